Source: an optimization exercise on an open RTL-to-GDS flow (aim: a short achievable clock period). Production flows keep margins and buffers that such runs may drop. RTL that was checked went through simulation tests only; none was proved equivalent to the original. Runs are listed by start time; runs that overlapped did not see each other's results, and the first one shown may already differ from the original design. Some runs may be left out. An edit can pass the tests and still lose a function that they never use. The RTL of runs 2 and 3 was laid out without a check of its function. In runs 5 and 8 the design's own scripts or RTL, not TritonCTS, make the clock network. The clock input has no modelled driver; a real chip could not lean on it and would need a root buffer or a full tree. Power is estimated from default activity; no workload was simulated.

**flow/run.sh**
```bash
#!/bin/bash
# synth_recipe.tcl (not shown) runs the flow's synth.tcl, then flattens the netlist and writes it again
# the make line also repeats each setting of config.mk as NAME=value (left out here)
make -C /OpenROAD-flow-scripts/flow DESIGN_CONFIG=/design/flow/config.mk WORK_HOME=/design/flow/orfs CLKGATE_MAP_FILE= SYNTH_SCRIPT=/design/flow/synth_recipe.tcl finish
```
**flow/config.mk**
```make
export PLATFORM = sky130hd
export DESIGN_NAME = rcl57_scan_engine
export DESIGN_NICKNAME = rcl57_scan_engine
export VERILOG_FILES = /design/flow/design.v
export SDC_FILE = /design/flow/constraint.sdc
export NUM_CORES = 4
export LEC_CHECK = 0
export CAP_MARGIN = 20
export CORE_MARGIN = 2
export CORE_UTILIZATION = 40
export SLEW_MARGIN = 20
```
**flow/constraint.sdc**
```tcl
create_clock -name core_clock -period 7.5 [get_ports {clk}]
set_input_delay 1.5000 -clock core_clock [delete_from_list [all_inputs] [get_ports {clk}]]
set_output_delay 1.5000 -clock core_clock [all_outputs]
set_load 0.01 [all_outputs]
```
**flow/design.v**
```verilog
module rcl57_scan_engine (
    input  wire        clk,
    input  wire        rst,           
    input  wire        tick,          
    input  wire        host_we,       
    input  wire [7:0]  host_addr,
    input  wire [7:0]  host_wdata,
    output reg  [7:0]  host_rdata,    
    input  wire [4:0]  col_in,        
    output reg  [7:0]  seg_en,        
    output reg  [15:0] drv_sr,        
    output reg  [15:0] drv_out,       
    output reg         ddl,           
    output reg         trate          
);
    localparam integer SEG_DP = 0;
    localparam integer SEG_D  = 4;
    localparam integer SEG_G  = 7;
    localparam integer SEGMENT_TICKS      = 4;
    localparam integer IDLE_THRESHOLD     = 16;
    localparam integer PSAVE_IDLE_POLLS   = 10;
    localparam integer PSAVE_BLINK_CYCLES = 3;
    localparam integer DEBOUNCE_TICKS     = 6;
    localparam [7:0] SC_FAULT  = 8'hFE;
    localparam [7:0] SC_CONFIG = 8'hFF;
    localparam POINT_UNDER_BLANK = 1'b1;
    localparam SD_MASK_D         = 1'b0;
    localparam integer PH_W = $clog2(SEGMENT_TICKS);
    localparam [1:0] SEQ_IDLE = 2'd0, SEQ_LATCH = 2'd1, SEQ_SETTLE = 2'd2, SEQ_DONE = 2'd3;
    localparam [1:0] MODE_NONE = 2'd0, MODE_FULL = 2'd1, MODE_SINGLE = 2'd2;
    localparam [1:0] OP_NONE = 2'd0, OP_SCAN = 2'd1, OP_SCAN1 = 2'd2, OP_PSAVE = 2'd3;
    localparam [2:0] PM_ACTIVE = 3'd0, PM_IDLE_COUNTING = 3'd1, PM_PS_POLL = 3'd2,
                     PM_PS_BLINK = 3'd3, PM_DEBOUNCE = 3'd4;
    function [8:0] segtab;    
        input [4:0] c;
        begin
            case (c)
                5'd0:  segtab = {1'b1, 8'h7E};
                5'd1:  segtab = {1'b1, 8'h0C};
                5'd2:  segtab = {1'b1, 8'hB6};
                5'd3:  segtab = {1'b1, 8'h9E};
                5'd4:  segtab = {1'b1, 8'hCC};
                5'd5:  segtab = {1'b1, 8'hDA};
                5'd6:  segtab = {1'b1, 8'hFA};
                5'd7:  segtab = {1'b1, 8'h0E};
                5'd8:  segtab = {1'b1, 8'hFE};
                5'd9:  segtab = {1'b1, 8'hDE};
                5'd10: segtab = {1'b1, 8'hEE};   
                5'd11: segtab = {1'b1, 8'hF8};   
                5'd12: segtab = {1'b1, 8'h72};   
                5'd13: segtab = {1'b1, 8'hBC};   
                5'd14: segtab = {1'b1, 8'hF2};   
                5'd15: segtab = {1'b1, 8'hE2};   
                5'd16: segtab = {1'b1, 8'hEC};   
                5'd17: segtab = {1'b1, 8'h70};   
                5'd18: segtab = {1'b1, 8'hE6};   
                5'd19: segtab = {1'b1, 8'hA0};   
                5'd20: segtab = {1'b1, 8'h7C};   
                5'd21: segtab = {1'b1, 8'hA8};   
                5'd22: segtab = {1'b1, 8'hB8};   
                5'd29: segtab = {1'b1, 8'h01};   
                5'd30: segtab = {1'b1, 8'h80};   
                5'd31: segtab = {1'b1, 8'h00};   
                default: segtab = {1'b0, 8'h00};  
            endcase
        end
    endfunction
    function lookup;
        input [7:0] c;
        input [2:0] s;
        reg [8:0] t;
        begin
            t = segtab(c[4:0]);
            if (c > 8'd31 || !t[8])
                lookup = 1'b0;
            else
                lookup = t[s];
        end
    endfunction
    function [4:0] eff;
        input [7:0] d;
        input [2:0] m;    
        begin
            if (m[0])
                eff = 5'd31;
            else if (m[1])
                eff = 5'd30;
            else if (d > 8'd31)
                eff = 5'd31;
            else
                eff = d[4:0];
        end
    endfunction
    function [7:0] char_to_code;
        input [7:0] a;
        begin
            if (a >= 8'h30 && a <= 8'h39) char_to_code = a - 8'h30;
            else case (a)
                8'h2E: char_to_code = 8'd29;
                8'h2D: char_to_code = 8'd30;
                8'h20: char_to_code = 8'd31;
                8'h41: char_to_code = 8'd10;   
                8'h62: char_to_code = 8'd11;   
                8'h43: char_to_code = 8'd12;   
                8'h64: char_to_code = 8'd13;   
                8'h45: char_to_code = 8'd14;   
                8'h46: char_to_code = 8'd15;   
                8'h48: char_to_code = 8'd16;   
                8'h4C: char_to_code = 8'd17;   
                8'h50: char_to_code = 8'd18;   
                8'h72: char_to_code = 8'd19;   
                8'h55: char_to_code = 8'd20;   
                8'h6E: char_to_code = 8'd21;   
                8'h6F: char_to_code = 8'd22;   
                default: char_to_code = 8'd31;
            endcase
        end
    endfunction
    function [7:0] code_to_char;
        input [7:0] c;
        begin
            if (c <= 8'd9) code_to_char = 8'h30 + c;
            else case (c)
                8'd29: code_to_char = 8'h2E;
                8'd30: code_to_char = 8'h2D;
                8'd10: code_to_char = 8'h41;
                8'd11: code_to_char = 8'h62;
                8'd12: code_to_char = 8'h43;
                8'd13: code_to_char = 8'h64;
                8'd14: code_to_char = 8'h45;
                8'd15: code_to_char = 8'h46;
                8'd16: code_to_char = 8'h48;
                8'd17: code_to_char = 8'h4C;
                8'd18: code_to_char = 8'h50;
                8'd19: code_to_char = 8'h72;
                8'd20: code_to_char = 8'h55;
                8'd21: code_to_char = 8'h6E;
                8'd22: code_to_char = 8'h6F;
                default: code_to_char = 8'h20;
            endcase
        end
    endfunction
    function [7:0] decode;
        input [2:0] s;
        input [4:0] cols;
        reg [3:0] col;
        begin
            if      (cols[0]) col = 4'd1;
            else if (cols[1]) col = 4'd2;
            else if (cols[2]) col = 4'd3;
            else if (cols[3]) col = 4'd4;
            else              col = 4'd5;
            if (cols == 5'b00000)
                decode = 8'h00;
            else
                decode = {({1'b0, s} + 4'd1), col};
        end
    endfunction
    function legal;
        input [15:0] w;
        begin
            legal = ((w & 16'hF800) == 16'h1000) ||    
                    ((w & 16'hFF00) == 16'h2000) ||    
                    ((w & 16'hFF00) == 16'h3000) ||    
                    ((w & 16'hF8FF) == 16'h4000) ||    
                    ((w & 16'hF8FF) == 16'h5000) ||    
                    ((w & 16'hF8E0) == 16'h6000) ||    
                    (w == 16'h7000) ||                 
                    ((w & 16'hFF00) == 16'h8000) ||    
                    (w == 16'h9000) ||                 
                    (w == 16'hA000) ||                 
                    (w == 16'hB000);                   
        end
    endfunction
    reg  [7:0]  dbuf [0:15];
    reg  [2:0]  mbuf [0:11];
    reg  [1:0]  seq;
    reg  [1:0]  seq_mode;
    reg  [2:0]  seg_idx;
    reg  [PH_W-1:0] ph_tick;
    reg  [7:0]  sd_code;
    reg  [39:0] raw;           
    reg  [7:0]  sc_acc;
    reg  [15:0] result;
    reg         st_cfg;
    reg  [1:0]  errcode;
    reg  [2:0]  pm;
    reg  [15:0] idle_cnt;
    reg  [15:0] poll_cnt;
    reg  [15:0] blink_cnt;
    reg  [15:0] deb_cnt;
    reg  [7:0]  cmd_imm;
    reg  [7:0]  cmd_op;
    reg  [1:0]  cur_op;
    reg         pend_valid;
    reg  [15:0] pend_word;
    function seg_on;
        input [7:0] d;
        input [2:0] m;
        input [2:0] s;
        begin
            seg_on = lookup({3'b000, eff(d, m)}, s) |
                     ((s == SEG_DP) && m[2] && (POINT_UNDER_BLANK || !m[0]));
        end
    endfunction
    reg [11:0] digseg_cmd;     
    reg [15:0] outseg_cmd;     
    reg [15:0] outseg_next;    
    reg [15:0] outseg_zero;    
    reg [2:0]  cmd_s;
    reg [2:0]  next_s;
    integer i;
    always @* begin
        digseg_cmd  = 12'd0;
        outseg_cmd  = 16'd0;
        outseg_next = 16'd0;
        outseg_zero = 16'd0;
        for (i = 0; i < 12; i = i + 1) begin
            digseg_cmd[i]       = seg_on(dbuf[i], mbuf[i], cmd_s);
            outseg_cmd[15 - i]  = seg_on(dbuf[i], mbuf[i], cmd_s);
            outseg_next[15 - i] = seg_on(dbuf[i], mbuf[i], next_s);
            outseg_zero[15 - i] = seg_on(dbuf[i], mbuf[i], 3'd0);
        end
        if (cmd_s == SEG_DP)  outseg_cmd[15 - 0]  = 1'b0;
        if (cmd_s == SEG_D)   outseg_cmd[15 - 11] = 1'b0;
        if (next_s == SEG_DP) outseg_next[15 - 0]  = 1'b0;
        if (next_s == SEG_D)  outseg_next[15 - 11] = 1'b0;
        outseg_zero[15 - 0] = 1'b0;
    end
    reg  [7:0]  n_seg_en;
    reg  [15:0] n_sr, n_out;
    reg         n_ddl, n_trate;
    reg  [1:0]  n_seq, n_seq_mode;
    reg  [2:0]  n_seg_idx;
    reg  [PH_W-1:0] n_ph_tick;
    reg  [7:0]  n_sd_code;
    reg  [39:0] n_raw;
    reg  [7:0]  n_sc_acc;
    reg  [15:0] n_result;
    reg         n_st_cfg;
    reg  [1:0]  n_errcode;
    reg  [2:0]  n_pm;
    reg  [15:0] n_idle_cnt, n_poll_cnt, n_blink_cnt, n_deb_cnt;
    reg  [7:0]  n_cmd_imm, n_cmd_op;
    reg  [1:0]  n_cur_op;
    reg         n_pend_valid;
    reg  [15:0] n_pend_word;
    reg         do_exec;       
    reg  [15:0] exec_w;
    reg         cyc_end;       
    reg         cmd_end;       
    reg  [7:0]  contrib;
    reg  [7:0]  r;
    reg         cfg;
    reg         poll_active;
    wire [15:0] host_w = {host_wdata, cmd_imm};
    always @* begin
        n_seg_en     = seg_en;
        n_sr         = drv_sr;
        n_out        = drv_out;
        n_ddl        = ddl;
        n_trate      = trate;
        n_seq        = seq;
        n_seq_mode   = seq_mode;
        n_seg_idx    = seg_idx;
        n_ph_tick    = ph_tick;
        n_sd_code    = sd_code;
        n_raw        = raw;
        n_sc_acc     = sc_acc;
        n_result     = result;
        n_st_cfg     = st_cfg;
        n_errcode    = errcode;
        n_pm         = pm;
        n_idle_cnt   = idle_cnt;
        n_poll_cnt   = poll_cnt;
        n_blink_cnt  = blink_cnt;
        n_deb_cnt    = deb_cnt;
        n_cmd_imm    = cmd_imm;
        n_cmd_op     = cmd_op;
        n_cur_op     = cur_op;
        n_pend_valid = pend_valid;
        n_pend_word  = pend_word;
        do_exec     = 1'b0;
        exec_w      = host_w;
        cyc_end     = 1'b0;
        cmd_end     = 1'b0;
        contrib     = 8'h00;
        r           = 8'h00;
        cfg         = 1'b0;
        poll_active = (col_in != 5'b00000);
        next_s      = seg_idx + 3'd1;
        if (host_we) begin
            if (host_addr == 8'h20)
                n_cmd_imm = host_wdata;
            if (host_addr == 8'h21) begin
                n_cmd_op = host_wdata;
                if (!legal(host_w)) begin
                    n_errcode = 2'd1;
                end else if (cur_op != OP_NONE) begin
                    if (pend_valid) begin
                        n_errcode = 2'd2;
                    end else begin
                        n_pend_word  = host_w;
                        n_pend_valid = 1'b1;
                        n_errcode    = 2'd0;
                    end
                end else begin
                    n_errcode = 2'd0;
                    do_exec   = 1'b1;
                    exec_w    = host_w;
                end
            end
        end else if (tick) begin
            if (cur_op == OP_PSAVE && pm == PM_PS_POLL) begin
                if (poll_active) begin
                    n_trate   = 1'b0;
                    n_ddl     = 1'b0;
                    n_seg_en  = 8'hFF;
                    n_pm      = PM_DEBOUNCE;
                    n_deb_cnt = 16'd0;
                end else begin
                    n_poll_cnt = poll_cnt + 16'd1;
                    if (n_poll_cnt == PSAVE_IDLE_POLLS) begin
                        n_seg_en    = 8'h00;
                        n_trate     = 1'b0;
                        n_blink_cnt = 16'd0;
                        n_pm        = PM_PS_BLINK;
                        n_seq_mode = MODE_SINGLE;
                        n_sd_code  = 8'd29;
                        n_seg_idx  = 3'd0;
                        n_ph_tick  = {PH_W{1'b0}};
                        n_sc_acc   = 8'h00;
                        n_ddl      = 1'b0;
                        n_sr       = 16'h0000;
                        n_seq      = SEQ_LATCH;
                    end
                end
            end else if (cur_op == OP_PSAVE && pm == PM_DEBOUNCE) begin
                if (!poll_active) begin
                    cmd_end = 1'b1;
                end else begin
                    n_deb_cnt = deb_cnt + 16'd1;
                    if (n_deb_cnt == DEBOUNCE_TICKS)
                        cmd_end = 1'b1;
                end
                if (cmd_end) begin
                    n_seg_en   = 8'h00;
                    n_pm       = PM_ACTIVE;
                    n_idle_cnt = 16'd0;
                    n_result   = 16'h0000;
                end
            end else if (seq != SEQ_IDLE) begin
                case (seq)
                    SEQ_LATCH: begin
                        n_out = drv_sr;
                        if (seq_mode == MODE_SINGLE)
                            n_ddl = lookup(sd_code, seg_idx) & ~(SD_MASK_D && seg_idx == SEG_D);
                        n_seg_en  = 8'd1 << seg_idx;
                        n_ph_tick = 1;
                        n_seq     = SEQ_SETTLE;
                    end
                    SEQ_SETTLE: begin
                        if (ph_tick < SEGMENT_TICKS - 1) begin
                            n_ph_tick = ph_tick + 1'b1;
                        end else begin
                            n_raw[5*seg_idx +: 5] = col_in;
                            contrib = decode(seg_idx, col_in);
                            if (sc_acc == 8'h00)
                                n_sc_acc = contrib;
                            if (seg_idx < 3'd7) begin
                                n_sr      = (seq_mode == MODE_FULL) ? outseg_next : 16'h0000;
                                n_seg_idx = seg_idx + 3'd1;
                                n_seq     = SEQ_LATCH;
                            end else begin
                                n_sr  = 16'h0000;
                                n_seq = SEQ_DONE;
                            end
                        end
                    end
                    default: begin    
                        cyc_end    = 1'b1;
                        n_seg_en   = 8'h00;
                        n_out      = drv_sr;
                        n_ddl      = 1'b0;
                        if (raw[4:0] == 5'b10001) begin
                            r   = SC_CONFIG;
                            cfg = 1'b1;
                        end else begin
                            r   = sc_acc;
                            cfg = 1'b0;
                        end
                        n_seq      = SEQ_IDLE;
                        n_seq_mode = MODE_NONE;
                        n_seg_idx  = 3'd0;
                        n_ph_tick  = {PH_W{1'b0}};
                        if (cur_op == OP_SCAN || cur_op == OP_SCAN1) begin
                            n_result = {8'h00, r};
                            n_st_cfg = cfg;
                            cmd_end  = 1'b1;
                        end else begin
                            if (r != 8'h00) begin
                                n_trate   = 1'b0;
                                n_ddl     = 1'b0;
                                n_seg_en  = 8'hFF;
                                n_pm      = PM_DEBOUNCE;
                                n_deb_cnt = 16'd0;
                            end else begin
                                n_blink_cnt = blink_cnt + 16'd1;
                                if (n_blink_cnt == PSAVE_BLINK_CYCLES) begin
                                    n_pm       = PM_PS_POLL;
                                    n_poll_cnt = 16'd0;
                                    n_trate    = 1'b1;
                                    n_seg_en   = 8'hFF;
                                end else begin
                                    n_seq_mode = MODE_SINGLE;
                                    n_sd_code  = 8'd29;
                                    n_seg_idx  = 3'd0;
                                    n_ph_tick  = {PH_W{1'b0}};
                                    n_sc_acc   = 8'h00;
                                    n_seg_en   = 8'h00;
                                    n_ddl      = 1'b0;
                                    n_sr       = 16'h0000;
                                    n_seq      = SEQ_LATCH;
                                end
                            end
                        end
                    end
                endcase
            end
            if (cmd_end) begin
                n_cur_op = OP_NONE;
                if (pend_valid) begin
                    n_pend_valid = 1'b0;
                    do_exec      = 1'b1;
                    exec_w       = pend_word;
                end
            end
        end
        cmd_s = exec_w[10:8];
        if (do_exec) begin
            case (exec_w[15:12])
                4'h1: n_result = {15'd0, lookup(exec_w[7:0], cmd_s)};      
                4'h2: n_result = {8'd0, char_to_code(exec_w[7:0])};         
                4'h3: n_result = {8'd0, code_to_char(exec_w[7:0])};         
                4'h4: n_result = {4'd0, digseg_cmd};                        
                4'h5: n_result = outseg_cmd;                                
                4'h6: n_result = {8'd0, decode(cmd_s, exec_w[4:0])};        
                4'h7: begin                                                 
                    n_cur_op   = OP_SCAN;
                    n_seq_mode = MODE_FULL;
                    n_seg_idx  = 3'd0;
                    n_ph_tick  = {PH_W{1'b0}};
                    n_sc_acc   = 8'h00;
                    n_seg_en   = 8'h00;
                    n_sr       = outseg_zero;
                    n_seq      = SEQ_LATCH;
                end
                4'h8: begin                                                 
                    n_cur_op   = OP_SCAN1;
                    n_seq_mode = MODE_SINGLE;
                    n_sd_code  = exec_w[7:0];
                    n_seg_idx  = 3'd0;
                    n_ph_tick  = {PH_W{1'b0}};
                    n_sc_acc   = 8'h00;
                    n_seg_en   = 8'h00;
                    n_ddl      = 1'b0;
                    n_sr       = 16'h0000;
                    n_seq      = SEQ_LATCH;
                end
                4'h9: begin                                                 
                    n_cur_op   = OP_PSAVE;
                    n_pm       = PM_PS_POLL;
                    n_ddl      = 1'b0;
                    n_sr       = 16'h0000;
                    n_out      = 16'h0000;
                    n_trate    = 1'b1;
                    n_seg_en   = 8'hFF;
                    n_poll_cnt = 16'd0;
                end
                4'hA: begin                                                 
                    if (n_idle_cnt != 16'hFFFF)
                        n_idle_cnt = n_idle_cnt + 16'd1;
                    if (n_pm == PM_ACTIVE)
                        n_pm = PM_IDLE_COUNTING;
                    n_result = n_idle_cnt;
                end
                4'hB: begin                                                 
                    n_idle_cnt = 16'd0;
                    n_pm       = PM_ACTIVE;
                    n_result   = 16'd0;
                end
                default: ;
            endcase
        end
    end
    always @(posedge clk) begin
        if (host_we && host_addr <= 8'h0F)
            dbuf[host_addr[3:0]] <= host_wdata;
        if (host_we && host_addr >= 8'h10 && host_addr <= 8'h1B)
            mbuf[host_addr[3:0]] <= host_wdata[2:0];
    end
    always @(posedge clk) begin
        if (rst) begin
            seg_en     <= 8'h00;
            drv_sr     <= 16'h0000;
            drv_out    <= 16'h0000;
            ddl        <= 1'b0;
            trate      <= 1'b0;
            seq        <= SEQ_IDLE;
            seq_mode   <= MODE_NONE;
            seg_idx    <= 3'd0;
            ph_tick    <= {PH_W{1'b0}};
            sd_code    <= 8'h1F;
            raw        <= 40'd0;
            sc_acc     <= 8'h00;
            result     <= 16'h0000;
            st_cfg     <= 1'b0;
            errcode    <= 2'd0;
            pm         <= PM_ACTIVE;
            idle_cnt   <= 16'h0000;
            poll_cnt   <= 16'h0000;
            blink_cnt  <= 16'h0000;
            deb_cnt    <= 16'h0000;
            cmd_imm    <= 8'h00;
            cmd_op     <= 8'h00;
            cur_op     <= OP_NONE;
            pend_valid <= 1'b0;
            pend_word  <= 16'h0000;
        end else begin
            seg_en     <= n_seg_en;
            drv_sr     <= n_sr;
            drv_out    <= n_out;
            ddl        <= n_ddl;
            trate      <= n_trate;
            seq        <= n_seq;
            seq_mode   <= n_seq_mode;
            seg_idx    <= n_seg_idx;
            ph_tick    <= n_ph_tick;
            sd_code    <= n_sd_code;
            raw        <= n_raw;
            sc_acc     <= n_sc_acc;
            result     <= n_result;
            st_cfg     <= n_st_cfg;
            errcode    <= n_errcode;
            pm         <= n_pm;
            idle_cnt   <= n_idle_cnt;
            poll_cnt   <= n_poll_cnt;
            blink_cnt  <= n_blink_cnt;
            deb_cnt    <= n_deb_cnt;
            cmd_imm    <= n_cmd_imm;
            cmd_op     <= n_cmd_op;
            cur_op     <= n_cur_op;
            pend_valid <= n_pend_valid;
            pend_word  <= n_pend_word;
        end
    end
    wire [7:0] status = {2'b00, 1'b0  , (idle_cnt >= IDLE_THRESHOLD),
                         st_cfg, (errcode != 2'd0), pend_valid, (cur_op != OP_NONE)};
    reg  [7:0] rd;
    always @* begin
        rd = 8'h00;
        if (host_addr <= 8'h0F)
            rd = dbuf[host_addr[3:0]];
        else if (host_addr <= 8'h1B)
            rd = {5'd0, mbuf[host_addr[3:0]]};
        else if (host_addr >= 8'h30 && host_addr <= 8'h37)
            rd = {3'd0, raw[5*host_addr[2:0] +: 5]};
        else case (host_addr)
            8'h20: rd = cmd_imm;
            8'h21: rd = cmd_op;
            8'h22: rd = status;
            8'h23: rd = {6'd0, errcode};
            8'h24: rd = result[7:0];
            8'h25: rd = result[15:8];
            8'h26: rd = {5'd0, pm};
            8'h28: rd = idle_cnt[7:0];
            8'h29: rd = idle_cnt[15:8];
            8'h38: rd = drv_out[7:0];
            8'h39: rd = drv_out[15:8];
            8'h3A: rd = drv_sr[7:0];
            8'h3B: rd = drv_sr[15:8];
            8'h3C: rd = seg_en;
            8'h3D: rd = {6'd0, trate, ddl};
            8'h3E: rd = {1'b0, seq_mode, seq, seg_idx};
            default: rd = 8'h00;
        endcase
    end
    always @(posedge clk) begin
        if (rst)
            host_rdata <= 8'h00;
        else
            host_rdata <= rd;
    end
endmodule
```
==> results of run 1 <==
[layout make-up]
class	count	area, µm²	share of cell area
clock buffer	65	1390	0.0403
tap	1040	1300	0.0378
timing repair buffer	158	1360	0.0395
sequential	420	10200	0.296
clock inverter	22	239	0.00695
inverter	102	388	0.0113
multi-input combinational	2870	19600	0.568
[tightest hold or removal path, delay by kind of cell, from the launching register on]
kind             cells  cell delay (ns)
flip-flops           1             0.31
AO/OA/AOI/OAI        1             0.05
AND/OR/NAND/NOR      1             0.05
[cells in the final DEF, fill, tap and decap left out, types with 34 or more instances in the layout]
| cell type | count |
|---|---|
| a221oi_1 | 41 |
| buf_4 | 85 |
| or3_1 | 63 |
| mux2i_1 | 77 |
| a22oi_1 | 87 |
| o211ai_1 | 36 |
| mux4_2 | 110 |
| a31oi_1 | 52 |
| clkbuf_16 | 50 |
| o21ai_0 | 216 |
| nand2_1 | 317 |
| nor3_1 | 126 |
| a21oi_1 | 287 |
| clkdlybuf4s50_1 | 67 |
| o31ai_1 | 34 |
| nor4_1 | 52 |
| nor2_1 | 449 |
| inv_1 | 95 |
| edfxtp_1 | 176 |
| nand4_1 | 37 |
| ha_1 | 138 |
| and3_1 | 38 |
| a211oi_1 | 49 |
| dfxtp_1 | 243 |
| nand3_1 | 108 |
[Yosys cell counts, types with 36 or more instances]
cell      number
nor2_1       449
nand2_1      317
a21oi_1      287
dfxtp_1      244
o21ai_0      216
clkbuf_1     195
edfxtp_1     176
ha_1         138
nor3_1       131
mux4_2       110
nand3_1      108
inv_1         95
a22oi_1       88
mux2i_1       77
or3_1         63
a31oi_1       52
nor4_1        52
a211oi_1      49
a221oi_1      41
and3_1        38
nand4_1       37
o211ai_1      36
[layer usage]
layer	GRT usage	routed length, µm	part of all wire	vias to the layer above
li1	-	-	-	13800
met1	0.440	53400	0.42	15000
met2	0.440	51500	0.41	2000
met3	0.0719	15100	0.12	297
met4	0.114	5570	0.044	8
met5	0	58	0.00046	-
[path summary, 6_finish.rpt]
kind / from / slack [ns] / cells past startpoint / end
worst max-delay path: host_we / 1.18 / 18 / result[6]
worst max register to register: seq[0] / 1.61 / 17 / result[6]
worst min-delay path: sd_code[5] / 0.46 / 2 / sd_code[5]
worst min register to register: sd_code[5] / 0.46 / 2 / sd_code[5]
[kinds of logic (layout without fill, tap and decap cells)]
kind of cell | Yosys count | after routing
and+or+nand+nor | 1393 | 1393
xor gates and xnor gates | 25 | 25
adders and majority gates | 138 | 138
buffers and inverters | 357 | 347
AOI/OAI and AO/OA | 1092 | 1092
muxes | 210 | 210
other | 1 | 12
DFF | 420 | 420
[metrics by stage]
step	hold WS [ns]	power, mW	setup slack (ns)	util	cells
after floorplan	0.427	2.64	1.83	-	3647
after global placement	0.451	2.80	0.842	0.424	4590
after detailed placement	0.448	2.80	0.757	0.424	4590
after CTS	0.457	5.24	1.39	0.445	4677
after global routing	0.484	5.34	0.956	0.446	4677
final	0.461	5.23	1.18	0.446	4677
[power by group]
part           leakage, nW  switching (mW)  internal [mW]  total [mW]
clock                0.784            1.04           1.44        2.47
combinational         7.20           0.243          0.111       0.355
sequential            3.56          0.0165           2.39        2.41
==> out/qor.yml, run 1 <==
crit_slowest_cell: "clkdlybuf4s50_1"
status: "finished clean"
largest_reg_flops: 128
routed_wl_um: 126000
die_w_um: 283
cts_made_buffers: 48
grt.total_usage: 0.305
antenna_found_initial: 6
synth.top_cell.area_share: 0.170
cp_cell_sequence: "clkdlybuf4s50_1, nand2b_1, nor4_4, a32o_1, a22oi_2, buf_4, mux2i_1, inv_1, ha_1, nand2_1, or2_2, a211oi_1, a211oi_1, nor3_2, nor2_1, a22o_1, a221oi_1, a221oi_1"
drt_iter0_markers: 4495
nFillCells: 7597
drc: 0
cp_num_buf_inv: 3
grt_pass1_vias: 27900
cts_hold_buf: 0
clockBufferDepth: 3
grt_pass1_wl_um: 184000
post_cts_resized: 0
yosysTopAreaCell: "edfxtp_1"
syn_inst: 3636
grt_max_degree: 71
fmax_ghz: 0.158
power_density_nw_per_um2: 152
setup_viol: 0
hold_class: "reg -> reg"
syn_area_per_cell_um2: 8.55
rsz0062_at_grt: "no"
start_kind: "primary input"
skew_ns: 0.0244
dr.pass1.iters: 9
die_h_um: 283
initial_utilization: 0.403
htree_levels: 2
design_area_um2: 34400
cp-end-kind: "flop"
crit_arrival_ns: 6.75
maxSlewViolCount: 0
root_buffer: "clkbuf_16"
muxShareOfSynthArea: 0.113
clk_pin_slew_worst_paths_ns: 0.07
synth_compound_area_frac: 0.233
setup_tns_ns: 0
viasPerCell: 6.64
synth_area_leaders: "edfxtp_1 (17%), dfxtp_1 (16%), mux4_2 (8.0%)"
ios: 75
synth_cell_types: 106
ys_seq_area_frac: 0.327
finalCriticalPeriod_ns: 6.32
drive_above_1_share: 0.105
yosysWarnings: 1
crit_family: "simple AND/OR/NAND/NOR gates"
die-area_um2: 80000
dp_hpwl_um: 93200
synth_comb_area_leader: "compound AO/OA/AOI/OAI gates"
p_leak_nw: 11.5
yosys_most_used_dff: "dfxtp_1"
clock_latency_ns: 0.61
post_cts.repair.setup_buffers: 0
rows: 102
routabilityCongestion: 1.03
tightestPinTransition_ns: 1.35
antenna_left: 0
synth_edf_count: 176
timing.slew.headroom: 0.0943
critPathMaxFanout: 14
critPathKind: "in -> reg"
synth-seq-cells: 420
area.growth.synth_to_final_pct: 10.6
vias: 31100
slowest_delay_ns: 0.63
fin_crit_sh: 0.842
synthAdderAreaFrac: 0.0555
place_area_um2: 32800
final_nets: 3763
grt_overflow: 0
max_cap_viol_count: 0
ir_drop_uv: 162
worstPathRequired_ns: 7.94
finalHoldViolCount: 0
async_flop_share: 0
cts_tree: "built"
synthXorXnorAreaFrac: 0.00704
core_um2: 77200
wl_per_cell_um: 26.9
io_buffers: 74
netlist_area_um2: 31100
num_antenna_cells: 0
yosys.area_share.simple: 0.216
cts.sinks: 420
==> inputs of run 2 (changes only) <==
==> flow/design.v (replaced) <==
module rcl57_scan_engine (
    input  wire        clk,
    input  wire        rst,           
    input  wire        tick,          
    input  wire        host_we,       
    input  wire [7:0]  host_addr,
    input  wire [7:0]  host_wdata,
    output reg  [7:0]  host_rdata,    
    input  wire [4:0]  col_in,        
    output reg  [7:0]  seg_en,        
    output reg  [15:0] drv_sr,        
    output reg  [15:0] drv_out,       
    output reg         ddl,           
    output reg         trate          
);
    localparam [1:0] SEQ_IDLE = 2'd0, SEQ_LATCH = 2'd1, SEQ_SETTLE = 2'd2, SEQ_DONE = 2'd3;
    localparam [1:0] MODE_NONE = 2'd0, MODE_FULL = 2'd1, MODE_SINGLE = 2'd2;
    localparam [1:0] OP_NONE = 2'd0, OP_SCAN = 2'd1, OP_SCAN1 = 2'd2, OP_PSAVE = 2'd3;
    localparam [2:0] PM_ACTIVE = 3'd0, PM_IDLE_COUNTING = 3'd1, PM_PS_POLL = 3'd2,
                     PM_PS_BLINK = 3'd3, PM_DEBOUNCE = 3'd4;
    localparam [31:0] GSEG0 = 32'h20000000;
    localparam [31:0] GSEG1 = 32'h0004D7ED;
    localparam [31:0] GSEG2 = 32'h0015279F;
    localparam [31:0] GSEG3 = 32'h00712FFB;
    localparam [31:0] GSEG4 = 32'h00527B6D;
    localparam [31:0] GSEG5 = 32'h007FFD45;
    localparam [31:0] GSEG6 = 32'h0017DF71;
    localparam [31:0] GSEG7 = 32'h406DEF7C;
    function [7:0] glyph;
        input [4:0] c;
        begin
            glyph = {GSEG7[c], GSEG6[c], GSEG5[c], GSEG4[c],
                     GSEG3[c], GSEG2[c], GSEG1[c], GSEG0[c]};
        end
    endfunction
    function [7:0] glyph8;
        input [7:0] c;
        begin
            glyph8 = (c[7:5] != 3'd0) ? 8'h00 : glyph(c[4:0]);
        end
    endfunction
    function [7:0] digit_pat;
        input [7:0] d;
        input [2:0] m;
        begin
            if (m[0])      digit_pat = 8'h00;
            else if (m[1]) digit_pat = 8'h80;
            else           digit_pat = glyph8(d);
            digit_pat[0] = digit_pat[0] | m[2];
        end
    endfunction
    function seg_lit;
        input [7:0] c;
        input [2:0] s;
        reg [7:0] g;
        begin
            g = glyph8(c);
            seg_lit = g[s];
        end
    endfunction
    function [7:0] char_to_code;
        input [7:0] a;
        begin
            char_to_code =
                (a >= 8'h30 && a <= 8'h39) ? {4'd0, a[3:0]} :
                (a == 8'h2E) ? 8'd29 :
                (a == 8'h2D) ? 8'd30 :
                (a == 8'h41) ? 8'd10 :
                (a == 8'h62) ? 8'd11 :
                (a == 8'h43) ? 8'd12 :
                (a == 8'h64) ? 8'd13 :
                (a == 8'h45) ? 8'd14 :
                (a == 8'h46) ? 8'd15 :
                (a == 8'h48) ? 8'd16 :
                (a == 8'h4C) ? 8'd17 :
                (a == 8'h50) ? 8'd18 :
                (a == 8'h72) ? 8'd19 :
                (a == 8'h55) ? 8'd20 :
                (a == 8'h6E) ? 8'd21 :
                (a == 8'h6F) ? 8'd22 :
                8'd31;
        end
    endfunction
    function [7:0] code_to_char;
        input [7:0] c;
        begin
            code_to_char =
                (c <= 8'd9) ? {4'h3, c[3:0]} :
                (c == 8'd29) ? 8'h2E :
                (c == 8'd30) ? 8'h2D :
                (c == 8'd10) ? 8'h41 :
                (c == 8'd11) ? 8'h62 :
                (c == 8'd12) ? 8'h43 :
                (c == 8'd13) ? 8'h64 :
                (c == 8'd14) ? 8'h45 :
                (c == 8'd15) ? 8'h46 :
                (c == 8'd16) ? 8'h48 :
                (c == 8'd17) ? 8'h4C :
                (c == 8'd18) ? 8'h50 :
                (c == 8'd19) ? 8'h72 :
                (c == 8'd20) ? 8'h55 :
                (c == 8'd21) ? 8'h6E :
                (c == 8'd22) ? 8'h6F :
                8'h20;
        end
    endfunction
    function [3:0] col_code;
        input [4:0] cols;
        begin
            if      (cols[0]) col_code = 4'd1;
            else if (cols[1]) col_code = 4'd2;
            else if (cols[2]) col_code = 4'd3;
            else if (cols[3]) col_code = 4'd4;
            else if (cols[4]) col_code = 4'd5;
            else              col_code = 4'd0;
        end
    endfunction
    function [7:0] decode;
        input [2:0] s;
        input [4:0] cols;
        begin
            if (cols == 5'b00000)
                decode = 8'h00;
            else
                decode = {&s, s[2] ^ (s[1] & s[0]), s[1] ^ s[0], ~s[0], col_code(cols)};
        end
    endfunction
    function [15:0] sat_inc;
        input [15:0] v;
        begin
            sat_inc = (v == 16'hFFFF) ? v : v + 16'd1;
        end
    endfunction
    reg  [127:0] dbuf;         
    reg  [35:0]  mbuf;         
    reg  [1:0]  seq;
    reg  [1:0]  seq_mode;
    reg  [2:0]  seg_idx;
    reg  [1:0]  ph_tick;
    reg  [7:0]  sd_code;
    reg  [39:0] raw;
    reg  [7:0]  sc_acc;
    reg  [15:0] result_reg;    
    reg         st_cfg;
    reg  [1:0]  errcode;
    reg  [2:0]  pm;
    reg  [15:0] idle_cnt;
    reg  [3:0]  poll_cnt;      
    reg  [1:0]  blink_cnt;     
    reg  [2:0]  deb_cnt;       
    reg  [7:0]  cmd_imm;
    reg  [7:0]  cmd_op;
    reg  [1:0]  cur_op;
    reg         pend_valid;
    reg  [15:0] pend_word;
    reg         rl_valid;
    reg  [3:0]  rl_op;
    reg         rl_c1;
    reg  [7:0]  rl_c2, rl_c3, rl_c6;
    reg  [11:0] rl_c4;
    reg  [15:0] rl_c5, rl_ca;
    integer i, k;
    reg [7:0]  pat [0:11];         
    reg [11:0] dig [0:7];          
    reg [15:0] ows [0:7];          
    always @* begin
        for (i = 0; i < 12; i = i + 1)
            pat[i] = digit_pat(dbuf[8*i +: 8], mbuf[3*i +: 3]);
        for (k = 0; k < 8; k = k + 1) begin
            ows[k] = 16'd0;
            for (i = 0; i < 12; i = i + 1) begin
                dig[k][i]    = pat[i][k];
                ows[k][15-i] = pat[i][k];
            end
        end
        ows[0][15] = 1'b0;
        ows[4][4]  = 1'b0;
    end
    wire [15:0] result_true = rl_valid ?
        ((rl_op == 4'h1) ? {15'd0, rl_c1} :
         (rl_op == 4'h2) ? {8'd0, rl_c2} :
         (rl_op == 4'h3) ? {8'd0, rl_c3} :
         (rl_op == 4'h4) ? {4'd0, rl_c4} :
         (rl_op == 4'h5) ? rl_c5 :
         (rl_op == 4'h6) ? {8'd0, rl_c6} :
         (rl_op == 4'hA) ? rl_ca : 16'd0) : result_reg;
    wire        busy     = (cur_op != OP_NONE);
    wire        imm_zero = (cmd_imm == 8'd0);
    wire        imm_hz   = (cmd_imm[7:5] == 3'd0);
    wire [15:0] idle_inc = sat_inc(idle_cnt);
    wire [15:0] ows_next = ows[seg_idx + 3'd1];
    wire [3:0]  p_op  = pend_word[15:12];
    wire [2:0]  p_s   = pend_word[10:8];
    wire [7:0]  p_imm = pend_word[7:0];
    reg  [7:0]  t_seg_en   [0:1];
    reg  [15:0] t_sr       [0:1];
    reg  [15:0] t_out      [0:1];
    reg         t_ddl      [0:1];
    reg         t_trate    [0:1];
    reg  [1:0]  t_seq      [0:1];
    reg  [1:0]  t_mode     [0:1];
    reg  [2:0]  t_seg_idx  [0:1];
    reg  [1:0]  t_ph       [0:1];
    reg  [7:0]  t_sd_code  [0:1];
    reg  [7:0]  t_sc_acc   [0:1];
    reg  [15:0] t_result   [0:1];
    reg         t_st_cfg   [0:1];
    reg  [2:0]  t_pm       [0:1];
    reg  [15:0] t_idle     [0:1];
    reg  [3:0]  t_poll     [0:1];
    reg  [1:0]  t_blink    [0:1];
    reg  [2:0]  t_deb      [0:1];
    reg  [1:0]  t_cur_op   [0:1];
    reg         t_pend_valid [0:1];
    wire cls_poll = (cur_op == OP_PSAVE) && (pm == PM_PS_POLL);
    wire cls_deb  = (cur_op == OP_PSAVE) && (pm == PM_DEBOUNCE);
    wire cls_seq  = !cls_poll && !cls_deb && (seq != SEQ_IDLE);
    wire sample   = cls_seq && (seq == SEQ_SETTLE) && (ph_tick == 2'd3);
    reg        cmd_end;
    reg  [7:0] r;
    reg        cfg;
    integer    p;
    always @* begin
        for (p = 0; p < 2; p = p + 1) begin
            t_seg_en[p]     = seg_en;
            t_sr[p]         = drv_sr;
            t_out[p]        = drv_out;
            t_ddl[p]        = ddl;
            t_trate[p]      = trate;
            t_seq[p]        = seq;
            t_mode[p]       = seq_mode;
            t_seg_idx[p]    = seg_idx;
            t_ph[p]         = ph_tick;
            t_sd_code[p]    = sd_code;
            t_sc_acc[p]     = sc_acc;
            t_result[p]     = result_true;
            t_st_cfg[p]     = st_cfg;
            t_pm[p]         = pm;
            t_idle[p]       = idle_cnt;
            t_poll[p]       = poll_cnt;
            t_blink[p]      = blink_cnt;
            t_deb[p]        = deb_cnt;
            t_cur_op[p]     = cur_op;
            t_pend_valid[p] = pend_valid;
            cmd_end = 1'b0;
            r       = 8'h00;
            cfg     = 1'b0;
            if (cls_poll) begin
                if (p == 1) begin
                    t_trate[p]  = 1'b0;
                    t_ddl[p]    = 1'b0;
                    t_seg_en[p] = 8'hFF;
                    t_pm[p]     = PM_DEBOUNCE;
                    t_deb[p]    = 3'd0;
                end else begin
                    t_poll[p] = poll_cnt + 4'd1;
                    if (poll_cnt == 4'd9) begin
                        t_seg_en[p]  = 8'h00;
                        t_trate[p]   = 1'b0;
                        t_blink[p]   = 2'd0;
                        t_pm[p]      = PM_PS_BLINK;
                        t_mode[p]    = MODE_SINGLE;
                        t_sd_code[p] = 8'd29;
                        t_seg_idx[p] = 3'd0;
                        t_ph[p]      = 2'd0;
                        t_sc_acc[p]  = 8'h00;
                        t_ddl[p]     = 1'b0;
                        t_sr[p]      = 16'h0000;
                        t_seq[p]     = SEQ_LATCH;
                    end
                end
            end else if (cls_deb) begin
                t_deb[p] = deb_cnt + 3'd1;
                if (p == 0 || deb_cnt == 3'd5) begin
                    cmd_end       = 1'b1;
                    t_seg_en[p]   = 8'h00;
                    t_pm[p]       = PM_ACTIVE;
                    t_idle[p]     = 16'd0;
                    t_result[p]   = 16'h0000;
                end
            end else if (cls_seq) begin
                case (seq)
                    SEQ_LATCH: begin
                        t_out[p] = drv_sr;
                        if (seq_mode == MODE_SINGLE)
                            t_ddl[p] = seg_lit(sd_code, seg_idx);
                        t_seg_en[p] = 8'd1 << seg_idx;
                        t_ph[p]     = 2'd1;
                        t_seq[p]    = SEQ_SETTLE;
                    end
                    SEQ_SETTLE: begin
                        if (ph_tick != 2'd3) begin
                            t_ph[p] = ph_tick + 2'd1;
                        end else begin
                            if (seg_idx != 3'd7) begin
                                t_sr[p]      = (seq_mode == MODE_FULL) ? ows_next : 16'h0000;
                                t_seg_idx[p] = seg_idx + 3'd1;
                                t_seq[p]     = SEQ_LATCH;
                            end else begin
                                t_sr[p]  = 16'h0000;
                                t_seq[p] = SEQ_DONE;
                            end
                        end
                    end
                    default: begin    
                        t_seg_en[p] = 8'h00;
                        t_out[p]    = drv_sr;
                        t_ddl[p]    = 1'b0;
                        if (raw[4:0] == 5'b10001) begin
                            r   = 8'hFF;
                            cfg = 1'b1;
                        end else begin
                            r   = sc_acc;
                            cfg = 1'b0;
                        end
                        t_seq[p]     = SEQ_IDLE;
                        t_mode[p]    = MODE_NONE;
                        t_seg_idx[p] = 3'd0;
                        t_ph[p]      = 2'd0;
                        if (cur_op == OP_SCAN || cur_op == OP_SCAN1) begin
                            t_result[p] = {8'h00, r};
                            t_st_cfg[p] = cfg;
                            cmd_end     = 1'b1;
                        end else if (r != 8'h00) begin
                            t_trate[p]  = 1'b0;
                            t_ddl[p]    = 1'b0;
                            t_seg_en[p] = 8'hFF;
                            t_pm[p]     = PM_DEBOUNCE;
                            t_deb[p]    = 3'd0;
                        end else if (blink_cnt == 2'd2) begin
                            t_blink[p]  = 2'd3;
                            t_pm[p]     = PM_PS_POLL;
                            t_poll[p]   = 4'd0;
                            t_trate[p]  = 1'b1;
                            t_seg_en[p] = 8'hFF;
                        end else begin
                            t_blink[p]   = blink_cnt + 2'd1;
                            t_mode[p]    = MODE_SINGLE;
                            t_sd_code[p] = 8'd29;
                            t_seg_idx[p] = 3'd0;
                            t_ph[p]      = 2'd0;
                            t_sc_acc[p]  = 8'h00;
                            t_seg_en[p]  = 8'h00;
                            t_ddl[p]     = 1'b0;
                            t_sr[p]      = 16'h0000;
                            t_seq[p]     = SEQ_LATCH;
                        end
                    end
                endcase
            end
            if (cmd_end) begin
                t_cur_op[p] = OP_NONE;
                if (pend_valid) begin
                    t_pend_valid[p] = 1'b0;
                    case (p_op)
                        4'h1: t_result[p] = {15'd0, seg_lit(p_imm, p_s)};
                        4'h2: t_result[p] = {8'd0, char_to_code(p_imm)};
                        4'h3: t_result[p] = {8'd0, code_to_char(p_imm)};
                        4'h4: t_result[p] = {4'd0, dig[p_s]};
                        4'h5: t_result[p] = ows[p_s];
                        4'h6: t_result[p] = {8'd0, decode(p_s, p_imm[4:0])};
                        4'h7: begin
                            t_cur_op[p]  = OP_SCAN;
                            t_mode[p]    = MODE_FULL;
                            t_seg_idx[p] = 3'd0;
                            t_ph[p]      = 2'd0;
                            t_sc_acc[p]  = 8'h00;
                            t_seg_en[p]  = 8'h00;
                            t_sr[p]      = ows[0];
                            t_seq[p]     = SEQ_LATCH;
                        end
                        4'h8: begin
                            t_cur_op[p]  = OP_SCAN1;
                            t_mode[p]    = MODE_SINGLE;
                            t_sd_code[p] = p_imm;
                            t_seg_idx[p] = 3'd0;
                            t_ph[p]      = 2'd0;
                            t_sc_acc[p]  = 8'h00;
                            t_seg_en[p]  = 8'h00;
                            t_ddl[p]     = 1'b0;
                            t_sr[p]      = 16'h0000;
                            t_seq[p]     = SEQ_LATCH;
                        end
                        4'h9: begin
                            t_cur_op[p]  = OP_PSAVE;
                            t_pm[p]      = PM_PS_POLL;
                            t_ddl[p]     = 1'b0;
                            t_sr[p]      = 16'h0000;
                            t_out[p]     = 16'h0000;
                            t_trate[p]   = 1'b1;
                            t_seg_en[p]  = 8'hFF;
                            t_poll[p]    = 4'd0;
                        end
                        4'hA: begin
                            t_idle[p] = sat_inc(t_idle[p]);
                            if (t_pm[p] == PM_ACTIVE)
                                t_pm[p] = PM_IDLE_COUNTING;
                            t_result[p] = t_idle[p];
                        end
                        4'hB: begin
                            t_idle[p]   = 16'd0;
                            t_pm[p]     = PM_ACTIVE;
                            t_result[p] = 16'd0;
                        end
                        default: ;
                    endcase
                end
            end
        end
    end
    wire        tk    = tick && !host_we;
    wire        pa    = (col_in != 5'b00000);
    wire        w20   = host_we && (host_addr == 8'h20);
    wire        w21   = host_we && (host_addr == 8'h21);
    wire [3:0]  h_op  = host_wdata[7:4];
    wire [2:0]  h_s   = host_wdata[2:0];
    wire        lo0   = (host_wdata[3:0] == 4'd0);
    wire        b3    = !host_wdata[3];
    reg legal;
    always @* begin
        case (h_op)
            4'h1:                      legal = b3;
            4'h2, 4'h3, 4'h8:          legal = lo0;
            4'h4, 4'h5:                legal = b3 && imm_zero;
            4'h6:                      legal = b3 && imm_hz;
            4'h7, 4'h9, 4'hA, 4'hB:    legal = lo0 && imm_zero;
            default:                   legal = 1'b0;
        endcase
    end
    wire ex   = w21 && !busy;                               
    wire e7   = ex && (host_wdata == 8'h70) && imm_zero;    
    wire e8   = ex && (host_wdata == 8'h80);                
    wire e9   = ex && (host_wdata == 8'h90) && imm_zero;    
    wire ea   = ex && (host_wdata == 8'hA0) && imm_zero;    
    wire eb   = ex && (host_wdata == 8'hB0) && imm_zero;    
    wire e78  = e7 || e8;
    wire eres = ex && legal && (h_op != 4'h7) && (h_op != 4'h8) && (h_op != 4'h9);
    always @(posedge clk) begin
        for (i = 0; i < 16; i = i + 1)
            if (host_we && host_addr[7:4] == 4'h0 && host_addr[3:0] == i)
                dbuf[8*i +: 8] <= host_wdata;
        for (i = 0; i < 12; i = i + 1)
            if (host_we && host_addr[7:4] == 4'h1 && host_addr[3:0] == i)
                mbuf[3*i +: 3] <= host_wdata[2:0];
    end
    always @(posedge clk) begin
        rl_op <= h_op;
        rl_c1 <= seg_lit(cmd_imm, h_s);
        rl_c2 <= char_to_code(cmd_imm);
        rl_c3 <= code_to_char(cmd_imm);
        rl_c4 <= dig[h_s];
        rl_c5 <= ows[h_s];
        rl_c6 <= decode(h_s, cmd_imm[4:0]);
        rl_ca <= idle_inc;
        if (!pend_valid)
            pend_word <= {host_wdata, cmd_imm};
    end
    always @(posedge clk) begin
        if (rst) begin
            seg_en     <= 8'h00;
            drv_sr     <= 16'h0000;
            drv_out    <= 16'h0000;
            ddl        <= 1'b0;
            trate      <= 1'b0;
            seq        <= SEQ_IDLE;
            seq_mode   <= MODE_NONE;
            seg_idx    <= 3'd0;
            ph_tick    <= 2'd0;
            sd_code    <= 8'h1F;
            raw        <= 40'd0;
            sc_acc     <= 8'h00;
            result_reg <= 16'h0000;
            rl_valid   <= 1'b0;
            st_cfg     <= 1'b0;
            errcode    <= 2'd0;
            pm         <= PM_ACTIVE;
            idle_cnt   <= 16'h0000;
            poll_cnt   <= 4'd0;
            blink_cnt  <= 2'd0;
            deb_cnt    <= 3'd0;
            cmd_imm    <= 8'h00;
            cmd_op     <= 8'h00;
            cur_op     <= OP_NONE;
            pend_valid <= 1'b0;
        end else begin
            if (w20) cmd_imm <= host_wdata;
            if (w21) begin
                cmd_op  <= host_wdata;
                errcode <= !legal ? 2'd1 : (busy && pend_valid) ? 2'd2 : 2'd0;
            end
            rl_valid <= eres;
            for (i = 0; i < 8; i = i + 1)
                if (tk && sample && seg_idx == i)
                    raw[5*i +: 5] <= col_in;
            if (host_we) begin
                if (w21 && legal && busy)
                    pend_valid <= 1'b1;
                if (e7) begin
                    cur_op   <= OP_SCAN;
                    seq_mode <= MODE_FULL;
                    seg_idx  <= 3'd0;
                    ph_tick  <= 2'd0;
                    sc_acc   <= 8'h00;
                    seg_en   <= 8'h00;
                    drv_sr   <= ows[0];
                    seq      <= SEQ_LATCH;
                end
                if (e8) begin
                    cur_op   <= OP_SCAN1;
                    seq_mode <= MODE_SINGLE;
                    sd_code  <= cmd_imm;
                    seg_idx  <= 3'd0;
                    ph_tick  <= 2'd0;
                    sc_acc   <= 8'h00;
                    seg_en   <= 8'h00;
                    ddl      <= 1'b0;
                    drv_sr   <= 16'h0000;
                    seq      <= SEQ_LATCH;
                end
                if (e9) begin
                    cur_op   <= OP_PSAVE;
                    pm       <= PM_PS_POLL;
                    ddl      <= 1'b0;
                    drv_sr   <= 16'h0000;
                    drv_out  <= 16'h0000;
                    trate    <= 1'b1;
                    seg_en   <= 8'hFF;
                    poll_cnt <= 4'd0;
                end
                if (ea) begin
                    idle_cnt <= idle_inc;
                    if (pm == PM_ACTIVE)
                        pm <= PM_IDLE_COUNTING;
                end
                if (eb) begin
                    idle_cnt <= 16'd0;
                    pm       <= PM_ACTIVE;
                end
                result_reg <= result_true;
            end else if (tick) begin
                seg_en     <= t_seg_en[pa];
                drv_sr     <= t_sr[pa];
                drv_out    <= t_out[pa];
                ddl        <= t_ddl[pa];
                trate      <= t_trate[pa];
                seq        <= t_seq[pa];
                seq_mode   <= t_mode[pa];
                seg_idx    <= t_seg_idx[pa];
                ph_tick    <= t_ph[pa];
                sd_code    <= t_sd_code[pa];
                if (sample) begin
                    if (sc_acc == 8'h00)
                        sc_acc <= decode(seg_idx, col_in);
                end else
                    sc_acc <= t_sc_acc[pa];
                result_reg <= t_result[pa];
                st_cfg     <= t_st_cfg[pa];
                pm         <= t_pm[pa];
                idle_cnt   <= t_idle[pa];
                poll_cnt   <= t_poll[pa];
                blink_cnt  <= t_blink[pa];
                deb_cnt    <= t_deb[pa];
                cur_op     <= t_cur_op[pa];
                pend_valid <= t_pend_valid[pa];
            end else begin
                result_reg <= result_true;
            end
        end
    end
    wire [7:0] status = {2'b00, 1'b0, (idle_cnt[15:4] != 12'd0),
                         st_cfg, (errcode != 2'd0), pend_valid, busy};
    reg [7:0] grp [0:3][0:15];
    always @* begin
        for (i = 0; i < 16; i = i + 1) begin
            grp[0][i] = dbuf[8*i +: 8];
            grp[1][i] = (i < 12) ? {5'd0, mbuf[3*(i % 12) +: 3]} : 8'h00;
            grp[2][i] = 8'h00;
            grp[3][i] = 8'h00;
        end
        grp[2][0]  = cmd_imm;
        grp[2][1]  = cmd_op;
        grp[2][2]  = status;
        grp[2][3]  = {6'd0, errcode};
        grp[2][4]  = result_true[7:0];
        grp[2][5]  = result_true[15:8];
        grp[2][6]  = {5'd0, pm};
        grp[2][8]  = idle_cnt[7:0];
        grp[2][9]  = idle_cnt[15:8];
        for (i = 0; i < 8; i = i + 1)
            grp[3][i] = {3'd0, raw[5*i +: 5]};
        grp[3][8]  = drv_out[7:0];
        grp[3][9]  = drv_out[15:8];
        grp[3][10] = drv_sr[7:0];
        grp[3][11] = drv_sr[15:8];
        grp[3][12] = seg_en;
        grp[3][13] = {6'd0, trate, ddl};
        grp[3][14] = {1'b0, seq_mode, seq, seg_idx};
    end
    wire [7:0] rd = (host_addr[7:6] != 2'b00) ? 8'h00 : grp[host_addr[5:4]][host_addr[3:0]];
    always @(posedge clk) begin
        if (rst)
            host_rdata <= 8'h00;
        else
            host_rdata <= rd;
    end
endmodule
--- a/flow/config.mk
+++ b/flow/config.mk
@@ -10,2 +10,3 @@
 export CORE_UTILIZATION = 40
+export SETUP_SLACK_MARGIN = 5
 export SLEW_MARGIN = 20
==> run 2 against run 1 <==
Largest cell class unchanged. Area after synthesis increased by 2.9%. Sequential power about the same. Critical endpoint is now drv_sr[8]. Maximum frequency increased by 75%. Register-to-register slack improved by 2.3 ns.
==> out/qor.yml, run 2 <==
die-area_um2: 82300  # was 80,000 µm²
area.growth.synth_to_final_pct: 41.3  # was 10.6%
place_ws_ns: 2.11  # was 0.757 ns
syn_inst: 4064  # was 3,636
synth_common_cells: "nor2_1 (401), nand2_1 (374), a21oi_1 (306), o21ai_0 (280), clkbuf_1 (247)"  # was nor2_1 (449), nand2_1 (317), a21oi_1 (287), dfxtp_1 (244), o21ai_0 (216)
r2r_start: "dbuf[61]"  # was seq[0]
final_nets: 4675  # was 3,763
cp-end-kind: "flop"  # unchanged
cts.sinks: 415  # was 420
drc: 0  # unchanged
hold_class: "reg -> reg"  # unchanged
r2r_slack_ns: 3.89  # was 1.61 ns
cts_tree: "built"  # unchanged
internal-power_mw: 4.19  # was 3.94 mW
clockBufferDepth: 3  # unchanged
antenna_found_initial: 9  # was 6
drt_iter0_markers: 6978  # was 4,495
largest_reg_flops: 128  # unchanged
crit_slowest_cell: "nor3_1"  # was clkdlybuf4s50_1
dp_hpwl_um: 134000  # was 93,200 µm
synth_cell_types: 105  # was 106
clk_pin_slew_worst_paths_ns: 0.07  # about the same
synth-seq-cells: 415  # was 420
die_h_um: 287  # was 283 µm
htree_levels: 2  # unchanged
initial_utilization: 0.404  # was 0.403
grt_overflow: 0  # unchanged
dr.pass1.iters: 9  # unchanged
crit_family: "compound AO/OA/AOI/OAI gates"  # was simple AND/OR/NAND/NOR gates
synth.top_cell.area_share: 0.168  # was 0.170
critPathMaxFanout: 5  # was 14
maxSlewViolCount: 0  # unchanged
async_flop_share: 0  # unchanged
fmax_ghz: 0.277  # was 0.158 GHz
final_cell_mix: "buf_4 (410), nor2_1 (326), nand2_1 (325)"  # was nor2_1 (449), nand2_1 (317), a21oi_1 (287)
yosysTopAreaCell: "edfxtp_1"  # unchanged
routabilityCongestion: 1.07  # was 1.03
setup_viol: 0  # unchanged
yosysWarnings: 25  # was 1
fin_crit_sh: 0.481  # was 0.842
tightestPinTransition_ns: 1.23  # was 1.35 ns
syn_area_per_cell_um2: 7.87  # was 8.55 µm²
p_clk_frac: 0.435  # was 0.472
ys_seq_area_frac: 0.316  # was 0.327
finalHoldViolCount: 0  # unchanged
cp_cell_sequence: "or3_1, nor3_1, a41o_1, o21ai_0, a31oi_2, o221ai_1, o22ai_1"  # was clkdlybuf4s50_1, nand2b_1, nor4_4, a32o_1, a22oi_2, buf_4, mux2i_1, inv_1, ha_1, nand2_1, or2_2, a211oi_1, a211oi_1, nor3_2, nor2_1, a22o_1, a221oi_1, a221oi_1
hold-path-cell-count: 2  # unchanged
cts_made_buffers: 47  # was 48
wl_per_cell_um: 34.7  # was 26.9 µm
clock_latency_ns: 0.65  # was 0.61 ns
io_buffers: 74  # unchanged
slowest_delay_ns: 0.63  # about the same
vias: 40200  # was 31,100
crit_arrival_ns: 4.15  # was 6.75 ns
yosysMostFrequentCell: "nor2_1"  # unchanged
rr_endpoint: "drv_sr[8]"  # was result[6]
p_sw_mw: 1.72  # was 1.29 mW
start_kind: "flop"  # was primary input
cp_num_buf_inv: 0  # was 3
netSwitchingFraction: 0.292  # was 0.247
core_um2: 79100  # was 77,200 µm²
antenna_left: 0  # unchanged
power_density_nw_per_um2: 131  # was 152 nW/µm²
skew_ns: 0.0384  # was 0.0244 ns
synth_area_leaders: "edfxtp_1 (17%), dfxtp_1 (15%), ha_1 (4.9%)"  # was edfxtp_1 (17%), dfxtp_1 (16%), mux4_2 (8.0%)
routed_wl_um: 195000  # was 126,000 µm
finalCriticalPeriod_ns: 3.61  # was 6.32 ns
power_frac_seq: 0.410  # was 0.460
grt.total_usage: 0.450  # was 0.305
hp-start: "raw[5]"  # was sd_code[5]
grt_max_degree: 57  # was 71
fin_ws_ns: 3.89  # was 1.18 ns
rows: 103  # was 102
viasPerCell: 7.16  # was 6.64
yosys_most_used_dff: "dfxtp_1"  # unchanged
grt_pass1_wl_um: 268000  # was 184,000 µm
die_w_um: 287  # was 283 µm
timing.slew.headroom: 0.171  # was 0.0943
layout_commonest_cell: "buf_4"  # was nor2_1
grt_pass1_vias: 35900  # was 27,900
p_leak_nw: 16.3  # was 11.5 nW
setup_tns_ns: 0  # unchanged
worstPathRequired_ns: 8.04  # was 7.94 ns
power_frac_comb: 0.156  # was 0.068
max_cap_viol_count: 0  # unchanged
status: "finished clean"  # unchanged
critPathKind: "reg -> reg"  # was in -> reg
netlist_area_um2: 32000  # was 31,100 µm²
rsz0062_at_grt: "yes"  # was no
ir_drop_uv: 168  # was 162 µV
ios: 75  # unchanged
worstRegToRegCells: 7  # was 17
synth_edf_count: 179  # was 176
drive_above_1_share: 0.330  # was 0.105
holdPathEnd: "raw[5]"  # was sd_code[5]
root_buffer: "clkbuf_16"  # unchanged
## run 2: worst max-delay path by stage
| stage | startpoint | endpoint | slack [ns] | cells past startpoint |
|---|---|---|---|---|
| 5_1_grt | host_wdata[0] | drv_sr[6] | 3.93 | 14 |
| 3_3_place_gp | host_addr[0] | drv_sr[4] | 2.14 | 11 |
| 3_5_place_dp | host_addr[0] | drv_sr[6] | 2.11 | 11 |
| 6_report | dbuf[61] | drv_sr[8] | 3.89 | 7 |
| 4_1_cts | host_wdata[0] | drv_sr[7] | 4.07 | 12 |
| 2_1_floorplan | host_wdata[1] | drv_sr[4] | 3.72 | 11 |
## run 2: cell families after synthesis
group | count (synthesis) | share of synthesized area
multiplexers | 77 | 0.0266
buffers and inverters | 437 | 0.0528
AO/OA/AOI/OAI | 1461 | 0.313
flip-flops | 415 | 0.316
adder cells (fa/ha/maj) | 125 | 0.0489
AND/OR/NAND/NOR | 1527 | 0.237
XOR/XNOR | 22 | 0.00626
## run 2: power groups by stage
stage / Clock (mW) / Sequential (mW) / Combinational [mW]
final: 2.57 / 2.42 / 0.919
after floorplan: 0 / 2.46 / 0.355
after detailed placement: 0 / 2.49 / 0.567
after global routing: 2.64 / 2.42 / 0.927
after CTS: 2.55 / 2.42 / 0.800
after global placement: 0 / 2.49 / 0.568
## run 2: stage by stage
stage	hold WS (ns)	power, mW	instances	area (µm²)	utilization
final	0.462	5.91	5621	45200	0.571
after CTS	0.460	5.76	5498	42900	0.542
after global placement	0.446	3.06	4986	34700	0.439
after detailed placement	0.451	3.06	4986	34700	0.439
after global routing	0.477	5.98	5613	45200	0.571
after floorplan	0.403	2.81	4064	33700	-
## run 2: metal layers
| metal | vias up | global-route usage | routed length [µm] | share of wire |
|---|---|---|---|---|
| met5 | - | 0 | 44 | 0.00023 |
| met4 | 6 | 0.254 | 15100 | 0.077 |
| met3 | 883 | 0.169 | 30700 | 0.16 |
| met2 | 3613 | 0.634 | 77000 | 0.39 |
| met1 | 19300 | 0.587 | 72400 | 0.37 |
| li1 | 16500 | - | - | - |
## run 2: worst min-delay path, delay by kind of cell, from the launching register on
| kind | cells | cell delay, ns |
|---|---|---|
| DFF | 1 | 0.31 |
| and+or+nand+nor | 1 | 0.05 |
| AOI/OAI and AO/OA | 1 | 0.05 |
## run 2: repair_timing
| action | in CTS | in global routing |
|---|---|---|
| resized for setup | 1060 | 303 |
| setup endpoints to repair | 454 | 380 |
| setup buffers | 409 | 111 |
| pin swaps | 235 | 174 |
| cloned | 16 | 4 |
| hold buffers | 0 | 0 |
## run 2: area by class of cell
class,instances,area [µm²]
fill,7092,33900
multi-input combinational,3221,24100
sequential,415,10300
timing repair buffer,700,7180
tap,1050,1310
clock buffer,60,1280
inverter,140,604
clock inverter,27,378
antenna,8,20.0
==> inputs of run 3 (changes only) <==
==> flow/design.v (replaced) <==
module rcl57_scan_engine (
    input  wire        clk,
    input  wire        rst,           
    input  wire        tick,          
    input  wire        host_we,       
    input  wire [7:0]  host_addr,
    input  wire [7:0]  host_wdata,
    output reg  [7:0]  host_rdata,    
    input  wire [4:0]  col_in,        
    output reg  [7:0]  seg_en,        
    output reg  [15:0] drv_sr,        
    output reg  [15:0] drv_out,       
    output reg         ddl,           
    output reg         trate          
);
    reg  [127:0] dbuf;         
    reg  [35:0]  mbuf;         
    reg  [1:0]   seq;
    reg  [1:0]   seq_mode;
    reg  [2:0]   seg_idx;
    reg  [1:0]   ph_tick;
    reg  [7:0]   sd_code;
    reg  [39:0]  raw;
    reg  [7:0]   sc_acc;
    reg  [15:0]  result_reg;   
    reg          st_cfg;
    reg  [1:0]   errcode;
    reg  [2:0]   pm;
    reg  [15:0]  idle_cnt;
    reg  [3:0]   poll_cnt;     
    reg  [1:0]   blink_cnt;    
    reg  [2:0]   deb_cnt;      
    reg  [7:0]   cmd_imm;
    reg  [7:0]   cmd_op;
    reg  [1:0]   cur_op;
    reg          pend_valid;
    reg  [15:0]  pend_word;
    reg          rl_valid;
    reg  [3:0]   rl_op;
    reg          rl_c1;
    reg  [7:0]   rl_c2, rl_c3;
    reg  [2:0]   rl_s;
    reg  [3:0]   rl_col;
    reg  [11:0]  rl_c4;
    reg  [15:0]  rl_c5, rl_ca;
    wire [114:0] ts = {seg_en, drv_sr, drv_out, ddl, trate, seq, seq_mode, seg_idx,
                       ph_tick, sd_code, sc_acc, result_reg, st_cfg, pm, idle_cnt,
                       poll_cnt, blink_cnt, deb_cnt, cur_op, pend_valid};
    wire [114:0] t0, t1;
    wire         sample, samp_load;
    wire [7:0]   sampsel;
    wire [3:0]   segp1;
    wire [15:0]  ows0;
    wire [95:0]  dig_all;
    wire [127:0] ows_all;
    wire [7:0]   glyph_imm, c2c, c2ch;
    wire [3:0]   colimm;
    wire [15:0]  idle_inc;
    wire [2:0]   pma;
    wire         busy, imm_zero, imm_hz;
    wire [15:0]  result_true;
    wire [511:0] rmap;
    rcl57_early u_early (
        .dbuf(dbuf), .mbuf(mbuf), .ts(ts), .raw(raw), .errcode(errcode),
        .cmd_imm(cmd_imm), .cmd_op(cmd_op), .pend_word(pend_word),
        .rl_valid(rl_valid), .rl_op(rl_op), .rl_c1(rl_c1), .rl_c2(rl_c2), .rl_c3(rl_c3),
        .rl_s(rl_s), .rl_col(rl_col), .rl_c4(rl_c4), .rl_c5(rl_c5), .rl_ca(rl_ca),
        .t0(t0), .t1(t1), .sample(sample), .samp_load(samp_load), .sampsel(sampsel),
        .segp1(segp1), .ows0(ows0), .dig_all(dig_all), .ows_all(ows_all),
        .glyph_imm(glyph_imm), .c2c(c2c), .c2ch(c2ch), .colimm(colimm),
        .idle_inc(idle_inc), .pma(pma), .busy(busy), .imm_zero(imm_zero), .imm_hz(imm_hz),
        .result_true(result_true), .rmap(rmap));
    wire         w20, w21, e7, e8, e9, ea, eb, eres, pend_set;
    wire [15:0]  wd;
    wire [11:0]  wm;
    wire [1:0]   err_new;
    rcl57_hdec u_hdec (
        .host_we(host_we), .host_addr(host_addr), .host_wdata(host_wdata),
        .busy(busy), .pend_valid(pend_valid), .imm_zero(imm_zero), .imm_hz(imm_hz),
        .w20(w20), .w21(w21), .wd(wd), .wm(wm), .e7(e7), .e8(e8), .e9(e9), .ea(ea), .eb(eb),
        .eres(eres), .pend_set(pend_set), .err_new(err_new));
    wire [7:0]   rd_next;
    rcl57_rdmux u_rdmux (.rst(rst), .host_addr(host_addr), .rmap(rmap), .rd_next(rd_next));
    wire [114:0] ts_next;
    wire [127:0] dbuf_next;
    wire [35:0]  mbuf_next;
    wire [39:0]  raw_next;
    wire [7:0]   cmd_imm_next, cmd_op_next;
    wire [1:0]   errcode_next;
    wire [15:0]  pend_word_next;
    wire         rl_valid_next, rl_c1_next;
    wire [11:0]  rl_c4_next;
    wire [15:0]  rl_c5_next;
    rcl57_next u_next (
        .rst(rst), .tick(tick), .host_we(host_we), .host_wdata(host_wdata), .col_in(col_in),
        .w20(w20), .w21(w21), .wd(wd), .wm(wm), .e7(e7), .e8(e8), .e9(e9), .ea(ea), .eb(eb),
        .eres(eres), .pend_set(pend_set), .err_new(err_new),
        .ts(ts), .t0(t0), .t1(t1), .sample(sample), .samp_load(samp_load), .sampsel(sampsel),
        .segp1(segp1), .ows0(ows0), .dig_all(dig_all), .ows_all(ows_all), .glyph_imm(glyph_imm),
        .idle_inc(idle_inc), .pma(pma), .result_true(result_true),
        .dbuf(dbuf), .mbuf(mbuf), .raw(raw), .cmd_imm(cmd_imm), .cmd_op(cmd_op),
        .errcode(errcode), .pend_word(pend_word),
        .ts_next(ts_next), .dbuf_next(dbuf_next), .mbuf_next(mbuf_next), .raw_next(raw_next),
        .cmd_imm_next(cmd_imm_next), .cmd_op_next(cmd_op_next), .errcode_next(errcode_next),
        .pend_word_next(pend_word_next), .rl_valid_next(rl_valid_next), .rl_c1_next(rl_c1_next),
        .rl_c4_next(rl_c4_next), .rl_c5_next(rl_c5_next));
    always @(posedge clk) begin
        {seg_en, drv_sr, drv_out, ddl, trate, seq, seq_mode, seg_idx,
         ph_tick, sd_code, sc_acc, result_reg, st_cfg, pm, idle_cnt,
         poll_cnt, blink_cnt, deb_cnt, cur_op, pend_valid} <= ts_next;
        dbuf       <= dbuf_next;
        mbuf       <= mbuf_next;
        raw        <= raw_next;
        cmd_imm    <= cmd_imm_next;
        cmd_op     <= cmd_op_next;
        errcode    <= errcode_next;
        pend_word  <= pend_word_next;
        host_rdata <= rd_next;
        rl_valid   <= rl_valid_next;
        rl_op      <= host_wdata[7:4];
        rl_s       <= host_wdata[2:0];
        rl_c1      <= rl_c1_next;
        rl_c2      <= c2c;
        rl_c3      <= c2ch;
        rl_col     <= colimm;
        rl_c4      <= rl_c4_next;
        rl_c5      <= rl_c5_next;
        rl_ca      <= idle_inc;
    end
endmodule
module rcl57_early (
    input  wire [127:0] dbuf,
    input  wire [35:0]  mbuf,
    input  wire [114:0] ts,
    input  wire [39:0]  raw,
    input  wire [1:0]   errcode,
    input  wire [7:0]   cmd_imm,
    input  wire [7:0]   cmd_op,
    input  wire [15:0]  pend_word,
    input  wire         rl_valid,
    input  wire [3:0]   rl_op,
    input  wire         rl_c1,
    input  wire [7:0]   rl_c2,
    input  wire [7:0]   rl_c3,
    input  wire [2:0]   rl_s,
    input  wire [3:0]   rl_col,
    input  wire [11:0]  rl_c4,
    input  wire [15:0]  rl_c5,
    input  wire [15:0]  rl_ca,
    output reg  [114:0] t0,
    output reg  [114:0] t1,
    output wire         sample,
    output wire         samp_load,
    output wire [7:0]   sampsel,
    output wire [3:0]   segp1,
    output wire [15:0]  ows0,
    output reg  [95:0]  dig_all,
    output reg  [127:0] ows_all,
    output wire [7:0]   glyph_imm,
    output wire [7:0]   c2c,
    output wire [7:0]   c2ch,
    output wire [3:0]   colimm,
    output wire [15:0]  idle_inc,
    output wire [2:0]   pma,
    output wire         busy,
    output wire         imm_zero,
    output wire         imm_hz,
    output wire [15:0]  result_true,
    output reg  [511:0] rmap
);
    localparam [1:0] SEQ_IDLE = 2'd0, SEQ_LATCH = 2'd1, SEQ_SETTLE = 2'd2, SEQ_DONE = 2'd3;
    localparam [1:0] MODE_NONE = 2'd0, MODE_FULL = 2'd1, MODE_SINGLE = 2'd2;
    localparam [1:0] OP_NONE = 2'd0, OP_SCAN = 2'd1, OP_SCAN1 = 2'd2, OP_PSAVE = 2'd3;
    localparam [2:0] PM_ACTIVE = 3'd0, PM_IDLE_COUNTING = 3'd1, PM_PS_POLL = 3'd2,
                     PM_PS_BLINK = 3'd3, PM_DEBOUNCE = 3'd4;
    localparam [31:0] GSEG0 = 32'h20000000;
    localparam [31:0] GSEG1 = 32'h0004D7ED;
    localparam [31:0] GSEG2 = 32'h0015279F;
    localparam [31:0] GSEG3 = 32'h00712FFB;
    localparam [31:0] GSEG4 = 32'h00527B6D;
    localparam [31:0] GSEG5 = 32'h007FFD45;
    localparam [31:0] GSEG6 = 32'h0017DF71;
    localparam [31:0] GSEG7 = 32'h406DEF7C;
    function [7:0] glyph;
        input [4:0] c;
        begin
            glyph = {GSEG7[c], GSEG6[c], GSEG5[c], GSEG4[c],
                     GSEG3[c], GSEG2[c], GSEG1[c], GSEG0[c]};
        end
    endfunction
    function [7:0] glyph8;
        input [7:0] c;
        begin
            glyph8 = (c[7:5] != 3'd0) ? 8'h00 : glyph(c[4:0]);
        end
    endfunction
    function [7:0] digit_pat;
        input [7:0] d;
        input [2:0] m;
        begin
            if (m[0])      digit_pat = 8'h00;
            else if (m[1]) digit_pat = 8'h80;
            else           digit_pat = glyph8(d);
            digit_pat[0] = digit_pat[0] | m[2];
        end
    endfunction
    function seg_lit;
        input [7:0] c;
        input [2:0] s;
        reg [7:0] g;
        begin
            g = glyph8(c);
            seg_lit = g[s];
        end
    endfunction
    function [7:0] char_to_code;
        input [7:0] a;
        begin
            char_to_code =
                (a[7:4] == 4'h3 && (!a[3] || a[2:1] == 2'b00)) ? {4'd0, a[3:0]} :
                (a == 8'h2E) ? 8'd29 :
                (a == 8'h2D) ? 8'd30 :
                (a == 8'h41) ? 8'd10 :
                (a == 8'h62) ? 8'd11 :
                (a == 8'h43) ? 8'd12 :
                (a == 8'h64) ? 8'd13 :
                (a == 8'h45) ? 8'd14 :
                (a == 8'h46) ? 8'd15 :
                (a == 8'h48) ? 8'd16 :
                (a == 8'h4C) ? 8'd17 :
                (a == 8'h50) ? 8'd18 :
                (a == 8'h72) ? 8'd19 :
                (a == 8'h55) ? 8'd20 :
                (a == 8'h6E) ? 8'd21 :
                (a == 8'h6F) ? 8'd22 :
                8'd31;
        end
    endfunction
    function [7:0] code_to_char;
        input [7:0] c;
        begin
            code_to_char =
                (c[7:4] == 4'h0 && (!c[3] || c[2:1] == 2'b00)) ? {4'h3, c[3:0]} :
                (c == 8'd29) ? 8'h2E :
                (c == 8'd30) ? 8'h2D :
                (c == 8'd10) ? 8'h41 :
                (c == 8'd11) ? 8'h62 :
                (c == 8'd12) ? 8'h43 :
                (c == 8'd13) ? 8'h64 :
                (c == 8'd14) ? 8'h45 :
                (c == 8'd15) ? 8'h46 :
                (c == 8'd16) ? 8'h48 :
                (c == 8'd17) ? 8'h4C :
                (c == 8'd18) ? 8'h50 :
                (c == 8'd19) ? 8'h72 :
                (c == 8'd20) ? 8'h55 :
                (c == 8'd21) ? 8'h6E :
                (c == 8'd22) ? 8'h6F :
                8'h20;
        end
    endfunction
    function [3:0] col_code;
        input [4:0] cols;
        begin
            if      (cols[0]) col_code = 4'd1;
            else if (cols[1]) col_code = 4'd2;
            else if (cols[2]) col_code = 4'd3;
            else if (cols[3]) col_code = 4'd4;
            else if (cols[4]) col_code = 4'd5;
            else              col_code = 4'd0;
        end
    endfunction
    function [7:0] decode;
        input [2:0] s;
        input [4:0] cols;
        begin
            if (cols == 5'b00000)
                decode = 8'h00;
            else
                decode = {&s, s[2] ^ (s[1] & s[0]), s[1] ^ s[0], ~s[0], col_code(cols)};
        end
    endfunction
    function [15:0] sat_inc;
        input [15:0] v;
        integer b;
        begin
            for (b = 0; b < 16; b = b + 1)
                sat_inc[b] = v[b] ^ &(v | ~((16'd1 << b) - 16'd1));
            if (&v)
                sat_inc = v;
        end
    endfunction
    function [3:0] inc4;
        input [3:0] v;
        begin
            inc4 = {v[3] ^ (&v[2:0]), v[2] ^ (&v[1:0]), v[1] ^ v[0], ~v[0]};
        end
    endfunction
    wire [7:0]  seg_en;
    wire [15:0] drv_sr, drv_out;
    wire        ddl, trate;
    wire [1:0]  seq, seq_mode;
    wire [2:0]  seg_idx;
    wire [1:0]  ph_tick;
    wire [7:0]  sd_code, sc_acc;
    wire [15:0] result_reg;
    wire        st_cfg;
    wire [2:0]  pm;
    wire [15:0] idle_cnt;
    wire [3:0]  poll_cnt;
    wire [1:0]  blink_cnt;
    wire [2:0]  deb_cnt;
    wire [1:0]  cur_op;
    wire        pend_valid;
    assign {seg_en, drv_sr, drv_out, ddl, trate, seq, seq_mode, seg_idx,
            ph_tick, sd_code, sc_acc, result_reg, st_cfg, pm, idle_cnt,
            poll_cnt, blink_cnt, deb_cnt, cur_op, pend_valid} = ts;
    integer i, k;
    reg [7:0]  pat [0:11];
    always @* begin
        for (i = 0; i < 12; i = i + 1)
            pat[i] = digit_pat(dbuf[8*i +: 8], mbuf[3*i +: 3]);
        ows_all = 128'd0;
        for (k = 0; k < 8; k = k + 1)
            for (i = 0; i < 12; i = i + 1) begin
                dig_all[12*k + i]       = pat[i][k];
                ows_all[16*k + 15 - i]  = pat[i][k];
            end
        ows_all[16*0 + 15] = 1'b0;
        ows_all[16*4 + 4]  = 1'b0;
    end
    assign ows0 = ows_all[15:0];
    assign result_true = rl_valid ?
        ((rl_op == 4'h1) ? {15'd0, rl_c1} :
         (rl_op == 4'h2) ? {8'd0, rl_c2} :
         (rl_op == 4'h3) ? {8'd0, rl_c3} :
         (rl_op == 4'h4) ? {4'd0, rl_c4} :
         (rl_op == 4'h5) ? rl_c5 :
         (rl_op == 4'h6) ? {8'd0, (rl_col == 4'd0) ? 8'h00 : {inc4({1'b0, rl_s}), rl_col}} :
         (rl_op == 4'hA) ? rl_ca : 16'd0) : result_reg;
    assign busy      = (cur_op != OP_NONE);
    assign imm_zero  = (cmd_imm == 8'd0);
    assign imm_hz    = (cmd_imm[7:5] == 3'd0);
    assign idle_inc  = sat_inc(idle_cnt);
    assign pma       = (pm == PM_ACTIVE) ? PM_IDLE_COUNTING : pm;
    assign glyph_imm = glyph8(cmd_imm);
    assign c2c       = char_to_code(cmd_imm);
    assign c2ch      = code_to_char(cmd_imm);
    assign colimm    = col_code(cmd_imm[4:0]);
    assign segp1     = inc4({1'b0, seg_idx});
    wire [2:0]  seg_nx   = segp1[2:0];
    wire [15:0] ows_next = ows_all[16*seg_nx +: 16];
    wire [3:0]  p_op  = pend_word[15:12];
    wire [2:0]  p_s   = pend_word[10:8];
    wire [7:0]  p_imm = pend_word[7:0];
    wire cls_poll = (cur_op == OP_PSAVE) && (pm == PM_PS_POLL);
    wire cls_deb  = (cur_op == OP_PSAVE) && (pm == PM_DEBOUNCE);
    wire cls_seq  = !cls_poll && !cls_deb && (seq != SEQ_IDLE);
    assign sample    = cls_seq && (seq == SEQ_SETTLE) && (ph_tick == 2'd3);
    assign samp_load = sample && (sc_acc == 8'h00);
    assign sampsel   = sample ? (8'd1 << seg_idx) : 8'd0;
    reg  [7:0]  t_seg_en;
    reg  [15:0] t_sr, t_out;
    reg         t_ddl, t_trate;
    reg  [1:0]  t_seq, t_mode;
    reg  [2:0]  t_seg_idx;
    reg  [1:0]  t_ph;
    reg  [7:0]  t_sd_code, t_sc_acc;
    reg  [15:0] t_result;
    reg         t_st_cfg;
    reg  [2:0]  t_pm;
    reg  [15:0] t_idle;
    reg  [3:0]  t_poll;
    reg  [1:0]  t_blink;
    reg  [2:0]  t_deb;
    reg  [1:0]  t_cur_op;
    reg         t_pend_valid;
    reg         cmd_end;
    reg  [7:0]  r;
    reg         cfg;
    integer     p;
    always @* begin
        t0 = 115'd0;
        t1 = 115'd0;
        for (p = 0; p < 2; p = p + 1) begin
            t_seg_en     = seg_en;
            t_sr         = drv_sr;
            t_out        = drv_out;
            t_ddl        = ddl;
            t_trate      = trate;
            t_seq        = seq;
            t_mode       = seq_mode;
            t_seg_idx    = seg_idx;
            t_ph         = ph_tick;
            t_sd_code    = sd_code;
            t_sc_acc     = sc_acc;
            t_result     = result_true;
            t_st_cfg     = st_cfg;
            t_pm         = pm;
            t_idle       = idle_cnt;
            t_poll       = poll_cnt;
            t_blink      = blink_cnt;
            t_deb        = deb_cnt;
            t_cur_op     = cur_op;
            t_pend_valid = pend_valid;
            cmd_end = 1'b0;
            r       = 8'h00;
            cfg     = 1'b0;
            if (cls_poll) begin
                if (p == 1) begin
                    t_trate  = 1'b0;
                    t_ddl    = 1'b0;
                    t_seg_en = 8'hFF;
                    t_pm     = PM_DEBOUNCE;
                    t_deb    = 3'd0;
                end else begin
                    t_poll = inc4(poll_cnt);
                    if (poll_cnt == 4'd9) begin
                        t_seg_en  = 8'h00;
                        t_trate   = 1'b0;
                        t_blink   = 2'd0;
                        t_pm      = PM_PS_BLINK;
                        t_mode    = MODE_SINGLE;
                        t_sd_code = 8'd29;
                        t_seg_idx = 3'd0;
                        t_ph      = 2'd0;
                        t_sc_acc  = 8'h00;
                        t_ddl     = 1'b0;
                        t_sr      = 16'h0000;
                        t_seq     = SEQ_LATCH;
                    end
                end
            end else if (cls_deb) begin
                t_deb = inc4({1'b0, deb_cnt});
                if (p == 0 || deb_cnt == 3'd5) begin
                    cmd_end  = 1'b1;
                    t_seg_en = 8'h00;
                    t_pm     = PM_ACTIVE;
                    t_idle   = 16'd0;
                    t_result = 16'h0000;
                end
            end else if (cls_seq) begin
                case (seq)
                    SEQ_LATCH: begin
                        t_out = drv_sr;
                        if (seq_mode == MODE_SINGLE)
                            t_ddl = seg_lit(sd_code, seg_idx);
                        t_seg_en = 8'd1 << seg_idx;
                        t_ph     = 2'd1;
                        t_seq    = SEQ_SETTLE;
                    end
                    SEQ_SETTLE: begin
                        if (ph_tick != 2'd3) begin
                            t_ph = inc4({2'b0, ph_tick});
                        end else begin
                            if (seg_idx != 3'd7) begin
                                t_sr      = (seq_mode == MODE_FULL) ? ows_next : 16'h0000;
                                t_seg_idx = seg_nx;
                                t_seq     = SEQ_LATCH;
                            end else begin
                                t_sr  = 16'h0000;
                                t_seq = SEQ_DONE;
                            end
                        end
                    end
                    default: begin    
                        t_seg_en = 8'h00;
                        t_out    = drv_sr;
                        t_ddl    = 1'b0;
                        if (raw[4:0] == 5'b10001) begin
                            r   = 8'hFF;
                            cfg = 1'b1;
                        end else begin
                            r   = sc_acc;
                            cfg = 1'b0;
                        end
                        t_seq     = SEQ_IDLE;
                        t_mode    = MODE_NONE;
                        t_seg_idx = 3'd0;
                        t_ph      = 2'd0;
                        if (cur_op == OP_SCAN || cur_op == OP_SCAN1) begin
                            t_result = {8'h00, r};
                            t_st_cfg = cfg;
                            cmd_end  = 1'b1;
                        end else if (r != 8'h00) begin
                            t_trate  = 1'b0;
                            t_ddl    = 1'b0;
                            t_seg_en = 8'hFF;
                            t_pm     = PM_DEBOUNCE;
                            t_deb    = 3'd0;
                        end else if (blink_cnt == 2'd2) begin
                            t_blink  = 2'd3;
                            t_pm     = PM_PS_POLL;
                            t_poll   = 4'd0;
                            t_trate  = 1'b1;
                            t_seg_en = 8'hFF;
                        end else begin
                            t_blink   = inc4({2'b0, blink_cnt});
                            t_mode    = MODE_SINGLE;
                            t_sd_code = 8'd29;
                            t_seg_idx = 3'd0;
                            t_ph      = 2'd0;
                            t_sc_acc  = 8'h00;
                            t_seg_en  = 8'h00;
                            t_ddl     = 1'b0;
                            t_sr      = 16'h0000;
                            t_seq     = SEQ_LATCH;
                        end
                    end
                endcase
            end
            if (cmd_end) begin
                t_cur_op = OP_NONE;
                if (pend_valid) begin
                    t_pend_valid = 1'b0;
                    case (p_op)
                        4'h1: t_result = {15'd0, seg_lit(p_imm, p_s)};
                        4'h2: t_result = {8'd0, char_to_code(p_imm)};
                        4'h3: t_result = {8'd0, code_to_char(p_imm)};
                        4'h4: t_result = {4'd0, dig_all[12*p_s +: 12]};
                        4'h5: t_result = ows_all[16*p_s +: 16];
                        4'h6: t_result = {8'd0, decode(p_s, p_imm[4:0])};
                        4'h7: begin
                            t_cur_op  = OP_SCAN;
                            t_mode    = MODE_FULL;
                            t_seg_idx = 3'd0;
                            t_ph      = 2'd0;
                            t_sc_acc  = 8'h00;
                            t_seg_en  = 8'h00;
                            t_sr      = ows0;
                            t_seq     = SEQ_LATCH;
                        end
                        4'h8: begin
                            t_cur_op  = OP_SCAN1;
                            t_mode    = MODE_SINGLE;
                            t_sd_code = p_imm;
                            t_seg_idx = 3'd0;
                            t_ph      = 2'd0;
                            t_sc_acc  = 8'h00;
                            t_seg_en  = 8'h00;
                            t_ddl     = 1'b0;
                            t_sr      = 16'h0000;
                            t_seq     = SEQ_LATCH;
                        end
                        4'h9: begin
                            t_cur_op = OP_PSAVE;
                            t_pm     = PM_PS_POLL;
                            t_ddl    = 1'b0;
                            t_sr     = 16'h0000;
                            t_out    = 16'h0000;
                            t_trate  = 1'b1;
                            t_seg_en = 8'hFF;
                            t_poll   = 4'd0;
                        end
                        4'hA: begin
                            t_idle = cls_deb ? 16'd1 : idle_inc;
                            if (t_pm == PM_ACTIVE)
                                t_pm = PM_IDLE_COUNTING;
                            t_result = t_idle;
                        end
                        4'hB: begin
                            t_idle   = 16'd0;
                            t_pm     = PM_ACTIVE;
                            t_result = 16'd0;
                        end
                        default: ;
                    endcase
                end
            end
            if (p == 0)
                t0 = {t_seg_en, t_sr, t_out, t_ddl, t_trate, t_seq, t_mode, t_seg_idx,
                      t_ph, t_sd_code, t_sc_acc, t_result, t_st_cfg, t_pm, t_idle,
                      t_poll, t_blink, t_deb, t_cur_op, t_pend_valid};
            else
                t1 = {t_seg_en, t_sr, t_out, t_ddl, t_trate, t_seq, t_mode, t_seg_idx,
                      t_ph, t_sd_code, t_sc_acc, t_result, t_st_cfg, t_pm, t_idle,
                      t_poll, t_blink, t_deb, t_cur_op, t_pend_valid};
        end
    end
    wire [7:0] status = {2'b00, 1'b0, (idle_cnt[15:4] != 12'd0),
                         st_cfg, (errcode != 2'd0), pend_valid, busy};
    always @* begin
        rmap = 512'd0;
        for (i = 0; i < 16; i = i + 1)
            rmap[8*i +: 8] = dbuf[8*i +: 8];
        for (i = 0; i < 12; i = i + 1)
            rmap[8*(16+i) +: 8] = {5'd0, mbuf[3*i +: 3]};
        rmap[8*8'h20 +: 8] = cmd_imm;
        rmap[8*8'h21 +: 8] = cmd_op;
        rmap[8*8'h22 +: 8] = status;
        rmap[8*8'h23 +: 8] = {6'd0, errcode};
        rmap[8*8'h24 +: 8] = result_true[7:0];
        rmap[8*8'h25 +: 8] = result_true[15:8];
        rmap[8*8'h26 +: 8] = {5'd0, pm};
        rmap[8*8'h28 +: 8] = idle_cnt[7:0];
        rmap[8*8'h29 +: 8] = idle_cnt[15:8];
        for (i = 0; i < 8; i = i + 1)
            rmap[8*(8'h30+i) +: 8] = {3'd0, raw[5*i +: 5]};
        rmap[8*8'h38 +: 8] = drv_out[7:0];
        rmap[8*8'h39 +: 8] = drv_out[15:8];
        rmap[8*8'h3A +: 8] = drv_sr[7:0];
        rmap[8*8'h3B +: 8] = drv_sr[15:8];
        rmap[8*8'h3C +: 8] = seg_en;
        rmap[8*8'h3D +: 8] = {6'd0, trate, ddl};
        rmap[8*8'h3E +: 8] = {1'b0, seq_mode, seq, seg_idx};
    end
endmodule
module rcl57_hdec (
    input  wire        host_we,
    input  wire [7:0]  host_addr,
    input  wire [7:0]  host_wdata,
    input  wire        busy,
    input  wire        pend_valid,
    input  wire        imm_zero,
    input  wire        imm_hz,
    output wire        w20,
    output wire        w21,
    output reg  [15:0] wd,
    output reg  [11:0] wm,
    output wire        e7,           
    output wire        e8,           
    output wire        e9,           
    output wire        ea,           
    output wire        eb,           
    output wire        eres,         
    output wire        pend_set,     
    output wire [1:0]  err_new       
);
    integer i;
    always @* begin
        for (i = 0; i < 16; i = i + 1)
            wd[i] = host_we && host_addr[7:4] == 4'h0 && host_addr[3:0] == i;
        for (i = 0; i < 12; i = i + 1)
            wm[i] = host_we && host_addr[7:4] == 4'h1 && host_addr[3:0] == i;
    end
    assign w20 = host_we && (host_addr == 8'h20);
    assign w21 = host_we && (host_addr == 8'h21);
    wire [3:0] op  = host_wdata[7:4];
    wire       lo0 = (host_wdata[3:0] == 4'd0);
    wire       b3  = !host_wdata[3];
    reg legal;
    always @* begin
        case (op)
            4'h1:                      legal = b3;
            4'h2, 4'h3, 4'h8:          legal = lo0;
            4'h4, 4'h5:                legal = b3 && imm_zero;
            4'h6:                      legal = b3 && imm_hz;
            4'h7, 4'h9, 4'hA, 4'hB:    legal = lo0 && imm_zero;
            default:                   legal = 1'b0;
        endcase
    end
    wire ex  = w21 && !busy;
    assign e7   = ex && (host_wdata == 8'h70) && imm_zero;
    assign e8   = ex && (host_wdata == 8'h80);
    assign e9   = ex && (host_wdata == 8'h90) && imm_zero;
    assign ea   = ex && (host_wdata == 8'hA0) && imm_zero;
    assign eb   = ex && (host_wdata == 8'hB0) && imm_zero;
    assign eres = ex && legal && (op != 4'h7) && (op != 4'h8) && (op != 4'h9);
    assign pend_set = w21 && legal && busy;
    assign err_new  = !legal ? 2'd1 : (busy && pend_valid) ? 2'd2 : 2'd0;
endmodule
module rcl57_rdmux (
    input  wire         rst,
    input  wire [7:0]   host_addr,
    input  wire [511:0] rmap,
    output reg  [7:0]   rd_next
);
    integer i;
    always @* begin
        rd_next = 8'h00;
        for (i = 0; i < 64; i = i + 1)
            if (host_addr == i)
                rd_next = rd_next | rmap[8*i +: 8];
        if (rst)
            rd_next = 8'h00;
    end
endmodule
module rcl57_next (
    input  wire         rst,
    input  wire         tick,
    input  wire         host_we,
    input  wire [7:0]   host_wdata,
    input  wire [4:0]   col_in,
    input  wire         w20,
    input  wire         w21,
    input  wire [15:0]  wd,
    input  wire [11:0]  wm,
    input  wire         e7,
    input  wire         e8,
    input  wire         e9,
    input  wire         ea,
    input  wire         eb,
    input  wire         eres,
    input  wire         pend_set,
    input  wire [1:0]   err_new,
    input  wire [114:0] ts,
    input  wire [114:0] t0,
    input  wire [114:0] t1,
    input  wire         sample,
    input  wire         samp_load,
    input  wire [7:0]   sampsel,
    input  wire [3:0]   segp1,
    input  wire [15:0]  ows0,
    input  wire [95:0]  dig_all,
    input  wire [127:0] ows_all,
    input  wire [7:0]   glyph_imm,
    input  wire [15:0]  idle_inc,
    input  wire [2:0]   pma,
    input  wire [15:0]  result_true,
    input  wire [127:0] dbuf,
    input  wire [35:0]  mbuf,
    input  wire [39:0]  raw,
    input  wire [7:0]   cmd_imm,
    input  wire [7:0]   cmd_op,
    input  wire [1:0]   errcode,
    input  wire [15:0]  pend_word,
    output reg  [114:0] ts_next,
    output reg  [127:0] dbuf_next,
    output reg  [35:0]  mbuf_next,
    output reg  [39:0]  raw_next,
    output wire [7:0]   cmd_imm_next,
    output wire [7:0]   cmd_op_next,
    output wire [1:0]   errcode_next,
    output wire [15:0]  pend_word_next,
    output wire         rl_valid_next,
    output wire         rl_c1_next,
    output wire [11:0]  rl_c4_next,
    output wire [15:0]  rl_c5_next
);
    localparam [1:0] SEQ_LATCH = 2'd1;
    localparam [1:0] MODE_FULL = 2'd1, MODE_SINGLE = 2'd2;
    localparam [1:0] OP_SCAN = 2'd1, OP_SCAN1 = 2'd2, OP_PSAVE = 2'd3;
    localparam [2:0] PM_ACTIVE = 3'd0, PM_PS_POLL = 3'd2;
    wire       pa  = (col_in != 5'b00000);
    wire [2:0] h_s = host_wdata[2:0];
    wire [3:0] colc = col_in[0] ? 4'd1 : col_in[1] ? 4'd2 : col_in[2] ? 4'd3 :
                      col_in[3] ? 4'd4 : 4'd5;
    wire [7:0]  seg_en;
    wire [15:0] drv_sr, drv_out;
    wire        ddl, trate;
    wire [1:0]  seq, seq_mode;
    wire [2:0]  seg_idx;
    wire [1:0]  ph_tick;
    wire [7:0]  sd_code, sc_acc;
    wire [15:0] result_reg;
    wire        st_cfg;
    wire [2:0]  pm;
    wire [15:0] idle_cnt;
    wire [3:0]  poll_cnt;
    wire [1:0]  blink_cnt;
    wire [2:0]  deb_cnt;
    wire [1:0]  cur_op;
    wire        pend_valid;
    assign {seg_en, drv_sr, drv_out, ddl, trate, seq, seq_mode, seg_idx,
            ph_tick, sd_code, sc_acc, result_reg, st_cfg, pm, idle_cnt,
            poll_cnt, blink_cnt, deb_cnt, cur_op, pend_valid} = ts;
    wire        e78 = e7 || e8;
    wire [7:0]  h_seg_en  = e78 ? 8'h00 : e9 ? 8'hFF : seg_en;
    wire [15:0] h_sr      = e7 ? ows0 : (e8 || e9) ? 16'h0000 : drv_sr;
    wire [15:0] h_out     = e9 ? 16'h0000 : drv_out;
    wire        h_ddl     = (e8 || e9) ? 1'b0 : ddl;
    wire        h_trate   = e9 ? 1'b1 : trate;
    wire [1:0]  h_seq     = e78 ? SEQ_LATCH : seq;
    wire [1:0]  h_mode    = e7 ? MODE_FULL : e8 ? MODE_SINGLE : seq_mode;
    wire [2:0]  h_seg_idx = e78 ? 3'd0 : seg_idx;
    wire [1:0]  h_ph      = e78 ? 2'd0 : ph_tick;
    wire [7:0]  h_sd_code = e8 ? cmd_imm : sd_code;
    wire [7:0]  h_sc_acc  = e78 ? 8'h00 : sc_acc;
    wire [2:0]  h_pm      = e9 ? PM_PS_POLL : ea ? pma : eb ? PM_ACTIVE : pm;
    wire [15:0] h_idle    = ea ? idle_inc : eb ? 16'd0 : idle_cnt;
    wire [3:0]  h_poll    = e9 ? 4'd0 : poll_cnt;
    wire [1:0]  h_cur_op  = e7 ? OP_SCAN : e8 ? OP_SCAN1 : e9 ? OP_PSAVE : cur_op;
    wire        h_pv      = pend_valid || pend_set;
    wire [114:0] th = {h_seg_en, h_sr, h_out, h_ddl, h_trate, h_seq, h_mode, h_seg_idx,
                       h_ph, h_sd_code, h_sc_acc, result_true, st_cfg, h_pm, h_idle,
                       h_poll, blink_cnt, deb_cnt, h_cur_op, h_pv};
    wire [114:0] tn = {seg_en, drv_sr, drv_out, ddl, trate, seq, seq_mode, seg_idx,
                       ph_tick, sd_code, sc_acc, result_true, st_cfg, pm, idle_cnt,
                       poll_cnt, blink_cnt, deb_cnt, cur_op, pend_valid};
    wire [114:0] tr = {8'h00, 16'h0000, 16'h0000, 1'b0, 1'b0, 2'd0, 2'd0, 3'd0,
                       2'd0, 8'h1F, 8'h00, 16'h0000, 1'b0, 3'd0, 16'h0000,
                       4'd0, 2'd0, 3'd0, 2'd0, 1'b0};
    localparam integer SC_LSB = 16 + 1 + 3 + 16 + 4 + 2 + 3 + 2 + 1 + 0;
    wire [7:0] sc_sample = pa ? {segp1, colc} : 8'h00;
    reg [114:0] tt;
    integer i;
    always @* begin
        tt = pa ? t1 : t0;
        if (samp_load)
            tt[SC_LSB +: 8] = sc_sample;
        if (rst)
            ts_next = tr;
        else if (host_we)
            ts_next = th;
        else if (tick)
            ts_next = tt;
        else
            ts_next = tn;
        for (i = 0; i < 16; i = i + 1)
            dbuf_next[8*i +: 8] = wd[i] ? host_wdata : dbuf[8*i +: 8];
        for (i = 0; i < 12; i = i + 1)
            mbuf_next[3*i +: 3] = wm[i] ? host_wdata[2:0] : mbuf[3*i +: 3];
        for (i = 0; i < 8; i = i + 1)
            raw_next[5*i +: 5] = rst ? 5'd0 :
                                 (tick && !host_we && sampsel[i]) ? col_in : raw[5*i +: 5];
    end
    assign cmd_imm_next   = rst ? 8'h00 : w20 ? host_wdata : cmd_imm;
    assign cmd_op_next    = rst ? 8'h00 : w21 ? host_wdata : cmd_op;
    assign errcode_next   = rst ? 2'd0 : w21 ? err_new : errcode;
    assign pend_word_next = pend_valid ? pend_word : {host_wdata, cmd_imm};
    assign rl_valid_next  = eres && !rst;
    assign rl_c1_next     = glyph_imm[h_s];
    assign rl_c4_next     = dig_all[12*h_s +: 12];
    assign rl_c5_next     = ows_all[16*h_s +: 16];
endmodule
--- a/flow/config.mk
+++ b/flow/config.mk
@@ -12 +12,3 @@
 export SLEW_MARGIN = 20
+export SYNTH_HIERARCHICAL = 1
+export SYNTH_MINIMUM_KEEP_SIZE = 0
==> run 3 against run 2 <==
Critical path depth grew 4. Power grew 37%. Count of clock-buffer cells in the layout grew 10. Non-clock buffer count shrank 169. Final area grew 11%. Core utilization shrank 9.2 points. Sequential share of layout area shrank 4.8 points. Wire length shrank 0.24%. Clock power grew 16%. Via count grew 9.3%. Global-route usage shrank 12 points. Critical endpoint is now drv_sr[5].
==> out/qor.yml, run 3 <==
place_ws_ns: 1.47  # was 2.11 ns
die_h_um: 329  # was 287 µm
hp-start: "raw[39]"  # was raw[5]
cts_made_buffers: 54  # was 47
start_kind: "primary input"  # was flop
maxSlewViolCount: 0  # unchanged
seq_area_um2: 9070  # was 10,300 µm²
syn_inst: 5397  # was 4,064
area.growth.synth_to_final_pct: 19.0  # was 41.3%
clk_pin_slew_worst_paths_ns: 0.06  # was 0.07 ns
fin_util: 0.479  # was 0.571
final_cell_mix: "nand2_1 (449), nor2_1 (377), buf_4 (300)"  # was buf_4 (410), nor2_1 (326), nand2_1 (325)
slowest_delay_ns: 0.56  # was 0.63 ns
p_leak_nw: 19.0  # was 16.3 nW
crit_arrival_ns: 3.91  # was 4.15 ns
drc: 0  # unchanged
setup_tns_ns: 0  # unchanged
vias: 44000  # was 40,200
critPathKind: "in -> reg"  # was reg -> reg
design_area_um2: 50400  # was 45,200 µm²
grt_pass1_vias: 39700  # was 35,900
crit_family: "simple AND/OR/NAND/NOR gates"  # was compound AO/OA/AOI/OAI gates
place_area_um2: 40600  # was 34,700 µm²
ios: 75  # unchanged
cts.sinks: 433  # was 415
ir_drop_uv: 171  # was 168 µV
dp_hpwl_um: 124000  # was 134,000 µm
rr_endpoint: "drv_sr[6]"  # was drv_sr[8]
drt_iter0_markers: 7184  # was 6,978
drive_above_1_share: 0.317  # was 0.330
routed_wl_um: 195000  # about the same
die-area_um2: 108000  # was 82,300 µm²
cp_cell_sequence: "buf_16, or4b_4, nor4_4, buf_12, nand3b_1, nor4_4, buf_6, or2_4, nor2_4, a221oi_2, a2111oi_2"  # was or3_1, nor3_1, a41o_1, o21ai_0, a31oi_2, o221ai_1, o22ai_1
clock_latency_ns: 0.68  # was 0.65 ns
worstRegToRegCells: 13  # was 7
cp_num_buf_inv: 3  # was 0
status: "finished clean"  # unchanged
initial_utilization: 0.403  # was 0.404
die_w_um: 329  # was 287 µm
routabilityCongestion: 1.05  # was 1.07
multi_input_area_um2: 31000  # was 24,100 µm²
worstPathRequired_ns: 7.99  # was 8.04 ns
power_density_nw_per_um2: 160  # was 131 nW/µm²
cp_common_cell: "nor4_4"
power_mw: 8.08  # was 5.91 mW
antenna_found_initial: 18  # was 9
antenna_left: 0  # unchanged
htree_levels: 2  # unchanged
fin_ws_ns: 4.08  # was 3.89 ns
grt_pass1_wl_um: 272000  # was 268,000 µm
holdPathEnd: "raw[39]"  # was raw[5]
netlist_area_um2: 42300  # was 32,000 µm²
crit_slowest_cell: "or4b_4"  # was nor3_1
clockBufferDepth: 3  # unchanged
skew_ns: 0.0549  # was 0.0384 ns
tightestPinTransition_ns: 1.13  # was 1.23 ns
finalHoldViolCount: 0  # unchanged
rsz0062_at_grt: "yes"  # unchanged
viasPerCell: 6.64  # was 7.16
syn_area_per_cell_um2: 7.84  # was 7.87 µm²
grt_max_degree: 81  # was 57
hold-path-cell-count: 2  # unchanged
final_nets: 5323  # was 4,675
setup_viol: 0  # unchanged
max_cap_viol_count: 0  # unchanged
rows: 119  # was 103
yosysWarnings: 12  # was 25
fmax_ghz: 0.292  # was 0.277 GHz
timing.slew.headroom: 0.246  # was 0.171
dr.pass1.iters: 9  # unchanged
io_buffers: 74  # unchanged
cp-end-kind: "flop"  # unchanged
r2r_start: "seg_idx[0]"  # was dbuf[61]
layout_commonest_cell: "nand2_1"  # was buf_4
r2r_slack_ns: 4.13  # was 3.89 ns
critPathMaxFanout: 8  # was 5
nFillCells: 9806  # was 7,092
largest_reg_flops: 128  # unchanged
grt_overflow: 0  # unchanged
finalCriticalPeriod_ns: 3.42  # was 3.61 ns
wl_per_cell_um: 29.4  # was 34.7 µm
root_buffer: "clkbuf_16"  # unchanged
cts_tree: "built"  # unchanged
fin_crit_sh: 0.457  # was 0.481
hold_class: "reg -> reg"  # unchanged
core_um2: 105000  # was 79,100 µm²
cts_hold_buf: 0  # unchanged
grt.total_usage: 0.334  # was 0.450
[run 3: cell types whose count changed in the layout (fill, tap and decap cells not counted), moves of 37 or more]
| cell | before | now |
|---|---|---|
| a22o_1 | 22 | 59 |
| buf_4 | 410 | 300 |
| buf_6 | 182 | 128 |
| conb_1 | 0 | 245 |
| dfxtp_1 | 165 | 292 |
| edfxtp_1 | 179 | 0 |
| mux2_4 | 1 | 167 |
| mux2i_1 | 47 | 128 |
| mux4_2 | 4 | 69 |
| nand2_1 | 325 | 449 |
| nand3_1 | 127 | 173 |
| nor2_1 | 326 | 377 |
| o21ai_0 | 201 | 164 |
[run 3: cell type report]
class / instances / area share
multi-input cells: 3985 / 0.616
flip-flops and latches: 433 / 0.180
repair buffers: 531 / 0.116
well taps: 1391 / 0.0346
clock buffers: 70 / 0.0298
inverters: 165 / 0.0134
clock inverters: 28 / 0.00922
diodes: 14 / 0.000696
[run 3: per-stage QoR]
stage | hold WS, ns | std cells
floorplan | 0.437 | 5641
global placement | 0.443 | 6137
detailed placement | 0.447 | 6137
CTS | 0.455 | 6504
global route | 0.473 | 6606
finish | 0.463 | 6617
[run 3: what timing repair did]
item	in CTS	in global routing
pin swaps	198	124
hold endpoints to repair	0	0
setup buffers	245	88
gates cloned	24	11
gates resized for setup	1161	273
setup endpoints to repair	422	417
[run 3: worst min-delay path, stage by stage, from the launching register on]
cell and delay, ns:
dfxtp_1 0.31, nand2_1 0.05, a21oi_1 0.05
[run 3: how the worst max path moves through the flow]
stage                   to  cells after the start          from
2_1_floorplan  idle_cnt[9]                      9  host_addr[1]
3_3_place_gp     drv_sr[4]                      9  host_addr[0]
3_5_place_dp     drv_sr[3]                      9  host_addr[0]
4_1_cts         sd_code[3]                     11  host_addr[3]
5_1_grt         drv_sr[14]                     12    seg_idx[1]
6_report         drv_sr[5]                     11  host_addr[3]
[run 3: per-layer routing]
metal | GRT usage | vias up | wire, µm
li1 | - | 18600 | -
met1 | 0.412 | 21000 | 70600
met2 | 0.482 | 3396 | 77800
met3 | 0.108 | 1020 | 26900
met4 | 0.252 | 10 | 19300
met5 | 0 | - | 152
[run 3: power by group]
group          internal (mW)  switching [mW]
combinational           1.03            1.40
clock                   1.79            1.19
sequential              2.43           0.236
==> inputs of run 4 (changes only) <==
--- a/flow/design.v
+++ b/flow/design.v
@@ -37,2 +37,10 @@
     reg  [15:0]  pend_word;
+    reg          pc1;          
+    reg  [7:0]   pc2, pc3;
+    reg  [3:0]   pcol;
+    reg  [95:0]  pat;          
+    reg  [7:0]   nx_oh;        
+    reg  [7:0]   seg_en_i;
+    reg  [15:0]  drv_sr_i, drv_out_i;
+    reg          ddl_i, trate_i;
     reg          rl_valid;
@@ -45,6 +53,6 @@
     reg  [15:0]  rl_c5, rl_ca;
-    wire [114:0] ts = {seg_en, drv_sr, drv_out, ddl, trate, seq, seq_mode, seg_idx,
+    wire [122:0] ts = {nx_oh, seg_en_i, drv_sr_i, drv_out_i, ddl_i, trate_i, seq, seq_mode, seg_idx,
                        ph_tick, sd_code, sc_acc, result_reg, st_cfg, pm, idle_cnt,
                        poll_cnt, blink_cnt, deb_cnt, cur_op, pend_valid};
-    wire [114:0] t0, t1;
+    wire [122:0] t0, t1;
     wire         sample, samp_load;
@@ -63,3 +71,4 @@
     rcl57_early u_early (
-        .dbuf(dbuf), .mbuf(mbuf), .ts(ts), .raw(raw), .errcode(errcode),
+        .dbuf(dbuf), .mbuf(mbuf), .pat(pat), .ts(ts), .raw(raw), .errcode(errcode),
+        .pc1(pc1), .pc2(pc2), .pc3(pc3), .pcol(pcol), .gdig(gdig),
         .cmd_imm(cmd_imm), .cmd_op(cmd_op), .pend_word(pend_word),
@@ -83,3 +92,6 @@
     rcl57_rdmux u_rdmux (.rst(rst), .host_addr(host_addr), .rmap(rmap), .rd_next(rd_next));
-    wire [114:0] ts_next;
+    wire [122:0] ts_next;
+    wire [41:0]  port_next;
+    wire [95:0]  pat_next;
+    wire [95:0]  gdig;
     wire [127:0] dbuf_next;
@@ -94,11 +106,13 @@
     rcl57_next u_next (
-        .rst(rst), .tick(tick), .host_we(host_we), .host_wdata(host_wdata), .col_in(col_in),
-        .w20(w20), .w21(w21), .wd(wd), .wm(wm), .e7(e7), .e8(e8), .e9(e9), .ea(ea), .eb(eb),
-        .eres(eres), .pend_set(pend_set), .err_new(err_new),
-        .ts(ts), .t0(t0), .t1(t1), .sample(sample), .samp_load(samp_load), .sampsel(sampsel),
-        .segp1(segp1), .ows0(ows0), .dig_all(dig_all), .ows_all(ows_all), .glyph_imm(glyph_imm),
+        .rst(rst), .tick(tick), .host_we(host_we), .host_addr(host_addr),
+        .host_wdata(host_wdata), .col_in(col_in),
+        .busy(busy), .imm_zero(imm_zero), .imm_hz(imm_hz),
+        .w20(w20), .w21(w21), .wd(wd), .wm(wm),
+        .eres(eres), .err_new(err_new),
+        .ts(ts), .t0(t0), .t1(t1), .samp_load(samp_load), .sampsel(sampsel),
+        .ows0(ows0), .dig_all(dig_all), .ows_all(ows_all), .glyph_imm(glyph_imm),
         .idle_inc(idle_inc), .pma(pma), .result_true(result_true),
-        .dbuf(dbuf), .mbuf(mbuf), .raw(raw), .cmd_imm(cmd_imm), .cmd_op(cmd_op),
+        .dbuf(dbuf), .mbuf(mbuf), .pat(pat), .gdig(gdig), .raw(raw), .cmd_imm(cmd_imm), .cmd_op(cmd_op),
         .errcode(errcode), .pend_word(pend_word),
-        .ts_next(ts_next), .dbuf_next(dbuf_next), .mbuf_next(mbuf_next), .raw_next(raw_next),
+        .ts_next(ts_next), .port_next(port_next), .pat_next(pat_next), .dbuf_next(dbuf_next), .mbuf_next(mbuf_next), .raw_next(raw_next),
         .cmd_imm_next(cmd_imm_next), .cmd_op_next(cmd_op_next), .errcode_next(errcode_next),
@@ -107,5 +121,13 @@
     always @(posedge clk) begin
-        {seg_en, drv_sr, drv_out, ddl, trate, seq, seq_mode, seg_idx,
+        {nx_oh, seg_en_i, drv_sr_i, drv_out_i, ddl_i, trate_i, seq, seq_mode, seg_idx,
          ph_tick, sd_code, sc_acc, result_reg, st_cfg, pm, idle_cnt,
          poll_cnt, blink_cnt, deb_cnt, cur_op, pend_valid} <= ts_next;
+        {seg_en, drv_sr, drv_out, ddl, trate} <= port_next;
+        pat        <= pat_next;
+        if (!pend_valid) begin
+            pc1  <= rl_c1_next;
+            pc2  <= c2c;
+            pc3  <= c2ch;
+            pcol <= colimm;
+        end
         dbuf       <= dbuf_next;
@@ -133,3 +155,9 @@
     input  wire [35:0]  mbuf,
-    input  wire [114:0] ts,
+    input  wire [95:0]  pat,
+    input  wire [122:0] ts,
+    input  wire         pc1,
+    input  wire [7:0]   pc2,
+    input  wire [7:0]   pc3,
+    input  wire [3:0]   pcol,
+    output reg  [95:0]  gdig,
     input  wire [39:0]  raw,
@@ -149,4 +177,4 @@
     input  wire [15:0]  rl_ca,
-    output reg  [114:0] t0,
-    output reg  [114:0] t1,
+    output reg  [122:0] t0,
+    output reg  [122:0] t1,
     output wire         sample,
@@ -314,3 +342,4 @@
     wire        pend_valid;
-    assign {seg_en, drv_sr, drv_out, ddl, trate, seq, seq_mode, seg_idx,
+    wire [7:0]  nx_oh;
+    assign {nx_oh, seg_en, drv_sr, drv_out, ddl, trate, seq, seq_mode, seg_idx,
             ph_tick, sd_code, sc_acc, result_reg, st_cfg, pm, idle_cnt,
@@ -318,6 +347,5 @@
     integer i, k;
-    reg [7:0]  pat [0:11];
     always @* begin
         for (i = 0; i < 12; i = i + 1)
-            pat[i] = digit_pat(dbuf[8*i +: 8], mbuf[3*i +: 3]);
+            gdig[8*i +: 8] = glyph8(dbuf[8*i +: 8]);
         ows_all = 128'd0;
@@ -325,4 +353,4 @@
             for (i = 0; i < 12; i = i + 1) begin
-                dig_all[12*k + i]       = pat[i][k];
-                ows_all[16*k + 15 - i]  = pat[i][k];
+                dig_all[12*k + i]       = pat[8*i + k];
+                ows_all[16*k + 15 - i]  = pat[8*i + k];
             end
@@ -351,3 +379,8 @@
     wire [2:0]  seg_nx   = segp1[2:0];
-    wire [15:0] ows_next = ows_all[16*seg_nx +: 16];
+    reg  [15:0] ows_next;
+    always @* begin
+        ows_next = 16'd0;
+        for (k = 0; k < 8; k = k + 1)
+            ows_next = ows_next | (nx_oh[k] ? ows_all[16*k +: 16] : 16'd0);
+    end
     wire [3:0]  p_op  = pend_word[15:12];
@@ -377,2 +410,3 @@
     reg         t_pend_valid;
+    reg  [7:0]  t_nx;
     reg         cmd_end;
@@ -405,2 +439,3 @@
             t_pend_valid = pend_valid;
+            t_nx         = nx_oh;
             cmd_end = 1'b0;
@@ -425,2 +460,3 @@
                         t_seg_idx = 3'd0;
+                        t_nx      = 8'h02;
                         t_ph      = 2'd0;
@@ -458,2 +494,3 @@
                                 t_seg_idx = seg_nx;
+                                t_nx      = {nx_oh[6:0], nx_oh[7]};
                                 t_seq     = SEQ_LATCH;
@@ -479,2 +516,3 @@
                         t_seg_idx = 3'd0;
+                        t_nx      = 8'h02;
                         t_ph      = 2'd0;
@@ -501,2 +539,3 @@
                             t_seg_idx = 3'd0;
+                        t_nx      = 8'h02;
                             t_ph      = 2'd0;
@@ -516,8 +555,8 @@
                     case (p_op)
-                        4'h1: t_result = {15'd0, seg_lit(p_imm, p_s)};
-                        4'h2: t_result = {8'd0, char_to_code(p_imm)};
-                        4'h3: t_result = {8'd0, code_to_char(p_imm)};
+                        4'h1: t_result = {15'd0, pc1};
+                        4'h2: t_result = {8'd0, pc2};
+                        4'h3: t_result = {8'd0, pc3};
                         4'h4: t_result = {4'd0, dig_all[12*p_s +: 12]};
                         4'h5: t_result = ows_all[16*p_s +: 16];
-                        4'h6: t_result = {8'd0, decode(p_s, p_imm[4:0])};
+                        4'h6: t_result = {8'd0, (pcol == 4'd0) ? 8'h00 : {inc4({1'b0, p_s}), pcol}};
                         4'h7: begin
@@ -526,2 +565,3 @@
                             t_seg_idx = 3'd0;
+                        t_nx      = 8'h02;
                             t_ph      = 2'd0;
@@ -537,2 +577,3 @@
                             t_seg_idx = 3'd0;
+                        t_nx      = 8'h02;
                             t_ph      = 2'd0;
@@ -569,4 +610,6 @@
             end
+            if (samp_load)
+                t_sc_acc = (p == 1) ? {segp1, 4'd0} : 8'h00;
             if (p == 0)
-                t0 = {t_seg_en, t_sr, t_out, t_ddl, t_trate, t_seq, t_mode, t_seg_idx,
+                t0 = {t_nx, t_seg_en, t_sr, t_out, t_ddl, t_trate, t_seq, t_mode, t_seg_idx,
                       t_ph, t_sd_code, t_sc_acc, t_result, t_st_cfg, t_pm, t_idle,
@@ -574,3 +617,3 @@
             else
-                t1 = {t_seg_en, t_sr, t_out, t_ddl, t_trate, t_seq, t_mode, t_seg_idx,
+                t1 = {t_nx, t_seg_en, t_sr, t_out, t_ddl, t_trate, t_seq, t_mode, t_seg_idx,
                       t_ph, t_sd_code, t_sc_acc, t_result, t_st_cfg, t_pm, t_idle,
@@ -665,3 +708,29 @@
     input  wire [511:0] rmap,
-    output reg  [7:0]   rd_next
+    output wire [7:0]   rd_next
+);
+    wire [63:0] grp;
+    wire [7:0]  glo, ghi;
+    genvar g;
+    generate
+        for (g = 0; g < 8; g = g + 1) begin : g_in
+            wire [7:0] sel;
+            rcl57_dec3 u_dec (.en(1'b1), .a(host_addr[2:0]), .y(sel));
+            rcl57_ao8  u_ao  (.sel(sel), .d(rmap[64*g +: 64]), .y(grp[8*g +: 8]));
+        end
+    endgenerate
+    wire en = !rst && (host_addr[7:6] == 2'b00);
+    rcl57_dec3 u_dec_hi (.en(en), .a(host_addr[5:3]), .y(ghi));
+    rcl57_ao8  u_ao_hi  (.sel(ghi), .d(grp), .y(rd_next));
+endmodule
+module rcl57_dec3 (
+    input  wire       en,
+    input  wire [2:0] a,
+    output wire [7:0] y
+);
+    assign y = en ? (8'd1 << a) : 8'd0;
+endmodule
+module rcl57_ao8 (
+    input  wire [7:0]  sel,
+    input  wire [63:0] d,
+    output reg  [7:0]  y
 );
@@ -669,8 +738,5 @@
     always @* begin
-        rd_next = 8'h00;
-        for (i = 0; i < 64; i = i + 1)
-            if (host_addr == i)
-                rd_next = rd_next | rmap[8*i +: 8];
-        if (rst)
-            rd_next = 8'h00;
+        y = 8'h00;
+        for (i = 0; i < 8; i = i + 1)
+            y = y | (sel[i] ? d[8*i +: 8] : 8'h00);
     end
@@ -681,4 +747,8 @@
     input  wire         host_we,
+    input  wire [7:0]   host_addr,
     input  wire [7:0]   host_wdata,
     input  wire [4:0]   col_in,
+    input  wire         busy,
+    input  wire         imm_zero,
+    input  wire         imm_hz,
     input  wire         w20,
@@ -687,17 +757,11 @@
     input  wire [11:0]  wm,
-    input  wire         e7,
-    input  wire         e8,
-    input  wire         e9,
-    input  wire         ea,
-    input  wire         eb,
     input  wire         eres,
-    input  wire         pend_set,
     input  wire [1:0]   err_new,
-    input  wire [114:0] ts,
-    input  wire [114:0] t0,
-    input  wire [114:0] t1,
-    input  wire         sample,
+    input  wire [122:0] ts,
+    input  wire [122:0] t0,
+    input  wire [122:0] t1,
+    input  wire [95:0]  pat,
+    input  wire [95:0]  gdig,
     input  wire         samp_load,
     input  wire [7:0]   sampsel,
-    input  wire [3:0]   segp1,
     input  wire [15:0]  ows0,
@@ -716,3 +780,5 @@
     input  wire [15:0]  pend_word,
-    output reg  [114:0] ts_next,
+    output wire [122:0] ts_next,
+    output wire [41:0]  port_next,       
+    output reg  [95:0]  pat_next,
     output reg  [127:0] dbuf_next,
@@ -729,75 +795,145 @@
 );
-    localparam [1:0] SEQ_LATCH = 2'd1;
-    localparam [1:0] MODE_FULL = 2'd1, MODE_SINGLE = 2'd2;
-    localparam [1:0] OP_SCAN = 2'd1, OP_SCAN1 = 2'd2, OP_PSAVE = 2'd3;
-    localparam [2:0] PM_ACTIVE = 3'd0, PM_PS_POLL = 3'd2;
-    wire       pa  = (col_in != 5'b00000);
     wire [2:0] h_s = host_wdata[2:0];
+    localparam integer PV = 0, CUR = 1, DEB = 3, BLINK = 6, POLL = 8, IDLE = 12, PM = 28,
+                       CFG = 31, RES = 32, SC = 48, SD = 56, PH = 64, IDX = 66, MODE = 69,
+                       SEQ = 71, TR = 73, DDL = 74, OUT = 75, SR = 91, SEN = 107, NX = 115;
     wire [3:0] colc = col_in[0] ? 4'd1 : col_in[1] ? 4'd2 : col_in[2] ? 4'd3 :
                       col_in[3] ? 4'd4 : 4'd5;
-    wire [7:0]  seg_en;
-    wire [15:0] drv_sr, drv_out;
-    wire        ddl, trate;
-    wire [1:0]  seq, seq_mode;
-    wire [2:0]  seg_idx;
-    wire [1:0]  ph_tick;
-    wire [7:0]  sd_code, sc_acc;
-    wire [15:0] result_reg;
-    wire        st_cfg;
-    wire [2:0]  pm;
-    wire [15:0] idle_cnt;
-    wire [3:0]  poll_cnt;
-    wire [1:0]  blink_cnt;
-    wire [2:0]  deb_cnt;
-    wire [1:0]  cur_op;
-    wire        pend_valid;
-    assign {seg_en, drv_sr, drv_out, ddl, trate, seq, seq_mode, seg_idx,
-            ph_tick, sd_code, sc_acc, result_reg, st_cfg, pm, idle_cnt,
-            poll_cnt, blink_cnt, deb_cnt, cur_op, pend_valid} = ts;
-    wire        e78 = e7 || e8;
-    wire [7:0]  h_seg_en  = e78 ? 8'h00 : e9 ? 8'hFF : seg_en;
-    wire [15:0] h_sr      = e7 ? ows0 : (e8 || e9) ? 16'h0000 : drv_sr;
-    wire [15:0] h_out     = e9 ? 16'h0000 : drv_out;
-    wire        h_ddl     = (e8 || e9) ? 1'b0 : ddl;
-    wire        h_trate   = e9 ? 1'b1 : trate;
-    wire [1:0]  h_seq     = e78 ? SEQ_LATCH : seq;
-    wire [1:0]  h_mode    = e7 ? MODE_FULL : e8 ? MODE_SINGLE : seq_mode;
-    wire [2:0]  h_seg_idx = e78 ? 3'd0 : seg_idx;
-    wire [1:0]  h_ph      = e78 ? 2'd0 : ph_tick;
-    wire [7:0]  h_sd_code = e8 ? cmd_imm : sd_code;
-    wire [7:0]  h_sc_acc  = e78 ? 8'h00 : sc_acc;
-    wire [2:0]  h_pm      = e9 ? PM_PS_POLL : ea ? pma : eb ? PM_ACTIVE : pm;
-    wire [15:0] h_idle    = ea ? idle_inc : eb ? 16'd0 : idle_cnt;
-    wire [3:0]  h_poll    = e9 ? 4'd0 : poll_cnt;
-    wire [1:0]  h_cur_op  = e7 ? OP_SCAN : e8 ? OP_SCAN1 : e9 ? OP_PSAVE : cur_op;
-    wire        h_pv      = pend_valid || pend_set;
-    wire [114:0] th = {h_seg_en, h_sr, h_out, h_ddl, h_trate, h_seq, h_mode, h_seg_idx,
-                       h_ph, h_sd_code, h_sc_acc, result_true, st_cfg, h_pm, h_idle,
-                       h_poll, blink_cnt, deb_cnt, h_cur_op, h_pv};
-    wire [114:0] tn = {seg_en, drv_sr, drv_out, ddl, trate, seq, seq_mode, seg_idx,
-                       ph_tick, sd_code, sc_acc, result_true, st_cfg, pm, idle_cnt,
-                       poll_cnt, blink_cnt, deb_cnt, cur_op, pend_valid};
-    wire [114:0] tr = {8'h00, 16'h0000, 16'h0000, 1'b0, 1'b0, 2'd0, 2'd0, 3'd0,
-                       2'd0, 8'h1F, 8'h00, 16'h0000, 1'b0, 3'd0, 16'h0000,
-                       4'd0, 2'd0, 3'd0, 2'd0, 1'b0};
-    localparam integer SC_LSB = 16 + 1 + 3 + 16 + 4 + 2 + 3 + 2 + 1 + 0;
-    wire [7:0] sc_sample = pa ? {segp1, colc} : 8'h00;
-    reg [114:0] tt;
+    wire [41:0] oreg_next [0:1];
+    assign {ts_next[SEN +: 8], ts_next[SR +: 16], ts_next[OUT +: 16], ts_next[DDL],
+            ts_next[TR]} = oreg_next[0];
+    assign port_next = oreg_next[1];
+    genvar gc;
+    generate
+        for (gc = 0; gc < 2; gc = gc + 1) begin : g_copy
+            wire [7:0]  y_seg_en;
+            wire [15:0] y_sr, y_out;
+            wire        y_ddl, y_trate;
+            assign oreg_next[gc] = {y_seg_en, y_sr, y_out, y_ddl, y_trate};
+            rcl57_grp #(.W(8), .M(6'b000111), .EC({8'h00, 8'h00, 8'h00, 8'hFF, 8'h00, 8'h00}),
+                        .EZ({8'hFF, 8'hFF, 8'hFF, 8'h00, 8'hFF, 8'hFF})) g_seg_en (
+                .rst(rst), .tick(tick), .host_we(host_we), .host_addr(host_addr), 
+        .host_wdata(host_wdata), .col_in(col_in), .busy(busy), .imm_zero(imm_zero), .imm_hz(imm_hz), .x(ts[SEN +: 8]), .v1(t1[SEN +: 8]), .v0(t0[SEN +: 8]),
+                .ev(48'd0), .xe(1'b0), .xv(8'd0), .ps(1'b0), .y(y_seg_en));
+            genvar gi;
+            for (gi = 0; gi < 2; gi = gi + 1) begin : g_sr
+                rcl57_grp #(.W(8), .M(6'b000111), .EC(48'd0),
+                            .EZ({8'hFF, 8'hFF, 8'hFF, 8'hFF, 8'hFF, 8'h00})) g (
+                    .rst(rst), .tick(tick), .host_we(host_we), .host_addr(host_addr), 
+        .host_wdata(host_wdata), .col_in(col_in), .busy(busy), .imm_zero(imm_zero), .imm_hz(imm_hz), .x(ts[SR + 8*gi +: 8]), .v1(t1[SR + 8*gi +: 8]),
+                    .v0(t0[SR + 8*gi +: 8]), .ev({40'd0, ows0[8*gi +: 8]}), .xe(1'b0),
+                    .xv(8'd0), .ps(1'b0), .y(y_sr[8*gi +: 8]));
+                rcl57_grp #(.W(8), .M(6'b000100), .EC(48'd0), .EZ({48{1'b1}})) g_o (
+                    .rst(rst), .tick(tick), .host_we(host_we), .host_addr(host_addr), 
+        .host_wdata(host_wdata), .col_in(col_in), .busy(busy), .imm_zero(imm_zero), .imm_hz(imm_hz), .x(ts[OUT + 8*gi +: 8]), .v1(t1[OUT + 8*gi +: 8]),
+                    .v0(t0[OUT + 8*gi +: 8]), .ev(48'd0), .xe(1'b0), .xv(8'd0), .ps(1'b0),
+                    .y(y_out[8*gi +: 8]));
+            end
+            rcl57_grp #(.W(1), .M(6'b000110), .EC(6'd0), .EZ(6'b111111)) g_ddl (
+                .rst(rst), .tick(tick), .host_we(host_we), .host_addr(host_addr), 
+        .host_wdata(host_wdata), .col_in(col_in), .busy(busy), .imm_zero(imm_zero), .imm_hz(imm_hz), .x(ts[DDL]), .v1(t1[DDL]), .v0(t0[DDL]), .ev(6'd0), .xe(1'b0),
+                .xv(1'b0), .ps(1'b0), .y(y_ddl));
+            rcl57_grp #(.W(1), .M(6'b000100), .EC(6'b000100), .EZ(6'b111011)) g_trate (
+                .rst(rst), .tick(tick), .host_we(host_we), .host_addr(host_addr), 
+        .host_wdata(host_wdata), .col_in(col_in), .busy(busy), .imm_zero(imm_zero), .imm_hz(imm_hz), .x(ts[TR]), .v1(t1[TR]), .v0(t0[TR]), .ev(6'd0), .xe(1'b0),
+                .xv(1'b0), .ps(1'b0), .y(y_trate));
+        end
+    endgenerate
+    rcl57_grp #(.W(2), .M(6'b000111), .EC({2'd0, 2'd0, 2'd0, 2'd3, 2'd2, 2'd1}),
+                .EZ({2'd3, 2'd3, 2'd3, 2'd0, 2'd1, 2'd2})) g_cur (
+        .rst(rst), .tick(tick), .host_we(host_we), .host_addr(host_addr), 
+        .host_wdata(host_wdata), .col_in(col_in), .busy(busy), .imm_zero(imm_zero), .imm_hz(imm_hz), .x(ts[CUR +: 2]), .v1(t1[CUR +: 2]), .v0(t0[CUR +: 2]),
+        .ev(12'd0), .xe(1'b0), .xv(2'd0), .ps(1'b0), .y(ts_next[CUR +: 2]));
+    genvar gi;
+    wire [127:0] dbuf_w;
+    wire [35:0]  mbuf_w;
+    wire [95:0]  pat_w;
+    generate
+        for (gi = 0; gi < 2; gi = gi + 1) begin : g_idle
+            rcl57_grp #(.W(8), .M(6'b011000), .EC(48'd0),
+                        .EZ({8'hFF, 8'hFF, 8'h00, 8'hFF, 8'hFF, 8'hFF})) g (
+                .rst(rst), .tick(tick), .host_we(host_we), .host_addr(host_addr), 
+        .host_wdata(host_wdata), .col_in(col_in), .busy(busy), .imm_zero(imm_zero), .imm_hz(imm_hz), .x(ts[IDLE + 8*gi +: 8]), .v1(t1[IDLE + 8*gi +: 8]),
+                .v0(t0[IDLE + 8*gi +: 8]), .ev({16'd0, idle_inc[8*gi +: 8], 24'd0}),
+                .xe(1'b0), .xv(8'd0), .ps(1'b0), .y(ts_next[IDLE + 8*gi +: 8]));
+        end
+    endgenerate
+    wire [16:0] sm_x  = {ts[NX +: 8], ts[SEQ +: 2], ts[MODE +: 2], ts[IDX +: 3], ts[PH +: 2]};
+    wire [16:0] sm_v1 = {t1[NX +: 8], t1[SEQ +: 2], t1[MODE +: 2], t1[IDX +: 3], t1[PH +: 2]};
+    wire [16:0] sm_v0 = {t0[NX +: 8], t0[SEQ +: 2], t0[MODE +: 2], t0[IDX +: 3], t0[PH +: 2]};
+    wire [16:0] sm_y;
+    localparam [16:0] SM7 = {8'h02, 2'd1, 2'd1, 3'd0, 2'd0};
+    localparam [16:0] SM8 = {8'h02, 2'd1, 2'd2, 3'd0, 2'd0};
+    rcl57_grp #(.W(17), .M(6'b000011), .EC({68'd0, SM8, SM7}),
+                .EZ({{68{1'b1}}, ~SM8, ~SM7})) g_sm (
+        .rst(rst), .tick(tick), .host_we(host_we), .host_addr(host_addr), 
+        .host_wdata(host_wdata), .col_in(col_in), .busy(busy), .imm_zero(imm_zero), .imm_hz(imm_hz), .x(sm_x), .v1(sm_v1), .v0(sm_v0), .ev(102'd0), .xe(1'b0),
+        .xv(17'd0), .ps(1'b0), .y(sm_y));
+    assign {ts_next[NX +: 8], ts_next[SEQ +: 2], ts_next[MODE +: 2], ts_next[IDX +: 3],
+            ts_next[PH +: 2]} = sm_y;
+    rcl57_grp #(.W(8), .M(6'b000011), .EC(48'd0), .EZ({48{1'b1}})) g_sc (
+        .rst(rst), .tick(tick), .host_we(host_we), .host_addr(host_addr), 
+        .host_wdata(host_wdata), .col_in(col_in), .busy(busy), .imm_zero(imm_zero), .imm_hz(imm_hz), .x(ts[SC +: 8]), .v1(t1[SC +: 8]), .v0(t0[SC +: 8]), .ev(48'd0),
+        .xe(samp_load), .xv({4'd0, colc}), .ps(1'b0), .y(ts_next[SC +: 8]));
+    rcl57_grp #(.W(4), .M(6'b000100), .EC(24'd0), .EZ({24{1'b1}})) g_poll (
+        .rst(rst), .tick(tick), .host_we(host_we), .host_addr(host_addr), 
+        .host_wdata(host_wdata), .col_in(col_in), .busy(busy), .imm_zero(imm_zero), .imm_hz(imm_hz), .x(ts[POLL +: 4]), .v1(t1[POLL +: 4]), .v0(t0[POLL +: 4]),
+        .ev(24'd0), .xe(1'b0), .xv(4'd0), .ps(1'b0), .y(ts_next[POLL +: 4]));
+    rcl57_grp #(.W(8), .M(6'b000010), .EC(48'd0),
+                .EZ({8'hFF, 8'hFF, 8'hFF, 8'hFF, 8'h00, 8'hFF})) g_sd (
+        .rst(rst), .tick(tick), .host_we(host_we), .host_addr(host_addr), 
+        .host_wdata(host_wdata), .col_in(col_in), .busy(busy), .imm_zero(imm_zero), .imm_hz(imm_hz), .x(ts[SD +: 8]), .v1(t1[SD +: 8]), .v0(t0[SD +: 8]),
+        .ev({32'd0, cmd_imm, 8'd0}), .xe(1'b0), .xv(8'd0), .ps(1'b0), .y(ts_next[SD +: 8]));
+    rcl57_grp #(.W(3), .M(6'b011100), .EC({3'd0, 3'd0, 3'd0, 3'd2, 3'd0, 3'd0}),
+                .EZ({3'd7, 3'd7, 3'd0, 3'd5, 3'd7, 3'd7})) g_pm (
+        .rst(rst), .tick(tick), .host_we(host_we), .host_addr(host_addr), 
+        .host_wdata(host_wdata), .col_in(col_in), .busy(busy), .imm_zero(imm_zero), .imm_hz(imm_hz), .x(ts[PM +: 3]), .v1(t1[PM +: 3]), .v0(t0[PM +: 3]),
+        .ev({6'd0, pma, 9'd0}), .xe(1'b0), .xv(3'd0), .ps(1'b0), .y(ts_next[PM +: 3]));
+    wire [5:0] mi_y;
+    rcl57_grp #(.W(6), .M(6'b000000), .EC(36'd0), .EZ({36{1'b1}})) g_misc (
+        .rst(rst), .tick(tick), .host_we(host_we), .host_addr(host_addr), 
+        .host_wdata(host_wdata), .col_in(col_in), .busy(busy), .imm_zero(imm_zero), .imm_hz(imm_hz), .x({ts[CFG], ts[BLINK +: 2], ts[DEB +: 3]}),
+        .v1({t1[CFG], t1[BLINK +: 2], t1[DEB +: 3]}), .v0({t0[CFG], t0[BLINK +: 2], t0[DEB +: 3]}),
+        .ev(36'd0), .xe(1'b0), .xv(6'd0), .ps(1'b0), .y(mi_y));
+    assign {ts_next[CFG], ts_next[BLINK +: 2], ts_next[DEB +: 3]} = mi_y;
+    wire pset;
+    rcl57_pset u_pset (.rst(rst), .host_we(host_we), .host_addr(host_addr),
+        .host_wdata(host_wdata), .busy(busy), .imm_zero(imm_zero), .imm_hz(imm_hz), .y(pset));
+    rcl57_grp #(.W(1), .M(6'b100000), .EC(6'd0), .EZ(6'd0)) g_pv (
+        .rst(rst), .tick(tick), .host_we(host_we), .host_addr(host_addr), 
+        .host_wdata(host_wdata), .col_in(col_in), .busy(busy), .imm_zero(imm_zero), .imm_hz(imm_hz), .x(ts[PV]), .v1(t1[PV]), .v0(t0[PV]), .ev(6'd0), .xe(1'b0),
+        .xv(1'b0), .ps(pset), .y(ts_next[PV]));
+    generate
+        for (gi = 0; gi < 2; gi = gi + 1) begin : g_res
+            rcl57_grp #(.W(8), .M(6'b000000), .EC(48'd0), .EZ({48{1'b1}})) g (
+                .rst(rst), .tick(tick), .host_we(host_we), .host_addr(host_addr), 
+        .host_wdata(host_wdata), .col_in(col_in), .busy(busy), .imm_zero(imm_zero), .imm_hz(imm_hz), .x(result_true[8*gi +: 8]), .v1(t1[RES + 8*gi +: 8]),
+                .v0(t0[RES + 8*gi +: 8]), .ev(48'd0), .xe(1'b0), .xv(8'd0), .ps(1'b0),
+                .y(ts_next[RES + 8*gi +: 8]));
+        end
+    endgenerate
+    generate
+        for (gi = 0; gi < 16; gi = gi + 1) begin : g_dig
+            if (gi < 12) begin : g_m
+                wire [7:0] pn;
+                wire [2:0] mn;
+                rcl57_digit #(.I(gi), .MASKED(1)) u (
+                    .host_we(host_we), .host_addr(host_addr), .host_wdata(host_wdata),
+                    .d(dbuf[8*gi +: 8]), .m(mbuf[3*gi +: 3]), .p(pat[8*gi +: 8]),
+                    .g(gdig[8*gi +: 8]), .d_next(dbuf_w[8*gi +: 8]), .m_next(mn), .p_next(pn));
+                assign mbuf_w[3*gi +: 3] = mn;
+                assign pat_w[8*gi +: 8]  = pn;
+            end else begin : g_d
+                rcl57_digit #(.I(gi), .MASKED(0)) u (
+                    .host_we(host_we), .host_addr(host_addr), .host_wdata(host_wdata),
+                    .d(dbuf[8*gi +: 8]), .m(3'd0), .p(8'd0), .g(8'd0),
+                    .d_next(dbuf_w[8*gi +: 8]), .m_next(), .p_next());
+            end
+        end
+    endgenerate
     integer i;
     always @* begin
-        tt = pa ? t1 : t0;
-        if (samp_load)
-            tt[SC_LSB +: 8] = sc_sample;
-        if (rst)
-            ts_next = tr;
-        else if (host_we)
-            ts_next = th;
-        else if (tick)
-            ts_next = tt;
-        else
-            ts_next = tn;
-        for (i = 0; i < 16; i = i + 1)
-            dbuf_next[8*i +: 8] = wd[i] ? host_wdata : dbuf[8*i +: 8];
-        for (i = 0; i < 12; i = i + 1)
-            mbuf_next[3*i +: 3] = wm[i] ? host_wdata[2:0] : mbuf[3*i +: 3];
+        dbuf_next = dbuf_w;
+        mbuf_next = mbuf_w;
+        pat_next  = pat_w;
         for (i = 0; i < 8; i = i + 1)
@@ -806,7 +942,13 @@
     end
-    assign cmd_imm_next   = rst ? 8'h00 : w20 ? host_wdata : cmd_imm;
-    assign cmd_op_next    = rst ? 8'h00 : w21 ? host_wdata : cmd_op;
-    assign errcode_next   = rst ? 2'd0 : w21 ? err_new : errcode;
-    assign pend_word_next = pend_valid ? pend_word : {host_wdata, cmd_imm};
-    assign rl_valid_next  = eres && !rst;
+    rcl57_wreg #(.A(8'h20)) u_imm (.rst(rst), .host_we(host_we), .host_addr(host_addr),
+        .v(host_wdata), .x(cmd_imm), .y(cmd_imm_next));
+    rcl57_wreg #(.A(8'h21)) u_op (.rst(rst), .host_we(host_we), .host_addr(host_addr),
+        .v(host_wdata), .x(cmd_op), .y(cmd_op_next));
+    rcl57_errc u_err (.rst(rst), .host_we(host_we), .host_addr(host_addr),
+        .host_wdata(host_wdata), .busy(busy), .pend_valid(ts[PV]), .imm_zero(imm_zero),
+        .imm_hz(imm_hz), .x(errcode), .y(errcode_next));
+    assign pend_word_next = ts[PV] ? pend_word : {host_wdata, cmd_imm};
+    rcl57_eres u_eres (.rst(rst), .host_we(host_we), .host_addr(host_addr),
+        .host_wdata(host_wdata), .busy(busy), .imm_zero(imm_zero), .imm_hz(imm_hz),
+        .y(rl_valid_next));
     assign rl_c1_next     = glyph_imm[h_s];
@@ -815 +957,278 @@
 endmodule
+module rcl57_grp #(
+    parameter integer     W  = 8,
+    parameter [5:0]       M  = 6'b000000,      
+    parameter [6*W-1:0]   EC = {6*W{1'b0}},
+    parameter [6*W-1:0]   EZ = {6*W{1'b0}}
+) (
+    input  wire         rst,
+    input  wire         tick,
+    input  wire         host_we,
+    input  wire [7:0]   host_addr,
+    input  wire [7:0]   host_wdata,
+    input  wire [4:0]   col_in,
+    input  wire         busy,
+    input  wire         imm_zero,
+    input  wire         imm_hz,
+    input  wire [W-1:0]   x,
+    input  wire [W-1:0]   v1,
+    input  wire [W-1:0]   v0,
+    input  wire [6*W-1:0] ev,
+    input  wire           xe,
+    input  wire [W-1:0]   xv,
+    input  wire           ps,        
+    output reg  [W-1:0]   y
+);
+    wire [5:0] e;
+    wire       hold, s1, s0;
+    rcl57_exf  #(.M(M)) u_exf (.rst(rst), .tick(tick), .host_we(host_we), .host_addr(host_addr),
+        .host_wdata(host_wdata), .busy(busy), .imm_zero(imm_zero), .imm_hz(imm_hz),
+        .e(e), .hold(hold));
+    rcl57_tsel u_tsel (.rst(rst), .tick(tick), .host_we(host_we), .col_in(col_in),
+        .s1(s1), .s0(s0));
+    wire [6*W-1:0] evv = (ev | EC) & ~EZ;
+    integer j;
+    always @* begin
+        y = (hold ? x : {W{1'b0}}) | (s1 ? v1 : {W{1'b0}}) | (s0 ? v0 : {W{1'b0}})
+          | ((s1 && xe) ? xv : {W{1'b0}});
+        for (j = 0; j < 5; j = j + 1)
+            if (M[j])
+                y = y | (e[j] ? evv[W*j +: W] : {W{1'b0}});
+        if (M[5])
+            y = y | {W{ps}};
+    end
+endmodule
+module rcl57_exf #(
+    parameter [5:0] M = 6'b000000
+) (
+    input  wire       rst,
+    input  wire       tick,
+    input  wire       host_we,
+    input  wire [7:0] host_addr,
+    input  wire [7:0] host_wdata,
+    input  wire       busy,
+    input  wire       imm_zero,
+    input  wire       imm_hz,
+    output wire [5:0] e,
+    output wire       hold
+);
+    wire [7:0] a = host_addr;
+    wire [7:0] w = host_wdata;
+    wire nwe, nrst, nw4, nw5, nw6, nw7, niz;
+    rcl57_inv i_we  (.a(host_we), .y(nwe));
+    rcl57_inv i_rst (.a(rst), .y(nrst));
+    rcl57_inv i_w4  (.a(w[4]), .y(nw4));
+    rcl57_inv i_w5  (.a(w[5]), .y(nw5));
+    rcl57_inv i_w6  (.a(w[6]), .y(nw6));
+    rcl57_inv i_w7  (.a(w[7]), .y(nw7));
+    rcl57_inv i_iz  (.a(imm_zero), .y(niz));
+    wire k7, k8;
+    rcl57_nor2 n_k7 (.a(busy), .b(niz), .y(k7));
+    rcl57_inv  i_k8 (.a(busy), .y(k8));
+    wire p1, p2, p3, x1;
+    rcl57_nor4  n_p1 (.a(a[1]), .b(a[2]), .c(a[3]), .d(a[4]), .y(p1));
+    rcl57_nor4  n_p2 (.a(a[6]), .b(a[7]), .c(w[0]), .d(w[1]), .y(p2));
+    rcl57_nor3  n_p3 (.a(w[2]), .b(w[3]), .c(rst), .y(p3));
+    rcl57_nand4 n_x1 (.a(p1), .b(p2), .c(p3), .d(host_we), .y(x1));
+    wire x2_7, x3_7, x2_h, x3_8, x3_9, x3_a, x3_b;
+    rcl57_nand4 n_x27 (.a(a[0]), .b(a[5]), .c(w[6]), .d(w[5]), .y(x2_7));
+    rcl57_nand3 n_x37 (.a(w[4]), .b(nw7), .c(k7), .y(x3_7));
+    rcl57_nand4 n_x2h (.a(a[0]), .b(a[5]), .c(w[7]), .d(nw6), .y(x2_h));
+    rcl57_nand3 n_x38 (.a(nw5), .b(nw4), .c(k8), .y(x3_8));
+    rcl57_nand3 n_x39 (.a(nw5), .b(w[4]), .c(k7), .y(x3_9));
+    rcl57_nand3 n_x3a (.a(w[5]), .b(nw4), .c(k7), .y(x3_a));
+    rcl57_nand3 n_x3b (.a(w[5]), .b(w[4]), .c(k7), .y(x3_b));
+    wire [4:0] ex;
+    rcl57_nor3 n_e7 (.a(x1), .b(x2_7), .c(x3_7), .y(ex[0]));
+    rcl57_nor3 n_e8 (.a(x1), .b(x2_h), .c(x3_8), .y(ex[1]));
+    rcl57_nor3 n_e9 (.a(x1), .b(x2_h), .c(x3_9), .y(ex[2]));
+    rcl57_nor3 n_ea (.a(x1), .b(x2_h), .c(x3_a), .y(ex[3]));
+    rcl57_nor3 n_eb (.a(x1), .b(x2_h), .c(x3_b), .y(ex[4]));
+    assign e = {1'b0, ex & M[4:0]};
+    wire tkn, rtk;
+    rcl57_nand2 n_tk  (.a(tick), .b(nwe), .y(tkn));
+    rcl57_nand2 n_rtk (.a(nrst), .b(tkn), .y(rtk));      
+    wire [4:0] em = ex & M[4:0];
+    generate
+        if (M[4:0] == 5'd0) begin : h0
+            rcl57_inv  i_h (.a(rtk), .y(hold));
+        end else if ((M[4:0] & (M[4:0] - 5'd1)) == 5'd0) begin : h1
+            rcl57_nor2 n_h (.a(rtk), .b(|em), .y(hold));
+        end else begin : h3
+            wire [2:0] t;
+            assign t = (M[4:0] == 5'b00011) ? {1'b0, em[1], em[0]} :
+                       (M[4:0] == 5'b00110) ? {1'b0, em[2], em[1]} :
+                       (M[4:0] == 5'b00111) ? {em[2], em[1], em[0]} :
+                       (M[4:0] == 5'b11000) ? {1'b0, em[4], em[3]} :
+                       (M[4:0] == 5'b11100) ? {em[4], em[3], em[2]} : 3'd0;
+            rcl57_nor4 n_h (.a(rtk), .b(t[0]), .c(t[1]), .d(t[2]), .y(hold));
+        end
+    endgenerate
+endmodule
+module rcl57_tsel (
+    input  wire       rst,
+    input  wire       tick,
+    input  wire       host_we,
+    input  wire [4:0] col_in,
+    output wire       s1,
+    output wire       s0
+);
+    wire nwe, nrst, an, z1, z2, pa;
+    rcl57_inv   i_we  (.a(host_we), .y(nwe));
+    rcl57_inv   i_rst (.a(rst), .y(nrst));
+    rcl57_nand3 n_a   (.a(tick), .b(nwe), .c(nrst), .y(an));    
+    rcl57_nor3  n_z1  (.a(col_in[0]), .b(col_in[1]), .c(col_in[2]), .y(z1));
+    rcl57_nor2  n_z2  (.a(col_in[3]), .b(col_in[4]), .y(z2));
+    rcl57_a21oi n_s1  (.a1(z1), .a2(z2), .b1(an), .y(s1));
+    rcl57_nand2 n_pa  (.a(z1), .b(z2), .y(pa));
+    rcl57_nor2  n_s0  (.a(an), .b(pa), .y(s0));
+endmodule
+module rcl57_pset (
+    input  wire       rst,
+    input  wire       host_we,
+    input  wire [7:0] host_addr,
+    input  wire [7:0] host_wdata,
+    input  wire       busy,
+    input  wire       imm_zero,
+    input  wire       imm_hz,
+    output wire       y
+);
+    wire legal;
+    rcl57_legal u_l (.host_wdata(host_wdata), .imm_zero(imm_zero), .imm_hz(imm_hz), .legal(legal));
+    assign y = host_we && !rst && busy && (host_addr == 8'h21) && legal;
+endmodule
+module rcl57_inv   (input wire a, output wire y);                   assign y = ~a;              endmodule
+module rcl57_nand2 (input wire a, b, output wire y);                assign y = ~(a & b);        endmodule
+module rcl57_nand3 (input wire a, b, c, output wire y);             assign y = ~(a & b & c);    endmodule
+module rcl57_nand4 (input wire a, b, c, d, output wire y);          assign y = ~(a & b & c & d); endmodule
+module rcl57_nor2  (input wire a, b, output wire y);                assign y = ~(a | b);        endmodule
+module rcl57_nor3  (input wire a, b, c, output wire y);             assign y = ~(a | b | c);    endmodule
+module rcl57_nor4  (input wire a, b, c, d, output wire y);          assign y = ~(a | b | c | d); endmodule
+module rcl57_a21oi (input wire a1, a2, b1, output wire y);          assign y = ~((a1 & a2) | b1); endmodule
+module rcl57_wreg #(
+    parameter [7:0] A = 8'h00
+) (
+    input  wire       rst,
+    input  wire       host_we,
+    input  wire [7:0] host_addr,
+    input  wire [7:0] v,
+    input  wire [7:0] x,
+    output wire [7:0] y
+);
+    wire w = host_we && (host_addr == A);
+    assign y = rst ? 8'h00 : w ? v : x;
+endmodule
+module rcl57_legal (
+    input  wire [7:0] host_wdata,
+    input  wire       imm_zero,
+    input  wire       imm_hz,
+    output reg        legal
+);
+    wire [3:0] op  = host_wdata[7:4];
+    wire       lo0 = (host_wdata[3:0] == 4'd0);
+    wire       b3  = !host_wdata[3];
+    always @* begin
+        case (op)
+            4'h1:                      legal = b3;
+            4'h2, 4'h3, 4'h8:          legal = lo0;
+            4'h4, 4'h5:                legal = b3 && imm_zero;
+            4'h6:                      legal = b3 && imm_hz;
+            4'h7, 4'h9, 4'hA, 4'hB:    legal = lo0 && imm_zero;
+            default:                   legal = 1'b0;
+        endcase
+    end
+endmodule
+module rcl57_errc (
+    input  wire       rst,
+    input  wire       host_we,
+    input  wire [7:0] host_addr,
+    input  wire [7:0] host_wdata,
+    input  wire       busy,
+    input  wire       pend_valid,
+    input  wire       imm_zero,
+    input  wire       imm_hz,
+    input  wire [1:0] x,
+    output wire [1:0] y
+);
+    wire legal;
+    rcl57_legal u_l (.host_wdata(host_wdata), .imm_zero(imm_zero), .imm_hz(imm_hz), .legal(legal));
+    wire w = host_we && (host_addr == 8'h21);
+    assign y = rst ? 2'd0 : !w ? x : !legal ? 2'd1 : (busy && pend_valid) ? 2'd2 : 2'd0;
+endmodule
+module rcl57_eres (
+    input  wire       rst,
+    input  wire       host_we,
+    input  wire [7:0] host_addr,
+    input  wire [7:0] host_wdata,
+    input  wire       busy,
+    input  wire       imm_zero,
+    input  wire       imm_hz,
+    output wire       y
+);
+    wire legal;
+    rcl57_legal u_l (.host_wdata(host_wdata), .imm_zero(imm_zero), .imm_hz(imm_hz), .legal(legal));
+    wire [3:0] op = host_wdata[7:4];
+    wire w = host_we && !rst && !busy && (host_addr == 8'h21);
+    assign y = w && legal && (op != 4'h7) && (op != 4'h8) && (op != 4'h9);
+endmodule
+module rcl57_digit #(
+    parameter integer I      = 0,
+    parameter integer MASKED = 1
+) (
+    input  wire       host_we,
+    input  wire [7:0] host_addr,
+    input  wire [7:0] host_wdata,
+    input  wire [7:0] d,
+    input  wire [2:0] m,
+    input  wire [7:0] p,
+    input  wire [7:0] g,           
+    output wire [7:0] d_next,
+    output wire [2:0] m_next,
+    output wire [7:0] p_next
+);
+    localparam [31:0] GSEG0 = 32'h20000000;
+    localparam [31:0] GSEG1 = 32'h0004D7ED;
+    localparam [31:0] GSEG2 = 32'h0015279F;
+    localparam [31:0] GSEG3 = 32'h00712FFB;
+    localparam [31:0] GSEG4 = 32'h00527B6D;
+    localparam [31:0] GSEG5 = 32'h007FFD45;
+    localparam [31:0] GSEG6 = 32'h0017DF71;
+    localparam [31:0] GSEG7 = 32'h406DEF7C;
+    function [7:0] mask_pat;
+        input [7:0] gl;
+        input [2:0] mk;
+        begin
+            if (mk[0])      mask_pat = 8'h00;
+            else if (mk[1]) mask_pat = 8'h80;
+            else            mask_pat = gl;
+            mask_pat[0] = mask_pat[0] | mk[2];
+        end
+    endfunction
+    wire [4:0] wc = host_wdata[4:0];
+    wire [7:0] gw = (host_wdata[7:5] != 3'd0) ? 8'h00 :
+                    {GSEG7[wc], GSEG6[wc], GSEG5[wc], GSEG4[wc],
+                     GSEG3[wc], GSEG2[wc], GSEG1[wc], GSEG0[wc]};
+    wire [7:0] na;
+    wire [3:0] lit;
+    wire hz, h1n, h1, ln, wdn, wmn, wd, wm;
+    genvar k;
+    generate
+        for (k = 0; k < 4; k = k + 1) begin : g_lit
+            if ((I >> k) & 1) begin : g1
+                assign lit[k] = host_addr[k];
+            end else begin : g0
+                rcl57_inv i_a (.a(host_addr[k]), .y(lit[k]));
+            end
+        end
+    endgenerate
+    rcl57_nand4 n_ln  (.a(lit[0]), .b(lit[1]), .c(lit[2]), .d(lit[3]), .y(ln));
+    rcl57_nor4  n_hz  (.a(host_addr[7]), .b(host_addr[6]), .c(host_addr[5]), .d(host_addr[4]), .y(hz));
+    rcl57_nor3  n_h1  (.a(host_addr[7]), .b(host_addr[6]), .c(host_addr[5]), .y(h1));
+    rcl57_nand2 n_wd  (.a(hz), .b(host_we), .y(wdn));
+    rcl57_nand3 n_wm  (.a(h1), .b(host_we), .c(host_addr[4]), .y(wmn));
+    rcl57_nor2  n_wd2 (.a(wdn), .b(ln), .y(wd));
+    rcl57_nor2  n_wm2 (.a(wmn), .b(ln), .y(wm));
+    assign d_next = wd ? host_wdata : d;
+    assign m_next = wm ? host_wdata[2:0] : m;
+    assign p_next = wd ? mask_pat(gw, m) : wm ? mask_pat(g, host_wdata[2:0]) : p;
+endmodule
==> run 4 against run 3 <==
Still clean on timing, DRC and antenna. Via count rose by 30%. Synthesized cell count rose by 32%. Cell count rose by 37%. Wire length rose by 24%. Final area rose by 35%. Sequential power rose by 34%. Area after synthesis rose by 34%. Combinational power fell by 7%. Core utilization rose by 0.33 points. Register-to-register slack improved by 0.09 ns. Non-clock buffer count rose by 93. Critical path type is now reg -> reg. Largest power group unchanged. Highest routed layer unchanged.
==> out/qor.yml, run 4 <==
routabilityCongestion: 0.983  # was 1.05
hold_slack_ns: 0.476  # was 0.463 ns
htree_levels: 3  # was 2
vias: 57000  # was 44,000
worstPathRequired_ns: 8.05  # was 7.99 ns
maxSlewViolCount: 0  # unchanged
root_buffer: "clkbuf_16"  # unchanged
dp_hpwl_um: 140000  # was 124,000 µm
critPathMaxFanout: 3  # was 8
cp_num_buf_inv: 2  # was 3
seq_area_um2: 12400  # was 9070 µm²
max_cap_viol_count: 0  # unchanged
clk_pin_slew_worst_paths_ns: 0.07  # was 0.06 ns
viasPerCell: 6.30  # was 6.64
grt_max_degree: 88  # was 81
grt.total_usage: 0.300  # was 0.334
slowest_delay_ns: 1.12  # was 0.56 ns
die_h_um: 381  # was 329 µm
largest_reg_flops: 128  # unchanged
multi_input_area_um2: 41000  # was 31,000 µm²
final_nets: 7296  # was 5,323
setup_viol: 0  # unchanged
antenna_left: 0  # unchanged
status: "finished clean"  # unchanged
die_w_um: 381  # was 329 µm
grt_overflow: 0  # unchanged
cts_made_buffers: 73  # was 54
antenna_found_initial: 13  # was 18
die-area_um2: 145000  # was 108,000 µm²
crit_arrival_ns: 3.83  # was 3.91 ns
io_buffers: 74  # unchanged
crit_family: "compound AO/OA/AOI/OAI gates"  # was simple AND/OR/NAND/NOR gates
p_leak_nw: 26.6  # was 19.0 nW
cp-end-kind: "flop"  # unchanged
start_kind: "flop"  # was primary input
place_area_um2: 54700  # was 40,600 µm²
fin_crit_sh: 0.437  # was 0.457
netlist_area_um2: 56800  # was 42,300 µm²
cts_hold_buf: 0  # unchanged
routed_wl_um: 241000  # was 195,000 µm
rows: 138  # was 119
tightestPinTransition_ns: 1.34  # was 1.13 ns
yosysWarnings: 43  # was 12
rsz0062_at_grt: "yes"  # unchanged
cp_common_cell: "o21ai_0"  # was nor4_4
drive_above_1_share: 0.297  # was 0.317
syn_inst: 7117  # was 5,397
layout_commonest_cell: "conb_1"  # was nand2_1
fin_util: 0.482  # was 0.479
finalCriticalPeriod_ns: 3.28  # was 3.42 ns
ir_drop_uv: 176  # was 171 µV
core_um2: 141000  # was 105,000 µm²
skew_ns: 0.0440  # was 0.0549 ns
final_cell_mix: "conb_1 (513), dfxtp_1 (511), nor2_1 (493)"  # was nand2_1 (449), nor2_1 (377), buf_4 (300)
drt_iter0_markers: 8926  # was 7,184
place_ws_ns: 2.89  # was 1.47 ns
hold_class: "reg -> reg"  # unchanged
power_mw: 9.76  # was 8.08 mW
grt_pass1_wl_um: 336000  # was 272,000 µm
syn_area_per_cell_um2: 7.98  # was 7.84 µm²
design_area_um2: 68100  # was 50,400 µm²
clockBufferDepth: 3  # unchanged
cp_cell_sequence: "inv_4, ha_4, buf_4, nor4b_1, o21ai_0, o21ai_0, o41a_1, a21oi_1, a222oi_1, o21ai_1"  # was buf_16, or4b_4, nor4_4, buf_12, nand3b_1, nor4_4, buf_6, or2_4, nor2_4, a221oi_2, a2111oi_2
fin_ws_ns: 4.22  # was 4.08 ns
finalHoldViolCount: 0  # unchanged
clock_latency_ns: 0.71  # was 0.68 ns
ios: 75  # unchanged
area.growth.synth_to_final_pct: 20.0  # was 19.0%
placed_cells: 8454  # was 6,137
fmax_ghz: 0.305  # was 0.292 GHz
grt_pass1_vias: 51300  # was 39,700
cts_tree: "built"  # unchanged
cts.sinks: 600  # was 433
dr.pass1.iters: 10  # was 9
nFillCells: 13200  # was 9,806
setup_tns_ns: 0  # unchanged
initial_utilization: 0.402  # was 0.403
drc: 0  # unchanged
power_density_nw_per_um2: 143  # was 160 nW/µm²
timing.slew.headroom: 0.0920  # was 0.246
critPathKind: "reg -> reg"  # was in -> reg
final_cells: 9052  # was 6,617
crit_slowest_cell: "nor4b_1"  # was or4b_4
wl_per_cell_um: 26.6  # was 29.4 µm
==> run 4: where the power goes <==
group | total [mW] | internal [mW] | switching [mW]
clock network | 3.92 | 2.31 | 1.61
logic | 2.26 | 0.921 | 1.34
registers | 3.57 | 3.33 | 0.243
total | 9.76 | 6.56 | 3.20
==> run 4: worst paths after layout <==
path              startpoint        end  slack (ns)  depth (start not counted)
hold reg to reg    cmd_op[5]  cmd_op[5]        0.48                          2
setup reg to reg   cur_op[0]      pm[0]        4.22                         10
hold / removal     cmd_op[5]  cmd_op[5]        0.48                          2
setup / recovery   cur_op[0]      pm[0]        4.22                         10
==> run 4: worst register-to-register path: stages, from the launching register on <==
cell      delay, ns
dfxtp_4        0.39
inv_4          0.05
ha_4           0.23
buf_4          0.16
nor4b_1        1.13
o21ai_0        0.24
o21ai_0        0.22
o41a_1         0.24
a21oi_1        0.08
a222oi_1       0.28
o21ai_1        0.11
==> run 4: area by class of cell <==
class	count	share of cell area
multi-input cells	5365	0.602
flip-flops and latches	600	0.182
repair buffers	624	0.118
well taps	1890	0.0347
clock buffers	92	0.0298
inverters	434	0.0251
clock inverters	41	0.00819
diodes	6	0.000220
==> run 4: layer usage <==
layer,share of wire,GRT usage,wire length (µm),vias up
li1,-,-,-,25000
met1,0.38,0.384,91200,27200
met2,0.42,0.450,101000,3837
met3,0.12,0.0768,29200,995
met4,0.078,0.187,18900,10
met5,0.00030,0,72,-
==> run 4: timing repair <==
item	4_1_cts	5_1_grt
resized for setup	960	657
setup buffers	215	151
pin swaps	208	348
setup endpoints to repair	579	444
gates cloned	60	33
==> inputs of run 5 (changes only) <==
--- a/flow/design.v
+++ b/flow/design.v
@@ -1095,5 +1095,11 @@
 );
-    wire legal;
+    wire legal, ln, p1, p2, q1, q2, nrst;
     rcl57_legal u_l (.host_wdata(host_wdata), .imm_zero(imm_zero), .imm_hz(imm_hz), .legal(legal));
-    assign y = host_we && !rst && busy && (host_addr == 8'h21) && legal;
+    rcl57_inv   i_r  (.a(rst), .y(nrst));
+    rcl57_nor4  n_p1 (.a(host_addr[1]), .b(host_addr[2]), .c(host_addr[3]), .d(host_addr[4]), .y(p1));
+    rcl57_nor2  n_p2 (.a(host_addr[6]), .b(host_addr[7]), .y(p2));
+    rcl57_nand4 n_q1 (.a(p1), .b(p2), .c(host_addr[0]), .d(host_addr[5]), .y(q1));
+    rcl57_nand3 n_q2 (.a(host_we), .b(nrst), .c(busy), .y(q2));
+    rcl57_inv   i_l  (.a(legal), .y(ln));
+    rcl57_nor3  n_y  (.a(q1), .b(q2), .c(ln), .y(y));
 endmodule
@@ -1124,18 +1130,22 @@
     input  wire       imm_hz,
-    output reg        legal
+    output wire       legal
 );
-    wire [3:0] op  = host_wdata[7:4];
-    wire       lo0 = (host_wdata[3:0] == 4'd0);
-    wire       b3  = !host_wdata[3];
-    always @* begin
-        case (op)
-            4'h1:                      legal = b3;
-            4'h2, 4'h3, 4'h8:          legal = lo0;
-            4'h4, 4'h5:                legal = b3 && imm_zero;
-            4'h6:                      legal = b3 && imm_hz;
-            4'h7, 4'h9, 4'hA, 4'hB:    legal = lo0 && imm_zero;
-            default:                   legal = 1'b0;
-        endcase
-    end
+    wire x, y, lo0, b3;
+    rcl57_legxy u_xy (.op(host_wdata[7:4]), .imm_zero(imm_zero), .imm_hz(imm_hz), .x(x), .y(y));
+    rcl57_nor4  n_lo (.a(host_wdata[0]), .b(host_wdata[1]), .c(host_wdata[2]), .d(host_wdata[3]), .y(lo0));
+    rcl57_inv   i_b3 (.a(host_wdata[3]), .y(b3));
+    rcl57_a22o  a_l  (.a1(b3), .a2(x), .b1(lo0), .b2(y), .y(legal));
 endmodule
+module rcl57_legxy (
+    input  wire [3:0] op,
+    input  wire       imm_zero,
+    input  wire       imm_hz,
+    output wire       x,
+    output wire       y
+);
+    assign x = (op == 4'h1) || ((op == 4'h4 || op == 4'h5) && imm_zero) || (op == 4'h6 && imm_hz);
+    assign y = (op == 4'h2 || op == 4'h3 || op == 4'h8) ||
+               ((op == 4'h7 || op == 4'h9 || op == 4'hA || op == 4'hB) && imm_zero);
+endmodule
+module rcl57_a22o (input wire a1, a2, b1, b2, output wire y); assign y = (a1 & a2) | (b1 & b2); endmodule
 module rcl57_errc (
==> flow/flow/run.sh (new file) <==
#!/bin/bash
# The standard layout, with one change: after CTS the clock tree is
# replaced by a two-level tree (flow/tree.tcl, run as ORFS's POST_CTS_TCL
# hook): the clock port drives 4 root buffers, each root drives the leaf
# buffers of its region, each leaf drives about 16 flip-flops. The rest of
# the flow (global route with its timing repair, detailed route, finish) is
# the standard one. The make output goes to standard_flow.log here; each
# ORFS step keeps its own log under orfs/logs.
set -euo pipefail
here=$(pwd)
export POST_CTS_TCL="$here/flow/tree.tcl"
bash standard.sh > "$here/standard_flow.log" 2>&1
==> flow/flow/tree.tcl (new file) <==
# Two-level clock tree: the clock port drives NROOT root buffers, each root
# drives the leaf buffers of its region, each leaf drives about LEAF_SINKS
# flip-flops. Replaces the tree clock_tree_synthesis built (run as the
# POST_CTS hook, before the CTS stage writes its result).
set block [ord::get_db_block]
set db [ord::get_db]
set bufm [$db findMaster sky130_fd_sc_hd__clkbuf_16]
set NROOT 4
set LEAF_SINKS 16
set clknet [$block findNet clk]

# remove the tree built so far: every cell reached from the clock port
# through cells other than flip-flops (buffers, inverters, dummy loads)
set sinks {}
set old_insts {}
set old_nets {}
set seen [dict create]
set todo [list $clknet]
while {[llength $todo] > 0} {
  set net [lindex $todo 0]
  set todo [lrange $todo 1 end]
  foreach it [$net getITerms] {
    if {![$it isInputSignal]} { continue }
    set inst [$it getInst]
    if {[$inst findITerm CLK] ne "NULL"} { lappend sinks $it; continue }
    set iname [$inst getName]
    if {[dict exists $seen $iname]} { continue }
    dict set seen $iname 1
    lappend old_insts $inst
    foreach ot [$inst getITerms] {
      if {[$ot isOutputSignal] && [$ot getNet] ne "NULL"} {
        lappend old_nets [$ot getNet]
        lappend todo [$ot getNet]
      }
    }
  }
}
foreach it $sinks { $it disconnect }
foreach inst $old_insts {
  foreach it [$inst getITerms] { if {[$it getNet] ne "NULL"} { $it disconnect } }
  odb::dbInst_destroy $inst
}
foreach net $old_nets {
  if {[llength [$net getITerms]] == 0 && [llength [$net getBTerms]] == 0} { odb::dbNet_destroy $net }
}
puts "tree: removed [llength $old_insts] cells, [llength $sinks] sinks"

proc center {inst} {
  set b [$inst getBBox]
  return [list [expr {([$b xMin] + [$b xMax]) / 2}] [expr {([$b yMin] + [$b yMax]) / 2}]]
}

# k-means on points {x y}; returns the cluster of each point
proc kmeans {pts k iters {cap 0}} {
  set n [llength $pts]
  # seeds: points spread along the order of x+y
  set order [lsort -integer -indices [lmap p $pts {expr {[lindex $p 0] + [lindex $p 1]}}]]
  set cent {}
  for {set c 0} {$c < $k} {incr c} {
    lappend cent [lindex $pts [lindex $order [expr {int(($c + 0.5) * $n / $k)}]]]
  }
  set asg [lrepeat $n 0]
  for {set it 0} {$it < $iters} {incr it} {
    # each point to its nearest centroid with room (points nearest to a
    # centroid choose first)
    set cand {}
    set i 0
    foreach p $pts {
      set c 0
      foreach q $cent {
        set dx [expr {double([lindex $p 0] - [lindex $q 0])}]
        set dy [expr {double([lindex $p 1] - [lindex $q 1])}]
        lappend cand [list [expr {$dx*$dx + $dy*$dy}] $i $c]
        incr c
      }
      incr i
    }
    set cand [lsort -real -index 0 $cand]
    set asg [lrepeat $n -1]
    set fill [lrepeat $k 0]
    set left $n
    foreach e $cand {
      lassign $e d i c
      if {[lindex $asg $i] >= 0} { continue }
      if {$cap > 0 && [lindex $fill $c] >= $cap} { continue }
      lset asg $i $c
      lset fill $c [expr {[lindex $fill $c] + 1}]
      incr left -1
      if {$left == 0} { break }
    }
    set sx [lrepeat $k 0.0]; set sy [lrepeat $k 0.0]; set cnt [lrepeat $k 0]
    foreach p $pts a $asg {
      lset sx $a [expr {[lindex $sx $a] + [lindex $p 0]}]
      lset sy $a [expr {[lindex $sy $a] + [lindex $p 1]}]
      lset cnt $a [expr {[lindex $cnt $a] + 1}]
    }
    set nc {}
    for {set c 0} {$c < $k} {incr c} {
      if {[lindex $cnt $c] > 0} {
        lappend nc [list [expr {int([lindex $sx $c] / [lindex $cnt $c])}] [expr {int([lindex $sy $c] / [lindex $cnt $c])}]]
      } else {
        lappend nc [lindex $cent $c]
      }
    }
    set cent $nc
  }
  return [list $asg $cent]
}

# leaves
set pts [lmap it $sinks {center [$it getInst]}]
set nleaf [expr {int(ceil(double([llength $sinks]) / $LEAF_SINKS))}]
set cap [expr {int(ceil(double([llength $sinks]) / $nleaf)) + 2}]
lassign [kmeans $pts $nleaf 20 $cap] asg cent
set leaves {}
for {set c 0} {$c < $nleaf} {incr c} {
  set inst [odb::dbInst_create $block $bufm "ctree_leaf_$c"]
  lassign [lindex $cent $c] x y
  $inst setLocation $x $y
  $inst setPlacementStatus PLACED
  set net [odb::dbNet_create $block "ctree_leaf_net_$c"]
  $net setSigType CLOCK
  [$inst findITerm X] connect $net
  lappend leaves $inst
  set lnet($c) $net
}
foreach it $sinks a $asg {
  if {[$it getNet] ne "NULL"} { $it disconnect }
  $it connect $lnet($a)
}
# roots
set lpts [lmap inst $leaves {center $inst}]
lassign [kmeans $lpts $NROOT 20 [expr {int(ceil(double($nleaf) / $NROOT)) + 1}]] lasg rcent
for {set r 0} {$r < $NROOT} {incr r} {
  set inst [odb::dbInst_create $block $bufm "ctree_root_$r"]
  lassign [lindex $rcent $r] x y
  $inst setLocation $x $y
  $inst setPlacementStatus PLACED
  set net [odb::dbNet_create $block "ctree_root_net_$r"]
  $net setSigType CLOCK
  [$inst findITerm X] connect $net
  [$inst findITerm A] connect $clknet
  set rnet($r) $net
}
foreach inst $leaves a $lasg {
  [$inst findITerm A] connect $rnet($a)
}
puts "tree: $nleaf leaves, $NROOT roots"
detailed_placement
check_placement -verbose
==> flow/standard.sh (new file) <==
#!/bin/bash
# synth_recipe.tcl (not shown) runs the flow's synth.tcl, then flattens the netlist and writes it again
# the make line also repeats each setting of config.mk as NAME=value (left out here)
make -C /OpenROAD-flow-scripts/flow DESIGN_CONFIG=/design/flow/config.mk WORK_HOME=/design/flow/orfs CLKGATE_MAP_FILE= SYNTH_SCRIPT=/design/flow/synth_recipe.tcl "${@:-finish}"
removed: flow/run.sh
==> run 5 against run 4 <==
Wire length fell by 1.2%. Setup slack better by 0.0021 ns. Maximum frequency barely moved. First-iteration DRC count is 5.8% lower. Largest cell class unchanged.
==> out/qor.yml, run 5 <==
power_density_nw_per_um2: 117  # was 143 nW/µm²
power_mw: 7.94  # was 9.76 mW
grt.total_usage: 0.284  # was 0.300
netlist_area_um2: 56800  # about the same
start_kind: "primary input"  # was flop
io_buffers: 74  # unchanged
final_cell_mix: "dfxtp_1 (521), conb_1 (513), nor2_1 (508)"  # was conb_1 (513), dfxtp_1 (511), nor2_1 (493)
dr.pass1.iters: 9  # was 10
p_leak_nw: 26.4  # was 26.6 nW
r2r_slack_ns: 4.60  # was 4.22 ns
antenna_found_initial: 12  # was 13
cts.sinks: 600  # unchanged
critPathKind: "in -> reg"  # was reg -> reg
hp-start: "cmd_op[0]"  # was cmd_op[5]
drt_iter0_markers: 8405  # was 8,926
finalCriticalPeriod_ns: 3.28  # about the same
max_cap_viol_count: 0  # unchanged
routabilityCongestion: 0.971  # was 0.983
yosysWarnings: 42  # was 43
fin_crit_sh: 0.437  # about the same
initial_utilization: 0.402  # about the same
ios: 75  # unchanged
core_um2: 141000  # unchanged
r2r_start: "cmd_imm[0]"  # was cur_op[0]
wl_per_cell_um: 26.4  # was 26.6 µm
maxSlewViolCount: 0  # unchanged
drc: 0  # unchanged
ir_drop_uv: 179  # was 176 µV
die-area_um2: 145000  # about the same
cp-end-kind: "flop"  # unchanged
routed_wl_um: 238000  # was 241,000 µm
timing.slew.headroom: 0.451  # was 0.0920
die_h_um: 381  # about the same
hold-path-cell-count: 2  # unchanged
final_nets: 7321  # was 7,296
finalHoldViolCount: 0  # unchanged
fmax_ghz: 0.305  # about the same
skew_ns: 0.0766  # was 0.0440 ns
rsz0062_at_grt: "yes"  # unchanged
rows: 138  # unchanged
drive_above_1_share: 0.285  # was 0.297
status: "finished clean"  # unchanged
fin_util: 0.479  # was 0.482
grt_overflow: 0  # unchanged
antenna_left: 0  # unchanged
viasPerCell: 6.27  # was 6.30
holdPathEnd: "cmd_op[0]"  # was cmd_op[5]
setup_tns_ns: 0  # unchanged
crit_arrival_ns: 3.55  # was 3.83 ns
clock_latency_ns: 0.45  # was 0.71 ns
hold_slack_ns: 0.483  # was 0.476 ns
worstRegToRegCells: 11  # was 10
grt_pass1_wl_um: 321000  # was 336,000 µm
rr_endpoint: "drv_sr[0]"  # was pm[0]
syn_area_per_cell_um2: 8.02  # was 7.98 µm²
largest_reg_flops: 128  # unchanged
hold_class: "reg -> reg"  # unchanged
clk_pin_slew_worst_paths_ns: 0.08  # was 0.07 ns
layout_commonest_cell: "dfxtp_1"  # was conb_1
area.growth.synth_to_final_pct: 19.2  # was 20.0%
grt_pass1_vias: 49400  # was 51,300
tightestPinTransition_ns: 0.823  # was 1.34 ns
grt_max_degree: 131  # was 88
vias: 56600  # was 57,000
place_area_um2: 54700  # about the same
setup_viol: 0  # unchanged
design_area_um2: 67700  # was 68,100 µm²
worstPathRequired_ns: 7.77  # was 8.05 ns
dp_hpwl_um: 142000  # was 140,000 µm
critPathMaxFanout: 74  # was 3
die_w_um: 381  # about the same
syn_inst: 7080  # was 7,117
## run 5: layer usage
metal / track usage / up-vias / part of all wire
li1: - / 25000 / -
met1: 0.374 / 27100 / 0.39
met2: 0.434 / 3638 / 0.42
met3: 0.0592 / 850 / 0.12
met4: 0.156 / 8 / 0.071
met5: 0 / - / 0.00021
## run 5: per-stage QoR
stage / cells / worst slack, ns
3_3_place_gp: 8428 / 3.16
3_5_place_dp: 8431 / 3.11
6_report: 9018 / 4.22
2_1_floorplan: 7584 / 4.69
5_1_grt: 9012 / 4.28
## run 5: power by group
part / total, mW / internal, mW / switching (mW)
logic: 2.20 / 0.916 / 1.29
registers: 3.57 / 3.33 / 0.243
clock network: 2.17 / 0.991 / 1.18
## run 5: worst max-delay path, stage by stage
cell	delay [ns]
buf_16	0.15
nor3_2	0.32
nand4_1	0.16
buf_6	0.18
nor3_4	0.28
nor4_4	0.09
buf_6	0.15
a222oi_1	0.35
o21ai_1	0.12
## run 5: layout make-up
| cell class | instances | area [µm²] |
|---|---|---|
| antenna | 7 | 17.5 |
| inverter | 439 | 1680 |
| tap | 1890 | 2360 |
| multi-input combinational | 5331 | 40600 |
| timing repair buffer | 709 | 9550 |
| fill | 13300 | 73600 |
| sequential | 600 | 12400 |
| buffer | 42 | 1050 |
## run 5: how the worst max path moves through the flow
stage / from / endpoint / slack, ns / cells past startpoint
2_1_floorplan: host_addr[2] / drv_sr[10] / 4.69 / 7
3_3_place_gp: host_addr[4] / ph_tick[1] / 3.16 / 8
3_5_place_dp: host_addr[4] / seg_en[5] / 3.11 / 8
5_1_grt: host_wdata[3] / drv_sr[11] / 4.28 / 9
6_report: host_wdata[3] / drv_sr[11] / 4.22 / 9
==> inputs of run 6 (changes only) <==
==> flow/run.sh (new file) <==
#!/bin/bash
# synth_recipe.tcl (not shown) runs the flow's synth.tcl, then flattens the netlist and writes it again
# the make line also repeats each setting of config.mk as NAME=value (left out here)
make -C /OpenROAD-flow-scripts/flow DESIGN_CONFIG=/design/flow/config.mk WORK_HOME=/design/flow/orfs CLKGATE_MAP_FILE= SYNTH_SCRIPT=/design/flow/synth_recipe.tcl finish
--- a/flow/config.mk
+++ b/flow/config.mk
@@ -9,3 +9,4 @@
 export CORE_MARGIN = 2
-export CORE_UTILIZATION = 40
+export CORE_UTILIZATION = 50
+export PLACE_DENSITY = 0.65
 export SETUP_SLACK_MARGIN = 5
removed: flow/flow/run.sh
removed: flow/flow/tree.tcl
removed: flow/standard.sh
==> run 6 against run 5 <==
Combinational power barely moved. Critical path type is now reg -> reg. Register-to-register slack got worse by 0.10 ns. Via count rose by 2.1%. Power rose by 23%. Sequential power barely moved. Core utilization rose by 13 points. Wire length barely moved. Clock skew fell by 0.041 ns. Final area rose by 1.3%. Die area fell by 20%. Still clean. Area after synthesis did not move. Critical path depth did not move.
==> out/qor.yml, run 6 <==
fmax_ghz: 0.333  # was 0.305 GHz
die-area_um2: 116000  # was 145,000 µm²
grt_busiest_layer: "met2"  # unchanged
ir_drop_uv: 176  # was 179 µV
maxSlewViolCount: 0  # unchanged
htree_levels: 3
grt_overflow: 0  # unchanged
dr.pass1.iters: 10  # was 9
area.growth.synth_to_final_pct: 20.8  # was 19.2%
grt_max_degree: 81  # was 131
die_w_um: 341  # was 381 µm
grt_pass1_wl_um: 324000  # was 321,000 µm
slowest_delay_ns: 0.56  # was 0.35 ns
antenna_left: 0  # unchanged
critPathMaxFanout: 4  # was 74
setup_tns_ns: 0  # unchanged
cp.depth: 9  # unchanged
die_h_um: 341  # was 381 µm
drt_iter0_markers: 9270  # was 8,405
start_kind: "flop"  # was primary input
finalHoldViolCount: 0  # unchanged
initial_utilization: 0.505  # was 0.402
worstPathRequired_ns: 7.98  # was 7.77 ns
final_cells: 8684  # was 9,018
crit_arrival_ns: 3.48  # was 3.55 ns
cts_tree: "built"
cp_num_buf_inv: 0  # was 3
ios: 75  # unchanged
io_buffers: 74  # unchanged
cp-end-kind: "flop"  # unchanged
cts_hold_buf: 0
clockBufferDepth: 3
use_met3: 0.0982  # was 0.0592
critPathKind: "reg -> reg"  # was in -> reg
cts.sinks: 600  # unchanged
viasPerCell: 6.65  # was 6.27
routed_wl_um: 238000  # about the same
hold-path-cell-count: 2  # unchanged
placed_cells: 8036  # was 8,431
largest_reg_flops: 128  # unchanged
drc: 0  # unchanged
clock_latency_ns: 0.69  # was 0.45 ns
drive_above_1_share: 0.296  # was 0.285
rows: 123  # was 138
netlist_area_um2: 56800  # unchanged
timing.slew.headroom: 0.393  # was 0.451
use_met1: 0.453  # was 0.374
clk_pin_slew_worst_paths_ns: 0.07  # was 0.08 ns
setup_viol: 0  # unchanged
use_met2: 0.533  # was 0.434
crit_family: "compound AO/OA/AOI/OAI gates"  # was simple AND/OR/NAND/NOR gates
dp_hpwl_um: 137000  # was 142,000 µm
p_leak_nw: 26.8  # was 26.4 nW
final_nets: 7315  # was 7,321
wl_per_cell_um: 27.4  # was 26.4 µm
core_um2: 112000  # was 141,000 µm²
root_buffer: "clkbuf_16"
max_cap_viol_count: 0  # unchanged
status: "finished clean"  # unchanged
syn_inst: 7080  # unchanged
crit_slowest_cell: "or4_4"  # was a222oi_1
syn_area_per_cell_um2: 8.02  # unchanged
cts_made_buffers: 74
layout_commonest_cell: "conb_1"  # was dfxtp_1
finalCriticalPeriod_ns: 3.00  # was 3.28 ns
cp_cell_sequence: "or4_4, a211oi_2, a21oi_1, o221a_2, nand2b_4, a22oi_2, nand4_1, a22oi_2, nand4_1"  # was buf_16, nor3_2, nand4_1, buf_6, nor3_4, nor4_4, buf_6, a222oi_1, o21ai_1
grt.total_usage: 0.362  # was 0.284
yosysWarnings: 42  # unchanged
rsz0062_at_grt: "yes"  # unchanged
worstRegToRegCells: 9  # was 11
hold_class: "reg -> reg"  # unchanged
power_density_nw_per_um2: 143  # was 117 nW/µm²
fin_crit_sh: 0.401  # was 0.437
grt_pass1_vias: 50700  # was 49,400
skew_ns: 0.0354  # was 0.0766 ns
tightestPinTransition_ns: 0.901  # was 0.823 ns
final_cell_mix: "conb_1 (513), dfxtp_1 (509), nor2_1 (488)"  # was dfxtp_1 (521), conb_1 (513), nor2_1 (508)
antenna_found_initial: 12  # unchanged
vias: 57700  # was 56,600
routabilityCongestion: 1.02  # was 0.971
-- run 6: changes by cell type in the layout (fill, tap and decap cells not counted), sizes merged, moves of 8 or more --
cell,before,now
clkinvlp,8,16
clkbuf,92,131
clkinv,0,21
buf,641,616
bufinv,0,13
-- run 6: through the flow --
| step | instance area (µm²) | util | hold WS [ns] | setup slack, ns | total power, mW |
|---|---|---|---|---|---|
| final | 68600 | 0.609 | 0.480 | 4.50 | 9.80 |
| after global routing | 68500 | 0.609 | 0.492 | 4.58 | 10.0 |
| after CTS | 63000 | 0.560 | 0.475 | 4.72 | 9.44 |
| after detailed placement | 54200 | 0.482 | 0.464 | 3.08 | 5.22 |
| after global placement | 54200 | 0.482 | 0.459 | 3.10 | 5.20 |
| after floorplan | 59200 | - | 0.449 | 4.69 | 4.89 |
-- run 6: timing repair --
action	4_1_cts	5_1_grt
cloned	51	57
resized for setup	932	745
pin swaps	184	303
setup buffers	214	183
setup endpoints to repair	582	456
-- run 6: worst paths after layout --
| path | from | end | slack [ns] |
|---|---|---|---|
| max | rl_col[3] | host_rdata[6] | 4.50 |
| min | cmd_op[6] | cmd_op[6] | 0.48 |
| max reg2reg | rl_col[3] | host_rdata[6] | 4.50 |
| min reg2reg | cmd_op[6] | cmd_op[6] | 0.48 |
-- run 6: layer usage --
| layer | wire length (µm) | share of wire |
|---|---|---|
| met1 | 85900 | 0.36 |
| met2 | 98400 | 0.41 |
| met3 | 31400 | 0.13 |
| met4 | 21900 | 0.092 |
| met5 | 98 | 0.00041 |
-- run 6: final cells by class --
class                   count  area (µm²)
repair buffers            671        8860
clock inverters            42         611
well taps                1500        1880
inverters                 439        1720
diodes                      7        17.5
clock buffers              94        2000
fillers                  9276       43900
flip-flops and latches    600       12400
multi-input cells        5331       41100
-- run 6: worst min-delay path: stages, from the launching register on --
cell      delay, ns
dfxtp_1        0.31
nand2b_1       0.07
mux2i_1        0.06
-- run 6: where the power goes --
part           internal [mW]  switching, mW
Sequential              3.33          0.250
Clock                   2.35           1.64
Combinational          0.917           1.31
==> inputs of run 7 (changes only) <==
--- a/flow/config.mk
+++ b/flow/config.mk
@@ -7,8 +7,7 @@
 export LEC_CHECK = 0
-export CAP_MARGIN = 20
+export CAP_MARGIN = 50
 export CORE_MARGIN = 2
-export CORE_UTILIZATION = 50
-export PLACE_DENSITY = 0.65
+export CORE_UTILIZATION = 40
 export SETUP_SLACK_MARGIN = 5
-export SLEW_MARGIN = 20
+export SLEW_MARGIN = 70
 export SYNTH_HIERARCHICAL = 1
==> run 7 against run 6 <==
Clock skew down 0.0039 ns. Non-clock buffer count up 146. Die area up 25%. Largest power group unchanged. Synthesized cell count unchanged. Still clean on timing, DRC and antenna. Largest cell class unchanged. Wire length up 1.1%. Sequential share of layout area down 0.77 points. Register-to-register slack better by 0.08 ns. Power up 0.34%. Setup slack better by 0.081 ns.
==> out/qor.yml, run 7 <==
status: "finished clean"  # unchanged
area.growth.synth_to_final_pct: 26.7  # was 20.8%
routed_wl_um: 240000  # was 238,000 µm
cp-end-kind: "flop"  # unchanged
routabilityCongestion: 0.971  # was 1.02
cts_made_buffers: 74  # unchanged
finalHoldViolCount: 0  # unchanged
timing.slew.headroom: 0.596  # was 0.393
finalCriticalPeriod_ns: 2.92  # was 3.00 ns
netlist_area_um2: 56800  # unchanged
tightestPinTransition_ns: 0.591  # was 0.901 ns
multi_input_area_um2: 42100  # was 41,100 µm²
die_h_um: 381  # was 341 µm
start_kind: "flop"  # unchanged
htree_levels: 3  # unchanged
skew_ns: 0.0316  # was 0.0354 ns
largest_reg_flops: 128  # unchanged
max_cap_viol_count: 0  # unchanged
fmax_ghz: 0.342  # was 0.333 GHz
rows: 138  # was 123
setup_viol: 0  # unchanged
worstPathRequired_ns: 8.06  # was 7.98 ns
seq_area_um2: 12400  # about the same
grt.total_usage: 0.295  # was 0.362
die-area_um2: 145000  # was 116,000 µm²
clockBufferDepth: 3  # unchanged
antenna_found_initial: 8  # was 12
placed_cells: 8518  # was 8,036
syn_inst: 7080  # unchanged
clock_latency_ns: 0.70  # was 0.69 ns
place_area_um2: 57000  # was 54,200 µm²
initial_utilization: 0.402  # was 0.505
critPathMaxFanout: 7  # was 4
drc: 0  # unchanged
rsz0062_at_grt: "yes"  # unchanged
ios: 75  # unchanged
ir_drop_uv: 150  # was 176 µV
final_nets: 7461  # was 7,315
drt_iter0_markers: 8337  # was 9,270
cts.sinks: 600  # unchanged
grt_pass1_vias: 51000  # was 50,700
dp_hpwl_um: 146000  # was 137,000 µm
root_buffer: "clkbuf_16"  # unchanged
drive_above_1_share: 0.337  # was 0.296
io_buffers: 74  # unchanged
yosysWarnings: 42  # unchanged
core_um2: 141000  # was 112,000 µm²
viasPerCell: 6.26  # was 6.65
dr.pass1.iters: 10  # unchanged
grt_pass1_wl_um: 332000  # was 324,000 µm
nFillCells: 12800  # was 9,276
crit_arrival_ns: 3.48  # about the same
fin_crit_sh: 0.390  # was 0.401
syn_area_per_cell_um2: 8.02  # unchanged
maxSlewViolCount: 0  # unchanged
wl_per_cell_um: 26.1  # was 27.4 µm
hold_class: "reg -> reg"  # unchanged
power_density_nw_per_um2: 137  # was 143 nW/µm²
design_area_um2: 71900  # was 68,600 µm²
die_w_um: 381  # was 341 µm
hold_slack_ns: 0.478  # was 0.480 ns
grt_max_degree: 62  # was 81
antenna_left: 0  # unchanged
final_cells: 9215  # was 8,684
final_cell_mix: "conb_1 (513), nor2_1 (478), dfxtp_1 (463)"  # was conb_1 (513), dfxtp_1 (509), nor2_1 (488)
setup_tns_ns: 0  # unchanged
p_leak_nw: 28.1  # was 26.8 nW
critPathKind: "reg -> reg"  # unchanged
grt_overflow: 0  # unchanged
clk_pin_slew_worst_paths_ns: 0.07  # about the same
vias: 57700  # about the same
cts_tree: "built"  # unchanged
layout_commonest_cell: "conb_1"  # unchanged
fin_util: 0.509  # was 0.609
## run 7: cell type report
class                      count  share of cell area
timing repair buffer         817               0.149
multi-input combinational   5331               0.585
inverter                     439              0.0244
clock buffer                  95              0.0291
tap                         1890              0.0329
clock inverter                38             0.00607
antenna                        5            0.000174
sequential                   600               0.173
## run 7: where the power goes
| group | total [mW] | switching, mW | internal, mW |
|---|---|---|---|
| logic | 2.40 | 1.36 | 1.04 |
| clock network | 3.85 | 1.63 | 2.23 |
| registers | 3.58 | 0.244 | 3.33 |
## run 7: critical path, stage by stage, from the launching register on
cell and delay (ns):
dfxtp_4 0.38, inv_4 0.05, ha_4 0.26, nor3b_4 0.23
buf_4 0.16, a21bo_4 0.25, a21oi_4 0.25, a21oi_4 0.14
o21a_4 0.28, a221o_1 0.35, a222oi_1 0.33, o21ai_1 0.11
## run 7: through the flow
| step | worst slack [ns] | power [mW] |
|---|---|---|
| floorplan | 4.69 | 4.89 |
| CTS | 4.63 | 9.46 |
| detailed placement | 3.49 | 5.31 |
| finish | 4.58 | 9.84 |
| global route | 4.51 | 10.1 |
| global placement | 3.16 | 5.20 |
## run 7: path summary, 6_finish.rpt
kind	slack [ns]	from	cells after the start	end
max	4.58	seq[0]	11	drv_sr[14]
min	0.48	cmd_op[0]	2	cmd_op[0]
max reg2reg	4.58	seq[0]	11	drv_sr[14]
min reg2reg	0.48	cmd_op[0]	2	cmd_op[0]
## run 7: what timing repair did
| action | in CTS | in global routing |
|---|---|---|
| cloned | 67 | 43 |
| hold buffers | 0 | 0 |
| pin swaps | 212 | 350 |
| resized for setup | 917 | 748 |
| endpoints found under the setup margin | 558 | 508 |
| setup buffers | 234 | 198 |
## run 7: per-layer routing
layer | routed length, µm | GRT usage
met5 | 55 | 0
met4 | 16600 | 0.168
met3 | 27700 | 0.0752
met2 | 103000 | 0.447
met1 | 93400 | 0.381
==> inputs of run 8 (changes only) <==
==> flow/flow/run.sh (new file) <==
#!/bin/bash
# The standard layout, with one change: after CTS the clock tree is
# replaced by a two-level tree (flow/tree.tcl, run as ORFS's POST_CTS_TCL
# hook): the clock port drives 4 root buffers, each root drives the leaf
# buffers of its region, each leaf drives about 16 flip-flops. The rest of
# the flow (global route with its timing repair, detailed route, finish) is
# the standard one. The make output goes to standard_flow.log here; each
# ORFS step keeps its own log under orfs/logs.
set -euo pipefail
here=$(pwd)
export POST_CTS_TCL="$here/flow/tree.tcl"
bash standard.sh > "$here/standard_flow.log" 2>&1
==> flow/flow/tree.tcl: back to that of run 5 <==
==> flow/standard.sh (new file) <==
#!/bin/bash
# synth_recipe.tcl (not shown) runs the flow's synth.tcl, then flattens the netlist and writes it again
# the make line also repeats each setting of config.mk as NAME=value (left out here)
make -C /OpenROAD-flow-scripts/flow DESIGN_CONFIG=/design/flow/config.mk WORK_HOME=/design/flow/orfs CLKGATE_MAP_FILE= SYNTH_SCRIPT=/design/flow/synth_recipe.tcl "${@:-finish}"
removed: flow/run.sh
==> run 8 against run 7 <==
Area after synthesis is the same. Worst hold slack improved by 0.014 ns. Power shrank 16%. Wire length up 2.4%. Clock power fell by 43%. Critical path depth unchanged. Combinational power increased by 4%. First-iteration DRC count up 2.2%. Clock skew rose by 0.036 ns. Sequential share of layout area about the same. Sequential power is essentially flat. Final area about the same.
==> out/qor.yml, run 8 <==
drive_above_1_share: 0.333  # was 0.337
antenna_left: 0  # unchanged
die-area_um2: 145000  # unchanged
viasPerCell: 6.32  # was 6.26
core_um2: 141000  # unchanged
syn_area_per_cell_um2: 8.02  # unchanged
maxSlewViolCount: 0  # unchanged
clock_latency_ns: 0.46  # was 0.70 ns
ir_drop_uv: 154  # was 150 µV
antenna_found_initial: 9  # was 8
rows: 138  # unchanged
fmax_ghz: 0.313  # was 0.342 GHz
io_buffers: 74  # unchanged
setup_viol: 0  # unchanged
design_area_um2: 72000  # was 71,900 µm²
grt_overflow: 0  # unchanged
grt.total_usage: 0.293  # was 0.295
hold_class: "reg -> reg"  # unchanged
final_cells: 9239  # was 9,215
drt_iter0_markers: 8518  # was 8,337
grt_pass1_vias: 50700  # was 51,000
hp-start: "cmd_op[3]"  # was cmd_op[0]
largest_reg_flops: 128  # unchanged
netlist_area_um2: 56800  # unchanged
dp_hpwl_um: 146000  # unchanged
critPathKind: "in -> reg"  # was reg -> reg
die_w_um: 381  # unchanged
setup_tns_ns: 0  # unchanged
die_h_um: 381  # unchanged
routed_wl_um: 246000  # was 240,000 µm
final_nets: 7545  # was 7,461
fin_crit_sh: 0.427  # was 0.390
finalHoldViolCount: 0  # unchanged
p_leak_nw: 28.2  # was 28.1 nW
status: "finished clean"  # unchanged
initial_utilization: 0.402  # unchanged
dr.pass1.iters: 9  # was 10
critPathMaxFanout: 8  # was 7
routabilityCongestion: 0.971  # unchanged
grt_max_degree: 62  # unchanged
rsz0062_at_grt: "yes"  # unchanged
max_cap_viol_count: 0  # unchanged
cp-startpoint: "host_addr[1]"  # was seq[0]
start_kind: "primary input"  # was flop
r2r_start: "seq[0]"  # unchanged
place_area_um2: 57000  # unchanged
power_density_nw_per_um2: 115  # was 137 nW/µm²
area.growth.synth_to_final_pct: 26.8  # was 26.7%
grt_pass1_wl_um: 330000  # was 332,000 µm
cts.sinks: 600  # unchanged
cp-end-kind: "flop"  # unchanged
finalCriticalPeriod_ns: 3.20  # was 2.92 ns
yosysWarnings: 42  # unchanged
placed_cells: 8518  # unchanged
skew_ns: 0.0673  # was 0.0316 ns
worstPathRequired_ns: 7.78  # was 8.06 ns
wl_per_cell_um: 26.6  # was 26.1 µm
ios: 75  # unchanged
tightestPinTransition_ns: 0.534  # was 0.591 ns
timing.slew.headroom: 0.644  # was 0.596
syn_inst: 7080  # unchanged
crit_arrival_ns: 3.48  # about the same
nFillCells: 12700  # was 12,800
final_cell_mix: "conb_1 (513), nor2_1 (493), dfxtp_1 (476)"  # was conb_1 (513), nor2_1 (478), dfxtp_1 (463)
vias: 58400  # was 57,700
clk_pin_slew_worst_paths_ns: 0.09  # was 0.07 ns
layout_commonest_cell: "conb_1"  # unchanged
drc: 0  # unchanged
run 8: cell count changes in the layout (fill, tap and decap cells not counted), moves of 18 or more:
cell       delta
buf_4        +47
mux2_2       -46
mux2_4       +46
buf_6        +29
clkbuf_16    -18
run 8: final cells by class:
class,count,area [µm²],area share
flip-flops and latches,600,12400,0.173
diodes,4,10.0,0.000139
multi-input cells,5331,42100,0.586
well taps,1890,2360,0.0329
repair buffers,933,12200,0.170
plain buffers,42,1050,0.0146
inverters,439,1760,0.0244
run 8: where the power goes:
part / leakage, nW / total (mW) / internal (mW) / switching (mW)
sequential: 4.97 / 3.58 / 3.33 / 0.249
combinational: 22.7 / 2.49 / 1.09 / 1.40
clock: 0.518 / 2.19 / 0.992 / 1.20
run 8: through the flow:
| step | total power [mW] | setup slack [ns] | util | hold WS, ns |
|---|---|---|---|---|
| 2_1_floorplan | 4.89 | 4.69 | - | 0.449 |
| 3_3_place_gp | 5.20 | 3.16 | 0.387 | 0.458 |
| 3_5_place_dp | 5.31 | 3.49 | 0.404 | 0.466 |
| 5_1_grt | 8.48 | 4.28 | 0.509 | 0.511 |
| 6_report | 8.26 | 4.30 | 0.509 | 0.492 |
run 8: critical path: stages:
cell and delay [ns]:
buf_16 0.14, buf_16 0.16, buf_4 0.14, buf_12 0.14
buf_12 0.14, and4b_4 0.25, a22oi_1 0.19, buf_2 0.28
nand4_1 0.15, a22oi_2 0.25, nand4_1 0.14
run 8: worst paths after layout:
path | end | slack [ns] | cells after the start
max | host_rdata[0] | 4.30 | 11
min | cmd_op[3] | 0.49 | 2
max reg2reg | drv_sr[14] | 4.52 | 11
min reg2reg | cmd_op[3] | 0.49 | 2
run 8: metal layers:
metal	GRT usage	vias up	wire [µm]
met3	0.0669	1000	29900
met5	0	-	180
met1	0.381	28000	94000
met2	0.443	3924	104000
li1	-	25400	-
met4	0.168	14	18400
==> inputs of run 9 (changes only) <==
==> flow/run.sh (new file) <==
#!/bin/bash
# synth_recipe.tcl (not shown) runs the flow's synth.tcl, then flattens the netlist and writes it again
# the make line also repeats each setting of config.mk as NAME=value (left out here)
make -C /OpenROAD-flow-scripts/flow DESIGN_CONFIG=/design/flow/config.mk WORK_HOME=/design/flow/orfs CLKGATE_MAP_FILE= SYNTH_SCRIPT=/design/flow/synth_recipe.tcl finish
--- a/flow/config.mk
+++ b/flow/config.mk
@@ -9,3 +9,4 @@
 export CORE_MARGIN = 2
-export CORE_UTILIZATION = 40
+export CORE_UTILIZATION = 50
+export PLACE_DENSITY = 0.65
 export SETUP_SLACK_MARGIN = 5
removed: flow/flow/run.sh
removed: flow/flow/tree.tcl
removed: flow/standard.sh
==> run 9 against run 8 <==
Still clean on timing, DRC and antenna. Via count rose by 3.2%. Clock skew decreased by 0.024 ns. Power grew 20%. Cell count down 3.9%. First-iteration DRC count grew 27%. Wire length up 2.4%. Core utilization increased by 13 points. Largest power group is now the clock network.
==> out/qor.yml, run 9 <==
power_frac_seq: 0.363  # was 0.433
grt_overflow: 0  # unchanged
initial_utilization: 0.505  # was 0.402
finalHoldViolCount: 0  # unchanged
worstRegToRegCells: 9  # was 11
clockBufferDepth: 3
netlist_area_um2: 56800  # unchanged
nFillCells: 8600  # was 12,700
grt_pass1_wl_um: 344000  # was 330,000 µm
crit_family: "compound AO/OA/AOI/OAI gates"  # was buffers and inverters
crit_arrival_ns: 3.49  # was 3.48 ns
layout_commonest_cell: "conb_1"  # unchanged
yosysWarnings: 42  # unchanged
crit_slowest_cell: "or4_4"  # was buf_2
internal-power_mw: 6.61  # was 5.42 mW
hp-start: "cmd_op[1]"  # was cmd_op[3]
hold_slack_ns: 0.479  # was 0.492 ns
cp-end-kind: "flop"  # unchanged
r2r_start: "rl_col[3]"  # was seq[0]
io_buffers: 74  # unchanged
routabilityCongestion: 1.02  # was 0.971
dp_hpwl_um: 142000  # was 146,000 µm
fmax_ghz: 0.330  # was 0.313 GHz
hold-path-cell-count: 2  # unchanged
maxSlewViolCount: 0  # unchanged
final_nets: 7506  # was 7,545
status: "finished clean"  # unchanged
viasPerCell: 6.78  # was 6.32
syn_inst: 7080  # unchanged
skew_ns: 0.0431  # was 0.0673 ns
cts_tree: "built"
final_cell_mix: "conb_1 (513), dfxtp_1 (461), nor2_1 (460)"  # was conb_1 (513), nor2_1 (493), dfxtp_1 (476)
fin_util: 0.642  # was 0.509
final_cells: 8875  # was 9,239
timing.slew.headroom: 0.603  # was 0.644
cp_num_buf_inv: 0  # was 6
dr.pass1.iters: 14  # was 9
clk_pin_slew_worst_paths_ns: 0.07  # was 0.09 ns
highest_layer: "met5"  # unchanged
rsz0062_at_grt: "yes"  # unchanged
htree_levels: 3
clock_latency_ns: 0.69  # was 0.46 ns
drt_iter0_markers: 10800  # was 8,518
tightestPinTransition_ns: 0.595  # was 0.534 ns
cp_cell_sequence: "or4_4, a211oi_2, a21oi_1, o221a_2, nand2b_4, a22oi_2, nand4_1, a22oi_2, nand4_1"  # was buf_16, buf_16, buf_4, buf_12, buf_12, and4b_4, a22oi_1, buf_2, nand4_1, a22oi_2, nand4_1
p_clk_frac: 0.391  # was 0.265
die_h_um: 341  # was 381 µm
critPathKind: "reg -> reg"  # was in -> reg
critPathMaxFanout: 3  # was 8
grt.total_usage: 0.384  # was 0.293
die_w_um: 341  # was 381 µm
ios: 75  # unchanged
grt_max_degree: 76  # was 62
power_density_nw_per_um2: 137  # was 115 nW/µm²
ir_drop_uv: 172  # was 154 µV
core_um2: 112000  # was 141,000 µm²
drc: 0  # unchanged
cts_made_buffers: 75
drive_above_1_share: 0.335  # was 0.333
cts_hold_buf: 0
antenna_left: 0  # unchanged
p_sw_mw: 3.29  # was 2.84 mW
cts.sinks: 600  # unchanged
rows: 123  # was 138
max_cap_viol_count: 0  # unchanged
syn_area_per_cell_um2: 8.02  # unchanged
netSwitchingFraction: 0.332  # was 0.344
setup_tns_ns: 0  # unchanged
rr_endpoint: "host_rdata[6]"  # was drv_sr[14]
met2WireLength_um: 103000  # was 104,000 µm
p_leak_nw: 28.5  # was 28.2 nW
largest_reg_flops: 128  # unchanged
vias: 60200  # was 58,400
worstPathRequired_ns: 7.96  # was 7.78 ns
placed_cells: 8120  # was 8,518
met3_length_um: 35800  # was 29,900 µm
routed_wl_um: 252000  # was 246,000 µm
root_buffer: "clkbuf_16"
power_frac_comb: 0.246  # was 0.302
antenna_found_initial: 15  # was 9
m1WireLength_um: 87700  # was 94,000 µm
wl_per_cell_um: 28.4  # was 26.6 µm
r2r_slack_ns: 4.47  # was 4.52 ns
fin_crit_sh: 0.405  # was 0.427
grt_pass1_vias: 53300  # was 50,700
die-area_um2: 116000  # was 145,000 µm²
setup_viol: 0  # unchanged
hold_class: "reg -> reg"  # unchanged
area.growth.synth_to_final_pct: 27.3  # was 26.8%
start_kind: "flop"  # was primary input
slowest_delay_ns: 0.55  # was 0.28 ns
finalCriticalPeriod_ns: 3.03  # was 3.20 ns
holdPathEnd: "cmd_op[1]"  # was cmd_op[3]
power_mw: 9.91  # was 8.26 mW
-- run 9: layout make-up --
class | count | area [µm²] | area share
Inverter | 439 | 1740 | 0.0241
Sequential cell | 600 | 12400 | 0.172
Clock buffer | 101 | 2130 | 0.0294
Timing Repair Buffer | 863 | 11600 | 0.161
Antenna cell | 9 | 22.5 | 0.000312
Clock inverter | 34 | 419 | 0.00580
Multi-Input combinational cell | 5329 | 42000 | 0.582
Tap cell | 1500 | 1880 | 0.0260
-- run 9: routing by layer --
layer,vias up,global-route usage
met3,1647,0.127
met4,16,0.294
met1,28300,0.464
li1,25400,-
met2,4903,0.563
met5,-,0.00817
-- run 9: power groups by stage --
stage               Combinational, mW  Clock [mW]  Sequential [mW]
floorplan                        1.38           0             3.50
global placement                 1.57           0             3.63
detailed placement               1.67           0             3.64
CTS                              2.06        3.87             3.57
global route                     2.53        3.99             3.60
finish                           2.43        3.88             3.60
-- run 9: per-stage QoR --
step	setup WS, ns	instance area [µm²]
detailed placement	3.49	56500
floorplan	4.69	59200
CTS	4.70	67000
finish	4.47	72200
global placement	3.10	54200
global route	4.45	72200
-- run 9: how the worst max path moves through the flow --
stage / from / end / slack, ns / cells after the start
after floorplan: host_addr[2] / drv_sr[10] / 4.69 / 7
after global placement: host_addr[2] / host_rdata[6] / 3.10 / 7
after detailed placement: host_addr[6] / idle_cnt[8] / 3.49 / 10
after CTS: rl_col[3] / host_rdata[6] / 4.70 / 9
after global routing: cur_op[0] / sd_code[2] / 4.45 / 12
final: rl_col[3] / host_rdata[6] / 4.47 / 9
-- run 9: tightest hold or removal path, stage by stage (launching register included) --
cell and delay, ns:
dfxtp_1 0.31, nand2b_1 0.06, mux2i_1 0.06
-- run 9: timing repair --
item                                    CTS  global route
gates cloned                             96            33
resized for setup                      1031           745
setup buffers                           302           175
pin swaps                               300           366
endpoints found under the hold margin     0             0
setup endpoints to repair               557           528
==> inputs of run 10 (changes only) <==
--- a/flow/config.mk
+++ b/flow/config.mk
@@ -7,8 +7,7 @@
 export LEC_CHECK = 0
-export CAP_MARGIN = 50
+export CAP_MARGIN = 75
 export CORE_MARGIN = 2
-export CORE_UTILIZATION = 50
-export PLACE_DENSITY = 0.65
+export CORE_UTILIZATION = 40
 export SETUP_SLACK_MARGIN = 5
-export SLEW_MARGIN = 70
+export SLEW_MARGIN = 90
 export SYNTH_HIERARCHICAL = 1
==> run 10 against run 9 <==
The flow now stops in global routing. Area after synthesis unchanged. Synthesized cell count unchanged.
==> out/qor.yml, run 10 <==
die_h_um: 381  # was 341 µm
die_w_um: 381  # was 341 µm
cts_made_buffers: 77  # was 75
syn_area_per_cell_um2: 8.02  # unchanged
ios: 75  # unchanged
grt.total_usage: 0.904
io_buffers: 74  # unchanged
initial_utilization: 0.402  # was 0.505
grt_overflow: 4758
grt_pass1_wl_um: 973000
yosysWarnings: 42  # unchanged
cts_hold_buf: 0  # unchanged
htree_levels: 3  # unchanged
placed_cells: 12200  # was 8,120
dp_hpwl_um: 297000  # was 142,000 µm
status: "stopped before the end"  # was finished clean
grt_pass1_vias: 114000
routabilityCongestion: 0.971  # was 1.02
firstError: "[ERROR GRT-0116] Global routing finished with congestion. Check the congestion regions in the DRC Viewer."
syn_inst: 7080  # unchanged
grt_max_degree: 22
place_ws_ns: -12.11  # was 3.49 ns
root_buffer: "clkbuf_16"  # unchanged
lastStage: "global routing"
clockBufferDepth: 3  # unchanged
netlist_area_um2: 56800  # unchanged
place_area_um2: 106000  # was 56,500 µm²
rows: 138  # was 123
-- run 10: how the worst max path moves through the flow --
stage	to	from	slack (ns)	depth (start not counted)
4_1_cts	idle_cnt[13]	host_wdata[0]	0.30	26
3_5_place_dp	result_reg[3]	rl_op[1]	-12.11	58
3_3_place_gp	ph_tick[1]	host_addr[4]	3.16	8
2_1_floorplan	drv_sr[10]	host_addr[2]	4.69	7
-- run 10: routing by layer --
layer  overflow  GRT usage
met5         38      0.731
met4       1237      0.922
met3        297      0.839
met2       2842       1.01
met1        344      0.866
-- run 10: what timing repair did --
item                       4_1_cts
setup buffers                  138
resized for setup             1472
gates cloned                     1
hold endpoints to repair         0
setup endpoints to repair      596
pin swaps                       81
-- run 10: power by group through the flow --
stage / logic, mW / clock network, mW / registers, mW
CTS: 4.51 / 4.27 / 3.54
detailed placement: 4.27 / 0 / 3.60
global placement: 1.58 / 0 / 3.62
floorplan: 1.38 / 0 / 3.50

-- afterwards: timing with drivers on the ports --
Ports are ideal in the flow. The routed layouts listed here were re-timed in OpenROAD.
Step 1 assumes that a clkbuf_16 drives the clock port and a buf_2 every other input.
Step 2 adds t to the input delays and takes it off the output delays; t is the mean of the earliest and latest rising clock arrival at the registers after step 1. Input paths then give back, and output paths get back, about the clock's delay inside the block.
Three values: no drivers, after step 1, after step 2; two values: the first two.
run | t, ns | slack for setup (ns) | worst setup path at the end | latest minus earliest clock arrival (ns) | slew at the worst register clock pin (ns)
run 1 | 0.663 | 1.182 / 1.227 / 0.564 | input to register | 0.026 / 0.026 | 0.07 / 0.07
run 2 | 0.699 | 3.889 / 3.889 / 3.263 | input to register | 0.039 / 0.039 | 0.07 / 0.07
run 3 | 0.730 | 4.075 / 3.985 / 3.256 | input to register | 0.056 / 0.055 | 0.07 / 0.07
run 4 | 0.766 | 4.220 / 4.220 / 3.551 | input to register | 0.044 / 0.044 | 0.07 / 0.07
run 5 | 0.596 | 4.222 / 4.326 / 3.730 | input to register | 0.086 / 0.086 | 0.09 / 0.09
run 6 | 0.751 | 4.496 / 4.225 / 3.474 | input to register | 0.038 / 0.038 | 0.07 / 0.07
run 7 | 0.772 | 4.577 / 4.517 / 3.745 | input to register | 0.032 / 0.032 | 0.07 / 0.07
run 8 | 0.601 | 4.301 / 4.326 / 3.725 | input to register | 0.072 / 0.072 | 0.09 / 0.09
run 9 | 0.744 | 4.466 / 4.201 / 3.458 | input to register | 0.048 / 0.047 | 0.07 / 0.07
After both steps every run listed still meets setup and hold. The setup slack of run 6, which loses most, moves by -0.271 ns with the drivers and by -1.022 ns with both steps.
